Source: an optimization exercise on an open RTL-to-GDS flow (aim: small area, a short achievable clock period and few clock cycles). Production flows keep margins and buffers that such runs may drop. At most, simulation tests tie the RTL to the original design; equivalence was not proved. The runs stand in the order in which they began. Some may have run side by side, so a run need not build on the results above it, and the first need not be the original design. Some runs may be left out. An edit can pass the tests and still lose a function that they never use. Only the layout flow was run in run 1; the RTL was not checked for function there. No activity file was given, so power comes from the tool's default toggle rates.

## design/flow/constraint.sdc

```tcl
create_clock -name core_clock -period 4.0 [get_ports {clk}]
set_input_delay 0.8000 -clock core_clock [delete_from_list [all_inputs] [get_ports {clk}]]
set_output_delay 0.8000 -clock core_clock [all_outputs]
set_load 0.01 [all_outputs]
```

## design/flow/design.v

```verilog
module tz_hash (
    input  wire         clk,
    input  wire         rst,
    input  wire         in_valid,
    output wire         in_ready,
    input  wire [1:0]   in_op,
    input  wire [7:0]   in_data,
    output wire         idle,
    output wire [511:0] digest,
    output reg          err
);
    localparam [1:0] OP_INIT   = 2'd0;
    localparam [1:0] OP_ABSORB = 2'd1;
    localparam [1:0] OP_BIT    = 2'd2;
    localparam [1:0] OP_CAT    = 2'd3;
    localparam [1:0] S_IDLE = 2'd0;
    localparam [1:0] S_ABS  = 2'd1;
    localparam [1:0] S_MUL  = 2'd2;
    localparam [126:0] ONE = 127'd1;
    function [126:0] fmulx;
        input [126:0] v;
        begin
            fmulx = {v[125:0], 1'b0};
            if (v[126])
                fmulx = fmulx ^ {63'd0, 1'b1, 62'd0, 1'b1};
        end
    endfunction
    reg [126:0] sa, sb, sc, sd;
    reg [1:0]   fsm;
    reg [7:0]   abs_byte;    
    reg [2:0]   abs_cnt;     
    reg [5:0]   cat_cnt;     
    reg [511:0] cat_buf;     
    reg [6:0]   mul_cnt;     
    reg [126:0] acc_a, acc_b, acc_c, acc_d;
    wire accept = in_valid && in_ready;
    assign in_ready = (fsm == S_IDLE);
    assign idle     = (fsm == S_IDLE);
    assign digest   = {1'b0, sa, 1'b0, sb, 1'b0, sc, 1'b0, sd};
    reg          tz_bit;
    reg  [126:0] xa, xc;
    reg  [126:0] na, nb, nc, nd;
    always @(*) begin
        xa = fmulx(sa);
        xc = fmulx(sc);
        na = xa ^ sb;
        nc = xc ^ sd;
        if (tz_bit) begin
            nb = xa ^ sa ^ sb;
            nd = xc ^ sc ^ sd;
        end else begin
            nb = sa;
            nd = sc;
        end
    end
    always @(*) begin
        if (fsm == S_ABS)
            tz_bit = abs_byte[7];
        else
            tz_bit = in_data[0];
    end
    wire [127:0] me = cat_buf[511:384];
    wire [127:0] mf = cat_buf[383:256];
    wire [127:0] mg = cat_buf[255:128];
    wire [127:0] mh = cat_buf[127:0];
    wire         cat_bad = me[127] | mf[127] | mg[127] | mh[127];
    wire [126:0] ha = fmulx(acc_a) ^ (me[126] ? sa : 127'd0) ^ (mg[126] ? sb : 127'd0);
    wire [126:0] hb = fmulx(acc_b) ^ (mf[126] ? sa : 127'd0) ^ (mh[126] ? sb : 127'd0);
    wire [126:0] hc = fmulx(acc_c) ^ (me[126] ? sc : 127'd0) ^ (mg[126] ? sd : 127'd0);
    wire [126:0] hd = fmulx(acc_d) ^ (mf[126] ? sc : 127'd0) ^ (mh[126] ? sd : 127'd0);
    always @(posedge clk) begin
        if (rst) begin
            fsm     <= S_IDLE;
            sa      <= ONE;
            sb      <= 127'd0;
            sc      <= 127'd0;
            sd      <= ONE;
            err     <= 1'b0;
            cat_cnt <= 6'd0;
            abs_cnt <= 3'd0;
            mul_cnt <= 7'd0;
        end else begin
            case (fsm)
                S_IDLE: begin
                    if (accept) begin
                        case (in_op)
                            OP_INIT: begin
                                sa  <= ONE;
                                sb  <= 127'd0;
                                sc  <= 127'd0;
                                sd  <= ONE;
                                err <= 1'b0;
                            end
                            OP_ABSORB: begin
                                abs_byte <= in_data;
                                abs_cnt  <= 3'd7;
                                fsm      <= S_ABS;
                            end
                            OP_BIT: begin
                                sa <= na;
                                sb <= nb;
                                sc <= nc;
                                sd <= nd;
                            end
                            OP_CAT: begin
                                cat_buf <= {cat_buf[503:0], in_data};
                                cat_cnt <= cat_cnt + 6'd1;
                                if (cat_cnt == 6'd63) begin
                                    mul_cnt <= 7'd0;
                                    acc_a   <= 127'd0;
                                    acc_b   <= 127'd0;
                                    acc_c   <= 127'd0;
                                    acc_d   <= 127'd0;
                                    fsm     <= S_MUL;
                                end
                            end
                        endcase
                    end
                end
                S_ABS: begin
                    sa       <= na;
                    sb       <= nb;
                    sc       <= nc;
                    sd       <= nd;
                    abs_byte <= {abs_byte[6:0], 1'b0};
                    abs_cnt  <= abs_cnt - 3'd1;
                    if (abs_cnt == 3'd0)
                        fsm <= S_IDLE;
                end
                S_MUL: begin
                    if (mul_cnt == 7'd0 && cat_bad) begin
                        err <= 1'b1;
                        fsm <= S_IDLE;
                    end else begin
                        acc_a   <= ha;
                        acc_b   <= hb;
                        acc_c   <= hc;
                        acc_d   <= hd;
                        cat_buf <= {me[126:0], 1'b0, mf[126:0], 1'b0,
                                    mg[126:0], 1'b0, mh[126:0], 1'b0};
                        mul_cnt <= mul_cnt + 7'd1;
                        if (mul_cnt == 7'd126) begin
                            sa  <= ha;
                            sb  <= hb;
                            sc  <= hc;
                            sd  <= hd;
                            fsm <= S_IDLE;
                        end
                    end
                end
                default: fsm <= S_IDLE;
            endcase
        end
    end
endmodule
```

## design/flow/config.mk

```make
export PLATFORM = sky130hd
export DESIGN_NAME = tz_hash
export DESIGN_NICKNAME = tz_hash
export VERILOG_FILES = /design/flow/design.v
export SDC_FILE = /design/flow/constraint.sdc
export NUM_CORES = 4
export LEC_CHECK = 0
export CAP_MARGIN = 20
export CORE_MARGIN = 2
export CORE_UTILIZATION = 30
export PLACE_DENSITY = 0.5
export SLEW_MARGIN = 20
```

## design/flow/run.sh

```bash
#!/bin/bash
# synth_recipe.tcl (not shown) runs the flow's synth.tcl, then flattens the netlist and writes it again
# the make line also repeats each setting of config.mk as NAME=value (left out here)
make -C /OpenROAD-flow-scripts/flow DESIGN_CONFIG=/design/flow/config.mk WORK_HOME=/design/flow/orfs CLKGATE_MAP_FILE= SYNTH_SCRIPT=/design/flow/synth_recipe.tcl finish
```

==> impl_metrics.py, run 1 <==
metrics = {
    "sta": {
        "drv_slew": 0,
        "hold_violations": 0,
        "slew_headroom": 0.287,
        "fin_skew_ns": 0.0580,
        "max_freq_ghz": 0.316,
        "finalCritPeriodShare": 0.792,
        "fin_setup_tns_ns": 0,
        "tightest_slew_ns": 1.07,
        "setup_viol": 0,
        "fin_crit_ns": 3.17,
        "grt_setup_unrepaired": "no",
    },
    "route": {
        "ant_nets": 0,
        "via_count": 67200,
        "drtIter0Drc": 5659,
        "wl_um": 295000,
        "first_pass_iters": 5,
        "drt-wirelength-per-cell_um": 22.6,
        "drc_errors": 0,
        "vias_per_cell": 5.15,
    },
    "logic_synthesis": {
        "avgSynthCellArea_um2": 10.0,
        "ys_types": 52,
        "synthesis.area_um2": 89700,
        "synth.ff_latch_count": 1555,
        "yosysTopAreaCellShare": 0.344,
        "synth_edf_count": 1028,
        "synth.area.mux_share": 0.0651,
        "yosysTopAreaCell": "edfxtp_1",
        "ys_async_sr_fraction": 0,
        "ys_warn_count": 1,
        "seq_area_frac_synth": 0.462,
        "synth_xor_area_frac": 0.189,
        "synth-main-ff-cell": "edfxtp_1",
        "synth-compound-area-share": 0.103,
        "synth_comb_area_leader": "XOR/XNOR gates",
        "synth_area_leaders": "edfxtp_1 (34%), dfxtp_1 (12%), xnor2_1 (10%)",
        "syn_inst": 8942,
        "synth_fa_ha_area_frac": 0.00125,
        "synthSimpleGateAreaFrac": 0.138,
    },
    "power": {
        "p_leak_nw": 37.2,
        "power_w": 0.0495,
        "p_per_area_nw_per_um2": 472,
        "ir_worst_vdd_v": 0.000375,
    },
    "cts": {
        "numCtsBuffers": 192,
        "htree_levels": 4,
        "max-clock-path-buffers": 4,
        "postCtsSetupBuffers": 0,
        "cts_root_buffer": "clkbuf_16",
        "cts_tree": "built",
        "cts_resized": 0,
        "clk_pin_slew_ns": 0.07,
        "cts.sinks": 1555,
        "clk_latency_ns": 0.88,
        "hold_buffers": 0,
    },
    "hold_path": {
        "hp-start": "rst",
        "hp-class": "in -> reg",
        "worstHoldPathCells": 2,
        "holdPathEnd": "sc[40]",
    },
    "critical_path": {
        "rr_startpoint": "fsm[0]",
        "max_stage_delay_ns": 0.78,
        "ff2ff_setup_slack_ns": 0.88,
        "timing.rr.end": "cat_buf[194]",
        "cpMaxStageDelayCell": "clkdlybuf4s50_1",
        "required_ns": 3.20,
        "crit_chain": "clkdlybuf4s50_1",
        "path_max_fanout": 7,
        "cp_data_arrival_time_ns": 2.37,
        "crit_path_end_kind": "primary output",
        "crit_type": "reg -> out",
        "crit_buf_inv": 1,
        "path_depth": 1,
        "startpoint_type": "flop",
        "critical_path.top_delay_family": "buffers and inverters",
        "reg2reg_depth": 5,
    },
    "floorplan": {
        "dieWidth_um": 551,
        "ios": 528,
        "die_h_um": 551,
        "rows": 200,
        "die_area_um2": 304000,
        "coreArea_um2": 297000,
        "start_util": 0.302,
    },
    "placed_design": {
        "place_hpwl_um": 172000,
        "dpl_cell_area_um2": 98600,
        "gp_congestion": 0.791,
        "port_buffers": 523,
    },
    "global_route": {
        "grt_pass1_wl_um": 438000,
        "grt-ovfl-total": 0,
        "grt_use_total": 0.187,
        "grt_max_degree": 198,
        "antenna_found_initial": 11,
        "grt_pass1_vias": 67300,
    },
    "finish": {
        "syn_to_final_growth_pct": 16.8,
        "final_area_um2": 105000,
        "final_common_cell": "xnor2_1",
        "drive_gt1_frac": 0.110,
        "final_cell_mix": "xnor2_1 (1031), nand2_1 (1030), edfxtp_1 (1028)",
        "nets": 8955,
    },
    "run_status": {
        "status": "finished clean",
    },
    "job": {
        "maxCapViolations": 0,
    },
}
==> routing by layer <==
layer / up-vias / wire length [um] / part of all wire / track usage
li1: 30800 / - / - / -
met1: 33800 / 131000 / 0.44 / 0.254
met2: 2190 / 136000 / 0.46 / 0.303
met3: 429 / 19200 / 0.065 / 0.0322
met4: 10 / 8240 / 0.028 / 0.0549
met5: - / 65 / 0.00022 / 0
==> stage by stage <==
step	hold slack, ns	instances	setup WS (ns)	util
finish	0.449	13000	0.831	0.353
global route	0.410	13000	0.682	0.353
CTS	0.375	13000	0.664	0.353
detailed placement	0.460	12700	0.525	0.332
global placement	0.454	12700	0.530	0.331
floorplan	0.440	8945	-13.79	-
==> cell usage after synthesis, types with 253 or more instances <==
master    number
a21oi_1      512
and2_1       253
clkbuf_1     692
dfxtp_1      527
edfxtp_1    1028
mux2_2       515
nand2_1     1030
nor2_1      1027
nor3_1       260
o21ai_0      436
xnor2_1     1031
xor2_1       255
==> final cells by class <==
type | instances | area (um2)
fill | 29500 | 192000
multi-input combinational | 6466 | 44700
sequential | 1555 | 41400
timing repair buffer | 706 | 7480
clock buffer | 253 | 5240
tap | 3939 | 4930
clock inverter | 101 | 1030
inverter | 12 | 57.6
antenna | 3 | 7.51
==> kinds of logic after synthesis <==
kind of cell             Yosys count
buffers and inverters            924
AO/OA/AOI/OAI                   1544
adder cells (fa/ha/maj)            9
multiplexers                     519
flip-flops                      1555
XOR/XNOR                        1538
other                              1
AND/OR/NAND/NOR                 2852
==> worst max-delay path by stage <==
stage	from	endpoint
2_1_floorplan	rst	acc_a[0]
3_3_place_gp	in_op[0]	acc_a[27]
3_5_place_dp	in_op[0]	acc_a[29]
4_1_cts	sa[4]	digest[388]
5_1_grt	fsm[0]	cat_buf[194]
6_report	sa[125]	digest[509]
==> where the power goes <==
group | switching, W | internal, W
Sequential | 0.00204 | 0.0179
Clock | 0.00746 | 0.0103
Combinational | 0.00632 | 0.00548
==> worst register-to-register path, stage by stage (launching register included) <==
cell     delay (ns)
dfxtp_1        0.35
inv_1          0.17
ha_4           0.53
buf_4          0.63
buf_4          0.73
mux2_2         0.43
==> sequential cells by signal (all words and copies together) (netlist names), 7 cells and up <==
name,count
acc_a,127
sd,127
acc_d,127
sc,127
cat_buf,512
acc_b,127
sa,127
acc_c,127
mul_cnt,7
sb,127
abs_byte,8
==> run 2: changes to the inputs <==
==> design/flow/design.v (replaced) <==
module tz_hash (
    input  wire         clk,
    input  wire         rst,
    input  wire         in_valid,
    output wire         in_ready,
    input  wire [1:0]   in_op,
    input  wire [7:0]   in_data,
    output wire         idle,
    output wire [511:0] digest,
    output reg          err
);
    localparam [1:0] OP_INIT   = 2'd0;
    localparam [1:0] OP_ABSORB = 2'd1;
    localparam [1:0] OP_BIT    = 2'd2;
    localparam [1:0] OP_CAT    = 2'd3;
    localparam [126:0] ONE = 127'd1;
    function [126:0] fmulx;
        input [126:0] v;
        begin
            fmulx = {v[125:0], 1'b0};
            if (v[126])
                fmulx = fmulx ^ {63'd0, 1'b1, 62'd0, 1'b1};
        end
    endfunction
    function [126:0] fred;
        input [134:0] v;
        begin
            fred = v[126:0] ^ {56'd0, v[134:127], 55'd0, v[134:127]};
        end
    endfunction
    function [126:0] fmulx8;
        input [126:0] v;
        begin
            fmulx8 = fred({v, 8'd0});
        end
    endfunction
    function [196:0] ffold;
        input [196:0] v;
        begin
            ffold = {70'd0, v[126:0]} ^ ({127'd0, v[196:127]} << 63) ^ {127'd0, v[196:127]};
        end
    endfunction
    function [126:0] fmulxm120;
        input [126:0] v;
        reg [196:0] w;
        begin
            w = {v, 70'd0} ^ {63'd0, v, 7'd0} ^ {64'd0, v, 6'd0};
            w = ffold(ffold(w));
            fmulxm120 = w[126:0];
        end
    endfunction
    function [134:0] fmul8;
        input [126:0] v;
        input [7:0]   m;
        integer i;
        begin
            fmul8 = 135'd0;
            for (i = 0; i < 8; i = i + 1)
                if (m[i]) fmul8 = fmul8 ^ ({8'd0, v} << i);
        end
    endfunction
    reg [126:0] sa, sb, sc, sd;
    reg [126:0] u1, u2, u3, u4;
    reg         pv;
    reg [1:0]   pop;
    reg [7:0]   pdata;
    reg         ph;         
    reg [5:0]   idx;        
    reg         bad;        
    wire is_abs = pop == OP_ABSORB;
    wire is_bit = pop == OP_BIT;
    wire is_cat = pop == OP_CAT;
    wire done   = !is_bit || (idx == 6'd63);
    wire fin    = !is_abs || ph;
    assign in_ready = !pv || (fin && done);
    assign idle     = !pv;
    assign digest   = {1'b0, sa, 1'b0, sb, 1'b0, sc, 1'b0, sd};
    wire accept = in_valid && in_ready;
    wire [3:0] nib = ph ? pdata[3:0] : pdata[7:4];
    reg  [126:0] ta, tb, tc, td, xa, xc;
    integer k;
    always @(*) begin
        ta = sa; tb = sb; tc = sc; td = sd;
        for (k = 3; k >= 0; k = k - 1) begin
            xa = fmulx(ta) ^ tb;
            xc = fmulx(tc) ^ td;
            tb = ta ^ (nib[k] ? xa : 127'd0);
            td = tc ^ (nib[k] ? xc : 127'd0);
            ta = xa;
            tc = xc;
        end
    end
    reg [7:0] mb;
    always @(*) begin
        if (is_bit) begin
            if (idx[3:0] != 4'd15)
                mb = 8'd0;
            else
                case (idx[5:4])
                    2'd0: mb = 8'h02;                     
                    2'd1: mb = {6'd0, pdata[0], 1'b1};    
                    2'd2: mb = 8'h01;                     
                    default: mb = {7'd0, pdata[0]};       
                endcase
        end else
            mb = pdata;
    end
    wire        first = idx[3:0] == 4'd0;
    wire        hi    = idx[5];               
    wire        sel3  = idx[4];               
    wire [126:0] y1   = hi ? sb : sa;
    wire [126:0] y2   = hi ? sd : sc;
    wire [126:0] x1   = sel3 ? u3 : u1;
    wire [126:0] x2   = sel3 ? u4 : u2;
    wire [126:0] s1   = first ? (hi ? fmulxm120(x1) : 127'd0) : fmulx8(x1);
    wire [126:0] s2   = first ? (hi ? fmulxm120(x2) : 127'd0) : fmulx8(x2);
    wire [126:0] o1   = s1 ^ fred(fmul8(y1, mb));
    wire [126:0] o2   = s2 ^ fred(fmul8(y2, mb));
    wire bad_now = bad || (is_cat && first && pdata[7]);
    always @(posedge clk) begin
        if (rst) begin
            pv  <= 1'b0;
            ph  <= 1'b0;
            idx <= 6'd0;
            bad <= 1'b0;
            sa  <= ONE;
            sb  <= 127'd0;
            sc  <= 127'd0;
            sd  <= ONE;
            err <= 1'b0;
        end else begin
            if (in_ready) begin
                pv <= accept;
                if (accept) begin
                    pop   <= in_op;
                    pdata <= in_data;
                end
            end
            if (pv) begin
                case (pop)
                    OP_INIT: begin
                        sa  <= ONE;
                        sb  <= 127'd0;
                        sc  <= 127'd0;
                        sd  <= ONE;
                        err <= 1'b0;
                    end
                    OP_ABSORB: begin
                        sa <= ta;
                        sb <= tb;
                        sc <= tc;
                        sd <= td;
                        ph <= !ph;
                    end
                    default: begin   
                        idx <= idx + 6'd1;
                        bad <= bad_now;
                        if (sel3) begin
                            u3 <= o1;
                            u4 <= o2;
                        end else begin
                            u1 <= o1;
                            u2 <= o2;
                        end
                        if (idx == 6'd63) begin
                            bad <= 1'b0;
                            if (bad_now) begin
                                err <= 1'b1;
                            end else begin
                                sa <= u1;
                                sb <= o1;
                                sc <= u2;
                                sd <= o2;
                            end
                        end
                    end
                endcase
            end
        end
    end
endmodule
==> impl_metrics.py, run 2 <==
metrics = {
    "cts": {
        "cts_tree": "built",
        "max-clock-path-buffers": 4,
        "numCtsBuffers": 147,
        "htree_levels": 4,
        "clk_pin_slew_ns": 0.06,
        "cts_root_buffer": "clkbuf_16",
        "cts.sinks": 1036,
        "clk_latency_ns": 0.84,
        "hold_buffers": 0,
    },
    "global_route": {
        "grt_max_degree": 165,
        "grt_pass1_vias": 86200,
        "antenna_found_initial": 4,
        "grt-ovfl-total": 0,
        "grt_pass1_wl_um": 615000,
        "grt_use_total": 0.232,
    },
    "placed_design": {
        "place_hpwl_um": 299000,
        "gp_congestion": 0.883,
        "port_buffers": 523,
        "dp_cells": 17200,
    },
    "power": {
        "swShare": 0.391,
        "p_leak_nw": 34.5,
        "p_per_area_nw_per_um2": 409,
        "p_clk_frac": 0.295,
        "power_w": 0.0483,
        "switching_power_w": 0.0189,
        "internal_power_w": 0.0294,
        "ir_worst_vdd_v": 0.000285,
        "seq_power_share": 0.264,
        "p_comb_frac": 0.442,
    },
    "critical_path": {
        "crit_chain": "clkinv_1, ha_1, or4b_1, nand2_4, buf_12, buf_4, nand2_1, xor2_1, xnor2_1, xnor2_1, a21oi_1, a211oi_1",
        "path_max_fanout": 46,
        "crit_type": "reg -> reg",
        "crit_path_frequent_cell": "xnor2_1",
        "cpMaxStageDelayCell": "or4b_1",
        "max_stage_delay_ns": 0.51,
        "timing.rr.end": "sd[101]",
        "cp_data_arrival_time_ns": 4.50,
        "rr_startpoint": "idx[5]",
        "startpoint_type": "flop",
        "reg2reg_depth": 12,
        "ff2ff_setup_slack_ns": 0.21,
        "crit_path_end_kind": "flop",
        "required_ns": 4.71,
    },
    "finish": {
        "final_cell_mix": "xnor2_1 (3325), nand2_1 (1669), nor2_1 (1526)",
        "nets": 12800,
        "n_fill_cell": 35300,
        "final_common_cell": "xnor2_1",
        "drive_gt1_frac": 0.0709,
        "finalNonFillerCells": 17500,
        "syn_to_final_growth_pct": 15.8,
    },
    "floorplan": {
        "dieWidth_um": 587,
        "rows": 214,
        "coreArea_um2": 339000,
        "start_util": 0.301,
        "ios": 528,
        "die_h_um": 587,
        "die_area_um2": 345000,
    },
    "logic_synthesis": {
        "ys_warn_count": 1,
        "synth_area_leaders": "xnor2_1 (29%), edfxtp_1 (15%), dfxtp_1 (10%)",
        "yosysTopAreaCell": "xnor2_1",
        "synth_edf_count": 518,
        "syn_inst": 12700,
        "seq_area_frac_synth": 0.254,
        "yosysMostFrequentCell": "xnor2_1",
        "ys_top_cells_by_count": "xnor2_1 (3325), nand2_1 (1675), nor2_1 (1528), xor2_1 (734), clkbuf_1 (632)",
        "ys_async_sr_fraction": 0,
        "synth-main-ff-cell": "edfxtp_1",
        "synth.ff_latch_count": 1036,
        "avgSynthCellArea_um2": 8.02,
        "yosysTopAreaCellShare": 0.285,
        "synthesis.area_um2": 102000,
        "ys_types": 58,
    },
    "route": {
        "drt-wirelength-per-cell_um": 23.9,
        "vias_per_cell": 5.22,
        "drc_errors": 0,
        "ant_nets": 0,
        "first_pass_iters": 6,
        "via_count": 91200,
        "wl_um": 417000,
        "drtIter0Drc": 8195,
    },
    "run_status": {
        "status": "finished clean",
    },
    "sta": {
        "drv_slew": 0,
        "grt_setup_unrepaired": "no",
        "hold_violations": 0,
        "fin_skew_ns": 0.0552,
        "slew_headroom": 0.227,
        "max_freq_ghz": 0.264,
        "fin_crit_ns": 3.79,
        "finalCritPeriodShare": 0.948,
        "tightest_slew_ns": 1.16,
        "setup_viol": 0,
    },
    "hold_path": {
        "hp-start": "rst",
        "holdPathEnd": "sd[8]",
        "hp-class": "in -> reg",
        "worstHoldPathCells": 2,
    },
    "job": {
        "maxCapViolations": 0,
    },
}
## run 2: critical path, delay by kind of cell (launching register included)
kind                     cells  cell delay [ns]
flip-flops                   1             0.43
AO/OA/AOI/OAI                2             0.41
AND/OR/NAND/NOR              3             0.82
buffers and inverters        3             0.86
XOR/XNOR                     3             0.69
adder cells (fa/ha/maj)      1             0.36
## run 2: layout make-up
cell class | instances | area (um2) | share of cell area
Clock inverter | 71 | 925 | 0.00783
Clock buffer | 198 | 4140 | 0.0350
Sequential cell | 1036 | 25900 | 0.219
Inverter | 22 | 82.6 | 0.000699
Multi-Input combinational cell | 10800 | 72500 | 0.614
Tap cell | 4536 | 5680 | 0.0480
Timing Repair Buffer | 817 | 8840 | 0.0748
Antenna cell | 5 | 12.5 | 0.000106
## run 2: worst max path at each step
stage / depth (start not counted) / start / slack [ns] / endpoint
finish: 12 / idx[5] / 0.21 / sd[101]
global placement: 11 / ph / 0.39 / sc[21]
floorplan: 4 / rst / -3.72 / u3[0]
global route: 12 / idx[5] / 0.07 / sd[101]
CTS: 7 / idx[5] / 0.20 / in_ready
detailed placement: 12 / idx[5] / 0.34 / sd[101]
## run 2: per-layer routing
layer,vias up,track usage,share of wire
met5,-,0.00180,0.00019
met4,2,0.0684,0.032
met3,455,0.0402,0.073
met2,3185,0.370,0.45
met1,44500,0.318,0.44
li1,43000,-,-
## run 2: metrics by stage
stage | utilization | setup TNS (ns) | cell area (um2) | hold slack, ns | setup slack, ns
floorplan | - | -1885.04 | 102000 | 0.465 | -3.72
CTS | 0.348 | 0 | 118000 | 0.308 | 0.199
global route | 0.348 | 0 | 118000 | 0.357 | 0.0726
finish | 0.348 | 0 | 118000 | 0.369 | 0.207
global placement | 0.333 | 0 | 113000 | 0.478 | 0.393
detailed placement | 0.333 | 0 | 113000 | 0.487 | 0.342
## run 2: timing repair
action | 4_1_cts | 5_1_grt
setup buffers | 1 | 0
resized for setup | 2 | 0
endpoints found under the setup margin | 1 | 0
## run 2: logic make-up (layout without fill, tap and decap cells)
group,count (synthesis),count (layout),share of synthesized area
AO/OA/AOI/OAI,1739,1739,0.108
XOR/XNOR,4203,4203,0.373
adder cells (fa/ha/maj),6,6,0.000736
buffers and inverters,924,1108,0.0368
flip-flops,1036,1036,0.254
multiplexers,523,523,0.0545
other,1,9,0.0000367
AND/OR/NAND/NOR,4296,4296,0.172
## run 2: power by group through the flow
stage / Combinational, W / Clock [W] / Sequential (W)
global route: 0.0232 / 0.0148 / 0.0128
global placement: 0.0210 / 0 / 0.0130
CTS: 0.0212 / 0.0145 / 0.0127
floorplan: 0.0161 / 0 / 0.0128
finish: 0.0213 / 0.0142 / 0.0127
detailed placement: 0.0211 / 0 / 0.0129
Testbench counts for the RTL of run 2, summed over its fixed seeds: cycles 69,312.
==> run 3: changes to the inputs <==
==> design/flow/design.v (replaced) <==
module tz_hash (
    input  wire         clk,
    input  wire         rst,
    input  wire         in_valid,
    output wire         in_ready,
    input  wire [1:0]   in_op,
    input  wire [7:0]   in_data,
    output wire         idle,
    output wire [511:0] digest,
    output reg          err
);
    localparam [1:0] OP_INIT   = 2'd0;
    localparam [1:0] OP_ABSORB = 2'd1;
    localparam [1:0] OP_BIT    = 2'd2;
    localparam [1:0] OP_CAT    = 2'd3;
    localparam [126:0] ONE = 127'd1;
    function [126:0] fmulx;
        input [126:0] v;
        begin
            fmulx = {v[125:0], 1'b0};
            if (v[126])
                fmulx = fmulx ^ {63'd0, 1'b1, 62'd0, 1'b1};
        end
    endfunction
    function [126:0] fred;
        input [134:0] v;
        begin
            fred = v[126:0] ^ {56'd0, v[134:127], 55'd0, v[134:127]};
        end
    endfunction
    function [126:0] fmulx8;
        input [126:0] v;
        begin
            fmulx8 = fred({v, 8'd0});
        end
    endfunction
    function [196:0] ffold;
        input [196:0] v;
        begin
            ffold = {70'd0, v[126:0]} ^ ({127'd0, v[196:127]} << 63) ^ {127'd0, v[196:127]};
        end
    endfunction
    function [126:0] fmulxm120;
        input [126:0] v;
        reg [196:0] w;
        begin
            w = {v, 70'd0} ^ {63'd0, v, 7'd0} ^ {64'd0, v, 6'd0};
            w = ffold(ffold(w));
            fmulxm120 = w[126:0];
        end
    endfunction
    function [134:0] fmul8;
        input [126:0] v;
        input [7:0]   m;
        integer i;
        begin
            fmul8 = 135'd0;
            for (i = 0; i < 8; i = i + 1)
                if (m[i]) fmul8 = fmul8 ^ ({8'd0, v} << i);
        end
    endfunction
    reg [126:0] sa, sb, sc, sd;
    reg [126:0] u1, u2, u3, u4;
    reg         pv;         
    reg [1:0]   pop;
    reg [7:0]   pdata;
    reg         ph;         
    reg [5:0]   idx;        
    reg         bad;        
    reg         rdy;        
    reg         c_init, c_abs, c_mul, c_first, c_hi, c_sel3, c_wr, c_err;
    reg [3:0]   nib;        
    reg [7:0]   mb;         
    assign in_ready = rdy;
    assign idle     = !pv;
    assign digest   = {1'b0, sa, 1'b0, sb, 1'b0, sc, 1'b0, sd};
    wire accept = in_valid && rdy;
    wire        mul_now = pv && pop[1];            
    wire        n_pv    = accept || (pv && !rdy);
    wire [1:0]  n_pop   = accept ? in_op : pop;
    wire [7:0]  n_pdata = accept ? in_data : pdata;
    wire        n_ph    = (pv && pop == OP_ABSORB) ? !ph : ph;
    wire [5:0]  n_idx   = mul_now ? idx + 6'd1 : idx;
    wire        bad_now = bad || (pop == OP_CAT && idx[3:0] == 4'd0 && pdata[7]);
    wire        n_bad   = mul_now ? (bad_now && idx != 6'd63) : bad;
    wire        n_last  = n_idx == 6'd63;
    wire        n_busy  = (n_pop == OP_ABSORB && !n_ph) || (n_pop == OP_BIT && !n_last);
    reg [7:0] n_mb;
    always @(*) begin
        if (n_pop == OP_BIT) begin
            if (n_idx[3:0] != 4'd15)
                n_mb = 8'd0;
            else
                case (n_idx[5:4])
                    2'd0: n_mb = 8'h02;                       
                    2'd1: n_mb = {6'd0, n_pdata[0], 1'b1};    
                    2'd2: n_mb = 8'h01;                       
                    default: n_mb = {7'd0, n_pdata[0]};       
                endcase
        end else
            n_mb = n_pdata;
    end
    reg  [126:0] ta, tb, tc, td, xa, xc;
    integer k;
    always @(*) begin
        ta = sa; tb = sb; tc = sc; td = sd;
        for (k = 3; k >= 0; k = k - 1) begin
            xa = fmulx(ta) ^ tb;
            xc = fmulx(tc) ^ td;
            tb = ta ^ (nib[k] ? xa : 127'd0);
            td = tc ^ (nib[k] ? xc : 127'd0);
            ta = xa;
            tc = xc;
        end
    end
    wire [126:0] y1   = c_hi ? sb : sa;
    wire [126:0] y2   = c_hi ? sd : sc;
    wire [126:0] x1   = c_sel3 ? u3 : u1;
    wire [126:0] x2   = c_sel3 ? u4 : u2;
    wire [126:0] s1   = c_first ? (c_hi ? fmulxm120(x1) : 127'd0) : fmulx8(x1);
    wire [126:0] s2   = c_first ? (c_hi ? fmulxm120(x2) : 127'd0) : fmulx8(x2);
    wire [126:0] o1   = s1 ^ fred(fmul8(y1, mb));
    wire [126:0] o2   = s2 ^ fred(fmul8(y2, mb));
    always @(posedge clk) begin
        if (rst) begin
            pv      <= 1'b0;
            ph      <= 1'b0;
            idx     <= 6'd0;
            bad     <= 1'b0;
            rdy     <= 1'b1;
            c_init  <= 1'b0;
            c_abs   <= 1'b0;
            c_mul   <= 1'b0;
            c_wr    <= 1'b0;
            c_err   <= 1'b0;
            sa      <= ONE;
            sb      <= 127'd0;
            sc      <= 127'd0;
            sd      <= ONE;
            err     <= 1'b0;
        end else begin
            pv      <= n_pv;
            pop     <= n_pop;
            pdata   <= n_pdata;
            ph      <= n_ph;
            idx     <= n_idx;
            bad     <= n_bad;
            rdy     <= !n_pv || !n_busy;
            c_init  <= n_pv && n_pop == OP_INIT;
            c_abs   <= n_pv && n_pop == OP_ABSORB;
            c_mul   <= n_pv && n_pop[1];
            c_first <= n_idx[3:0] == 4'd0;
            c_hi    <= n_idx[5];
            c_sel3  <= n_idx[4];
            c_wr    <= n_pv && n_pop[1] && n_last && !n_bad;
            c_err   <= n_pv && n_pop[1] && n_last && n_bad;
            nib     <= n_ph ? n_pdata[3:0] : n_pdata[7:4];
            mb      <= n_mb;
            if (c_init) begin
                sa  <= ONE;
                sb  <= 127'd0;
                sc  <= 127'd0;
                sd  <= ONE;
                err <= 1'b0;
            end
            if (c_abs) begin
                sa <= ta;
                sb <= tb;
                sc <= tc;
                sd <= td;
            end
            if (c_mul) begin
                if (c_sel3) begin
                    u3 <= o1;
                    u4 <= o2;
                end else begin
                    u1 <= o1;
                    u2 <= o2;
                end
            end
            if (c_wr) begin
                sa <= u1;
                sb <= o1;
                sc <= u2;
                sd <= o2;
            end
            if (c_err)
                err <= 1'b1;
        end
    end
endmodule
==> impl_metrics.py, run 3 <==
metrics = {
    "run_status": {
        "status": "finished clean",
    },
    "critical_path": {
        "crit_path_end_kind": "flop",
        "ff2ff_setup_slack_ns": 0.48,
        "startpoint_type": "flop",
        "crit_end": "sb[18]",
        "timing.rr.end": "sb[18]",
        "crit_type": "reg -> reg",
        "required_ns": 4.71,
        "path_max_fanout": 53,
        "startpoint": "nib[3]",
        "reg2reg_depth": 9,
        "cp_data_arrival_time_ns": 4.23,
        "rr_startpoint": "nib[3]",
    },
    "power": {
        "p_leak_nw": 41.8,
        "p_clk_frac": 0.292,
        "ir_worst_vdd_v": 0.000282,
        "power_w": 0.0467,
        "p_per_area_nw_per_um2": 381,
        "seq_power_share": 0.278,
        "p_comb_frac": 0.430,
        "internal_power_w": 0.0288,
        "switching_power_w": 0.0179,
        "swShare": 0.383,
    },
    "route": {
        "drc_errors": 0,
        "drtIter0Drc": 8873,
        "vias_per_cell": 5.35,
        "ant_nets": 0,
        "drt-wirelength-per-cell_um": 26.4,
        "first_pass_iters": 7,
        "wl_um": 456000,
        "via_count": 92400,
    },
    "logic_synthesis": {
        "yosysTopAreaCell": "xnor2_1",
        "synth.ff_latch_count": 1057,
        "yosysTopAreaCellShare": 0.214,
        "synth_area_leaders": "xnor2_1 (21%), edfxtp_1 (15%), xor2_1 (10%)",
        "ys_async_sr_fraction": 0,
        "avgSynthCellArea_um2": 8.67,
        "ys_top_cells_by_count": "xnor2_1 (2594), nand2_1 (2553), xor2_1 (1210), o22ai_1 (636), clkbuf_1 (567)",
        "synth_edf_count": 533,
        "seq_area_frac_synth": 0.249,
        "ys_warn_count": 1,
        "synthesis.area_um2": 106000,
        "yosysMostFrequentCell": "xnor2_1",
        "synth-main-ff-cell": "edfxtp_1",
        "ys_types": 84,
        "syn_inst": 12300,
    },
    "sta": {
        "tightest_slew_ns": 1.25,
        "fin_crit_ns": 3.52,
        "finalCritPeriodShare": 0.879,
        "slew_headroom": 0.167,
        "setup_viol": 0,
        "drv_slew": 0,
        "fin_skew_ns": 0.0636,
        "fin_setup_tns_ns": 0,
        "grt_setup_unrepaired": "no",
        "max_freq_ghz": 0.284,
        "hold_violations": 0,
    },
    "placed_design": {
        "port_buffers": 523,
        "gp_congestion": 0.907,
        "place_hpwl_um": 324000,
    },
    "finish": {
        "final_cell_mix": "xnor2_1 (2594), nand2_1 (2550), xor2_1 (1210)",
        "final_common_cell": "xnor2_1",
        "drive_gt1_frac": 0.0678,
        "n_fill_cell": 36300,
        "syn_to_final_growth_pct": 15.1,
        "nets": 12400,
    },
    "floorplan": {
        "die_area_um2": 359000,
        "ios": 528,
        "die_h_um": 600,
        "dieWidth_um": 600,
        "coreArea_um2": 353000,
        "start_util": 0.302,
        "rows": 218,
    },
    "cts": {
        "htree_levels": 4,
        "postCtsSetupBuffers": 0,
        "cts_resized": 0,
        "cts.sinks": 1057,
        "cts_tree": "built",
        "clk_pin_slew_ns": 0.07,
        "hold_buffers": 0,
        "cts_root_buffer": "clkbuf_16",
        "clk_latency_ns": 0.85,
        "max-clock-path-buffers": 4,
        "numCtsBuffers": 148,
    },
    "global_route": {
        "grt_pass1_vias": 88900,
        "antenna_found_initial": 20,
        "grt-ovfl-total": 0,
        "grt_max_degree": 171,
        "grt_use_total": 0.245,
        "grt_pass1_wl_um": 655000,
    },
    "hold_path": {
        "hp-class": "in -> reg",
    },
    "job": {
        "maxCapViolations": 0,
    },
}
run 3: cell count changes in the layout (fill, tap and decap cells not counted), moves of 106 or more:
cell / previous run / this run
xor2_1: 734 / 1210
xnor2_2: 110 / 4
a221oi_1: 273 / 49
xnor2_1: 3325 / 2594
nor2_1: 1526 / 414
a22oi_1: 10 / 550
a211oi_1: 260 / 64
o22ai_1: 202 / 636
nor3_1: 483 / 70
nand3_1: 558 / 23
nand2_1: 1669 / 2550
xnor3_1: 19 / 313
a31oi_1: 233 / 6
run 3: worst min path at each step:
stage	start	end	slack (ns)	cells after the start
2_1_floorplan	c_err	err	0.41	2
3_3_place_gp	c_err	err	0.45	2
3_5_place_dp	c_err	err	0.44	2
4_1_cts	rst	ph	0.38	2
5_1_grt	rst	idx[4]	0.40	2
6_report	rst	err	0.41	2
run 3: final cells by class:
type | instances | area, um2 | area share
antenna | 12 | 30.0 | 0.000245
clock buffer | 197 | 4100 | 0.0335
clock inverter | 66 | 701 | 0.00572
inverter | 27 | 126 | 0.00103
multi-input combinational | 10400 | 76400 | 0.624
sequential | 1057 | 26500 | 0.216
tap | 4730 | 5920 | 0.0483
timing repair buffer | 827 | 8730 | 0.0713
run 3: routing by layer:
| layer | track usage | part of all wire | vias up |
|---|---|---|---|
| met2 | 0.413 | 0.47 | 3548 |
| met4 | 0.146 | 0.068 | 6 |
| met1 | 0.296 | 0.40 | 45700 |
| met3 | 0.0353 | 0.062 | 866 |
| met5 | 0 | 0.000086 | - |
| li1 | - | - | 42300 |
run 3: power groups by stage:
stage               Clock (W)  Combinational (W)  Sequential, W
finish                 0.0136             0.0201         0.0130
global route           0.0142             0.0214         0.0130
CTS                    0.0138             0.0199         0.0130
detailed placement          0             0.0198         0.0132
global placement            0             0.0197         0.0132
floorplan                   0             0.0143         0.0129
run 3: cells by family after synthesis:
kind of cell | after synthesis | share of synthesized area
xor+xnor | 4192 | 0.396
other cells | 1 | 0.0000352
buf+inv | 872 | 0.0340
simple gates | 3253 | 0.121
mux | 569 | 0.0595
flops | 1057 | 0.249
compound gates | 2326 | 0.140
fa+ha+maj | 6 | 0.000706
run 3: worst max-delay path: stages, from the launching register on:
cell and delay (ns):
edfxtp_1 0.48, inv_6 0.65, buf_4 0.31, nor2_1 0.09, xnor3_1 0.30, and3_1 0.30, nor2_1 0.17, and3b_1 0.22
o41ai_1 0.68, a21oi_1 0.14
run 3: through the flow:
stage	cells	setup WS (ns)	area (um2)	hold slack [ns]	utilization
after global routing	17300	0.436	122000	0.400	0.347
after detailed placement	17000	0.609	118000	0.440	0.333
after global placement	17000	0.562	118000	0.450	0.333
after floorplan	12300	-4.07	106000	0.413	-
after CTS	17300	0.608	122000	0.378	0.347
final	17300	0.482	122000	0.414	0.347
Testbench counts for the RTL of run 3, summed over its fixed seeds: cycles 69,312.
==> run 4: changes to the inputs <==
--- a/design/flow/design.v
+++ b/design/flow/design.v
@@ -34,19 +34,22 @@
             fmulx8 = fred({v, 8'd0});
         end
     endfunction
-    function [196:0] ffold;
-        input [196:0] v;
-        begin
-            ffold = {70'd0, v[126:0]} ^ ({127'd0, v[196:127]} << 63) ^ {127'd0, v[196:127]};
-        end
-    endfunction
-    function [126:0] fmulxm120;
-        input [126:0] v;
-        reg [196:0] w;
-        begin
-            w = {v, 70'd0} ^ {63'd0, v, 7'd0} ^ {64'd0, v, 6'd0};
-            w = ffold(ffold(w));
-            fmulxm120 = w[126:0];
+    function [126:0] fmulxm128;
+        input [126:0] v;
+        reg [252:0] w;
+        begin
+            w = {v, 126'd0} ^ {1'b0, v, 125'd0} ^ {65'd0, v, 61'd0};
+            w = {126'd0, w[126:0]} ^ ({127'd0, w[252:127]} << 63) ^ {127'd0, w[252:127]};
+            w = {126'd0, w[126:0]} ^ ({127'd0, w[252:127]} << 63) ^ {127'd0, w[252:127]};
+            fmulxm128 = w[126:0];
+        end
+    endfunction
+    function [126:0] fmulx128;
+        input [126:0] v;
+        reg [190:0] w;
+        begin
+            w = {v, 64'd0};
+            fmulx128 = w[126:0] ^ {w[190:127], 63'd0} ^ {63'd0, w[190:127]} ^ fmulx(v);
         end
     endfunction
     function [134:0] fmul8;
@@ -68,7 +71,7 @@
     reg [5:0]   idx;        
     reg         bad;        
     reg         rdy;        
-    reg         c_init, c_abs, c_mul, c_first, c_hi, c_sel3, c_wr, c_err;
+    reg         c_init, c_abs, c_mul, c_first, c_hi, c_wr, c_err;
     reg [3:0]   nib;        
     reg [7:0]   mb;         
     assign in_ready = rdy;
@@ -100,25 +103,23 @@
         end else
             n_mb = n_pdata;
     end
-    reg  [126:0] ta, tb, tc, td, xa, xc;
-    integer k;
-    always @(*) begin
-        ta = sa; tb = sb; tc = sc; td = sd;
-        for (k = 3; k >= 0; k = k - 1) begin
-            xa = fmulx(ta) ^ tb;
-            xc = fmulx(tc) ^ td;
-            tb = ta ^ (nib[k] ? xa : 127'd0);
-            td = tc ^ (nib[k] ? xc : 127'd0);
-            ta = xa;
-            tc = xc;
-        end
-    end
+    wire [126:0] a1, a2, a3, a4, na, nb;
+    wire [126:0] c1, c2, c3, c4, nc, nd;
+    tz_xstep xa1 (.a(sa), .p(sb), .y(a1));
+    tz_tstep xa2 (.a(a1), .p(sa), .t(nib[3]), .y(a2));
+    tz_tstep xa3 (.a(a2), .p(a1), .t(nib[2]), .y(a3));
+    tz_tstep xa4 (.a(a3), .p(a2), .t(nib[1]), .y(a4));
+    tz_bstep xb4 (.a(a4), .p(a3), .t(nib[0]), .y(nb));
+    tz_xstep xc1 (.a(sc), .p(sd), .y(c1));
+    tz_tstep xc2 (.a(c1), .p(sc), .t(nib[3]), .y(c2));
+    tz_tstep xc3 (.a(c2), .p(c1), .t(nib[2]), .y(c3));
+    tz_tstep xc4 (.a(c3), .p(c2), .t(nib[1]), .y(c4));
+    tz_bstep xd4 (.a(c4), .p(c3), .t(nib[0]), .y(nd));
+    wire [126:0] ta = a4, tb = nb, tc = c4, td = nd;
     wire [126:0] y1   = c_hi ? sb : sa;
     wire [126:0] y2   = c_hi ? sd : sc;
-    wire [126:0] x1   = c_sel3 ? u3 : u1;
-    wire [126:0] x2   = c_sel3 ? u4 : u2;
-    wire [126:0] s1   = c_first ? (c_hi ? fmulxm120(x1) : 127'd0) : fmulx8(x1);
-    wire [126:0] s2   = c_first ? (c_hi ? fmulxm120(x2) : 127'd0) : fmulx8(x2);
+    wire [126:0] s1   = fmulx8(c_first ? (c_hi ? u3 : 127'd0) : u1);
+    wire [126:0] s2   = fmulx8(c_first ? (c_hi ? u4 : 127'd0) : u2);
     wire [126:0] o1   = s1 ^ fred(fmul8(y1, mb));
     wire [126:0] o2   = s2 ^ fred(fmul8(y2, mb));
     always @(posedge clk) begin
@@ -151,7 +152,6 @@
             c_mul   <= n_pv && n_pop[1];
             c_first <= n_idx[3:0] == 4'd0;
             c_hi    <= n_idx[5];
-            c_sel3  <= n_idx[4];
             c_wr    <= n_pv && n_pop[1] && n_last && !n_bad;
             c_err   <= n_pv && n_pop[1] && n_last && n_bad;
             nib     <= n_ph ? n_pdata[3:0] : n_pdata[7:4];
@@ -170,18 +170,17 @@
                 sd <= td;
             end
             if (c_mul) begin
-                if (c_sel3) begin
-                    u3 <= o1;
-                    u4 <= o2;
-                end else begin
-                    u1 <= o1;
-                    u2 <= o2;
+                u1 <= o1;
+                u2 <= o2;
+                if (c_first) begin
+                    u3 <= fmulxm128(u1);
+                    u4 <= fmulxm128(u2);
                 end
             end
             if (c_wr) begin
-                sa <= u1;
+                sa <= fmulx128(u3);
                 sb <= o1;
-                sc <= u2;
+                sc <= fmulx128(u4);
                 sd <= o2;
             end
             if (c_err)
@@ -189,3 +188,26 @@
         end
     end
 endmodule
+module tz_xstep (
+    input  wire [126:0] a,
+    input  wire [126:0] p,
+    output wire [126:0] y
+);
+    assign y = {a[125:0], 1'b0} ^ {63'd0, a[126], 62'd0, a[126]} ^ p;
+endmodule
+module tz_tstep (
+    input  wire [126:0] a,
+    input  wire [126:0] p,
+    input  wire         t,
+    output wire [126:0] y
+);
+    assign y = {a[125:0], 1'b0} ^ {63'd0, a[126], 62'd0, a[126]} ^ p ^ (t ? a : 127'd0);
+endmodule
+module tz_bstep (
+    input  wire [126:0] a,
+    input  wire [126:0] p,
+    input  wire         t,
+    output wire [126:0] y
+);
+    assign y = p ^ (t ? a : 127'd0);
+endmodule
--- a/design/flow/config.mk
+++ b/design/flow/config.mk
@@ -10,3 +10,4 @@
 export CORE_UTILIZATION = 30
 export PLACE_DENSITY = 0.5
 export SLEW_MARGIN = 20
+export SYNTH_HIERARCHICAL = 1
==> impl_metrics.py, run 4 <==
metrics = {
    "global_route": {
        "grt-ovfl-total": 0,
        "grt_pass1_vias": 77900,
        "antenna_found_initial": 11,
        "grt_use_total": 0.221,
        "grt_pass1_wl_um": 565000,
        "grt_max_degree": 140,
    },
    "power": {
        "internal_power_w": 0.0337,
        "p_comb_frac": 0.528,
        "power_w": 0.0571,
        "swShare": 0.409,
        "seq_power_share": 0.231,
        "p_per_area_nw_per_um2": 495,
        "p_leak_nw": 45.0,
        "switching_power_w": 0.0234,
        "ir_worst_vdd_v": 0.000246,
        "p_clk_frac": 0.240,
    },
    "logic_synthesis": {
        "ys_types": 55,
        "ys_async_sr_fraction": 0,
        "synth.ff_latch_count": 1056,
        "ys_top_cells_by_count": "nand2_1 (3027), xnor2_1 (2060), xor2_1 (1933), edfxtp_1 (532), dfxtp_1 (524)",
        "yosysTopAreaCellShare": 0.181,
        "avgSynthCellArea_um2": 8.76,
        "seq_area_frac_synth": 0.265,
        "synthesis.area_um2": 99900,
        "syn_inst": 11400,
        "synth_edf_count": 532,
        "ys_warn_count": 7,
        "synth-main-ff-cell": "edfxtp_1",
        "yosysTopAreaCell": "xnor2_1",
        "synth_area_leaders": "xnor2_1 (18%), xor2_1 (17%), edfxtp_1 (16%)",
        "yosysMostFrequentCell": "nand2_1",
    },
    "placed_design": {
        "port_buffers": 523,
        "gp_congestion": 0.837,
        "dpl_cell_area_um2": 110000,
        "place_hpwl_um": 272000,
        "pre_cts_ws_ns": 0.654,
    },
    "route": {
        "drtIter0Drc": 8598,
        "via_count": 80200,
        "drt-wirelength-per-cell_um": 23.8,
        "first_pass_iters": 15,
        "wl_um": 385000,
        "ant_nets": 0,
        "vias_per_cell": 4.96,
        "drc_errors": 0,
    },
    "floorplan": {
        "dieWidth_um": 581,
        "rows": 211,
        "die_h_um": 581,
        "die_area_um2": 338000,
        "start_util": 0.302,
        "coreArea_um2": 331000,
        "ios": 528,
    },
    "sta": {
        "setup_viol": 0,
        "max_freq_ghz": 0.291,
        "fin_skew_ns": 0.0451,
        "fin_setup_tns_ns": 0,
        "hold_violations": 0,
        "tightest_slew_ns": 1.19,
        "drv_slew": 0,
        "slew_headroom": 0.208,
        "setup_slack_ns": 0.563,
        "finalCritPeriodShare": 0.859,
        "grt_setup_unrepaired": "no",
        "fin_crit_ns": 3.44,
    },
    "cts": {
        "max-clock-path-buffers": 4,
        "cts_root_buffer": "clkbuf_16",
        "numCtsBuffers": 148,
        "htree_levels": 4,
        "cts.sinks": 1056,
        "hold_buffers": 0,
        "postCtsSetupBuffers": 0,
        "cts_resized": 0,
        "cts_tree": "built",
        "clk_pin_slew_ns": 0.06,
        "clk_latency_ns": 0.83,
    },
    "critical_path": {
        "cpMaxStageDelayCell": "edfxtp_1",
        "startpoint_type": "flop",
        "cp_data_arrival_time_ns": 4.09,
        "max_stage_delay_ns": 0.52,
        "required_ns": 4.66,
        "crit_path_end_kind": "flop",
        "path_max_fanout": 44,
        "crit_type": "reg -> reg",
        "crit_chain": "buf_12, buf_12, mux2_2, nand2_1, xor3_1, xnor3_1, xnor2_1, a222oi_1, nor2_1",
        "crit_path_frequent_cell": "buf_12",
    },
    "run_status": {
        "status": "finished clean",
    },
    "finish": {
        "n_fill_cell": 34100,
        "final_cell_mix": "nand2_1 (3027), xnor2_1 (2060), xor2_1 (1933)",
        "syn_to_final_growth_pct": 15.4,
        "drive_gt1_frac": 0.105,
        "utilization": 0.348,
        "final_area_um2": 115000,
        "final_common_cell": "nand2_1",
        "nets": 11700,
    },
    "hold_path": {
        "hp-class": "in -> reg",
    },
    "job": {
        "maxCapViolations": 0,
    },
}
run 4: cell families after synthesis:
group,Yosys count,share of synthesized area
adder cells (fa/ha/maj),6,0.000751
AO/OA/AOI/OAI,1003,0.0757
flip-flops,1056,0.265
other,1,0.0000375
AND/OR/NAND/NOR,3879,0.159
XOR/XNOR,4423,0.432
buffers and inverters,774,0.0367
multiplexers,267,0.0309
run 4: metrics by stage:
step           hold WS [ns]  cells
3_3_place_gp          0.420  15900
2_1_floorplan         0.413  11400
4_1_cts               0.265  16200
6_report              0.319  16200
5_1_grt               0.307  16200
3_5_place_dp          0.433  15900
run 4: final timing paths:
check	start	end	slack, ns	depth (start not counted)
setup reg to reg	c_hi	sb[68]	0.56	9
hold reg to reg	c_err	err	0.46	2
setup / recovery	c_hi	sb[68]	0.56	9
hold / removal	rst	bad	0.32	2
run 4: per-module statistics from Yosys (local to each module, per instance):
module	area [um2]	flip-flops and latches	cells inside
tz_xstep	1130	0	127
tz_tstep	3230	0	395
tz_bstep	1690	0	268
tz_hash	74900	1056	8249
run 4: metal layers:
| layer | vias to the layer above | share of wire | global-route usage |
|---|---|---|---|
| met5 | - | 0.00020 | 0 |
| met4 | 12 | 0.022 | 0.0511 |
| met3 | 355 | 0.085 | 0.0489 |
| met2 | 2830 | 0.42 | 0.324 |
| met1 | 39300 | 0.47 | 0.325 |
| li1 | 37700 | - | - |
run 4: final cells by class:
cell class / count / area [um2] / area share
Multi-Input combinational cell: 9582 / 69800 / 0.606
Sequential cell: 1056 / 26500 / 0.230
Timing Repair Buffer: 798 / 8290 / 0.0719
Tap cell: 4366 / 5460 / 0.0474
Clock buffer: 186 / 4050 / 0.0352
Clock inverter: 76 / 781 / 0.00677
Inverter: 100 / 385 / 0.00334
Antenna cell: 4 / 10.0 / 0.0000868
run 4: critical path: cells and delay by family (launching register included):
| family | cells | cell delay, ns |
|---|---|---|
| compound gates | 1 | 0.40 |
| mux | 1 | 0.48 |
| buf+inv | 2 | 0.53 |
| simple gates | 2 | 0.16 |
| flops | 1 | 0.52 |
| xor+xnor | 3 | 1.09 |
run 4: power by group through the flow:
stage | Sequential, W | Combinational [W] | Clock (W)
6_report | 0.0132 | 0.0302 | 0.0137
5_1_grt | 0.0133 | 0.0327 | 0.0143
4_1_cts | 0.0132 | 0.0301 | 0.0139
3_5_place_dp | 0.0134 | 0.0299 | 0
3_3_place_gp | 0.0134 | 0.0300 | 0
2_1_floorplan | 0.0133 | 0.0232 | 0
Testbench counts for the RTL of run 4, summed over its fixed seeds: cycles 69,312.
==> run 5: changes to the inputs <==
--- a/design/flow/design.v
+++ b/design/flow/design.v
@@ -134,11 +134,6 @@
             c_mul   <= 1'b0;
             c_wr    <= 1'b0;
             c_err   <= 1'b0;
-            sa      <= ONE;
-            sb      <= 127'd0;
-            sc      <= 127'd0;
-            sd      <= ONE;
-            err     <= 1'b0;
         end else begin
             pv      <= n_pv;
             pop     <= n_pop;
@@ -156,19 +151,6 @@
             c_err   <= n_pv && n_pop[1] && n_last && n_bad;
             nib     <= n_ph ? n_pdata[3:0] : n_pdata[7:4];
             mb      <= n_mb;
-            if (c_init) begin
-                sa  <= ONE;
-                sb  <= 127'd0;
-                sc  <= 127'd0;
-                sd  <= ONE;
-                err <= 1'b0;
-            end
-            if (c_abs) begin
-                sa <= ta;
-                sb <= tb;
-                sc <= tc;
-                sd <= td;
-            end
             if (c_mul) begin
                 u1 <= o1;
                 u2 <= o2;
@@ -176,6 +158,22 @@
                     u3 <= fmulxm128(u1);
                     u4 <= fmulxm128(u2);
                 end
+            end
+        end
+    end
+    always @(posedge clk) begin
+        if (rst || c_init) begin
+            sa  <= ONE;
+            sb  <= 127'd0;
+            sc  <= 127'd0;
+            sd  <= ONE;
+            err <= 1'b0;
+        end else begin
+            if (c_abs) begin
+                sa <= ta;
+                sb <= tb;
+                sc <= tc;
+                sd <= td;
             end
             if (c_wr) begin
                 sa <= fmulx128(u3);
--- a/design/flow/config.mk
+++ b/design/flow/config.mk
@@ -9,5 +9,6 @@
 export CORE_MARGIN = 2
 export CORE_UTILIZATION = 30
 export PLACE_DENSITY = 0.5
+export SETUP_SLACK_MARGIN = 1.3
 export SLEW_MARGIN = 20
 export SYNTH_HIERARCHICAL = 1
==> impl_metrics.py, run 5 <==
metrics = {
    "logic_synthesis": {
        "syn_inst": 11800,
        "ys_async_sr_fraction": 0,
        "yosysTopAreaCellShare": 0.208,
        "synth_comb_area_leader": "XOR/XNOR gates",
        "ys_warn_count": 7,
        "synth-compound-area-share": 0.0662,
        "ys_types": 50,
        "avgSynthCellArea_um2": 8.76,
        "synthesis.area_um2": 103000,
        "synth-main-ff-cell": "edfxtp_1",
        "synthSimpleGateAreaFrac": 0.157,
        "synth.ff_latch_count": 1056,
        "synth.area.mux_share": 0.0737,
        "yosysTopAreaCell": "xnor2_1",
        "ys_top_cells_by_count": "nand2_1 (3040), xnor2_1 (2446), xor2_1 (1892), edfxtp_1 (532), dfxtp_1 (524)",
        "synth_edf_count": 532,
        "synth_area_leaders": "xnor2_1 (21%), xor2_1 (16%), edfxtp_1 (15%)",
        "synth_xor_area_frac": 0.410,
        "synth_fa_ha_area_frac": 0.000728,
        "yosysMostFrequentCell": "nand2_1",
        "seq_area_frac_synth": 0.256,
    },
    "route": {
        "drtIter0Drc": 6128,
        "first_pass_iters": 5,
        "vias_per_cell": 4.83,
        "via_count": 85600,
        "drt-wirelength-per-cell_um": 23.1,
        "drc_errors": 0,
        "wl_um": 410000,
        "ant_nets": 0,
    },
    "global_route": {
        "grt-ovfl-total": 0,
        "grt_pass1_wl_um": 570000,
        "antenna_found_initial": 13,
        "grt_max_degree": 117,
        "grt_use_total": 0.216,
        "grt_pass1_vias": 81400,
    },
    "finish": {
        "nets": 13100,
        "utilization": 0.442,
        "drive_gt1_frac": 0.377,
        "syn_to_final_growth_pct": 46.6,
        "final_common_cell": "nand2_1",
        "final_cell_mix": "nand2_1 (2541), xnor2_1 (1634), xor2_1 (1038)",
    },
    "placed_design": {
        "port_buffers": 523,
        "gp_congestion": 0.837,
        "place_hpwl_um": 262000,
    },
    "hold_path": {
        "hp-class": "reg -> reg",
        "hp-start": "c_err",
    },
    "power": {
        "power_w": 0.0803,
        "p_leak_nw": 61.8,
        "ir_worst_vdd_v": 0.000441,
        "p_per_area_nw_per_um2": 530,
    },
    "critical_path": {
        "startpoint": "nib[3]",
        "startpoint_type": "flop",
        "rr_startpoint": "nib[3]",
        "required_ns": 4.74,
        "cp_data_arrival_time_ns": 3.74,
        "crit_type": "reg -> reg",
        "crit_path_frequent_cell": "buf_16",
        "cpMaxStageDelayCell": "edfxtp_1",
        "crit_path_end_kind": "flop",
        "crit_chain": "buf_12, buf_16, buf_16, buf_6, buf_16, buf_12, nand2_8, xnor2_4, xor2_2, xnor2_2, buf_4, xor2_2, xnor2_2, nand2_1, xnor2_1, mux2i_1, nand2_1, o211a_1",
        "max_stage_delay_ns": 0.37,
        "path_max_fanout": 7,
    },
    "floorplan": {
        "die_h_um": 590,
        "rows": 215,
        "dieWidth_um": 590,
        "coreArea_um2": 343000,
        "ios": 528,
        "die_area_um2": 349000,
        "start_util": 0.301,
    },
    "cts": {
        "cts_tree": "built",
        "htree_levels": 4,
        "cts_root_buffer": "clkbuf_16",
        "clk_pin_slew_ns": 0.06,
        "hold_buffers": 0,
        "numCtsBuffers": 145,
        "clk_latency_ns": 0.85,
        "cts.sinks": 1056,
        "max-clock-path-buffers": 4,
    },
    "sta": {
        "slew_headroom": 0.324,
        "tightest_slew_ns": 1.01,
        "holdWs_ns": 0.430,
        "drv_slew": 0,
        "hold_violations": 0,
        "finalCritPeriodShare": 0.749,
        "setup_viol": 0,
        "fin_crit_ns": 3.00,
        "grt_setup_unrepaired": "yes",
        "max_freq_ghz": 0.334,
        "fin_skew_ns": 0.0774,
    },
    "job": {
        "maxCapViolations": 0,
    },
    "run_status": {
        "status": "finished clean",
    },
}
[run 5: cell count changes after synthesis, moves of 127 or more]
cell,delta
xnor2_1,+386
a211oi_1,+380
mux2i_1,+378
a222oi_1,-287
mux2_4,+192
mux2_2,-191
xnor3_1,-172
nor2_1,-169
o211a_1,+165
a22oi_1,-127
[run 5: cells by family after synthesis]
kind of cell	count (synthesis)
adders and majority gates	6
buffers and inverters	690
other	1
xor gates and xnor gates	4599
and+or+nand+nor	3865
AOI/OAI and AO/OA	917
muxes	646
DFF	1056
[run 5: per-stage QoR]
step           setup slack [ns]  TNS (ns)  instances  cell area [um2]
3_5_place_dp              0.619         0      16400           114000
5_1_grt                   0.862         0      17700           151000
3_3_place_gp              0.667         0      16400           114000
2_1_floorplan             -4.57  -1447.26      11800           103000
4_1_cts                    1.02         0      17200           135000
6_report                   1.00         0      17700           151000
[run 5: critical path: cells and delay by family (launching register included)]
| family | cells | cell delay, ns |
|---|---|---|
| buffers and inverters | 7 | 1.02 |
| DFF | 1 | 0.37 |
| xor gates and xnor gates | 6 | 1.04 |
| muxes | 1 | 0.16 |
| and+or+nand+nor | 3 | 0.20 |
| AOI/OAI and AO/OA | 1 | 0.11 |
[run 5: per-layer routing]
layer  vias up  GRT usage  wire (um)
li1      39700          -          -
met1     43000      0.302     183000
met2      2362      0.341     189000
met3       463     0.0367      26100
met4        10     0.0562      11800
met5         -          0         56
[run 5: Yosys stat by module (local to each module, per instance)]
module | area, um2 | cells | flops+latches | copies in the design
tz_hash | 78200 | 8620 | 1056 | 1
tz_xstep | 1130 | 127 | 0 | 2
tz_tstep | 3230 | 395 | 0 | 6
tz_bstep | 1690 | 268 | 0 | 2
[run 5: cell type report]
type	instances	area, um2
well taps	4557	5700
clock buffers	184	3960
fillers	32200	191000
multi-input cells	10000	95000
diodes	2	5.00
inverters	21	86.3
repair buffers	1791	18500
flip-flops and latches	1056	27200
clock inverters	79	863
[run 5: report_power, final]
| part | leakage (nW) | switching (W) | internal, W | total [W] |
|---|---|---|---|---|
| sequential | 9.33 | 0.00136 | 0.0124 | 0.0138 |
| clock | 2.37 | 0.00560 | 0.00803 | 0.0136 |
| combinational | 50.1 | 0.0253 | 0.0275 | 0.0529 |
| total | 61.8 | 0.0323 | 0.0480 | 0.0803 |
[run 5: worst paths after layout]
kind	to	slack, ns	cells after the start
min reg2reg	err	0.43	2
min	err	0.43	2
max	sb[94]	1.00	18
max reg2reg	sb[94]	1.00	18
[run 5: timing repair]
item / 4_1_cts / 5_1_grt
pin swaps: 584 / 1530
setup buffers: 498 / 491
setup endpoints to repair: 1157 / 747
gates cloned: 39 / 23
resized for setup: 2079 / 1993
hold endpoints to repair: 0 / 0
Testbench counts for the RTL of run 5, summed over its fixed seeds: cycles 69,312.
==> run 6: changes to the inputs <==
--- a/design/flow/design.v
+++ b/design/flow/design.v
@@ -52,14 +52,18 @@
             fmulx128 = w[126:0] ^ {w[190:127], 63'd0} ^ {63'd0, w[190:127]} ^ fmulx(v);
         end
     endfunction
-    function [134:0] fmul8;
+    function [126:0] fmul8;
         input [126:0] v;
         input [7:0]   m;
+        reg   [126:0] w;
         integer i;
         begin
-            fmul8 = 135'd0;
-            for (i = 0; i < 8; i = i + 1)
-                if (m[i]) fmul8 = fmul8 ^ ({8'd0, v} << i);
+            fmul8 = 127'd0;
+            w = v;
+            for (i = 0; i < 8; i = i + 1) begin
+                if (m[i]) fmul8 = fmul8 ^ w;
+                w = fmulx(w);
+            end
         end
     endfunction
     reg [126:0] sa, sb, sc, sd;
@@ -71,23 +75,27 @@
     reg [5:0]   idx;        
     reg         bad;        
     reg         rdy;        
-    reg         c_init, c_abs, c_mul, c_first, c_hi, c_wr, c_err;
+    reg         idl;        
+    reg         c_init, c_abs, c_mul, c_first, c_hi, c_sw, c_wb, c_unsw;
     reg [3:0]   nib;        
     reg [7:0]   mb;         
     assign in_ready = rdy;
-    assign idle     = !pv;
+    assign idle     = idl;
     assign digest   = {1'b0, sa, 1'b0, sb, 1'b0, sc, 1'b0, sd};
     wire accept = in_valid && rdy;
-    wire        mul_now = pv && pop[1];            
-    wire        n_pv    = accept || (pv && !rdy);
-    wire [1:0]  n_pop   = accept ? in_op : pop;
-    wire [7:0]  n_pdata = accept ? in_data : pdata;
-    wire        n_ph    = (pv && pop == OP_ABSORB) ? !ph : ph;
-    wire [5:0]  n_idx   = mul_now ? idx + 6'd1 : idx;
-    wire        bad_now = bad || (pop == OP_CAT && idx[3:0] == 4'd0 && pdata[7]);
-    wire        n_bad   = mul_now ? (bad_now && idx != 6'd63) : bad;
-    wire        n_last  = n_idx == 6'd63;
-    wire        n_busy  = (n_pop == OP_ABSORB && !n_ph) || (n_pop == OP_BIT && !n_last);
+    wire        mul_now  = pv && pop[1];           
+    wire        end_now  = mul_now && idx == 6'd63;
+    wire        consumed = pv && (pop == OP_ABSORB ? ph : (pop == OP_BIT ? idx == 6'd63 : 1'b1));
+    wire        n_pv     = accept || (pv && !consumed);
+    wire [1:0]  n_pop    = accept ? in_op : pop;
+    wire [7:0]  n_pdata  = accept ? in_data : pdata;
+    wire        n_ph     = (pv && pop == OP_ABSORB) ? !ph : ph;
+    wire [5:0]  n_idx    = mul_now ? idx + 6'd1 : idx;
+    wire        bad_now  = bad || (pop == OP_CAT && idx[3:0] == 4'd0 && pdata[7]);
+    wire        n_bad    = mul_now ? (bad_now && idx != 6'd63) : bad;
+    wire        n_last   = n_idx == 6'd63;
+    wire        n_busy   = (n_pop == OP_ABSORB && !n_ph) || n_pop == OP_BIT ||
+                           (n_pop == OP_CAT && n_last);
     reg [7:0] n_mb;
     always @(*) begin
         if (n_pop == OP_BIT) begin
@@ -103,8 +111,8 @@
         end else
             n_mb = n_pdata;
     end
-    wire [126:0] a1, a2, a3, a4, na, nb;
-    wire [126:0] c1, c2, c3, c4, nc, nd;
+    wire [126:0] a1, a2, a3, a4, nb;
+    wire [126:0] c1, c2, c3, c4, nd;
     tz_xstep xa1 (.a(sa), .p(sb), .y(a1));
     tz_tstep xa2 (.a(a1), .p(sa), .t(nib[3]), .y(a2));
     tz_tstep xa3 (.a(a2), .p(a1), .t(nib[2]), .y(a3));
@@ -115,13 +123,10 @@
     tz_tstep xc3 (.a(c2), .p(c1), .t(nib[2]), .y(c3));
     tz_tstep xc4 (.a(c3), .p(c2), .t(nib[1]), .y(c4));
     tz_bstep xd4 (.a(c4), .p(c3), .t(nib[0]), .y(nd));
-    wire [126:0] ta = a4, tb = nb, tc = c4, td = nd;
-    wire [126:0] y1   = c_hi ? sb : sa;
-    wire [126:0] y2   = c_hi ? sd : sc;
-    wire [126:0] s1   = fmulx8(c_first ? (c_hi ? u3 : 127'd0) : u1);
-    wire [126:0] s2   = fmulx8(c_first ? (c_hi ? u4 : 127'd0) : u2);
-    wire [126:0] o1   = s1 ^ fred(fmul8(y1, mb));
-    wire [126:0] o2   = s2 ^ fred(fmul8(y2, mb));
+    wire [126:0] s1 = fmulx8(c_first ? (c_hi ? u3 : 127'd0) : u1);
+    wire [126:0] s2 = fmulx8(c_first ? (c_hi ? u4 : 127'd0) : u2);
+    wire [126:0] o1 = s1 ^ fmul8(sa, mb);
+    wire [126:0] o2 = s2 ^ fmul8(sc, mb);
     always @(posedge clk) begin
         if (rst) begin
             pv      <= 1'b0;
@@ -129,11 +134,13 @@
             idx     <= 6'd0;
             bad     <= 1'b0;
             rdy     <= 1'b1;
+            idl     <= 1'b1;
             c_init  <= 1'b0;
             c_abs   <= 1'b0;
             c_mul   <= 1'b0;
-            c_wr    <= 1'b0;
-            c_err   <= 1'b0;
+            c_sw    <= 1'b0;
+            c_wb    <= 1'b0;
+            c_unsw  <= 1'b0;
         end else begin
             pv      <= n_pv;
             pop     <= n_pop;
@@ -141,14 +148,16 @@
             ph      <= n_ph;
             idx     <= n_idx;
             bad     <= n_bad;
-            rdy     <= !n_pv || !n_busy;
+            rdy     <= !(n_pv && n_busy);
+            idl     <= !n_pv && n_idx == 6'd0 && !end_now;
             c_init  <= n_pv && n_pop == OP_INIT;
             c_abs   <= n_pv && n_pop == OP_ABSORB;
             c_mul   <= n_pv && n_pop[1];
             c_first <= n_idx[3:0] == 4'd0;
             c_hi    <= n_idx[5];
-            c_wr    <= n_pv && n_pop[1] && n_last && !n_bad;
-            c_err   <= n_pv && n_pop[1] && n_last && n_bad;
+            c_sw    <= n_pv && n_pop[1] && n_idx == 6'd31;
+            c_wb    <= end_now && !bad_now;
+            c_unsw  <= end_now && bad_now;
             nib     <= n_ph ? n_pdata[3:0] : n_pdata[7:4];
             mb      <= n_mb;
             if (c_mul) begin
@@ -170,18 +179,24 @@
             err <= 1'b0;
         end else begin
             if (c_abs) begin
-                sa <= ta;
-                sb <= tb;
-                sc <= tc;
-                sd <= td;
-            end
-            if (c_wr) begin
+                sa <= a4;
+                sb <= nb;
+                sc <= c4;
+                sd <= nd;
+            end
+            if (c_sw || c_unsw) begin
+                sa <= sb;
+                sb <= sa;
+                sc <= sd;
+                sd <= sc;
+            end
+            if (c_wb) begin
                 sa <= fmulx128(u3);
-                sb <= o1;
+                sb <= u1;
                 sc <= fmulx128(u4);
-                sd <= o2;
-            end
-            if (c_err)
+                sd <= u2;
+            end
+            if (c_unsw)
                 err <= 1'b1;
         end
     end
--- a/design/flow/config.mk
+++ b/design/flow/config.mk
@@ -9,6 +9,5 @@
 export CORE_MARGIN = 2
 export CORE_UTILIZATION = 30
 export PLACE_DENSITY = 0.5
-export SETUP_SLACK_MARGIN = 1.3
 export SLEW_MARGIN = 20
 export SYNTH_HIERARCHICAL = 1
==> impl_metrics.py, run 6 <==
metrics = {
    "cts": {
        "max-clock-path-buffers": 4,
        "cts_resized": 0,
        "hold_buffers": 0,
        "htree_levels": 4,
        "numCtsBuffers": 151,
        "postCtsSetupBuffers": 0,
        "clk_pin_slew_ns": 0.06,
        "cts_tree": "built",
        "clk_latency_ns": 0.89,
        "cts_root_buffer": "clkbuf_16",
        "cts.sinks": 1058,
    },
    "floorplan": {
        "die_h_um": 591,
        "ios": 528,
        "dieWidth_um": 591,
        "die_area_um2": 349000,
        "coreArea_um2": 343000,
        "rows": 215,
        "start_util": 0.301,
    },
    "sta": {
        "fin_crit_ns": 3.33,
        "max_freq_ghz": 0.300,
        "fin_setup_tns_ns": 0,
        "fin_skew_ns": 0.0993,
        "tightest_slew_ns": 1.07,
        "holdWs_ns": 0.431,
        "hold_violations": 0,
        "drv_slew": 0,
        "slew_headroom": 0.288,
        "setup_viol": 0,
        "finalCritPeriodShare": 0.834,
        "setup_slack_ns": 0.665,
        "grt_setup_unrepaired": "no",
    },
    "route": {
        "drt-wirelength-per-cell_um": 22.5,
        "drc_errors": 0,
        "top_layer_used": "met5",
        "wl_um": 398000,
        "via_count": 86800,
        "wl_met3_um": 29600,
        "ant_nets": 0,
        "drtIter0Drc": 7435,
        "dr_wl_met2_um": 175000,
        "first_pass_iters": 5,
        "wl_met1_um": 184000,
        "vias_per_cell": 4.91,
    },
    "logic_synthesis": {
        "synth-main-ff-cell": "edfxtp_1",
        "synthesis.area_um2": 103000,
        "yosysTopAreaCellShare": 0.225,
        "syn_inst": 12900,
        "seq_area_frac_synth": 0.257,
        "synth_edf_count": 532,
        "synth_area_leaders": "xnor2_1 (22%), edfxtp_1 (15%), xor2_1 (14%)",
        "ys_warn_count": 7,
        "yosysTopAreaCell": "xnor2_1",
        "ys_async_sr_fraction": 0,
        "ys_top_cells_by_count": "nand2_1 (3629), xnor2_1 (2651), xor2_1 (1693), edfxtp_1 (532), dfxtp_1 (526)",
        "yosysMostFrequentCell": "nand2_1",
        "avgSynthCellArea_um2": 8.01,
        "ys_types": 60,
        "synth.ff_latch_count": 1058,
    },
    "placed_design": {
        "pre_cts_ws_ns": 0.733,
        "place_hpwl_um": 268000,
        "gp_congestion": 0.840,
        "port_buffers": 523,
    },
    "power": {
        "ir_worst_vdd_v": 0.000296,
        "p_leak_nw": 44.8,
        "power_w": 0.0566,
        "p_per_area_nw_per_um2": 476,
    },
    "finish": {
        "n_fill_cell": 35800,
        "utilization": 0.346,
        "final_common_cell": "nand2_1",
        "final_cell_mix": "nand2_1 (3628), xnor2_1 (2651), xor2_1 (1693)",
        "drive_gt1_frac": 0.0881,
        "nets": 13000,
        "syn_to_final_growth_pct": 15.0,
    },
    "global_route": {
        "grt_pass1_wl_um": 587000,
        "grt-ovfl-total": 0,
        "grt_pass1_vias": 83200,
        "antenna_found_initial": 9,
        "grt_use_total": 0.220,
        "grt_max_degree": 144,
    },
    "critical_path": {
        "required_ns": 4.79,
        "crit_path_end_kind": "flop",
        "cp_data_arrival_time_ns": 4.12,
        "crit_type": "reg -> reg",
        "path_max_fanout": 9,
        "startpoint_type": "flop",
    },
    "hold_path": {
        "hp-class": "reg -> reg",
    },
    "run_status": {
        "status": "finished clean",
    },
    "job": {
        "maxCapViolations": 0,
    },
}
==> run 6: routing by layer <==
layer / global-route usage / vias up
li1: - / 41300
met4: 0.0556 / 4
met5: 0 / -
met3: 0.0442 / 401
met1: 0.308 / 42400
met2: 0.344 / 2682
==> run 6: worst max-delay path, stage by stage, from the launching register on <==
cell      delay [ns]
dfxtp_1         0.43
buf_4           0.26
xor2_1          0.37
nand2_1         0.12
xnor2_1         0.43
nand2_1         0.13
xnor2_1         0.40
xor2_1          0.24
xnor2_1         0.17
nand2_1         0.10
xnor2_1         0.21
nand2_1         0.07
nand3_1         0.10
o211ai_1        0.10
a21oi_1         0.15
==> run 6: final cells by class <==
class | count | area (um2) | share of cell area
Clock inverter | 70 | 708 | 0.00596
Inverter | 20 | 82.6 | 0.000695
Antenna cell | 2 | 5.00 | 0.0000421
Multi-Input combinational cell | 10800 | 71900 | 0.605
Timing Repair Buffer | 953 | 9610 | 0.0809
Clock buffer | 205 | 4290 | 0.0361
Sequential cell | 1058 | 26500 | 0.223
Tap cell | 4557 | 5700 | 0.0480
==> run 6: stage by stage <==
step / std cells / cell area [um2]
after global routing: 17700 / 119000
after CTS: 17700 / 119000
after global placement: 17400 / 114000
after detailed placement: 17400 / 114000
final: 17700 / 119000
after floorplan: 12900 / 103000
==> run 6: report_power, final <==
part | switching, W | internal [W] | total [W] | leakage (nW)
sequential | 0.000813 | 0.0123 | 0.0131 | 9.13
combinational | 0.0162 | 0.0131 | 0.0293 | 33.2
clock | 0.00582 | 0.00837 | 0.0142 | 2.43
total | 0.0228 | 0.0338 | 0.0566 | 44.8
==> run 6: cell families after synthesis <==
| group | count (synthesis) | synth area share |
|---|---|---|
| AOI/OAI and AO/OA | 1247 | 0.0757 |
| xor gates and xnor gates | 4605 | 0.410 |
| adders and majority gates | 6 | 0.000727 |
| buffers and inverters | 1022 | 0.0482 |
| DFF | 1058 | 0.257 |
| muxes | 204 | 0.0198 |
| other | 1 | 0.0000363 |
| and+or+nand+nor | 4747 | 0.189 |
==> run 6: worst paths after layout <==
check         start      to  slack (ns)  cells past startpoint
max          sa[16]  sb[18]        0.67                     14
min          sb[59]  sa[59]        0.43                      2
max reg2reg  sa[16]  sb[18]        0.67                     14
min reg2reg  sb[59]  sa[59]        0.43                      2
==> run 6: per-module statistics from Yosys, one instance, submodules excluded <==
module	cell area, um2	cells	flip-flops and latches	times used
tz_hash	78300	9730	1058	1
tz_tstep	3230	395	0	6
tz_bstep	1690	268	0	2
tz_xstep	1130	127	0	2
Testbench counts for the RTL of run 6, summed over its fixed seeds: cycles 69,724.
==> run 7: changes to the inputs <==
--- a/design/flow/config.mk
+++ b/design/flow/config.mk
@@ -7,7 +7,7 @@
 export LEC_CHECK = 0
 export CAP_MARGIN = 20
 export CORE_MARGIN = 2
-export CORE_UTILIZATION = 30
-export PLACE_DENSITY = 0.5
+export CORE_UTILIZATION = 55
+export PLACE_DENSITY = 0.68
 export SLEW_MARGIN = 20
 export SYNTH_HIERARCHICAL = 1
==> impl_metrics.py, run 7 <==
metrics = {
    "sta": {
        "drv_slew": 0,
        "fin_setup_tns_ns": 0,
        "fin_skew_ns": 0.0324,
        "grt_setup_unrepaired": "no",
        "fin_crit_ns": 3.44,
        "setup_slack_ns": 0.556,
        "hold_violations": 0,
        "tightest_slew_ns": 1.19,
        "finalCritPeriodShare": 0.861,
        "slew_headroom": 0.209,
        "max_freq_ghz": 0.290,
        "setup_viol": 0,
    },
    "critical_path": {
        "crit_type": "reg -> reg",
        "crit_chain": "buf_12, buf_12, nand2_1, xnor2_1, xor2_1, xnor2_1, xor2_1, xnor2_1, nand2_1, xnor2_1, nand3_1, a21oi_1, a221oi_1, nor2_1",
        "crit_path_end_kind": "flop",
        "crit_buf_inv": 2,
        "path_max_fanout": 64,
        "cpMaxStageDelayCell": "edfxtp_1",
        "critical_path.top_delay_family": "XOR/XNOR gates",
        "max_stage_delay_ns": 0.40,
        "rr_startpoint": "nib[3]",
        "startpoint": "nib[3]",
        "startpoint_type": "flop",
        "required_ns": 4.68,
        "cp_data_arrival_time_ns": 4.12,
        "crit_path_frequent_cell": "xnor2_1",
    },
    "logic_synthesis": {
        "ys_warn_count": 7,
        "yosysTopAreaCell": "xnor2_1",
        "synth_area_leaders": "xnor2_1 (22%), edfxtp_1 (15%), xor2_1 (14%)",
        "synth_edf_count": 532,
        "synth-main-ff-cell": "edfxtp_1",
        "synthesis.area_um2": 103000,
        "yosysTopAreaCellShare": 0.225,
        "ys_async_sr_fraction": 0,
        "synth.ff_latch_count": 1058,
        "yosysMostFrequentCell": "nand2_1",
        "syn_inst": 12900,
        "avgSynthCellArea_um2": 8.01,
        "seq_area_frac_synth": 0.257,
        "ys_top_cells_by_count": "nand2_1 (3629), xnor2_1 (2651), xor2_1 (1693), edfxtp_1 (532), dfxtp_1 (526)",
        "ys_types": 60,
    },
    "finish": {
        "syn_to_final_growth_pct": 11.5,
        "drive_gt1_frac": 0.0837,
        "final_common_cell": "nand2_1",
        "nets": 12900,
        "utilization": 0.615,
        "diodes": 0,
        "final_cell_mix": "nand2_1 (3628), xnor2_1 (2651), xor2_1 (1693)",
    },
    "global_route": {
        "grt_pass1_wl_um": 549000,
        "grt_max_degree": 161,
        "antenna_found_initial": 0,
        "grt-ovfl-total": 0,
        "grt_pass1_vias": 90600,
        "grt_use_total": 0.364,
    },
    "power": {
        "p_per_area_nw_per_um2": 481,
        "p_leak_nw": 44.3,
        "ir_worst_vdd_v": 0.000385,
    },
    "route": {
        "via_count": 92100,
        "drtIter0Drc": 10500,
        "wl_um": 358000,
        "drt-wirelength-per-cell_um": 23.1,
        "ant_nets": 0,
        "vias_per_cell": 5.93,
        "drc_errors": 0,
        "first_pass_iters": 7,
    },
    "hold_path": {
        "hp-start": "bad",
        "hp-class": "reg -> reg",
    },
    "floorplan": {
        "coreArea_um2": 187000,
        "start_util": 0.552,
        "dieWidth_um": 437,
        "die_area_um2": 191000,
        "die_h_um": 437,
        "rows": 159,
        "ios": 528,
    },
    "placed_design": {
        "pre_cts_ws_ns": 0.680,
        "port_buffers": 523,
        "place_hpwl_um": 235000,
        "gp_congestion": 0.915,
    },
    "cts": {
        "cts_tree": "built",
        "cts.sinks": 1058,
        "clk_pin_slew_ns": 0.06,
        "max-clock-path-buffers": 3,
        "cts_resized": 0,
        "cts_root_buffer": "clkbuf_16",
        "numCtsBuffers": 135,
        "postCtsSetupBuffers": 0,
        "htree_levels": 4,
        "hold_buffers": 0,
        "clk_latency_ns": 0.81,
    },
    "job": {
        "maxCapViolations": 0,
    },
    "run_status": {
        "status": "finished clean",
    },
}
-- run 7: cell counts after synthesis --
Identical to the previous run, type by type.
-- run 7: logic make-up (layout without fill, tap and decap cells) --
family	count (synthesis)	count (layout)	share of synthesized area
compound gates	1247	1247	0.0757
xor+xnor	4605	4605	0.410
fa+ha+maj	6	6	0.000727
buf+inv	1022	1172	0.0482
flops	1058	1058	0.257
mux	204	204	0.0198
other cells	1	4	0.0000363
simple gates	4747	4747	0.189
-- run 7: final timing paths --
path,end,slack (ns),cells after the start
min,c_wb,0.47,1
max reg2reg,sb[62],0.56,14
min reg2reg,c_wb,0.47,1
max,sb[62],0.56,14
-- run 7: cell type report --
cell class,instances,area (um2)
fillers,16000,72000
multi-input cells,10800,71900
flip-flops and latches,1058,26500
repair buffers,902,9050
clock buffers,195,3920
well taps,2495,3120
clock inverters,55,637
inverters,20,82.6
-- run 7: stage by stage --
stage	total power, W	cell area (um2)	hold slack (ns)	instances
floorplan	0.0366	103000	0.423	12900
detailed placement	0.0421	111000	0.455	15300
global route	0.0585	115000	0.494	15500
finish	0.0554	115000	0.469	15500
CTS	0.0552	115000	0.468	15500
global placement	0.0413	111000	0.459	15300
-- run 7: routing by layer --
| metal | share of wire | GRT usage | vias up |
|---|---|---|---|
| li1 | - | - | 41200 |
| met1 | 0.40 | 0.483 | 44500 |
| met2 | 0.43 | 0.546 | 5392 |
| met3 | 0.10 | 0.0699 | 1073 |
| met4 | 0.068 | 0.220 | 0 |
| met5 | 0 | 0 | - |
-- run 7: per-module statistics from Yosys (local to each module, per instance) --
module,flops+latches,area (um2)
tz_xstep,0,1130
tz_tstep,0,3230
tz_hash,1058,78300
tz_bstep,0,1690
-- run 7: where the power goes --
| part | internal [W] | total (W) | switching [W] |
|---|---|---|---|
| registers | 0.0123 | 0.0131 | 0.000770 |
| logic | 0.0131 | 0.0293 | 0.0163 |
| clock network | 0.00761 | 0.0130 | 0.00535 |
| total | 0.0330 | 0.0554 | 0.0224 |
==> run 8: changes to the inputs <==
--- a/design/flow/design.v
+++ b/design/flow/design.v
@@ -78,6 +78,7 @@
     reg         idl;        
     reg         c_init, c_abs, c_mul, c_first, c_hi, c_sw, c_wb, c_unsw;
     reg [3:0]   nib;        
+    reg [3:0]   nibc_n;     
     reg [7:0]   mb;         
     assign in_ready = rdy;
     assign idle     = idl;
@@ -119,10 +120,10 @@
     tz_tstep xa4 (.a(a3), .p(a2), .t(nib[1]), .y(a4));
     tz_bstep xb4 (.a(a4), .p(a3), .t(nib[0]), .y(nb));
     tz_xstep xc1 (.a(sc), .p(sd), .y(c1));
-    tz_tstep xc2 (.a(c1), .p(sc), .t(nib[3]), .y(c2));
-    tz_tstep xc3 (.a(c2), .p(c1), .t(nib[2]), .y(c3));
-    tz_tstep xc4 (.a(c3), .p(c2), .t(nib[1]), .y(c4));
-    tz_bstep xd4 (.a(c4), .p(c3), .t(nib[0]), .y(nd));
+    tz_tstep xc2 (.a(c1), .p(sc), .t(!nibc_n[3]), .y(c2));
+    tz_tstep xc3 (.a(c2), .p(c1), .t(!nibc_n[2]), .y(c3));
+    tz_tstep xc4 (.a(c3), .p(c2), .t(!nibc_n[1]), .y(c4));
+    tz_bstep xd4 (.a(c4), .p(c3), .t(!nibc_n[0]), .y(nd));
     wire [126:0] s1 = fmulx8(c_first ? (c_hi ? u3 : 127'd0) : u1);
     wire [126:0] s2 = fmulx8(c_first ? (c_hi ? u4 : 127'd0) : u2);
     wire [126:0] o1 = s1 ^ fmul8(sa, mb);
@@ -159,6 +160,7 @@
             c_wb    <= end_now && !bad_now;
             c_unsw  <= end_now && bad_now;
             nib     <= n_ph ? n_pdata[3:0] : n_pdata[7:4];
+            nibc_n  <= ~(n_ph ? n_pdata[3:0] : n_pdata[7:4]);
             mb      <= n_mb;
             if (c_mul) begin
                 u1 <= o1;
@@ -170,35 +172,47 @@
             end
         end
     end
+    reg  [126:0] ka, kb, kc, kd;
+    always @(*) begin
+        if (rst || c_init) begin
+            ka = ONE;
+            kb = 127'd0;
+            kc = 127'd0;
+            kd = ONE;
+        end else if (c_sw || c_unsw) begin
+            ka = sb;
+            kb = sa;
+            kc = sd;
+            kd = sc;
+        end else if (c_wb) begin
+            ka = fmulx128(u3);
+            kb = u1;
+            kc = fmulx128(u4);
+            kd = u2;
+        end else begin
+            ka = sa;
+            kb = sb;
+            kc = sc;
+            kd = sd;
+        end
+    end
+    wire         abs_go = c_abs && !rst;
+    wire [126:0] da, db, dc, dd;
+    tz_mux2 ma (.s(abs_go), .a(a4), .b(ka), .y(da));
+    tz_mux2 mb_ (.s(abs_go), .a(nb), .b(kb), .y(db));
+    tz_mux2 mc (.s(abs_go), .a(c4), .b(kc), .y(dc));
+    tz_mux2 md (.s(abs_go), .a(nd), .b(kd), .y(dd));
     always @(posedge clk) begin
-        if (rst || c_init) begin
-            sa  <= ONE;
-            sb  <= 127'd0;
-            sc  <= 127'd0;
-            sd  <= ONE;
+        sa <= da;
+        sb <= db;
+        sc <= dc;
+        sd <= dd;
+    end
+    always @(posedge clk) begin
+        if (rst || c_init)
             err <= 1'b0;
-        end else begin
-            if (c_abs) begin
-                sa <= a4;
-                sb <= nb;
-                sc <= c4;
-                sd <= nd;
-            end
-            if (c_sw || c_unsw) begin
-                sa <= sb;
-                sb <= sa;
-                sc <= sd;
-                sd <= sc;
-            end
-            if (c_wb) begin
-                sa <= fmulx128(u3);
-                sb <= u1;
-                sc <= fmulx128(u4);
-                sd <= u2;
-            end
-            if (c_unsw)
-                err <= 1'b1;
-        end
+        else if (c_unsw)
+            err <= 1'b1;
     end
 endmodule
 module tz_xstep (
@@ -216,6 +230,14 @@
 );
     assign y = {a[125:0], 1'b0} ^ {63'd0, a[126], 62'd0, a[126]} ^ p ^ (t ? a : 127'd0);
 endmodule
+module tz_mux2 (
+    input  wire         s,
+    input  wire [126:0] a,
+    input  wire [126:0] b,
+    output wire [126:0] y
+);
+    assign y = s ? a : b;
+endmodule
 module tz_bstep (
     input  wire [126:0] a,
     input  wire [126:0] p,
--- a/design/flow/config.mk
+++ b/design/flow/config.mk
@@ -7,7 +7,8 @@
 export LEC_CHECK = 0
 export CAP_MARGIN = 20
 export CORE_MARGIN = 2
-export CORE_UTILIZATION = 55
-export PLACE_DENSITY = 0.68
+export CORE_UTILIZATION = 30
+export PLACE_DENSITY = 0.5
+export SETUP_SLACK_MARGIN = 1.0
 export SLEW_MARGIN = 20
 export SYNTH_HIERARCHICAL = 1
==> impl_metrics.py, run 8 <==
metrics = {
    "run_status": {
        "status": "finished clean",
    },
    "global_route": {
        "grt_use_total": 0.203,
        "grt-ovfl-total": 0,
        "grt_pass1_wl_um": 558000,
        "grt_max_degree": 145,
        "grt_pass1_vias": 80600,
        "antenna_found_initial": 12,
    },
    "finish": {
        "syn_to_final_growth_pct": 17.4,
        "final_cell_mix": "nand2_1 (2818), xnor2_1 (2591), xor2_1 (1499)",
        "multi_input_area_um2": 76900,
        "nets": 12700,
        "drive_gt1_frac": 0.155,
        "final_common_cell": "nand2_1",
        "seq_area_um2": 26600,
        "utilization": 0.354,
        "n_fill_cell": 36500,
        "finalNonFillerCells": 17500,
    },
    "cts": {
        "hold_buffers": 0,
        "numCtsBuffers": 155,
        "htree_levels": 4,
        "max-clock-path-buffers": 4,
        "cts_tree": "built",
        "cts.sinks": 1062,
        "cts_root_buffer": "clkbuf_16",
        "clk_latency_ns": 0.87,
        "clk_pin_slew_ns": 0.05,
    },
    "logic_synthesis": {
        "synth-main-ff-cell": "edfxtp_1",
        "yosysTopAreaCell": "xnor2_1",
        "yosysMostFrequentCell": "nand2_1",
        "seq_area_frac_synth": 0.250,
        "synth.ff_latch_count": 1062,
        "ys_types": 49,
        "avgSynthCellArea_um2": 8.54,
        "synth_edf_count": 536,
        "syn_inst": 12500,
        "ys_warn_count": 7,
        "ys_top_cells_by_count": "nand2_1 (2818), xnor2_1 (2810), xor2_1 (1539), nor2_1 (654), edfxtp_1 (536)",
        "synthesis.area_um2": 106000,
        "yosysTopAreaCellShare": 0.231,
        "synth_area_leaders": "xnor2_1 (23%), edfxtp_1 (15%), xor2_1 (13%)",
        "ys_async_sr_fraction": 0,
    },
    "floorplan": {
        "start_util": 0.302,
        "dieWidth_um": 600,
        "coreArea_um2": 353000,
        "die_area_um2": 360000,
        "die_h_um": 600,
        "ios": 528,
        "rows": 218,
    },
    "job": {
        "maxCapViolations": 0,
    },
    "critical_path": {
        "crit_type": "reg -> out",
        "startpoint_type": "flop",
        "crit_end": "digest[379]",
        "startpoint": "sb[123]",
        "crit_chain": "clkdlybuf4s50_1",
        "required_ns": 3.20,
        "reg2reg_depth": 12,
        "ff2ff_setup_slack_ns": 1.07,
        "timing.rr.end": "sd[120]",
        "crit_buf_inv": 1,
        "crit_path_end_kind": "primary output",
        "rr_startpoint": "nibc_n[3]",
        "critical_path.top_delay_family": "buffers and inverters",
        "path_max_fanout": 4,
        "cpMaxStageDelayCell": "clkdlybuf4s50_1",
        "path_depth": 1,
        "max_stage_delay_ns": 0.91,
        "cp_data_arrival_time_ns": 2.21,
    },
    "sta": {
        "setup_viol": 0,
        "tightest_slew_ns": 1.12,
        "drv_slew": 0,
        "finalCritPeriodShare": 0.753,
        "max_freq_ghz": 0.332,
        "setup_slack_ns": 0.990,
        "hold_violations": 0,
        "fin_crit_ns": 3.01,
        "slew_headroom": 0.255,
        "fin_setup_tns_ns": 0,
        "fin_skew_ns": 0.0435,
        "grt_setup_unrepaired": "yes",
    },
    "power": {
        "p_comb_frac": 0.667,
        "p_clk_frac": 0.164,
        "ir_worst_vdd_v": 0.000380,
        "seq_power_share": 0.168,
        "p_leak_nw": 47.8,
        "p_per_area_nw_per_um2": 698,
        "switching_power_w": 0.0380,
        "internal_power_w": 0.0493,
        "power_w": 0.0873,
        "swShare": 0.435,
    },
    "hold_path": {
        "hp-class": "reg -> reg",
    },
    "route": {
        "drt-wirelength-per-cell_um": 21.6,
        "via_count": 83300,
        "wl_um": 379000,
        "drtIter0Drc": 6012,
        "vias_per_cell": 4.75,
        "drc_errors": 0,
        "ant_nets": 0,
        "first_pass_iters": 6,
    },
    "placed_design": {
        "pre_cts_ws_ns": 0.905,
        "port_buffers": 523,
        "dp_cells": 17200,
        "gp_congestion": 0.827,
        "place_hpwl_um": 267000,
    },
}
[run 8: routing by layer]
metal	vias up	GRT usage	part of all wire
li1	40500	-	-
met1	40600	0.281	0.46
met2	1849	0.320	0.45
met3	446	0.0349	0.058
met4	10	0.0619	0.034
met5	-	0	0.00018
[run 8: how the worst min path moves through the flow]
stage | startpoint | endpoint | cells past startpoint
CTS | bad | c_wb | 1
global route | bad | c_wb | 1
finish | bad | c_wb | 1
global placement | bad | c_wb | 1
floorplan | bad | c_wb | 1
detailed placement | bad | c_wb | 1
[run 8: stage by stage]
step | cell area (um2) | hold WS [ns]
2_1_floorplan | 106000 | 0.424
3_3_place_gp | 118000 | 0.436
3_5_place_dp | 118000 | 0.437
4_1_cts | 123000 | 0.448
5_1_grt | 125000 | 0.474
6_report | 125000 | 0.446
[run 8: power by group through the flow]
stage	sequential (W)	clock (W)	combinational, W
4_1_cts	0.0147	0.0148	0.0563
2_1_floorplan	0.0150	0	0.0449
3_3_place_gp	0.0149	0	0.0556
5_1_grt	0.0148	0.0151	0.0635
3_5_place_dp	0.0149	0	0.0557
6_report	0.0147	0.0143	0.0582
[run 8: cell families (layout without fill, tap and decap cells)]
| family | count (synthesis) | in the layout | share of synthesized area |
|---|---|---|---|
| flops | 1062 | 1062 | 0.250 |
| compound gates | 912 | 912 | 0.0581 |
| other cells | 1 | 6 | 0.0000352 |
| mux | 898 | 898 | 0.0947 |
| xor+xnor | 4605 | 4605 | 0.398 |
| buf+inv | 1001 | 1329 | 0.0459 |
| fa+ha+maj | 6 | 6 | 0.000705 |
| simple gates | 3988 | 3988 | 0.153 |
[run 8: timing repair]
| action | CTS | global route |
|---|---|---|
| resized for setup | 86 | 263 |
| pin swaps | 0 | 7 |
| endpoints found under the setup margin | 158 | 211 |
| cloned | 3 | 1 |
| setup buffers | 2 | 6 |
[run 8: cell type report]
class,count,area share
Sequential cell,1062,0.213
Tap cell,4730,0.0474
Antenna cell,2,0.0000400
Timing Repair Buffer,1017,0.0826
Inverter,28,0.00117
Clock inverter,73,0.00591
Multi-Input combinational cell,10400,0.616
Clock buffer,211,0.0343
[run 8: Yosys stat by module (local to each module, per instance)]
module | times used | area [um2] | cells inside
tz_xstep | 2 | 1130 | 127
tz_hash | 1 | 74900 | 8749
tz_bstep | 2 | 1690 | 268
tz_tstep | 6 | 3230 | 395
tz_mux2 | 4 | 1640 | 141
Testbench counts for the RTL of run 8, summed over its fixed seeds: cycles 69,724.
==> run 9: changes to the inputs <==
--- a/design/flow/design.v
+++ b/design/flow/design.v
@@ -172,9 +172,15 @@
             end
         end
     end
+    wire         abs_go = c_abs && !rst;
     reg  [126:0] ka, kb, kc, kd;
     always @(*) begin
-        if (rst || c_init) begin
+        if (abs_go) begin
+            ka = 127'd0;
+            kb = 127'd0;
+            kc = 127'd0;
+            kd = 127'd0;
+        end else if (rst || c_init) begin
             ka = ONE;
             kb = 127'd0;
             kc = 127'd0;
@@ -196,12 +202,11 @@
             kd = sd;
         end
     end
-    wire         abs_go = c_abs && !rst;
     wire [126:0] da, db, dc, dd;
-    tz_mux2 ma (.s(abs_go), .a(a4), .b(ka), .y(da));
-    tz_mux2 mb_ (.s(abs_go), .a(nb), .b(kb), .y(db));
-    tz_mux2 mc (.s(abs_go), .a(c4), .b(kc), .y(dc));
-    tz_mux2 md (.s(abs_go), .a(nd), .b(kd), .y(dd));
+    tz_andor ma (.s(abs_go), .a(a4), .b(ka), .y(da));
+    tz_andor mb_ (.s(abs_go), .a(nb), .b(kb), .y(db));
+    tz_andor mc (.s(abs_go), .a(c4), .b(kc), .y(dc));
+    tz_andor md (.s(abs_go), .a(nd), .b(kd), .y(dd));
     always @(posedge clk) begin
         sa <= da;
         sb <= db;
@@ -230,13 +235,13 @@
 );
     assign y = {a[125:0], 1'b0} ^ {63'd0, a[126], 62'd0, a[126]} ^ p ^ (t ? a : 127'd0);
 endmodule
-module tz_mux2 (
+module tz_andor (
     input  wire         s,
     input  wire [126:0] a,
     input  wire [126:0] b,
     output wire [126:0] y
 );
-    assign y = s ? a : b;
+    assign y = (s ? a : 127'd0) | b;
 endmodule
 module tz_bstep (
     input  wire [126:0] a,
==> impl_metrics.py, run 9 <==
metrics = {
    "sta": {
        "setup_slack_ns": 1.05,
        "fin_setup_tns_ns": 0,
        "fin_crit_ns": 2.95,
        "grt_setup_unrepaired": "yes",
        "tightest_slew_ns": 1.01,
        "drv_slew": 0,
        "finalCritPeriodShare": 0.737,
        "setup_viol": 0,
        "slew_headroom": 0.324,
        "max_freq_ghz": 0.339,
        "hold_violations": 0,
        "fin_skew_ns": 0.0447,
    },
    "global_route": {
        "grt_use_total": 0.209,
        "grt_pass1_wl_um": 561000,
        "grt_pass1_vias": 81500,
        "grt-ovfl-total": 0,
        "grt_max_degree": 139,
        "met1_usage": 0.272,
        "top_usage_layer": "met2",
        "met2_usage": 0.349,
        "antenna_found_initial": 6,
        "met3_usage": 0.0368,
    },
    "logic_synthesis": {
        "ys_warn_count": 7,
        "ys_async_sr_fraction": 0,
        "yosysTopAreaCellShare": 0.236,
        "synth.ff_latch_count": 1062,
        "yosysMostFrequentCell": "nand2_1",
        "ys_top_cells_by_count": "nand2_1 (2819), xnor2_1 (2810), xor2_1 (1536), nor2_1 (652), edfxtp_1 (536)",
        "avgSynthCellArea_um2": 8.35,
        "synthesis.area_um2": 104000,
        "seq_area_frac_synth": 0.256,
        "synth_edf_count": 536,
        "ys_types": 50,
        "yosysTopAreaCell": "xnor2_1",
        "synth-main-ff-cell": "edfxtp_1",
        "syn_inst": 12500,
        "synth_area_leaders": "xnor2_1 (24%), edfxtp_1 (15%), xor2_1 (13%)",
    },
    "cts": {
        "hold_buffers": 0,
        "cts_root_buffer": "clkbuf_16",
        "cts.sinks": 1062,
        "cts_tree": "built",
        "clk_latency_ns": 0.85,
        "max-clock-path-buffers": 4,
        "numCtsBuffers": 155,
        "htree_levels": 4,
        "clk_pin_slew_ns": 0.06,
    },
    "floorplan": {
        "ios": 528,
        "coreArea_um2": 346000,
        "start_util": 0.301,
        "rows": 216,
        "die_h_um": 593,
        "die_area_um2": 352000,
        "dieWidth_um": 593,
    },
    "finish": {
        "drive_gt1_frac": 0.112,
        "n_fill_cell": 35800,
        "nets": 12700,
        "syn_to_final_growth_pct": 17.3,
        "utilization": 0.353,
        "final_cell_mix": "nand2_1 (2819), xnor2_1 (2587), xor2_1 (1514)",
        "final_common_cell": "nand2_1",
        "finalNonFillerCells": 17300,
    },
    "route": {
        "ant_nets": 0,
        "drtIter0Drc": 5789,
        "drt-wirelength-per-cell_um": 22.0,
        "wl_um": 382000,
        "vias_per_cell": 4.85,
        "first_pass_iters": 5,
        "via_count": 84100,
        "drc_errors": 0,
    },
    "hold_path": {
        "worstHoldPathCells": 1,
        "hp-class": "reg -> reg",
    },
    "critical_path": {
        "required_ns": 3.20,
        "startpoint_type": "flop",
        "cp_data_arrival_time_ns": 2.15,
        "reg2reg_depth": 11,
        "crit_path_end_kind": "primary output",
        "path_max_fanout": 12,
        "crit_type": "reg -> out",
    },
    "placed_design": {
        "port_buffers": 523,
        "pre_cts_ws_ns": 0.703,
        "dp_cells": 17000,
        "place_hpwl_um": 263000,
        "gp_congestion": 0.836,
    },
    "power": {
        "power_w": 0.0759,
        "p_leak_nw": 50.4,
        "ir_worst_vdd_v": 0.000310,
        "p_per_area_nw_per_um2": 621,
    },
    "job": {
        "maxCapViolations": 0,
    },
    "run_status": {
        "status": "finished clean",
    },
}
run 9: cell count changes after synthesis, moves of 4 or more:
| cell | delta |
|---|---|
| nor2b_1 | -4 |
| mux2_4 | -120 |
| buf_2 | -27 |
| mux2_2 | -388 |
| clkbuf_1 | -7 |
| a21o_1 | +508 |
| buf_1 | +24 |
| and2b_1 | +6 |
| buf_6 | +7 |
run 9: worst paths after layout:
| check | startpoint | to | slack (ns) |
|---|---|---|---|
| max | sa[55] | digest[439] | 1.05 |
| min reg2reg | err | err | 0.48 |
| min | err | err | 0.48 |
| max reg2reg | nib[3] | sb[32] | 1.09 |
run 9: through the flow:
stage / hold slack (ns) / instance area, um2
3_5_place_dp: 0.478 / 115000
4_1_cts: 0.496 / 120000
2_1_floorplan: 0.424 / 104000
5_1_grt: 0.502 / 122000
3_3_place_gp: 0.468 / 115000
6_report: 0.485 / 122000
run 9: final cells by class:
type / instances / area [um2] / share of cell area
diodes: 1 / 2.50 / 0.0000205
inverters: 28 / 146 / 0.00120
repair inverters: 3 / 28.8 / 0.000236
flip-flops and latches: 1062 / 26600 / 0.218
repair buffers: 968 / 9840 / 0.0805
clock inverters: 67 / 792 / 0.00648
clock buffers: 216 / 4440 / 0.0363
well taps: 4578 / 5730 / 0.0469
multi-input cells: 10400 / 74600 / 0.610
run 9: what timing repair did:
item / in CTS / in global routing
pin swaps: 0 / 4
gates cloned: 2 / 3
setup buffers: 1 / 6
gates resized for setup: 53 / 255
setup endpoints to repair: 164 / 221
run 9: cell families after synthesis:
kind of cell	share of synthesized area
compound gates	0.0962
fa+ha+maj	0.000721
mux	0.0375
simple gates	0.156
flops	0.256
buf+inv	0.0471
xor+xnor	0.407
other cells	0.0000360
run 9: routing by layer:
metal | part of all wire | vias up | wire (um)
met5 | 0 | - | 0
met4 | 0.037 | 0 | 14100
met3 | 0.061 | 463 | 23400
met2 | 0.47 | 2165 | 178000
met1 | 0.44 | 41100 | 167000
li1 | - | 40400 | -
run 9: where the power goes:
| part | switching (W) | internal [W] | total, W |
|---|---|---|---|
| combinational | 0.0252 | 0.0218 | 0.0470 |
| sequential | 0.00125 | 0.0129 | 0.0142 |
| clock | 0.00588 | 0.00884 | 0.0147 |
| total | 0.0323 | 0.0436 | 0.0759 |
run 9: worst max-delay path: stages (launching register included):
cell	delay [ns]
dfxtp_1	0.35
buf_4	0.25
clkdlybuf4s50_1	0.73
run 9: modules after synthesis, one instance, submodules excluded:
module	cells inside	flip-flops and latches	area, um2	copies in the design
tz_xstep	127	0	1130	2
tz_andor	141	0	1050	4
tz_hash	8752	1062	74900	1
tz_tstep	395	0	3230	6
tz_bstep	268	0	1690	2
Testbench counts for the RTL of run 9, summed over its fixed seeds: cycles 69,724.
==> run 10: changes to the inputs <==
--- a/design/flow/design.v
+++ b/design/flow/design.v
@@ -34,22 +34,21 @@
             fmulx8 = fred({v, 8'd0});
         end
     endfunction
-    function [126:0] fmulxm128;
-        input [126:0] v;
-        reg [252:0] w;
-        begin
-            w = {v, 126'd0} ^ {1'b0, v, 125'd0} ^ {65'd0, v, 61'd0};
-            w = {126'd0, w[126:0]} ^ ({127'd0, w[252:127]} << 63) ^ {127'd0, w[252:127]};
-            w = {126'd0, w[126:0]} ^ ({127'd0, w[252:127]} << 63) ^ {127'd0, w[252:127]};
-            fmulxm128 = w[126:0];
-        end
-    endfunction
-    function [126:0] fmulx128;
-        input [126:0] v;
-        reg [190:0] w;
-        begin
-            w = {v, 64'd0};
-            fmulx128 = w[126:0] ^ {w[190:127], 63'd0} ^ {63'd0, w[190:127]} ^ fmulx(v);
+    function [126:0] fdivx;
+        input [126:0] v;
+        begin
+            fdivx = {1'b0, v[126:1]};
+            if (v[0])
+                fdivx = fdivx ^ {1'b1, 63'd0, 1'b1, 62'd0};
+        end
+    endfunction
+    function [126:0] fdivx8;
+        input [126:0] v;
+        integer i;
+        begin
+            fdivx8 = v;
+            for (i = 0; i < 8; i = i + 1)
+                fdivx8 = fdivx(fdivx8);
         end
     endfunction
     function [126:0] fmul8;
@@ -76,7 +75,7 @@
     reg         bad;        
     reg         rdy;        
     reg         idl;        
-    reg         c_init, c_abs, c_mul, c_first, c_hi, c_sw, c_wb, c_unsw;
+    reg         c_init, c_abs, c_mul, c_first, c_hi, c_sw, c_wa, c_wb, c_unsw;
     reg [3:0]   nib;        
     reg [3:0]   nibc_n;     
     reg [7:0]   mb;         
@@ -124,8 +123,8 @@
     tz_tstep xc3 (.a(c2), .p(c1), .t(!nibc_n[2]), .y(c3));
     tz_tstep xc4 (.a(c3), .p(c2), .t(!nibc_n[1]), .y(c4));
     tz_bstep xd4 (.a(c4), .p(c3), .t(!nibc_n[0]), .y(nd));
-    wire [126:0] s1 = fmulx8(c_first ? (c_hi ? u3 : 127'd0) : u1);
-    wire [126:0] s2 = fmulx8(c_first ? (c_hi ? u4 : 127'd0) : u2);
+    wire [126:0] s1 = c_first ? (c_hi ? u3 : 127'd0) : fmulx8(u1);
+    wire [126:0] s2 = c_first ? (c_hi ? u4 : 127'd0) : fmulx8(u2);
     wire [126:0] o1 = s1 ^ fmul8(sa, mb);
     wire [126:0] o2 = s2 ^ fmul8(sc, mb);
     always @(posedge clk) begin
@@ -140,6 +139,7 @@
             c_abs   <= 1'b0;
             c_mul   <= 1'b0;
             c_sw    <= 1'b0;
+            c_wa    <= 1'b0;
             c_wb    <= 1'b0;
             c_unsw  <= 1'b0;
         end else begin
@@ -157,6 +157,8 @@
             c_first <= n_idx[3:0] == 4'd0;
             c_hi    <= n_idx[5];
             c_sw    <= n_pv && n_pop[1] && n_idx == 6'd31;
+            c_wa    <= n_pv && n_pop[1] && n_idx == 6'd48 && !n_bad &&
+                       !(n_pop == OP_CAT && n_pdata[7]);
             c_wb    <= end_now && !bad_now;
             c_unsw  <= end_now && bad_now;
             nib     <= n_ph ? n_pdata[3:0] : n_pdata[7:4];
@@ -165,10 +167,8 @@
             if (c_mul) begin
                 u1 <= o1;
                 u2 <= o2;
-                if (c_first) begin
-                    u3 <= fmulxm128(u1);
-                    u4 <= fmulxm128(u2);
-                end
+                u3 <= c_first ? u1 : fdivx8(u3);
+                u4 <= c_first ? u2 : fdivx8(u4);
             end
         end
     end
@@ -191,9 +191,14 @@
             kc = sd;
             kd = sc;
         end else if (c_wb) begin
-            ka = fmulx128(u3);
+            ka = sb;
             kb = u1;
-            kc = fmulx128(u4);
+            kc = sd;
+            kd = u2;
+        end else if (c_wa) begin
+            ka = sa;
+            kb = u1;
+            kc = sc;
             kd = u2;
         end else begin
             ka = sa;
==> impl_metrics.py, run 10 <==
metrics = {
    "logic_synthesis": {
        "yosysTopAreaCell": "xnor2_1",
        "ys_types": 51,
        "ys_async_sr_fraction": 0,
        "synthesis.area_um2": 100000,
        "ys_top_cells_by_count": "nand2_1 (3852), xnor2_1 (2568), xor2_1 (1294), edfxtp_1 (536), dfxtp_1 (527)",
        "syn_inst": 12400,
        "yosysTopAreaCellShare": 0.224,
        "ys_warn_count": 7,
        "synth.ff_latch_count": 1063,
        "synth_area_leaders": "xnor2_1 (22%), edfxtp_1 (16%), nand2_1 (14%)",
        "seq_area_frac_synth": 0.266,
        "synth_edf_count": 536,
        "avgSynthCellArea_um2": 8.08,
        "synth-main-ff-cell": "edfxtp_1",
        "yosysMostFrequentCell": "nand2_1",
    },
    "critical_path": {
        "required_ns": 3.20,
        "cp_data_arrival_time_ns": 2.13,
        "path_max_fanout": 13,
        "cpMaxStageDelayCell": "clkdlybuf4s50_1",
        "max_stage_delay_ns": 0.66,
        "startpoint_type": "flop",
        "crit_chain": "buf_4, clkdlybuf4s50_1",
        "crit_type": "reg -> out",
        "crit_path_end_kind": "primary output",
    },
    "finish": {
        "final_area_um2": 117000,
        "final_cell_mix": "nand2_1 (3852), xnor2_1 (2424), xor2_1 (1291)",
        "final_common_cell": "nand2_1",
        "nets": 12500,
        "syn_to_final_growth_pct": 16.2,
        "drive_gt1_frac": 0.120,
    },
    "sta": {
        "tightest_slew_ns": 1.15,
        "grt_setup_unrepaired": "yes",
        "drv_slew": 0,
        "slew_headroom": 0.234,
        "max_freq_ghz": 0.341,
        "finalCritPeriodShare": 0.733,
        "fin_skew_ns": 0.0535,
        "hold_violations": 0,
        "fin_crit_ns": 2.93,
        "setup_viol": 0,
    },
    "job": {
        "maxCapViolations": 0,
    },
    "route": {
        "ant_nets": 0,
        "first_pass_iters": 8,
        "vias_per_cell": 4.75,
        "drt-wirelength-per-cell_um": 19.8,
        "via_count": 80800,
        "drtIter0Drc": 5455,
        "drc_errors": 0,
        "wl_um": 337000,
    },
    "global_route": {
        "grt_max_degree": 160,
        "grt-ovfl-total": 0,
        "grt_use_total": 0.190,
        "grt_pass1_wl_um": 510000,
        "met1_usage": 0.265,
        "antenna_found_initial": 2,
        "met2_usage": 0.300,
        "grt_pass1_vias": 77900,
        "top_usage_layer": "met2",
        "met3_usage": 0.0361,
    },
    "power": {
        "ir_worst_vdd_v": 0.000319,
        "p_leak_nw": 47.9,
        "p_per_area_nw_per_um2": 543,
        "power_w": 0.0633,
    },
    "run_status": {
        "status": "finished clean",
    },
    "placed_design": {
        "place_hpwl_um": 225000,
        "dpl_cell_area_um2": 110000,
        "gp_congestion": 0.797,
        "port_buffers": 523,
    },
    "hold_path": {
        "hp-class": "reg -> reg",
    },
    "floorplan": {
        "start_util": 0.301,
        "ios": 528,
        "die_area_um2": 339000,
        "die_h_um": 582,
        "dieWidth_um": 582,
        "rows": 212,
        "coreArea_um2": 333000,
    },
    "cts": {
        "cts_tree": "built",
        "htree_levels": 4,
        "cts_root_buffer": "clkbuf_16",
        "clk_latency_ns": 0.85,
        "max-clock-path-buffers": 4,
        "clk_pin_slew_ns": 0.06,
        "numCtsBuffers": 153,
        "hold_buffers": 0,
        "cts.sinks": 1063,
    },
}
-- run 10: per-stage QoR --
stage               setup slack [ns]   TNS, ns  cells  hold WS, ns  utilization
floorplan                      -4.84  -2457.20  12400        0.425            -
global placement               0.782         0  16700        0.445        0.331
detailed placement             0.804         0  16700        0.446        0.331
CTS                             1.00         0  17000        0.448        0.346
global route                   0.949         0  17000        0.488        0.350
finish                          1.07         0  17000        0.454        0.350
-- run 10: worst paths after layout --
path         startpoint          end  slack [ns]  cells after the start
max             sc[125]  digest[253]        1.07                      2
min                 bad         c_wb        0.45                      1
max reg2reg   nibc_n[3]       sd[42]        1.11                     11
min reg2reg         bad         c_wb        0.45                      1
-- run 10: layout make-up --
cell class | instances | area, um2
Fill cell | 34600 | 217000
Multi-Input combinational cell | 10300 | 69900
Sequential cell | 1063 | 26700
Timing Repair Buffer | 928 | 9330
Tap cell | 4387 | 5490
Clock buffer | 198 | 4170
Clock inverter | 81 | 896
Inverter | 25 | 140
Timing Repair inverter | 1 | 8.76
Antenna cell | 2 | 5.00
-- run 10: repair_timing --
action	in CTS	in global routing
setup buffers	0	2
pin swaps	0	0
endpoints found under the setup margin	83	186
gates resized for setup	42	164
cloned	0	5
-- run 10: report_power, final --
part / total, W / internal, W / switching (W)
sequential: 0.0135 / 0.0126 / 0.000882
combinational: 0.0355 / 0.0165 / 0.0190
clock: 0.0143 / 0.00854 / 0.00580
total: 0.0633 / 0.0376 / 0.0257
-- run 10: kinds of logic after synthesis --
logic type	after synthesis	share of synthesized area
AND/OR/NAND/NOR	4655	0.187
buffers and inverters	1012	0.0491
flip-flops	1063	0.266
AO/OA/AOI/OAI	1310	0.0909
other	1	0.0000374
multiplexers	248	0.0277
adder cells (fa/ha/maj)	6	0.000748
XOR/XNOR	4114	0.379
-- run 10: critical path, delay by kind of cell, from the launching register on --
| kind | cells | cell delay (ns) |
|---|---|---|
| buffers and inverters | 2 | 0.94 |
| DFF | 1 | 0.35 |
-- run 10: per-module statistics from Yosys, one instance, submodules excluded --
module,cells,times used,area [um2],flip-flops and latches
tz_xstep,127,2,1130,0
tz_tstep,395,6,3230,0
tz_andor,141,4,1050,0
tz_hash,8685,1,71100,1063
tz_bstep,268,2,1690,0
-- run 10: routing by layer --
metal / part of all wire / vias to the layer above
li1: - / 39700
met1: 0.47 / 39000
met2: 0.44 / 1776
met3: 0.060 / 351
met4: 0.026 / 0
met5: 0 / -
Testbench counts for the RTL of run 10, summed over its fixed seeds: cycles 69,724.
==> run 11: changes to the inputs <==
--- a/design/flow/config.mk
+++ b/design/flow/config.mk
@@ -8,6 +8,8 @@
 export CAP_MARGIN = 20
 export CORE_MARGIN = 2
 export CORE_UTILIZATION = 30
+export CTS_CLUSTER_DIAMETER = 100
+export CTS_CLUSTER_SIZE = 30
 export PLACE_DENSITY = 0.5
 export SETUP_SLACK_MARGIN = 1.0
 export SLEW_MARGIN = 20
==> impl_metrics.py, run 11 <==
metrics = {
    "cts": {
        "numCtsBuffers": 87,
        "clk_pin_slew_ns": 0.10,
        "cts_tree": "built",
        "max-clock-path-buffers": 4,
        "htree_levels": 3,
        "clk_latency_ns": 0.85,
        "cts_root_buffer": "clkbuf_16",
        "cts.sinks": 1063,
    },
    "floorplan": {
        "die_h_um": 582,
        "coreArea_um2": 333000,
        "dieWidth_um": 582,
        "start_util": 0.301,
        "ios": 528,
        "die_area_um2": 339000,
        "rows": 212,
    },
    "finish": {
        "n_fill_cell": 34800,
        "final_cell_mix": "nand2_1 (3852), xnor2_1 (2455), xor2_1 (1291)",
        "drive_gt1_frac": 0.113,
        "syn_to_final_growth_pct": 14.0,
        "final_area_um2": 114000,
        "final_common_cell": "nand2_1",
        "nets": 12500,
    },
    "critical_path": {
        "startpoint": "sd[120]",
        "critical_path.top_delay_family": "buffers and inverters",
        "reg2reg_depth": 11,
        "timing.rr.end": "sd[51]",
        "crit_chain": "clkdlybuf4s50_1",
        "required_ns": 3.20,
        "path_depth": 1,
        "ff2ff_setup_slack_ns": 1.10,
        "startpoint_type": "flop",
        "max_stage_delay_ns": 0.86,
        "rr_startpoint": "nibc_n[3]",
        "path_max_fanout": 4,
        "crit_buf_inv": 1,
        "crit_end": "digest[120]",
        "crit_type": "reg -> out",
        "crit_path_end_kind": "primary output",
        "cpMaxStageDelayCell": "clkdlybuf4s50_1",
        "cp_data_arrival_time_ns": 2.13,
    },
    "logic_synthesis": {
        "yosysTopAreaCellShare": 0.224,
        "synth.ff_latch_count": 1063,
        "synth_edf_count": 536,
        "seq_area_frac_synth": 0.266,
        "synth-main-ff-cell": "edfxtp_1",
        "ys_top_cells_by_count": "nand2_1 (3852), xnor2_1 (2568), xor2_1 (1294), edfxtp_1 (536), dfxtp_1 (527)",
        "syn_inst": 12400,
        "ys_async_sr_fraction": 0,
        "ys_types": 51,
        "synth_area_leaders": "xnor2_1 (22%), edfxtp_1 (16%), nand2_1 (14%)",
        "avgSynthCellArea_um2": 8.08,
        "yosysTopAreaCell": "xnor2_1",
        "yosysMostFrequentCell": "nand2_1",
        "ys_warn_count": 7,
        "synthesis.area_um2": 100000,
    },
    "power": {
        "p_comb_frac": 0.601,
        "switching_power_w": 0.0252,
        "p_clk_frac": 0.170,
        "ir_worst_vdd_v": 0.000295,
        "power_w": 0.0588,
        "seq_power_share": 0.229,
        "swShare": 0.429,
        "p_per_area_nw_per_um2": 514,
        "internal_power_w": 0.0336,
        "p_leak_nw": 46.6,
    },
    "sta": {
        "hold_violations": 0,
        "fin_crit_ns": 2.93,
        "fin_skew_ns": 0.0393,
        "finalCritPeriodShare": 0.733,
        "grt_setup_unrepaired": "yes",
        "drv_slew": 0,
        "setup_viol": 0,
        "holdWs_ns": 0.467,
        "max_freq_ghz": 0.341,
        "tightest_slew_ns": 1.08,
        "slew_headroom": 0.280,
    },
    "job": {
        "maxCapViolations": 0,
    },
    "global_route": {
        "met2_usage": 0.298,
        "grt-ovfl-total": 0,
        "grt_max_degree": 160,
        "met1_usage": 0.265,
        "antenna_found_initial": 3,
        "grt_pass1_vias": 77300,
        "top_usage_layer": "met2",
        "met3_usage": 0.0337,
        "grt_pass1_wl_um": 506000,
        "grt_use_total": 0.189,
    },
    "placed_design": {
        "gp_congestion": 0.797,
        "dpl_cell_area_um2": 110000,
        "port_buffers": 523,
        "place_hpwl_um": 225000,
    },
    "route": {
        "drt-wirelength-per-cell_um": 19.9,
        "drc_errors": 0,
        "via_count": 80300,
        "vias_per_cell": 4.75,
        "first_pass_iters": 6,
        "drtIter0Drc": 5442,
        "ant_nets": 0,
        "wl_um": 336000,
    },
    "run_status": {
        "status": "finished clean",
    },
    "hold_path": {
        "hp-class": "reg -> reg",
    },
}
-- run 11: area by class of cell --
cell class / instances / area [um2] / area share
Tap cell: 4387 / 5490 / 0.0480
Timing Repair inverter: 1 / 8.76 / 0.0000766
Multi-Input combinational cell: 10300 / 69700 / 0.609
Sequential cell: 1063 / 26700 / 0.233
Timing Repair Buffer: 930 / 9360 / 0.0818
Clock inverter: 61 / 698 / 0.00611
Inverter: 25 / 140 / 0.00123
Clock buffer: 96 / 2330 / 0.0203
Antenna cell: 1 / 2.50 / 0.0000219
-- run 11: kinds of logic (layout without fill, tap and decap cells) --
group                    after synthesis  in the layout  synth area share
AND/OR/NAND/NOR                     4655           4655             0.187
flip-flops                          1063           1063             0.266
multiplexers                         248            248            0.0277
XOR/XNOR                            4114           4114             0.379
adder cells (fa/ha/maj)                6              6          0.000748
other                                  1              5         0.0000374
buffers and inverters               1012           1113            0.0491
AO/OA/AOI/OAI                       1310           1310            0.0909
-- run 11: stage by stage --
step / setup TNS, ns / cells / setup WS, ns / util
6_report: 0 / 16900 / 1.07 / 0.343
5_1_grt: 0 / 16900 / 0.948 / 0.343
4_1_cts: 0 / 16900 / 1.00 / 0.340
3_5_place_dp: 0 / 16700 / 0.804 / 0.331
3_3_place_gp: 0 / 16700 / 0.782 / 0.331
2_1_floorplan: -2457.20 / 12400 / -4.84 / -
-- run 11: per-module statistics from Yosys (local to each module, per instance) --
module	flip-flops and latches	area [um2]	cells	copies in the design
tz_hash	1063	71100	8685	1
tz_tstep	0	3230	395	6
tz_bstep	0	1690	268	2
tz_xstep	0	1130	127	2
tz_andor	0	1050	141	4
-- run 11: timing repair --
| action | in CTS | in global routing |
|---|---|---|
| hold buffers | 0 | 0 |
| setup endpoints to repair | 106 | 184 |
| gates resized for setup | 53 | 133 |
| cloned | 0 | 7 |
| setup buffers | 0 | 2 |
-- run 11: power by group through the flow --
stage	clock [W]	sequential, W	combinational (W)
after detailed placement	0	0.0137	0.0345
after CTS	0.0103	0.0135	0.0348
after global placement	0	0.0137	0.0345
final	0.00998	0.0135	0.0353
after floorplan	0	0.0138	0.0281
after global routing	0.0107	0.0136	0.0386
-- run 11: layer usage --
layer	up-vias	part of all wire	wire, um
met5	-	0	0
met4	0	0.025	8350
met3	273	0.060	20000
met2	1710	0.44	148000
met1	38800	0.47	159000
li1	39500	-	-
-- run 11: worst min-delay path by stage --
stage | from | to | depth (start not counted)
floorplan | bad | c_wb | 1
global placement | bad | c_wb | 1
detailed placement | bad | c_wb | 1
CTS | bad | c_wb | 1
global route | bad | c_wb | 1
finish | bad | c_wb | 1
==> run 12: changes to the inputs <==
--- a/design/flow/design.v
+++ b/design/flow/design.v
@@ -78,6 +78,7 @@
     reg         c_init, c_abs, c_mul, c_first, c_hi, c_sw, c_wa, c_wb, c_unsw;
     reg [3:0]   nib;        
     reg [3:0]   nibc_n;     
+    reg         nn34, nn34c_n;  
     reg [7:0]   mb;         
     assign in_ready = rdy;
     assign idle     = idl;
@@ -117,12 +118,12 @@
     tz_tstep xa2 (.a(a1), .p(sa), .t(nib[3]), .y(a2));
     tz_tstep xa3 (.a(a2), .p(a1), .t(nib[2]), .y(a3));
     tz_tstep xa4 (.a(a3), .p(a2), .t(nib[1]), .y(a4));
-    tz_bstep xb4 (.a(a4), .p(a3), .t(nib[0]), .y(nb));
+    tz_b2step xb4 (.a(a3), .p(a2), .t(nib[0]), .u(nn34), .y(nb));
     tz_xstep xc1 (.a(sc), .p(sd), .y(c1));
     tz_tstep xc2 (.a(c1), .p(sc), .t(!nibc_n[3]), .y(c2));
     tz_tstep xc3 (.a(c2), .p(c1), .t(!nibc_n[2]), .y(c3));
     tz_tstep xc4 (.a(c3), .p(c2), .t(!nibc_n[1]), .y(c4));
-    tz_bstep xd4 (.a(c4), .p(c3), .t(!nibc_n[0]), .y(nd));
+    tz_b2step xd4 (.a(c3), .p(c2), .t(!nibc_n[0]), .u(!nn34c_n), .y(nd));
     wire [126:0] s1 = c_first ? (c_hi ? u3 : 127'd0) : fmulx8(u1);
     wire [126:0] s2 = c_first ? (c_hi ? u4 : 127'd0) : fmulx8(u2);
     wire [126:0] o1 = s1 ^ fmul8(sa, mb);
@@ -163,6 +164,8 @@
             c_unsw  <= end_now && bad_now;
             nib     <= n_ph ? n_pdata[3:0] : n_pdata[7:4];
             nibc_n  <= ~(n_ph ? n_pdata[3:0] : n_pdata[7:4]);
+            nn34    <= !(n_ph ? (n_pdata[1] && n_pdata[0]) : (n_pdata[5] && n_pdata[4]));
+            nn34c_n <=  (n_ph ? (n_pdata[1] && n_pdata[0]) : (n_pdata[5] && n_pdata[4]));
             mb      <= n_mb;
             if (c_mul) begin
                 u1 <= o1;
@@ -248,11 +251,13 @@
 );
     assign y = (s ? a : 127'd0) | b;
 endmodule
-module tz_bstep (
+module tz_b2step (
     input  wire [126:0] a,
     input  wire [126:0] p,
     input  wire         t,
-    output wire [126:0] y
-);
-    assign y = p ^ (t ? a : 127'd0);
-endmodule
+    input  wire         u,
+    output wire [126:0] y
+);
+    wire [126:0] xa = {a[125:0], 1'b0} ^ {63'd0, a[126], 62'd0, a[126]};
+    assign y = (u ? a : 127'd0) ^ (t ? xa : 127'd0) ^ (t ? p : 127'd0);
+endmodule
--- a/design/flow/config.mk
+++ b/design/flow/config.mk
@@ -8,9 +8,7 @@
 export CAP_MARGIN = 20
 export CORE_MARGIN = 2
 export CORE_UTILIZATION = 30
-export CTS_CLUSTER_DIAMETER = 100
-export CTS_CLUSTER_SIZE = 30
 export PLACE_DENSITY = 0.5
-export SETUP_SLACK_MARGIN = 1.0
+export SETUP_SLACK_MARGIN = 1.25
 export SLEW_MARGIN = 20
 export SYNTH_HIERARCHICAL = 1
==> impl_metrics.py, run 12 <==
metrics = {
    "logic_synthesis": {
        "syn_inst": 12900,
        "ys_warn_count": 7,
        "synth_area_leaders": "xnor2_1 (20%), edfxtp_1 (16%), xor2_1 (15%)",
        "synth-main-ff-cell": "edfxtp_1",
        "synth-compound-area-share": 0.0877,
        "synth_comb_area_leader": "XOR/XNOR gates",
        "synth.ff_latch_count": 1065,
        "seq_area_frac_synth": 0.257,
        "synth_xor_area_frac": 0.387,
        "synthesis.area_um2": 104000,
        "ys_async_sr_fraction": 0,
        "yosysTopAreaCellShare": 0.195,
        "ys_top_cells_by_count": "nand2_1 (4086), xnor2_1 (2314), xor2_1 (1800), edfxtp_1 (538), dfxtp_1 (527)",
        "ys_types": 52,
        "synth.area.mux_share": 0.0268,
        "synthSimpleGateAreaFrac": 0.191,
        "yosysTopAreaCell": "xnor2_1",
        "synth_fa_ha_area_frac": 0.000723,
        "avgSynthCellArea_um2": 8.02,
        "yosysMostFrequentCell": "nand2_1",
        "synth_edf_count": 538,
    },
    "critical_path": {
        "reg2reg_depth": 10,
        "crit_chain": "clkdlybuf4s50_1",
        "path_depth": 1,
        "crit_buf_inv": 1,
        "critical_path.top_delay_family": "buffers and inverters",
        "path_max_fanout": 4,
        "crit_path_end_kind": "primary output",
        "startpoint": "sb[68]",
        "startpoint_type": "flop",
        "cp_data_arrival_time_ns": 1.92,
        "rr_startpoint": "nibc_n[3]",
        "cpMaxStageDelayCell": "clkdlybuf4s50_1",
        "crit_type": "reg -> out",
        "required_ns": 3.20,
        "max_stage_delay_ns": 0.60,
    },
    "global_route": {
        "grt_pass1_wl_um": 533000,
        "antenna_found_initial": 7,
        "grt_max_degree": 173,
        "grt_pass1_vias": 82300,
        "grt_use_total": 0.193,
        "grt-ovfl-total": 0,
    },
    "finish": {
        "utilization": 0.355,
        "nets": 13100,
        "final_common_cell": "nand2_1",
        "n_fill_cell": 36000,
        "drive_gt1_frac": 0.140,
        "final_cell_mix": "nand2_1 (4086), xnor2_1 (2016), xor2_1 (1763)",
        "finalNonFillerCells": 17800,
        "syn_to_final_growth_pct": 17.9,
    },
    "placed_design": {
        "port_buffers": 523,
        "pre_cts_ws_ns": 0.756,
        "place_hpwl_um": 235000,
        "dp_cells": 17400,
        "gp_congestion": 0.797,
    },
    "sta": {
        "slew_headroom": 0.152,
        "drv_slew": 0,
        "setup_slack_ns": 1.28,
        "fin_crit_ns": 2.72,
        "finalCritPeriodShare": 0.680,
        "setup_viol": 0,
        "fin_skew_ns": 0.0389,
        "hold_violations": 0,
        "max_freq_ghz": 0.368,
        "holdWs_ns": 0.461,
        "tightest_slew_ns": 1.27,
        "grt_setup_unrepaired": "yes",
    },
    "cts": {
        "cts.sinks": 1065,
        "numCtsBuffers": 152,
        "max-clock-path-buffers": 4,
        "clk_pin_slew_ns": 0.06,
        "cts_root_buffer": "clkbuf_16",
        "cts_tree": "built",
        "hold_buffers": 0,
        "clk_latency_ns": 0.85,
        "htree_levels": 4,
    },
    "route": {
        "vias_per_cell": 4.75,
        "first_pass_iters": 5,
        "drt-wirelength-per-cell_um": 19.8,
        "drc_errors": 0,
        "ant_nets": 0,
        "wl_um": 351000,
        "drtIter0Drc": 5285,
        "via_count": 84300,
    },
    "floorplan": {
        "rows": 216,
        "ios": 528,
        "dieWidth_um": 592,
        "start_util": 0.301,
        "coreArea_um2": 345000,
        "die_area_um2": 351000,
        "die_h_um": 592,
    },
    "power": {
        "p_per_area_nw_per_um2": 505,
        "power_w": 0.0619,
        "ir_worst_vdd_v": 0.000287,
        "p_leak_nw": 52.8,
    },
    "hold_path": {
        "hp-class": "reg -> reg",
        "worstHoldPathCells": 1,
        "hp-start": "bad",
    },
    "job": {
        "maxCapViolations": 0,
    },
    "run_status": {
        "status": "finished clean",
    },
}
run 12: changes by cell type after synthesis, sizes merged, moves of 2 or more:
| cell | delta |
|---|---|
| xor2 | +506 |
| nand2 | +254 |
| xnor2 | -254 |
| buf | +64 |
| clkbuf | -35 |
| a21oi | -3 |
| edfxtp | +2 |
| nand4b | +2 |
| nor3b | -2 |
| xor3 | +2 |
run 12: through the flow:
stage               area [um2]  TNS (ns)
floorplan               104000  -2470.03
global placement        114000         0
detailed placement      114000         0
CTS                     120000         0
global route            122000         0
finish                  122000         0
run 12: metal layers:
layer | vias up | share of wire | global-route usage
met5 | - | 0 | 0
met3 | 393 | 0.038 | 0.0195
met4 | 0 | 0.025 | 0.0513
met2 | 1716 | 0.49 | 0.339
met1 | 40900 | 0.44 | 0.250
li1 | 41300 | - | -
run 12: power breakdown:
part           internal, W  switching [W]  total (W)  leakage [nW]
Combinational       0.0156         0.0186     0.0343          41.1
Sequential          0.0126       0.000856     0.0134          9.24
Clock              0.00830        0.00586     0.0142          2.45
run 12: timing repair:
action	in CTS	in global routing
gates resized for setup	624	315
setup buffers	26	31
pin swaps	2	36
cloned	1	3
setup endpoints to repair	700	343
run 12: modules after synthesis (local to each module, per instance):
module	cells	times used	flops+latches	area, um2
tz_andor	141	4	0	1050
tz_b2step	536	2	0	3420
tz_hash	8689	1	1065	71200
tz_tstep	395	6	0	3230
tz_xstep	127	2	0	1130
run 12: worst paths after layout:
check	endpoint	slack, ns
hold / removal	c_wb	0.46
hold reg to reg	c_wb	0.46
setup / recovery	digest[324]	1.28
setup reg to reg	sd[74]	1.32
run 12: final cells by class:
class / count / area (um2) / share of cell area
diodes: 5 / 12.5 / 0.000102
clock buffers: 197 / 4170 / 0.0340
clock inverters: 79 / 868 / 0.00709
inverters: 24 / 140 / 0.00114
multi-input cells: 10800 / 75000 / 0.613
flip-flops and latches: 1065 / 26800 / 0.219
well taps: 4578 / 5730 / 0.0468
repair buffers: 968 / 9710 / 0.0793
repair inverters: 1 / 8.76 / 0.0000715
run 12: cell families after synthesis:
logic type | Yosys count
AND/OR/NAND/NOR | 4911
XOR/XNOR | 4368
AO/OA/AOI/OAI | 1310
flip-flops | 1065
buffers and inverters | 1040
multiplexers | 248
adder cells (fa/ha/maj) | 6
other | 1
Testbench counts for the RTL of run 12, summed over its fixed seeds: cycles 69,724.
==> run 13: changes to the inputs <==
--- a/design/flow/design.v
+++ b/design/flow/design.v
@@ -54,15 +54,35 @@
     function [126:0] fmul8;
         input [126:0] v;
         input [7:0]   m;
-        reg   [126:0] w;
-        integer i;
-        begin
-            fmul8 = 127'd0;
-            w = v;
-            for (i = 0; i < 8; i = i + 1) begin
-                if (m[i]) fmul8 = fmul8 ^ w;
-                w = fmulx(w);
+        reg   [127:0] w;
+        reg   [134:0] acc;
+        reg   [3:0]   yl, yh, ys, ml, mh, ms;
+        reg   [6:0]   pl, ph, pm;
+        reg   [14:0]  p;
+        integer k, i, j;
+        begin
+            w   = {1'b0, v};
+            acc = 135'd0;
+            ml  = m[3:0];
+            mh  = m[7:4];
+            ms  = ml ^ mh;
+            for (k = 0; k < 16; k = k + 1) begin
+                yl = w[8*k +: 4];
+                yh = w[8*k+4 +: 4];
+                ys = yl ^ yh;
+                pl = 7'd0;
+                ph = 7'd0;
+                pm = 7'd0;
+                for (i = 0; i < 4; i = i + 1)
+                    for (j = 0; j < 4; j = j + 1) begin
+                        pl[i+j] = pl[i+j] ^ (yl[i] & ml[j]);
+                        ph[i+j] = ph[i+j] ^ (yh[i] & mh[j]);
+                        pm[i+j] = pm[i+j] ^ (ys[i] & ms[j]);
+                    end
+                p = {8'd0, pl} ^ {ph, 8'd0} ^ {4'd0, pm ^ pl ^ ph, 4'd0};
+                acc = acc ^ ({120'd0, p} << (8*k));
             end
+            fmul8 = fred(acc);
         end
     endfunction
     reg [126:0] sa, sb, sc, sd;
@@ -78,7 +98,6 @@
     reg         c_init, c_abs, c_mul, c_first, c_hi, c_sw, c_wa, c_wb, c_unsw;
     reg [3:0]   nib;        
     reg [3:0]   nibc_n;     
-    reg         nn34, nn34c_n;  
     reg [7:0]   mb;         
     assign in_ready = rdy;
     assign idle     = idl;
@@ -118,12 +137,12 @@
     tz_tstep xa2 (.a(a1), .p(sa), .t(nib[3]), .y(a2));
     tz_tstep xa3 (.a(a2), .p(a1), .t(nib[2]), .y(a3));
     tz_tstep xa4 (.a(a3), .p(a2), .t(nib[1]), .y(a4));
-    tz_b2step xb4 (.a(a3), .p(a2), .t(nib[0]), .u(nn34), .y(nb));
+    tz_bstep xb4 (.a(a4), .p(a3), .t(nib[0]), .y(nb));
     tz_xstep xc1 (.a(sc), .p(sd), .y(c1));
     tz_tstep xc2 (.a(c1), .p(sc), .t(!nibc_n[3]), .y(c2));
     tz_tstep xc3 (.a(c2), .p(c1), .t(!nibc_n[2]), .y(c3));
     tz_tstep xc4 (.a(c3), .p(c2), .t(!nibc_n[1]), .y(c4));
-    tz_b2step xd4 (.a(c3), .p(c2), .t(!nibc_n[0]), .u(!nn34c_n), .y(nd));
+    tz_bstep xd4 (.a(c4), .p(c3), .t(!nibc_n[0]), .y(nd));
     wire [126:0] s1 = c_first ? (c_hi ? u3 : 127'd0) : fmulx8(u1);
     wire [126:0] s2 = c_first ? (c_hi ? u4 : 127'd0) : fmulx8(u2);
     wire [126:0] o1 = s1 ^ fmul8(sa, mb);
@@ -164,8 +183,6 @@
             c_unsw  <= end_now && bad_now;
             nib     <= n_ph ? n_pdata[3:0] : n_pdata[7:4];
             nibc_n  <= ~(n_ph ? n_pdata[3:0] : n_pdata[7:4]);
-            nn34    <= !(n_ph ? (n_pdata[1] && n_pdata[0]) : (n_pdata[5] && n_pdata[4]));
-            nn34c_n <=  (n_ph ? (n_pdata[1] && n_pdata[0]) : (n_pdata[5] && n_pdata[4]));
             mb      <= n_mb;
             if (c_mul) begin
                 u1 <= o1;
@@ -251,13 +268,11 @@
 );
     assign y = (s ? a : 127'd0) | b;
 endmodule
-module tz_b2step (
+module tz_bstep (
     input  wire [126:0] a,
     input  wire [126:0] p,
     input  wire         t,
-    input  wire         u,
-    output wire [126:0] y
-);
-    wire [126:0] xa = {a[125:0], 1'b0} ^ {63'd0, a[126], 62'd0, a[126]};
-    assign y = (u ? a : 127'd0) ^ (t ? xa : 127'd0) ^ (t ? p : 127'd0);
-endmodule
+    output wire [126:0] y
+);
+    assign y = p ^ (t ? a : 127'd0);
+endmodule
--- a/design/flow/config.mk
+++ b/design/flow/config.mk
@@ -8,7 +8,9 @@
 export CAP_MARGIN = 20
 export CORE_MARGIN = 2
 export CORE_UTILIZATION = 30
+export CTS_CLUSTER_DIAMETER = 100
+export CTS_CLUSTER_SIZE = 30
 export PLACE_DENSITY = 0.5
-export SETUP_SLACK_MARGIN = 1.25
+export SETUP_SLACK_MARGIN = 1.0
 export SLEW_MARGIN = 20
 export SYNTH_HIERARCHICAL = 1
==> impl_metrics.py, run 13 <==
metrics = {
    "run_status": {
        "status": "finished clean",
    },
    "sta": {
        "tightest_slew_ns": 1.11,
        "finalCritPeriodShare": 0.751,
        "slew_headroom": 0.258,
        "fin_skew_ns": 0.127,
        "fin_setup_tns_ns": 0,
        "max_freq_ghz": 0.333,
        "hold_violations": 0,
        "grt_setup_unrepaired": "yes",
        "setup_viol": 0,
        "holdWs_ns": 0.440,
        "drv_slew": 0,
        "fin_crit_ns": 3.00,
    },
    "critical_path": {
        "critical_path.top_delay_family": "buffers and inverters",
        "cpMaxStageDelayCell": "clkdlybuf4s50_1",
        "path_max_fanout": 4,
        "crit_buf_inv": 1,
        "reg2reg_depth": 7,
        "startpoint": "sb[122]",
        "crit_chain": "clkdlybuf4s50_1",
        "crit_type": "reg -> out",
        "startpoint_type": "flop",
        "timing.rr.end": "u2[35]",
        "cp_data_arrival_time_ns": 2.20,
        "crit_path_end_kind": "primary output",
        "max_stage_delay_ns": 0.90,
        "rr_startpoint": "mb[4]",
        "required_ns": 3.20,
        "ff2ff_setup_slack_ns": 1.06,
    },
    "floorplan": {
        "ios": 528,
        "coreArea_um2": 327000,
        "start_util": 0.301,
        "die_h_um": 576,
        "die_area_um2": 332000,
        "dieWidth_um": 576,
        "rows": 210,
    },
    "route": {
        "drc_errors": 0,
        "drtIter0Drc": 6061,
        "wl_um": 347000,
        "via_count": 78300,
        "drt-wirelength-per-cell_um": 21.2,
        "vias_per_cell": 4.78,
        "first_pass_iters": 5,
        "ant_nets": 0,
    },
    "global_route": {
        "grt_pass1_vias": 75500,
        "grt-ovfl-total": 0,
        "antenna_found_initial": 8,
        "grt_max_degree": 155,
        "grt_use_total": 0.201,
        "grt_pass1_wl_um": 513000,
    },
    "cts": {
        "max-clock-path-buffers": 4,
        "clk_latency_ns": 0.90,
        "cts_root_buffer": "clkbuf_16",
        "cts.sinks": 1063,
        "numCtsBuffers": 88,
        "hold_buffers": 0,
        "cts_tree": "built",
        "htree_levels": 3,
        "clk_pin_slew_ns": 0.12,
    },
    "finish": {
        "nets": 12000,
        "drive_gt1_frac": 0.123,
        "syn_to_final_growth_pct": 14.7,
        "final_cell_mix": "nand2_1 (3008), xnor2_1 (2112), xor2_1 (1554)",
        "final_common_cell": "nand2_1",
    },
    "logic_synthesis": {
        "synth-main-ff-cell": "edfxtp_1",
        "ys_warn_count": 7,
        "ys_types": 50,
        "syn_inst": 11900,
        "synthesis.area_um2": 98200,
        "ys_async_sr_fraction": 0,
        "seq_area_frac_synth": 0.271,
        "avgSynthCellArea_um2": 8.27,
        "yosysMostFrequentCell": "nand2_1",
        "yosysTopAreaCellShare": 0.197,
        "synth.ff_latch_count": 1063,
        "synth_area_leaders": "xnor2_1 (20%), edfxtp_1 (16%), xor2_1 (14%)",
        "synth_edf_count": 536,
        "ys_top_cells_by_count": "nand2_1 (3009), xnor2_1 (2210), xor2_1 (1566), nor2_1 (681), clkbuf_1 (551)",
        "yosysTopAreaCell": "xnor2_1",
    },
    "hold_path": {
        "hp-start": "bad",
        "worstHoldPathCells": 1,
        "hp-class": "reg -> reg",
        "holdPathEnd": "c_wb",
    },
    "job": {
        "maxCapViolations": 0,
    },
    "power": {
        "p_leak_nw": 46.3,
        "ir_worst_vdd_v": 0.000284,
        "p_per_area_nw_per_um2": 533,
        "power_w": 0.0600,
    },
    "placed_design": {
        "place_hpwl_um": 245000,
        "port_buffers": 523,
        "gp_congestion": 0.854,
    },
}
## run 13: cell families after synthesis
kind of cell | Yosys count | share of synthesized area
AOI/OAI and AO/OA | 1313 | 0.0929
other | 1 | 0.0000382
buffers and inverters | 965 | 0.0479
muxes | 245 | 0.0280
DFF | 1063 | 0.271
adders and majority gates | 4 | 0.000510
and+or+nand+nor | 4228 | 0.175
xor gates and xnor gates | 4059 | 0.384
## run 13: worst register-to-register path, stage by stage (launching register included)
cell      delay (ns)
edfxtp_1        0.71
buf_12          0.34
buf_4           0.48
nand2_1         0.14
xnor2_1         0.15
xnor2_1         0.39
xor2_1          0.38
xnor2_1         0.11
## run 13: layout make-up
| type | instances | area (um2) |
|---|---|---|
| Clock inverter | 64 | 996 |
| Multi-Input combinational cell | 9853 | 67800 |
| Clock buffer | 94 | 2320 |
| Sequential cell | 1063 | 26700 |
| Timing Repair inverter | 3 | 28.8 |
| Inverter | 25 | 133 |
| Antenna cell | 3 | 7.51 |
| Timing Repair Buffer | 918 | 9160 |
| Fill cell | 34100 | 214000 |
| Tap cell | 4346 | 5440 |
## run 13: power breakdown
group | total, W | internal, W | switching (W)
combinational | 0.0357 | 0.0164 | 0.0193
sequential | 0.0137 | 0.0127 | 0.00101
clock | 0.0105 | 0.00486 | 0.00567
## run 13: worst max-delay path by stage
stage	end	slack, ns	cells past startpoint
final	digest[378]	1.0	1
after global routing	sb[59]	0.96	11
after detailed placement	sd[110]	0.77	11
after global placement	sd[108]	0.79	11
after floorplan	u1[0]	-4.86	2
after CTS	digest[389]	0.92	1
## run 13: metal layers
layer / share of wire / wire length, um / track usage / up-vias
met5: 0.000078 / 27 / 0 / -
met4: 0.025 / 8800 / 0.0498 / 4
met3: 0.056 / 19600 / 0.0313 / 311
met2: 0.45 / 158000 / 0.324 / 1804
met1: 0.46 / 161000 / 0.278 / 38100
li1: - / - / - / 38100
## run 13: timing repair
item                                    CTS  global route
endpoints found under the setup margin  212           198
resized for setup                        85           130
gates cloned                              1             5
setup buffers                             3             7
pin swaps                                 1             6
## run 13: Yosys stat by module, one instance, submodules excluded
module    area (um2)  copies in the design  flip-flops and latches  cells inside
tz_andor        1050                     4                       0           141
tz_tstep        3230                     6                       0           395
tz_bstep        1690                     2                       0           268
tz_hash        69000                     1                    1063          8154
tz_xstep        1130                     2                       0           127
## run 13: per-stage QoR
| stage | std cells | worst slack [ns] | area, um2 | utilization |
|---|---|---|---|---|
| 2_1_floorplan | 11900 | -4.86 | 98300 | - |
| 3_3_place_gp | 16200 | 0.792 | 108000 | 0.331 |
| 3_5_place_dp | 16200 | 0.769 | 108000 | 0.331 |
| 4_1_cts | 16400 | 0.919 | 112000 | 0.342 |
| 5_1_grt | 16400 | 0.965 | 113000 | 0.345 |
| 6_report | 16400 | 0.998 | 113000 | 0.345 |
Testbench counts for the RTL of run 13, summed over its fixed seeds: cycles 69,724.
==> run 14: changes to the inputs <==
--- a/design/flow/design.v
+++ b/design/flow/design.v
@@ -98,6 +98,7 @@
     reg         c_init, c_abs, c_mul, c_first, c_hi, c_sw, c_wa, c_wb, c_unsw;
     reg [3:0]   nib;        
     reg [3:0]   nibc_n;     
+    reg         nn34, nn34c_n;  
     reg [7:0]   mb;         
     assign in_ready = rdy;
     assign idle     = idl;
@@ -137,12 +138,12 @@
     tz_tstep xa2 (.a(a1), .p(sa), .t(nib[3]), .y(a2));
     tz_tstep xa3 (.a(a2), .p(a1), .t(nib[2]), .y(a3));
     tz_tstep xa4 (.a(a3), .p(a2), .t(nib[1]), .y(a4));
-    tz_bstep xb4 (.a(a4), .p(a3), .t(nib[0]), .y(nb));
+    tz_b2step xb4 (.a(a3), .p(a2), .t(nib[0]), .u(nn34), .y(nb));
     tz_xstep xc1 (.a(sc), .p(sd), .y(c1));
     tz_tstep xc2 (.a(c1), .p(sc), .t(!nibc_n[3]), .y(c2));
     tz_tstep xc3 (.a(c2), .p(c1), .t(!nibc_n[2]), .y(c3));
     tz_tstep xc4 (.a(c3), .p(c2), .t(!nibc_n[1]), .y(c4));
-    tz_bstep xd4 (.a(c4), .p(c3), .t(!nibc_n[0]), .y(nd));
+    tz_b2step xd4 (.a(c3), .p(c2), .t(!nibc_n[0]), .u(!nn34c_n), .y(nd));
     wire [126:0] s1 = c_first ? (c_hi ? u3 : 127'd0) : fmulx8(u1);
     wire [126:0] s2 = c_first ? (c_hi ? u4 : 127'd0) : fmulx8(u2);
     wire [126:0] o1 = s1 ^ fmul8(sa, mb);
@@ -183,6 +184,8 @@
             c_unsw  <= end_now && bad_now;
             nib     <= n_ph ? n_pdata[3:0] : n_pdata[7:4];
             nibc_n  <= ~(n_ph ? n_pdata[3:0] : n_pdata[7:4]);
+            nn34    <= !(n_ph ? (n_pdata[1] && n_pdata[0]) : (n_pdata[5] && n_pdata[4]));
+            nn34c_n <=  (n_ph ? (n_pdata[1] && n_pdata[0]) : (n_pdata[5] && n_pdata[4]));
             mb      <= n_mb;
             if (c_mul) begin
                 u1 <= o1;
@@ -268,11 +271,13 @@
 );
     assign y = (s ? a : 127'd0) | b;
 endmodule
-module tz_bstep (
+module tz_b2step (
     input  wire [126:0] a,
     input  wire [126:0] p,
     input  wire         t,
-    output wire [126:0] y
-);
-    assign y = p ^ (t ? a : 127'd0);
-endmodule
+    input  wire         u,
+    output wire [126:0] y
+);
+    wire [126:0] xa = {a[125:0], 1'b0} ^ {63'd0, a[126], 62'd0, a[126]};
+    assign y = (u ? a : 127'd0) ^ (t ? xa : 127'd0) ^ (t ? p : 127'd0);
+endmodule
--- a/design/flow/config.mk
+++ b/design/flow/config.mk
@@ -11,6 +11,6 @@
 export CTS_CLUSTER_DIAMETER = 100
 export CTS_CLUSTER_SIZE = 30
 export PLACE_DENSITY = 0.5
-export SETUP_SLACK_MARGIN = 1.0
+export SETUP_SLACK_MARGIN = 1.25
 export SLEW_MARGIN = 20
 export SYNTH_HIERARCHICAL = 1
==> impl_metrics.py, run 14 <==
metrics = {
    "run_status": {
        "status": "finished clean",
    },
    "hold_path": {
        "hp-class": "reg -> reg",
        "worstHoldPathCells": 2,
    },
    "sta": {
        "finalCritPeriodShare": 0.682,
        "tightest_slew_ns": 1.11,
        "setup_viol": 0,
        "grt_setup_unrepaired": "yes",
        "fin_skew_ns": 0.0774,
        "drv_slew": 0,
        "max_freq_ghz": 0.366,
        "slew_headroom": 0.261,
        "fin_crit_ns": 2.73,
        "hold_violations": 0,
    },
    "route": {
        "wl_met1_um": 170000,
        "wl_um": 364000,
        "drtIter0Drc": 6139,
        "dr_wl_met2_um": 167000,
        "wl_met3_um": 20200,
        "top_layer_used": "met5",
        "drt-wirelength-per-cell_um": 21.3,
        "vias_per_cell": 4.80,
        "drc_errors": 0,
        "first_pass_iters": 8,
        "ant_nets": 0,
        "via_count": 82300,
    },
    "logic_synthesis": {
        "avgSynthCellArea_um2": 8.20,
        "synth-main-ff-cell": "edfxtp_1",
        "synthesis.area_um2": 102000,
        "syn_inst": 12400,
        "seq_area_frac_synth": 0.262,
        "synth_area_leaders": "xor2_1 (18%), xnor2_1 (17%), edfxtp_1 (16%)",
        "ys_types": 51,
        "yosysTopAreaCell": "xor2_1",
        "ys_async_sr_fraction": 0,
        "yosysTopAreaCellShare": 0.177,
        "yosysMostFrequentCell": "nand2_1",
        "ys_top_cells_by_count": "nand2_1 (3265), xor2_1 (2057), xnor2_1 (1981), nor2_1 (656), edfxtp_1 (538)",
        "synth_edf_count": 538,
        "ys_warn_count": 7,
        "synth.ff_latch_count": 1065,
    },
    "floorplan": {
        "start_util": 0.302,
        "dieWidth_um": 587,
        "ios": 528,
        "rows": 213,
        "die_h_um": 587,
        "coreArea_um2": 337000,
        "die_area_um2": 344000,
    },
    "placed_design": {
        "port_buffers": 523,
        "place_hpwl_um": 251000,
        "dp_cells": 16900,
        "gp_congestion": 0.832,
    },
    "finish": {
        "final_cell_mix": "nand2_1 (3265), xor2_1 (2024), xnor2_1 (1728)",
        "finalNonFillerCells": 17100,
        "final_common_cell": "nand2_1",
        "nets": 12600,
        "drive_gt1_frac": 0.151,
        "syn_to_final_growth_pct": 17.0,
    },
    "cts": {
        "max-clock-path-buffers": 4,
        "hold_buffers": 0,
        "numCtsBuffers": 88,
        "htree_levels": 3,
        "cts.sinks": 1065,
        "cts_root_buffer": "clkbuf_16",
        "clk_latency_ns": 0.86,
        "cts_tree": "built",
        "clk_pin_slew_ns": 0.12,
    },
    "power": {
        "p_per_area_nw_per_um2": 497,
        "p_leak_nw": 51.3,
        "ir_worst_vdd_v": 0.000324,
        "power_w": 0.0593,
    },
    "global_route": {
        "grt_pass1_wl_um": 537000,
        "grt_max_degree": 155,
        "grt_pass1_vias": 78900,
        "antenna_found_initial": 11,
        "grt_use_total": 0.201,
        "grt-ovfl-total": 0,
    },
    "critical_path": {
        "crit_type": "reg -> out",
        "crit_chain": "dlygate4sd2_1",
        "reg2reg_depth": 9,
        "crit_path_end_kind": "primary output",
        "cp_data_arrival_time_ns": 1.93,
        "path_depth": 1,
        "required_ns": 3.20,
        "crit_buf_inv": 1,
        "critical_path.top_delay_family": "buffers and inverters",
        "ff2ff_setup_slack_ns": 1.29,
        "cpMaxStageDelayCell": "dlygate4sd2_1",
        "startpoint_type": "flop",
        "max_stage_delay_ns": 0.58,
        "path_max_fanout": 4,
    },
    "job": {
        "maxCapViolations": 0,
    },
}
-- run 14: logic make-up after synthesis --
logic type | Yosys count | synth area share
AO/OA/AOI/OAI | 1314 | 0.0896
flip-flops | 1065 | 0.262
multiplexers | 248 | 0.0273
buffers and inverters | 996 | 0.0492
other | 1 | 0.0000368
XOR/XNOR | 4314 | 0.392
adder cells (fa/ha/maj) | 4 | 0.000492
AND/OR/NAND/NOR | 4478 | 0.179
-- run 14: layout make-up --
| type | instances | area, um2 |
|---|---|---|
| repair buffers | 1001 | 10300 |
| clock buffers | 95 | 2310 |
| clock inverters | 63 | 857 |
| repair inverters | 3 | 31.3 |
| diodes | 4 | 10.0 |
| fillers | 34900 | 218000 |
| flip-flops and latches | 1065 | 27100 |
| well taps | 4515 | 5650 |
| inverters | 25 | 135 |
| multi-input cells | 10400 | 72700 |
-- run 14: what timing repair did --
| item | CTS | global route |
|---|---|---|
| pin swaps | 8 | 51 |
| resized for setup | 653 | 305 |
| endpoints found under the setup margin | 948 | 471 |
| gates cloned | 3 | 6 |
| setup buffers | 46 | 46 |
-- run 14: worst paths after layout --
kind	from	to
setup reg to reg	sb[63]	sb[64]
setup / recovery	sb[121]	digest[377]
hold reg to reg	idx[1]	idx[1]
hold / removal	idx[1]	idx[1]
-- run 14: per-module statistics from Yosys (local to each module, per instance) --
module     cells inside  area [um2]  flops+latches
tz_hash            8160       69100           1065
tz_tstep            395        3230              0
tz_xstep            127        1130              0
tz_andor            141        1050              0
tz_b2step           536        3420              0
-- run 14: per-layer routing --
layer  vias up  global-route usage
li1      39800                   -
met1     40100               0.285
met2      2060               0.328
met3       308              0.0261
met4         4              0.0334
met5         -                   0
-- run 14: power breakdown --
part           total, W  internal, W  switching (W)
combinational    0.0352       0.0160         0.0192
sequential       0.0137       0.0127        0.00101
clock            0.0103      0.00481        0.00553
total            0.0593       0.0335         0.0258
-- run 14: per-stage QoR --
stage	area, um2	setup slack (ns)	setup TNS (ns)	hold slack [ns]	util
finish	119000	1.27	0	0.517	0.353
global route	119000	1.17	0	0.546	0.353
CTS	117000	1.22	0	0.519	0.346
detailed placement	112000	0.737	0	0.502	0.332
global placement	112000	0.749	0	0.506	0.332
floorplan	102000	-4.68	-2375.78	0.479	-
Testbench counts for the RTL of run 14, summed over its fixed seeds: cycles 69,724.
==> run 15: changes to the inputs <==
--- a/design/flow/config.mk
+++ b/design/flow/config.mk
@@ -8,9 +8,9 @@
 export CAP_MARGIN = 20
 export CORE_MARGIN = 2
 export CORE_UTILIZATION = 30
-export CTS_CLUSTER_DIAMETER = 100
-export CTS_CLUSTER_SIZE = 30
+export CTS_CLUSTER_DIAMETER = 80
+export CTS_CLUSTER_SIZE = 20
 export PLACE_DENSITY = 0.5
-export SETUP_SLACK_MARGIN = 1.25
+export SETUP_SLACK_MARGIN = 1.3
 export SLEW_MARGIN = 20
 export SYNTH_HIERARCHICAL = 1
==> impl_metrics.py, run 15 <==
metrics = {
    "run_status": {
        "status": "finished clean",
    },
    "critical_path": {
        "max_stage_delay_ns": 0.46,
        "cpMaxStageDelayCell": "edfxtp_1",
        "cp_data_arrival_time_ns": 3.47,
        "crit_path_frequent_cell": "xor2_1",
        "startpoint_type": "flop",
        "crit_type": "reg -> reg",
        "path_max_fanout": 8,
        "required_ns": 4.77,
        "crit_chain": "buf_4, inv_6, buf_4, nand2_1, xnor2_2, xor2_1, xnor2_2, xor2_1, nand2_1, xor2_1, a21o_1",
        "crit_path_end_kind": "flop",
    },
    "route": {
        "vias_per_cell": 4.81,
        "wl_um": 372000,
        "ant_nets": 0,
        "drc_errors": 0,
        "via_count": 83300,
        "first_pass_iters": 6,
        "drtIter0Drc": 6188,
        "drt-wirelength-per-cell_um": 21.5,
    },
    "sta": {
        "setup_slack_ns": 1.30,
        "finalCritPeriodShare": 0.675,
        "drv_slew": 0,
        "max_freq_ghz": 0.370,
        "hold_violations": 0,
        "holdWs_ns": 0.512,
        "fin_skew_ns": 0.0338,
        "slew_headroom": 0.247,
        "tightest_slew_ns": 1.13,
        "setup_viol": 0,
        "fin_setup_tns_ns": 0,
        "grt_setup_unrepaired": "yes",
        "fin_crit_ns": 2.70,
    },
    "floorplan": {
        "ios": 528,
        "dieWidth_um": 587,
        "die_h_um": 587,
        "coreArea_um2": 337000,
        "die_area_um2": 344000,
        "start_util": 0.302,
        "rows": 213,
    },
    "placed_design": {
        "port_buffers": 523,
        "place_hpwl_um": 251000,
        "pre_cts_ws_ns": 0.737,
        "gp_congestion": 0.832,
    },
    "logic_synthesis": {
        "ys_async_sr_fraction": 0,
        "synth_fa_ha_area_frac": 0.000492,
        "yosysTopAreaCell": "xor2_1",
        "ys_types": 51,
        "yosysTopAreaCellShare": 0.177,
        "synth.ff_latch_count": 1065,
        "synth.area.mux_share": 0.0273,
        "synthesis.area_um2": 102000,
        "synth-compound-area-share": 0.0896,
        "synth-main-ff-cell": "edfxtp_1",
        "yosysMostFrequentCell": "nand2_1",
        "seq_area_frac_synth": 0.262,
        "synth_area_leaders": "xor2_1 (18%), xnor2_1 (17%), edfxtp_1 (16%)",
        "syn_inst": 12400,
        "synth_xor_area_frac": 0.392,
        "ys_warn_count": 7,
        "synthSimpleGateAreaFrac": 0.179,
        "synth_comb_area_leader": "XOR/XNOR gates",
        "ys_top_cells_by_count": "nand2_1 (3265), xor2_1 (2057), xnor2_1 (1981), nor2_1 (656), edfxtp_1 (538)",
        "synth_edf_count": 538,
        "avgSynthCellArea_um2": 8.20,
    },
    "cts": {
        "hold_buffers": 0,
        "numCtsBuffers": 117,
        "htree_levels": 3,
        "cts_tree": "built",
        "cts_root_buffer": "clkbuf_16",
        "clk_latency_ns": 0.89,
        "cts.sinks": 1065,
        "clk_pin_slew_ns": 0.08,
        "max-clock-path-buffers": 4,
    },
    "global_route": {
        "grt_pass1_vias": 79600,
        "antenna_found_initial": 16,
        "grt_max_degree": 155,
        "grt_pass1_wl_um": 543000,
        "grt_use_total": 0.204,
        "grt-ovfl-total": 0,
    },
    "power": {
        "p_comb_frac": 0.587,
        "p_per_area_nw_per_um2": 511,
        "internal_power_w": 0.0359,
        "switching_power_w": 0.0267,
        "p_clk_frac": 0.195,
        "power_w": 0.0626,
        "swShare": 0.426,
        "ir_worst_vdd_v": 0.000348,
        "seq_power_share": 0.218,
        "p_leak_nw": 53.5,
    },
    "finish": {
        "drive_gt1_frac": 0.179,
        "syn_to_final_growth_pct": 20.4,
        "final_common_cell": "nand2_1",
        "nets": 12700,
        "utilization": 0.364,
        "final_cell_mix": "nand2_1 (3265), xor2_1 (1962), xnor2_1 (1679)",
    },
    "hold_path": {
        "hp-class": "reg -> reg",
    },
    "job": {
        "maxCapViolations": 0,
    },
}
[run 15: power by group through the flow]
stage	registers, W	logic (W)	clock network [W]
global placement	0.0140	0.0329	0
detailed placement	0.0140	0.0329	0
floorplan	0.0138	0.0266	0
CTS	0.0136	0.0341	0.0125
global route	0.0137	0.0398	0.0129
finish	0.0137	0.0367	0.0122
[run 15: worst max-delay path, delay by kind of cell, from the launching register on]
family | cells | cell delay [ns]
and+or+nand+nor | 2 | 0.18
buffers and inverters | 3 | 0.64
xor gates and xnor gates | 5 | 1.12
AOI/OAI and AO/OA | 1 | 0.17
DFF | 1 | 0.46
[run 15: cells by family after synthesis]
| kind of cell | count (synthesis) |
|---|---|
| other | 1 |
| DFF | 1065 |
| muxes | 248 |
| adders and majority gates | 4 |
| and+or+nand+nor | 4478 |
| AOI/OAI and AO/OA | 1314 |
| xor gates and xnor gates | 4314 |
| buffers and inverters | 996 |
[run 15: final timing paths]
path         startpoint      to  slack (ns)  cells past startpoint
min reg2reg      idx[1]  idx[1]        0.51                      2
min              idx[1]  idx[1]        0.51                      2
max reg2reg   nibc_n[3]  sd[15]        1.30                     11
max           nibc_n[3]  sd[15]        1.30                     11
[run 15: layout make-up]
type / count / area (um2)
Inverter: 25 / 135
Sequential cell: 1065 / 27200
Timing Repair inverter: 3 / 31.3
Multi-Input combinational cell: 10400 / 74300
Clock inverter: 87 / 967
Timing Repair Buffer: 1113 / 11100
Fill cell: 34700 / 215000
Tap cell: 4515 / 5650
Clock buffer: 130 / 3120
Antenna cell: 3 / 7.51
[run 15: layer usage]
metal | routed length (um) | share of wire | vias up | global-route usage
met5 | 7 | 0.000019 | - | 0
met4 | 7240 | 0.019 | 2 | 0.0393
met3 | 21600 | 0.058 | 335 | 0.0278
met2 | 172000 | 0.46 | 2209 | 0.332
met1 | 171000 | 0.46 | 40700 | 0.286
li1 | - | - | 40000 | -
[run 15: what timing repair did]
item	CTS	global route
pin swaps	26	90
setup endpoints to repair	1136	457
hold endpoints to repair	0	0
gates resized for setup	1072	412
setup buffers	101	96
cloned	5	11
[run 15: metrics by stage]
step | area (um2) | cells
floorplan | 102000 | 12400
global placement | 112000 | 16900
detailed placement | 112000 | 16900
CTS | 118000 | 17200
global route | 123000 | 17300
finish | 123000 | 17300
[run 15: per-module statistics from Yosys, one instance, submodules excluded]
module,flip-flops and latches,cells
tz_hash,1065,8160
tz_b2step,0,536
tz_tstep,0,395
tz_xstep,0,127
tz_andor,0,141
==> run 16: changes to the inputs <==
--- a/design/flow/design.v
+++ b/design/flow/design.v
@@ -261,7 +261,9 @@
     input  wire         t,
     output wire [126:0] y
 );
-    assign y = {a[125:0], 1'b0} ^ {63'd0, a[126], 62'd0, a[126]} ^ p ^ (t ? a : 127'd0);
+    wire [126:0] q;
+    tz_xstep xq (.a(a), .p(p), .y(q));
+    assign y = q ^ (t ? a : 127'd0);
 endmodule
 module tz_andor (
     input  wire         s,
--- a/design/flow/config.mk
+++ b/design/flow/config.mk
@@ -8,8 +8,6 @@
 export CAP_MARGIN = 20
 export CORE_MARGIN = 2
 export CORE_UTILIZATION = 30
-export CTS_CLUSTER_DIAMETER = 80
-export CTS_CLUSTER_SIZE = 20
 export PLACE_DENSITY = 0.5
 export SETUP_SLACK_MARGIN = 1.3
 export SLEW_MARGIN = 20
==> impl_metrics.py, run 16 <==
metrics = {
    "global_route": {
        "antenna_found_initial": 5,
        "grt_pass1_vias": 79200,
        "grt_use_total": 0.202,
        "grt_pass1_wl_um": 524000,
        "grt-ovfl-total": 0,
        "grt_max_degree": 147,
    },
    "sta": {
        "fin_setup_tns_ns": 0,
        "tightest_slew_ns": 0.946,
        "grt_setup_unrepaired": "yes",
        "max_freq_ghz": 0.365,
        "fin_skew_ns": 0.0463,
        "slew_headroom": 0.367,
        "setup_viol": 0,
        "finalCritPeriodShare": 0.686,
        "hold_violations": 0,
        "drv_slew": 0,
        "fin_crit_ns": 2.74,
    },
    "job": {
        "maxCapViolations": 0,
    },
    "logic_synthesis": {
        "synth_edf_count": 538,
        "yosysTopAreaCell": "xnor2_1",
        "avgSynthCellArea_um2": 7.99,
        "yosysTopAreaCellShare": 0.196,
        "syn_inst": 12400,
        "seq_area_frac_synth": 0.269,
        "synthesis.area_um2": 99300,
        "synth.ff_latch_count": 1065,
        "synth_area_leaders": "xnor2_1 (20%), xor2_1 (18%), edfxtp_1 (16%)",
        "yosysMostFrequentCell": "nand2_1",
        "ys_top_cells_by_count": "nand2_1 (3505), xnor2_1 (2227), xor2_1 (2051), nor2_1 (656), edfxtp_1 (538)",
        "ys_warn_count": 7,
        "synth-main-ff-cell": "edfxtp_1",
        "ys_async_sr_fraction": 0,
        "ys_types": 50,
    },
    "cts": {
        "cts.sinks": 1065,
        "cts_tree": "built",
        "clk_latency_ns": 0.85,
        "htree_levels": 4,
        "max-clock-path-buffers": 4,
        "numCtsBuffers": 153,
        "cts_root_buffer": "clkbuf_16",
        "hold_buffers": 0,
        "clk_pin_slew_ns": 0.06,
    },
    "power": {
        "ir_worst_vdd_v": 0.000271,
        "p_clk_frac": 0.230,
        "p_comb_frac": 0.553,
        "switching_power_w": 0.0258,
        "p_leak_nw": 52.7,
        "swShare": 0.407,
        "internal_power_w": 0.0375,
        "p_per_area_nw_per_um2": 523,
        "seq_power_share": 0.217,
    },
    "critical_path": {
        "crit_path_end_kind": "flop",
        "max_stage_delay_ns": 0.49,
        "critical_path.top_delay_family": "XOR/XNOR gates",
        "cp_data_arrival_time_ns": 3.47,
        "startpoint_type": "flop",
        "crit_type": "reg -> reg",
        "path_max_fanout": 10,
        "cpMaxStageDelayCell": "xor3_1",
        "required_ns": 4.73,
        "crit_buf_inv": 0,
        "crit_chain": "xor2_4, nand2_1, xnor2_2, xor3_1, xnor2_2, xor2_1, nand2_1, xor2_1, a21o_1",
    },
    "floorplan": {
        "start_util": 0.301,
        "coreArea_um2": 330000,
        "die_area_um2": 336000,
        "rows": 211,
        "ios": 528,
        "die_h_um": 579,
        "dieWidth_um": 579,
    },
    "finish": {
        "final_cell_mix": "nand2_1 (3486), xor2_1 (1964), xnor2_1 (1740)",
        "drive_gt1_frac": 0.146,
        "syn_to_final_growth_pct": 21.9,
        "final_common_cell": "nand2_1",
        "diodes": 0,
        "utilization": 0.367,
        "nets": 12700,
    },
    "route": {
        "drt-wirelength-per-cell_um": 21.0,
        "drc_errors": 0,
        "drtIter0Drc": 5811,
        "vias_per_cell": 4.81,
        "first_pass_iters": 6,
        "wl_um": 360000,
        "ant_nets": 0,
        "via_count": 82500,
    },
    "placed_design": {
        "gp_congestion": 0.832,
        "place_hpwl_um": 243000,
        "port_buffers": 523,
    },
    "run_status": {
        "status": "finished clean",
    },
    "hold_path": {
        "hp-class": "reg -> reg",
    },
}
==> run 16: cell types whose count changed after synthesis, sizes merged <==
cell,delta
xnor3,-6
xor2,-6
xor3,+6
xnor2,+6
==> run 16: metrics by stage <==
step	power (W)	setup WS (ns)	instances	hold WS (ns)	instance area [um2]
2_1_floorplan	0.0384	-4.68	12400	0.479	99300
3_3_place_gp	0.0447	0.491	16700	0.442	109000
3_5_place_dp	0.0447	0.450	16700	0.443	109000
4_1_cts	0.0608	1.17	17000	0.453	116000
5_1_grt	0.0673	1.16	17100	0.484	121000
6_report	0.0633	1.26	17100	0.450	121000
==> run 16: path summary, 6_finish.rpt <==
path / start / endpoint / slack (ns) / cells after the start
worst max-delay path: sa[61] / sb[64] / 1.26 / 9
worst min-delay path: err / err / 0.45 / 1
worst max register to register: sa[61] / sb[64] / 1.26 / 9
worst min register to register: err / err / 0.45 / 1
==> run 16: power by group through the flow <==
stage	combinational [W]	sequential [W]	clock (W)
floorplan	0.0247	0.0138	0
global placement	0.0307	0.0140	0
detailed placement	0.0307	0.0140	0
CTS	0.0321	0.0137	0.0150
global route	0.0381	0.0138	0.0153
finish	0.0350	0.0138	0.0146
==> run 16: metal layers <==
metal / share of wire / vias up / wire length [um] / global-route usage
met2: 0.50 / 1870 / 179000 / 0.357
met4: 0.029 / 2 / 10300 / 0.0535
met3: 0.046 / 400 / 16700 / 0.0225
li1: - / 40000 / - / -
met5: 0.000033 / - / 12 / 0
met1: 0.43 / 40200 / 154000 / 0.258
==> run 16: timing repair <==
action	CTS	global route
pin swaps	7	111
setup buffers	48	127
endpoints found under the setup margin	1063	482
gates resized for setup	974	443
gates cloned	2	14
==> run 16: area by class of cell <==
class	instances	area, um2
fillers	33700	209000
multi-input cells	10400	72900
flip-flops and latches	1065	27100
repair buffers	1045	10400
well taps	4366	5460
clock buffers	194	4210
clock inverters	79	956
inverters	25	130
repair inverters	2	17.5
==> run 16: logic make-up (layout without fill, tap and decap cells) <==
group / Yosys count / count (layout) / synth area share
other: 1 / 4 / 0.0000378
and+or+nand+nor: 4478 / 4478 / 0.177
adders and majority gates: 4 / 4 / 0.000504
xor gates and xnor gates: 4314 / 4314 / 0.384
AOI/OAI and AO/OA: 1314 / 1314 / 0.0919
muxes: 248 / 248 / 0.0280
buffers and inverters: 996 / 1345 / 0.0492
DFF: 1065 / 1065 / 0.269
==> run 16: worst reg2reg max path: cells and delay by family (launching register included) <==
family | cells | cell delay [ns]
flops | 1 | 0.46
compound gates | 1 | 0.18
simple gates | 2 | 0.33
xor+xnor | 6 | 1.68
==> run 16: Yosys stat by module (local to each module, per instance) <==
module     cells  flops+latches  times used
tz_andor     141              0           4
tz_xstep     127              0           8
tz_tstep     268              0           6
tz_hash     8160           1065           1
tz_b2step    536              0           2
Testbench counts for the RTL of run 16, summed over its fixed seeds: cycles 69,724.
==> run 17: changes to the inputs <==
--- a/design/flow/config.mk
+++ b/design/flow/config.mk
@@ -9,6 +9,6 @@
 export CORE_MARGIN = 2
 export CORE_UTILIZATION = 30
 export PLACE_DENSITY = 0.5
-export SETUP_SLACK_MARGIN = 1.3
+export SETUP_SLACK_MARGIN = 1.4
 export SLEW_MARGIN = 20
 export SYNTH_HIERARCHICAL = 1
==> impl_metrics.py, run 17 <==
metrics = {
    "logic_synthesis": {
        "avgSynthCellArea_um2": 7.99,
        "synth_area_leaders": "xnor2_1 (20%), xor2_1 (18%), edfxtp_1 (16%)",
        "syn_inst": 12400,
        "yosysTopAreaCell": "xnor2_1",
        "synth.ff_latch_count": 1065,
        "yosysTopAreaCellShare": 0.196,
        "yosysMostFrequentCell": "nand2_1",
        "ys_async_sr_fraction": 0,
        "seq_area_frac_synth": 0.269,
        "ys_types": 50,
        "synthesis.area_um2": 99300,
        "ys_top_cells_by_count": "nand2_1 (3505), xnor2_1 (2227), xor2_1 (2051), nor2_1 (656), edfxtp_1 (538)",
        "ys_warn_count": 7,
        "synth-main-ff-cell": "edfxtp_1",
        "synth_edf_count": 538,
    },
    "route": {
        "via_count": 84200,
        "drtIter0Drc": 6294,
        "vias_per_cell": 4.85,
        "first_pass_iters": 5,
        "drt-wirelength-per-cell_um": 21.6,
        "ant_nets": 0,
        "drc_errors": 0,
        "wl_um": 375000,
    },
    "floorplan": {
        "dieWidth_um": 579,
        "start_util": 0.301,
        "die_h_um": 579,
        "coreArea_um2": 330000,
        "die_area_um2": 336000,
        "rows": 211,
        "ios": 528,
    },
    "cts": {
        "cts_root_buffer": "clkbuf_16",
        "hold_buffers": 0,
        "max-clock-path-buffers": 4,
        "clk_latency_ns": 0.85,
        "htree_levels": 4,
        "cts_tree": "built",
        "numCtsBuffers": 151,
        "clk_pin_slew_ns": 0.06,
        "cts.sinks": 1065,
    },
    "finish": {
        "seq_area_um2": 27100,
        "n_fill_cell": 33300,
        "final_common_cell": "nand2_1",
        "syn_to_final_growth_pct": 26.4,
        "nets": 12900,
        "drive_gt1_frac": 0.185,
        "final_cell_mix": "nand2_1 (3459), xor2_1 (1791), xnor2_1 (1709)",
        "multi_input_area_um2": 75200,
    },
    "power": {
        "seq_power_share": 0.210,
        "p_leak_nw": 54.6,
        "switching_power_w": 0.0268,
        "p_comb_frac": 0.575,
        "internal_power_w": 0.0389,
        "ir_worst_vdd_v": 0.000303,
        "swShare": 0.408,
        "p_per_area_nw_per_um2": 524,
        "p_clk_frac": 0.215,
    },
    "global_route": {
        "grt_use_total": 0.207,
        "antenna_found_initial": 12,
        "grt_pass1_wl_um": 534000,
        "grt-ovfl-total": 0,
        "grt_pass1_vias": 80200,
        "grt_max_degree": 157,
    },
    "hold_path": {
        "hp-start": "err",
        "hp-class": "reg -> reg",
        "holdPathEnd": "err",
        "worstHoldPathCells": 1,
    },
    "run_status": {
        "status": "finished clean",
    },
    "sta": {
        "holdWs_ns": 0.465,
        "setup_viol": 0,
        "grt_setup_unrepaired": "yes",
        "hold_violations": 0,
        "finalCritPeriodShare": 0.666,
        "max_freq_ghz": 0.376,
        "drv_slew": 0,
        "slew_headroom": 0.380,
        "fin_crit_ns": 2.66,
        "tightest_slew_ns": 0.931,
        "fin_skew_ns": 0.0459,
        "fin_setup_tns_ns": 0,
    },
    "critical_path": {
        "crit_path_end_kind": "flop",
        "max_stage_delay_ns": 0.49,
        "crit_chain": "buf_4, clkinv_8, buf_16, nand2_1, xnor2_2, nand2_1, xnor2_2, buf_4, xor2_1, xnor2_1, a21o_1",
        "timing.rr.end": "sc[79]",
        "cpMaxStageDelayCell": "edfxtp_1",
        "cp_data_arrival_time_ns": 3.37,
        "required_ns": 4.71,
        "rr_startpoint": "nibc_n[3]",
        "ff2ff_setup_slack_ns": 1.34,
        "reg2reg_depth": 11,
        "crit_type": "reg -> reg",
        "startpoint_type": "flop",
        "path_max_fanout": 12,
    },
    "placed_design": {
        "place_hpwl_um": 245000,
        "gp_congestion": 0.816,
        "port_buffers": 523,
    },
    "job": {
        "maxCapViolations": 0,
    },
}
## run 17: worst max-delay path: cells and delay by family, from the launching register on
kind / cells / cell delay (ns)
xor gates and xnor gates: 4 / 0.89
buffers and inverters: 4 / 0.69
DFF: 1 / 0.49
and+or+nand+nor: 2 / 0.27
AOI/OAI and AO/OA: 1 / 0.18
## run 17: per-stage QoR
step	total power, W	utilization	instances	worst slack (ns)	instance area [um2]
after floorplan	0.0384	-	12400	-4.68	99300
after global placement	0.0448	0.331	16700	0.789	109000
after detailed placement	0.0447	0.331	16700	0.734	109000
after CTS	0.0612	0.358	17000	1.37	118000
after global routing	0.0695	0.380	17400	1.22	125000
final	0.0657	0.380	17400	1.34	125000
## run 17: layout make-up
class / count / area share
antenna: 5 / 0.0000997
clock buffer: 194 / 0.0336
clock inverter: 72 / 0.00622
inverter: 25 / 0.00106
multi-input combinational: 10400 / 0.600
sequential: 1065 / 0.216
tap: 4366 / 0.0435
timing repair buffer: 1273 / 0.0990
timing repair inverter: 4 / 0.000419
## run 17: layer usage
layer	wire length (um)	global-route usage
met4	12300	0.0619
met5	13	0
met1	159000	0.264
met3	17000	0.0225
met2	187000	0.363
## run 17: what timing repair did
item                                    4_1_cts  5_1_grt
pin swaps                                    28      279
setup buffers                                79      298
cloned                                        7       23
gates resized for setup                    1385      646
endpoints found under the setup margin     1184      456
## run 17: logic make-up (layout without fill, tap and decap cells)
logic type / count (synthesis) / in the layout / synth area share
xor gates and xnor gates: 4314 / 4314 / 0.384
and+or+nand+nor: 4478 / 4478 / 0.177
other: 1 / 9 / 0.0000378
adders and majority gates: 4 / 4 / 0.000504
buffers and inverters: 996 / 1568 / 0.0492
muxes: 248 / 248 / 0.0280
DFF: 1065 / 1065 / 0.269
AOI/OAI and AO/OA: 1314 / 1314 / 0.0919
## run 17: worst max path at each step
stage | start | to | slack, ns | cells past startpoint
global placement | nibc_n[3] | sd[106] | 0.79 | 10
floorplan | rst | u1[0] | -4.68 | 1
detailed placement | nibc_n[3] | sd[105] | 0.73 | 10
CTS | mb[6] | u1[63] | 1.37 | 8
finish | nibc_n[3] | sc[79] | 1.34 | 11
global route | nibc_n[3] | sd[39] | 1.22 | 11
## run 17: per-module statistics from Yosys, one instance, submodules excluded
module     cell area, um2  flip-flops and latches
tz_b2step            3420                       0
tz_tstep             1690                       0
tz_xstep             1130                       0
tz_hash             69100                    1065
tz_andor             1050                       0
## run 17: power by group through the flow
| stage | clock network (W) | registers (W) | logic (W) |
|---|---|---|---|
| 2_1_floorplan | 0 | 0.0138 | 0.0247 |
| 3_3_place_gp | 0 | 0.0140 | 0.0308 |
| 3_5_place_dp | 0 | 0.0140 | 0.0307 |
| 4_1_cts | 0.0145 | 0.0137 | 0.0330 |
| 5_1_grt | 0.0149 | 0.0139 | 0.0408 |
| 6_report | 0.0141 | 0.0138 | 0.0377 |
==> run 18: changes to the inputs <==
--- a/design/flow/config.mk
+++ b/design/flow/config.mk
@@ -8,7 +8,9 @@
 export CAP_MARGIN = 20
 export CORE_MARGIN = 2
 export CORE_UTILIZATION = 30
+export CTS_CLUSTER_DIAMETER = 100
+export CTS_CLUSTER_SIZE = 30
 export PLACE_DENSITY = 0.5
-export SETUP_SLACK_MARGIN = 1.4
+export SETUP_SLACK_MARGIN = 1.25
 export SLEW_MARGIN = 20
 export SYNTH_HIERARCHICAL = 1
==> impl_metrics.py, run 18 <==
metrics = {
    "sta": {
        "hold_violations": 0,
        "tightest_slew_ns": 1.17,
        "setup_slack_ns": 1.29,
        "slew_headroom": 0.220,
        "grt_setup_unrepaired": "yes",
        "fin_crit_ns": 2.71,
        "fin_skew_ns": 0.0428,
        "max_freq_ghz": 0.368,
        "fin_setup_tns_ns": 0,
        "drv_slew": 0,
        "setup_viol": 0,
        "finalCritPeriodShare": 0.678,
    },
    "placed_design": {
        "dpl_cell_area_um2": 109000,
        "port_buffers": 523,
        "place_hpwl_um": 240000,
        "pre_cts_ws_ns": 0.912,
        "gp_congestion": 0.820,
        "dp_cells": 16700,
    },
    "cts": {
        "cts.sinks": 1065,
        "clk_latency_ns": 0.77,
        "htree_levels": 3,
        "numCtsBuffers": 82,
        "clk_pin_slew_ns": 0.10,
        "cts_root_buffer": "clkbuf_16",
        "max-clock-path-buffers": 3,
        "hold_buffers": 0,
        "cts_tree": "built",
    },
    "finish": {
        "final_common_cell": "nand2_1",
        "final_area_um2": 116000,
        "nets": 12400,
        "syn_to_final_growth_pct": 16.9,
        "utilization": 0.352,
        "n_fill_cell": 34300,
        "finalNonFillerCells": 16900,
        "drive_gt1_frac": 0.109,
        "final_cell_mix": "nand2_1 (3505), xor2_1 (2029), xnor2_1 (1803)",
    },
    "critical_path": {
        "cpMaxStageDelayCell": "edfxtp_1",
        "critical_path.top_delay_family": "XOR/XNOR gates",
        "cp_data_arrival_time_ns": 3.21,
        "crit_chain": "buf_6, xnor2_4, buf_4, buf_16, nor2_1, xnor2_1, xnor2_1, xnor2_1, xnor2_1",
        "reg2reg_depth": 9,
        "ff2ff_setup_slack_ns": 1.29,
        "startpoint_type": "flop",
        "rr_startpoint": "mb[1]",
        "crit_path_end_kind": "flop",
        "crit_buf_inv": 3,
        "crit_type": "reg -> reg",
        "max_stage_delay_ns": 0.55,
        "path_max_fanout": 55,
        "crit_path_frequent_cell": "xnor2_1",
        "required_ns": 4.49,
        "timing.rr.end": "u2[87]",
    },
    "logic_synthesis": {
        "ys_async_sr_fraction": 0,
        "yosysTopAreaCellShare": 0.196,
        "yosysMostFrequentCell": "nand2_1",
        "seq_area_frac_synth": 0.269,
        "synth-main-ff-cell": "edfxtp_1",
        "synth_edf_count": 538,
        "ys_warn_count": 7,
        "synth_area_leaders": "xnor2_1 (20%), xor2_1 (18%), edfxtp_1 (16%)",
        "ys_types": 50,
        "synthesis.area_um2": 99300,
        "yosysTopAreaCell": "xnor2_1",
        "ys_top_cells_by_count": "nand2_1 (3505), xnor2_1 (2227), xor2_1 (2051), nor2_1 (656), edfxtp_1 (538)",
        "synth.ff_latch_count": 1065,
        "syn_inst": 12400,
        "avgSynthCellArea_um2": 7.99,
    },
    "floorplan": {
        "dieWidth_um": 579,
        "die_area_um2": 336000,
        "ios": 528,
        "rows": 211,
        "coreArea_um2": 330000,
        "start_util": 0.301,
        "die_h_um": 579,
    },
    "power": {
        "p_per_area_nw_per_um2": 491,
        "ir_worst_vdd_v": 0.000328,
        "p_leak_nw": 49.7,
    },
    "route": {
        "drc_errors": 0,
        "first_pass_iters": 5,
        "via_count": 80800,
        "wl_um": 351000,
        "vias_per_cell": 4.79,
        "drtIter0Drc": 5666,
        "ant_nets": 0,
        "drt-wirelength-per-cell_um": 20.8,
    },
    "global_route": {
        "grt_use_total": 0.202,
        "met2_usage": 0.360,
        "met1_usage": 0.261,
        "met3_usage": 0.0216,
        "grt_pass1_vias": 77900,
        "grt-ovfl-total": 0,
        "grt_pass1_wl_um": 522000,
        "antenna_found_initial": 4,
        "top_usage_layer": "met2",
        "grt_max_degree": 185,
    },
    "hold_path": {
        "worstHoldPathCells": 2,
        "hp-class": "reg -> reg",
        "hp-start": "idx[1]",
        "holdPathEnd": "idx[1]",
    },
    "job": {
        "maxCapViolations": 0,
    },
    "run_status": {
        "status": "finished clean",
    },
}
[run 18: layout make-up]
class,instances,area (um2),area share
Antenna cell,1,2.50,0.0000216
Timing Repair Buffer,889,9170,0.0790
Clock inverter,69,1040,0.00897
Multi-Input combinational cell,10400,71300,0.614
Inverter,25,119,0.00102
Sequential cell,1065,26900,0.232
Tap cell,4366,5460,0.0471
Clock buffer,85,2110,0.0181
[run 18: metal layers]
metal | up-vias | wire length [um]
li1 | 39500 | -
met1 | 39300 | 153000
met2 | 1713 | 175000
met3 | 311 | 15100
met4 | 0 | 7990
met5 | - | 0
[run 18: Yosys stat by module, one instance, submodules excluded]
module	cells	area [um2]
tz_hash	8160	69100
tz_xstep	127	1130
tz_b2step	536	3420
tz_andor	141	1050
tz_tstep	268	1690
[run 18: how the worst max path moves through the flow]
stage	endpoint	depth (start not counted)	slack, ns	start
after detailed placement	sb[65]	9	0.91	sa[61]
after global routing	sb[43]	9	1.22	sa[39]
after CTS	digest[382]	1	1.22	sb[126]
after floorplan	u1[0]	1	-4.68	rst
final	u2[87]	9	1.29	mb[1]
after global placement	sb[65]	9	0.96	sa[61]
[run 18: repair_timing]
item | CTS | global route
pin swaps | 4 | 15
gates resized for setup | 474 | 331
setup buffers | 18 | 20
gates cloned | 6 | 1
setup endpoints to repair | 595 | 469
[run 18: report_power, final]
part / leakage [nW] / total [W] / switching, W / internal [W]
Combinational: 38.9 / 0.0331 / 0.0182 / 0.0149
Clock: 1.53 / 0.0102 / 0.00560 / 0.00456
Sequential: 9.25 / 0.0138 / 0.00104 / 0.0127
[run 18: worst reg2reg max path, stage by stage (launching register included)]
cell and delay (ns):
edfxtp_1 0.55, buf_6 0.25, xnor2_4 0.23, buf_4 0.17
buf_16 0.29, nor2_1 0.13, xnor2_1 0.24, xnor2_1 0.12
xnor2_1 0.33, xnor2_1 0.12
[run 18: through the flow]
step | total power [W] | hold WS (ns)
floorplan | 0.0384 | 0.479
CTS | 0.0560 | 0.525
finish | 0.0570 | 0.528
detailed placement | 0.0446 | 0.511
global route | 0.0609 | 0.554
global placement | 0.0447 | 0.502
[run 18: cells by family after synthesis]
logic type / count (synthesis) / share of synthesized area
other cells: 1 / 0.0000378
buf+inv: 996 / 0.0492
flops: 1065 / 0.269
simple gates: 4478 / 0.177
fa+ha+maj: 4 / 0.000504
compound gates: 1314 / 0.0919
mux: 248 / 0.0280
xor+xnor: 4314 / 0.384
==> run 19: changes to the inputs <==
==> design/flow/config.mk (replaced) <==
export PLATFORM = sky130hd
export DESIGN_NAME = tz_hash
export DESIGN_NICKNAME = tz_hash
export VERILOG_FILES = /design/flow/design.v
export SDC_FILE = /design/flow/constraint.sdc
export NUM_CORES = 4
export LEC_CHECK = 0
export CAP_MARGIN = 10
export CORE_MARGIN = 2
export CORE_UTILIZATION = 30
export CTS_CLUSTER_DIAMETER = 100
export CTS_CLUSTER_SIZE = 30
export PLACE_DENSITY = 0.5
export SETUP_SLACK_MARGIN = 1.25
export SLEW_MARGIN = 10
export SYNTH_HIERARCHICAL = 1
==> impl_metrics.py, run 19 <==
metrics = {
    "run_status": {
        "status": "finished clean",
    },
    "global_route": {
        "grt_pass1_vias": 77900,
        "grt_use_total": 0.202,
        "antenna_found_initial": 4,
        "grt-ovfl-total": 0,
        "grt_pass1_wl_um": 522000,
        "grt_max_degree": 185,
    },
    "floorplan": {
        "rows": 211,
        "coreArea_um2": 330000,
        "dieWidth_um": 579,
        "start_util": 0.301,
        "die_h_um": 579,
        "die_area_um2": 336000,
        "ios": 528,
    },
    "logic_synthesis": {
        "yosysMostFrequentCell": "nand2_1",
        "ys_top_cells_by_count": "nand2_1 (3505), xnor2_1 (2227), xor2_1 (2051), nor2_1 (656), edfxtp_1 (538)",
        "synth.ff_latch_count": 1065,
        "synthesis.area_um2": 99300,
        "synth_comb_area_leader": "XOR/XNOR gates",
        "synth_fa_ha_area_frac": 0.000504,
        "yosysTopAreaCellShare": 0.196,
        "yosysTopAreaCell": "xnor2_1",
        "ys_async_sr_fraction": 0,
        "synth-main-ff-cell": "edfxtp_1",
        "synth_area_leaders": "xnor2_1 (20%), xor2_1 (18%), edfxtp_1 (16%)",
        "ys_warn_count": 7,
        "synth-compound-area-share": 0.0919,
        "ys_types": 50,
        "seq_area_frac_synth": 0.269,
        "synthSimpleGateAreaFrac": 0.177,
        "syn_inst": 12400,
        "synth.area.mux_share": 0.0280,
        "avgSynthCellArea_um2": 7.99,
        "synth_edf_count": 538,
        "synth_xor_area_frac": 0.384,
    },
    "route": {
        "drc_errors": 0,
        "wl_um": 351000,
        "vias_per_cell": 4.79,
        "drtIter0Drc": 5666,
        "ant_nets": 0,
        "via_count": 80800,
        "first_pass_iters": 5,
        "drt-wirelength-per-cell_um": 20.8,
    },
    "sta": {
        "hold_violations": 0,
        "setup_viol": 0,
        "tightest_slew_ns": 1.17,
        "finalCritPeriodShare": 0.678,
        "grt_setup_unrepaired": "yes",
        "holdWs_ns": 0.528,
        "drv_slew": 0,
        "fin_skew_ns": 0.0428,
        "fin_crit_ns": 2.71,
        "max_freq_ghz": 0.368,
        "slew_headroom": 0.220,
    },
    "cts": {
        "max-clock-path-buffers": 3,
        "hold_buffers": 0,
        "htree_levels": 3,
        "cts_root_buffer": "clkbuf_16",
        "clk_pin_slew_ns": 0.10,
        "numCtsBuffers": 82,
        "clk_latency_ns": 0.77,
        "cts_tree": "built",
        "cts.sinks": 1065,
    },
    "finish": {
        "syn_to_final_growth_pct": 16.9,
        "final_cell_mix": "nand2_1 (3505), xor2_1 (2029), xnor2_1 (1803)",
        "final_common_cell": "nand2_1",
        "nets": 12400,
        "drive_gt1_frac": 0.109,
        "n_fill_cell": 34300,
    },
    "critical_path": {
        "ff2ff_setup_slack_ns": 1.29,
        "crit_type": "reg -> reg",
        "timing.rr.end": "u2[87]",
        "cp_data_arrival_time_ns": 3.21,
        "rr_startpoint": "mb[1]",
        "path_max_fanout": 55,
        "crit_path_end_kind": "flop",
        "reg2reg_depth": 9,
        "startpoint_type": "flop",
        "required_ns": 4.49,
    },
    "placed_design": {
        "place_hpwl_um": 240000,
        "port_buffers": 523,
        "gp_congestion": 0.820,
    },
    "power": {
        "power_w": 0.0570,
        "p_leak_nw": 49.7,
        "p_per_area_nw_per_um2": 491,
        "ir_worst_vdd_v": 0.000328,
    },
    "hold_path": {
        "hp-class": "reg -> reg",
        "holdPathEnd": "idx[1]",
        "worstHoldPathCells": 2,
        "hp-start": "idx[1]",
    },
    "job": {
        "maxCapViolations": 0,
    },
}
==> run 19: Yosys stat by module, one instance, submodules excluded <==
module | area, um2 | times used | flops+latches
tz_andor | 1050 | 4 | 0
tz_b2step | 3420 | 2 | 0
tz_hash | 69100 | 1 | 1065
tz_tstep | 1690 | 6 | 0
tz_xstep | 1130 | 8 | 0
==> run 19: metrics by stage <==
stage	setup slack (ns)	std cells	utilization	setup TNS, ns	cell area (um2)
2_1_floorplan	-4.68	12400	-	-2375.78	99300
3_3_place_gp	0.955	16700	0.330	0	109000
3_5_place_dp	0.912	16700	0.330	0	109000
4_1_cts	1.22	16800	0.345	0	114000
5_1_grt	1.22	16900	0.352	0	116000
6_report	1.29	16900	0.352	0	116000
==> run 19: final cells by class <==
cell class              count  area [um2]  share of cell area
well taps                4366        5460              0.0471
repair buffers            889        9170              0.0790
diodes                      1        2.50           0.0000216
multi-input cells       10400       71300               0.614
flip-flops and latches   1065       26900               0.232
inverters                  25         119             0.00102
clock inverters            69        1040             0.00897
clock buffers              85        2110              0.0181
==> run 19: power by group <==
part,leakage [nW],internal (W),switching [W]
registers,9.25,0.0127,0.00104
clock network,1.53,0.00456,0.00560
logic,38.9,0.0149,0.0182
total,49.7,0.0322,0.0249
==> run 19: routing by layer <==
metal	GRT usage	up-vias	share of wire
li1	-	39500	-
met1	0.261	39300	0.44
met2	0.360	1713	0.50
met3	0.0216	311	0.043
met4	0.0441	0	0.023
met5	0	-	0
==> run 19: cell families (layout without fill, tap and decap cells) <==
family / Yosys count / in the layout
xor gates and xnor gates: 4314 / 4314
buffers and inverters: 996 / 1068
adders and majority gates: 4 / 4
AOI/OAI and AO/OA: 1314 / 1314
DFF: 1065 / 1065
and+or+nand+nor: 4478 / 4478
muxes: 248 / 248
other: 1 / 5
==> run 19: worst max-delay path, stage by stage (launching register included) <==
cell and delay, ns:
edfxtp_1 0.55, buf_6 0.25, xnor2_4 0.23, buf_4 0.17, buf_16 0.29, nor2_1 0.11
xnor2_1 0.24, xnor2_1 0.12, xnor2_1 0.33, xnor2_1 0.12
==> run 19: what timing repair did <==
action / in CTS / in global routing
setup endpoints to repair: 595 / 469
setup buffers: 18 / 20
pin swaps: 4 / 15
cloned: 6 / 1
resized for setup: 474 / 331
endpoints found under the hold margin: 0 / 0
==> run 19: worst max-delay path by stage <==
stage	slack, ns	depth (start not counted)	to	startpoint
after CTS	1.22	1	digest[382]	sb[126]
after global placement	0.96	9	sb[65]	sa[61]
after detailed placement	0.91	9	sb[65]	sa[61]
after floorplan	-4.68	1	u1[0]	rst
final	1.29	9	u2[87]	mb[1]
after global routing	1.22	9	sb[43]	sa[39]
==> run 20: changes to the inputs <==
==> design/flow/config.mk (replaced) <==
export PLATFORM = sky130hd
export DESIGN_NAME = tz_hash
export DESIGN_NICKNAME = tz_hash
export VERILOG_FILES = /design/flow/design.v
export SDC_FILE = /design/flow/constraint.sdc
export NUM_CORES = 4
export LEC_CHECK = 0
export CAP_MARGIN = 20
export CORE_MARGIN = 2
export CORE_UTILIZATION = 30
export CTS_CLUSTER_DIAMETER = 90
export CTS_CLUSTER_SIZE = 24
export PLACE_DENSITY = 0.5
export SETUP_SLACK_MARGIN = 1.2
export SLEW_MARGIN = 20
export SYNTH_HIERARCHICAL = 1
==> impl_metrics.py, run 20 <==
metrics = {
    "logic_synthesis": {
        "yosysMostFrequentCell": "nand2_1",
        "avgSynthCellArea_um2": 7.99,
        "synth_edf_count": 538,
        "yosysTopAreaCell": "xnor2_1",
        "seq_area_frac_synth": 0.269,
        "ys_warn_count": 7,
        "ys_async_sr_fraction": 0,
        "synthesis.area_um2": 99300,
        "ys_top_cells_by_count": "nand2_1 (3505), xnor2_1 (2227), xor2_1 (2051), nor2_1 (656), edfxtp_1 (538)",
        "yosysTopAreaCellShare": 0.196,
        "synth_area_leaders": "xnor2_1 (20%), xor2_1 (18%), edfxtp_1 (16%)",
        "synth-main-ff-cell": "edfxtp_1",
        "synth.ff_latch_count": 1065,
        "ys_types": 50,
        "syn_inst": 12400,
    },
    "power": {
        "p_per_area_nw_per_um2": 497,
        "ir_worst_vdd_v": 0.000392,
        "p_leak_nw": 48.9,
    },
    "placed_design": {
        "dp_cells": 16700,
        "gp_congestion": 0.820,
        "pre_cts_ws_ns": 0.912,
        "dpl_cell_area_um2": 109000,
        "port_buffers": 523,
        "place_hpwl_um": 240000,
    },
    "finish": {
        "final_area_um2": 116000,
        "finalNonFillerCells": 16900,
        "final_cell_mix": "nand2_1 (3505), xor2_1 (2040), xnor2_1 (1856)",
        "n_fill_cell": 34300,
        "nets": 12400,
        "drive_gt1_frac": 0.105,
        "syn_to_final_growth_pct": 16.6,
        "final_common_cell": "nand2_1",
    },
    "route": {
        "ant_nets": 0,
        "vias_per_cell": 4.79,
        "drtIter0Drc": 5733,
        "wl_um": 350000,
        "drt-wirelength-per-cell_um": 20.7,
        "drc_errors": 0,
        "first_pass_iters": 5,
        "via_count": 80800,
    },
    "floorplan": {
        "coreArea_um2": 330000,
        "die_h_um": 579,
        "dieWidth_um": 579,
        "start_util": 0.301,
        "ios": 528,
        "rows": 211,
        "die_area_um2": 336000,
    },
    "sta": {
        "holdWs_ns": 0.527,
        "grt_setup_unrepaired": "yes",
        "tightest_slew_ns": 0.917,
        "fin_setup_tns_ns": 0,
        "setup_viol": 0,
        "drv_slew": 0,
        "hold_violations": 0,
        "slew_headroom": 0.388,
        "fin_crit_ns": 2.74,
        "fin_skew_ns": 0.0468,
        "max_freq_ghz": 0.365,
        "setup_slack_ns": 1.26,
        "finalCritPeriodShare": 0.685,
    },
    "run_status": {
        "status": "finished clean",
    },
    "global_route": {
        "grt_use_total": 0.201,
        "grt_pass1_vias": 77900,
        "antenna_found_initial": 2,
        "grt-ovfl-total": 0,
        "grt_pass1_wl_um": 520000,
        "grt_max_degree": 185,
    },
    "critical_path": {
        "critical_path.top_delay_family": "buffers and inverters",
        "required_ns": 3.20,
        "path_max_fanout": 4,
        "max_stage_delay_ns": 0.78,
        "startpoint_type": "flop",
        "crit_path_end_kind": "primary output",
        "crit_buf_inv": 1,
        "crit_chain": "clkdlybuf4s50_1",
        "crit_type": "reg -> out",
        "cp_data_arrival_time_ns": 1.94,
        "cpMaxStageDelayCell": "clkdlybuf4s50_1",
    },
    "cts": {
        "cts.sinks": 1065,
        "clk_latency_ns": 0.77,
        "numCtsBuffers": 96,
        "max-clock-path-buffers": 3,
        "cts_root_buffer": "clkbuf_16",
        "cts_tree": "built",
        "htree_levels": 3,
        "clk_pin_slew_ns": 0.10,
    },
    "hold_path": {
        "hp-class": "reg -> reg",
    },
    "job": {
        "maxCapViolations": 0,
    },
}
run 20: cell counts after synthesis:
Identical to the previous run, type by type.
run 20: worst min-delay path, stage by stage (launching register included):
cell and delay, ns:
dfxtp_1 0.36, nand2_1 0.07, a21oi_1 0.06
run 20: path summary, 6_finish.rpt:
check | from | endpoint | slack, ns | cells after the start
hold reg to reg | idx[1] | idx[1] | 0.53 | 2
hold / removal | idx[1] | idx[1] | 0.53 | 2
setup / recovery | sd[103] | digest[103] | 1.26 | 1
setup reg to reg | nibc_n[3] | sd[89] | 1.27 | 10
run 20: cells by family after synthesis:
| family | share of synthesized area |
|---|---|
| other cells | 0.0000378 |
| compound gates | 0.0919 |
| simple gates | 0.177 |
| buf+inv | 0.0492 |
| flops | 0.269 |
| fa+ha+maj | 0.000504 |
| xor+xnor | 0.384 |
| mux | 0.0280 |
run 20: timing repair:
item | in CTS | in global routing
pin swaps | 3 | 9
hold buffers | 0 | 0
cloned | 5 | 2
endpoints found under the setup margin | 441 | 433
resized for setup | 317 | 309
setup buffers | 14 | 17
run 20: power breakdown:
part | total (W) | leakage, nW | internal [W] | switching (W)
Clock | 0.0110 | 1.73 | 0.00531 | 0.00565
Sequential | 0.0138 | 9.25 | 0.0127 | 0.00104
Combinational | 0.0328 | 37.9 | 0.0147 | 0.0181
run 20: area by class of cell:
| type | count | area (um2) | area share |
|---|---|---|---|
| Multi-Input combinational cell | 10400 | 70800 | 0.611 |
| Sequential cell | 1065 | 26800 | 0.232 |
| Timing Repair Buffer | 882 | 9010 | 0.0778 |
| Tap cell | 4366 | 5460 | 0.0472 |
| Clock buffer | 102 | 2510 | 0.0217 |
| Clock inverter | 77 | 1030 | 0.00893 |
| Inverter | 25 | 114 | 0.000984 |
| Antenna cell | 1 | 2.50 | 0.0000216 |
run 20: Yosys stat by module, one instance, submodules excluded:
module	times used	cells inside	flip-flops and latches	cell area, um2
tz_andor	4	141	0	1050
tz_tstep	6	268	0	1690
tz_xstep	8	127	0	1130
tz_hash	1	8160	1065	69100
tz_b2step	2	536	0	3420
run 20: stage by stage:
stage | power, W | util
finish | 0.0575 | 0.351
global route | 0.0614 | 0.351
CTS | 0.0565 | 0.344
detailed placement | 0.0446 | 0.330
global placement | 0.0447 | 0.330
floorplan | 0.0384 | -
run 20: routing by layer:
metal  share of wire  global-route usage  vias up
li1                -                   -    39600
met1            0.44               0.259    39100
met2            0.50               0.358     1693
met3           0.043              0.0222      336
met4           0.023              0.0447        0
met5               0                   0        -

## port drivers added, routing unchanged
How much do the figures lean on ideal ports? The routed layouts below were timed once more, with nothing changed but the port constraints. Step 1 (the two cells are an assumption about what drives the block):
set clk [get_ports {clk}]
set_driving_cell -lib_cell sky130_fd_sc_hd__clkbuf_16 $clk
set_driving_cell -lib_cell sky130_fd_sc_hd__buf_2 [delete_from_list [all_inputs] $clk]
Step 2 moves the port delays by t, midway between the first and last clock arrival at a register: inputs arrive t later, outputs are due t later. That takes back most of the time a late clock gives input paths. a / b / c = ideal / step 1 / step 2; a / b = the first two.
run	t (ns)	setup slack, ns	hold slack, ns	pins driven straight from the clock port
run 1	0.967	0.831 / 0.717 / 0.364	0.449 / 0.373 / 0.476	1
run 2	0.922	0.207 / 0.134 / 0.207	0.369 / 0.314 / 0.496	1
run 3	0.940	0.482 / 0.482 / 0.482	0.414 / 0.342 / 0.449	1
run 4	0.912	0.563 / 0.563 / 0.563	0.319 / 0.292 / 0.461	1
run 5	0.910	1.003 / 1.003 / 0.658	0.430 / 0.430 / 0.430	1
run 6	0.946	0.665 / 0.665 / 0.665	0.431 / 0.431 / 0.431	1
run 7	0.895	0.556 / 0.556 / 0.556	0.469 / 0.469 / 0.469	1
run 8	0.952	0.990 / 0.885 / 0.913	0.446 / 0.446 / 0.446	1
run 9	0.935	1.052 / 0.943 / 0.870	0.485 / 0.485 / 0.485	1
run 10	0.914	1.070 / 0.976 / 0.830	0.454 / 0.454 / 0.454	1
run 11	0.925	1.066 / 0.974 / 0.820	0.467 / 0.467 / 0.467	1
run 12	0.924	1.281 / 1.183 / 0.805	0.461 / 0.461 / 0.461	1
run 13	0.931	0.998 / 0.900 / 0.953	0.440 / 0.440 / 0.440	1
run 14	0.925	1.271 / 1.171 / 0.938	0.517 / 0.517 / 0.517	1
run 15	0.975	1.300 / 1.228 / 0.955	0.512 / 0.512 / 0.512	1
run 16	0.922	1.257 / 1.228 / 0.839	0.450 / 0.450 / 0.450	1
run 17	0.922	1.338 / 1.302 / 0.745	0.465 / 0.465 / 0.465	1
run 18	0.837	1.286 / 1.213 / 0.881	0.528 / 0.528 / 0.528	1
run 19	0.837	1.286 / 1.213 / 0.881	0.528 / 0.528 / 0.528	1
run 20	0.839	1.260 / 1.174 / 0.879	0.527 / 0.527 / 0.527	1
After both steps every run listed still meets setup and hold. The setup slack of run 17, which loses most, moves by -0.036 ns with the drivers and by -0.593 ns with both steps.
